From an optimization exercise on the open Yosys and OpenROAD flow, aimed at small area, a short achievable clock period and few clock cycles per item; shortcuts taken in it are not production practice. Where RTL was checked, it was by simulation tests only, not by an equivalence proof against the original. The runs stand in the order in which they began. Some may have run side by side, so a run need not build on the results above it, and the first need not be the original design. The series may have gaps, and a smaller design here may also do less where the tests do not look. Function not checked in runs 5, 6, 15 and 17: the RTL went through the layout flow alone. Power figures rest on the tool's default switching activity, not on a simulated workload.

File: flow/run.sh
#!/bin/bash
# synth_recipe.tcl (not shown) runs the flow's synth.tcl, then flattens the netlist and writes it again
# the make line also repeats each setting of config.mk as NAME=value (left out here)
make -C /OpenROAD-flow-scripts/flow DESIGN_CONFIG=/design/flow/config.mk WORK_HOME=/design/flow/orfs CLKGATE_MAP_FILE= SYNTH_SCRIPT=/design/flow/synth_recipe.tcl finish
File: flow/config.mk
export PLATFORM = sky130hd
export DESIGN_NAME = etrle_enc
export DESIGN_NICKNAME = etrle_enc
export VERILOG_FILES = /design/flow/design.v
export SDC_FILE = /design/flow/constraint.sdc
export NUM_CORES = 4
export LEC_CHECK = 0
export CAP_MARGIN = 20
export CORE_MARGIN = 2
export CORE_UTILIZATION = 40
export PLACE_DENSITY = 0.6
export SLEW_MARGIN = 20
File: flow/constraint.sdc
create_clock -name core_clock -period 8.0 [get_ports {clk}]
set_input_delay 1.6000 -clock core_clock [delete_from_list [all_inputs] [get_ports {clk}]]
set_output_delay 1.6000 -clock core_clock [all_outputs]
set_load 0.01 [all_outputs]
File: flow/design.v
module etrle_enc (
    input  wire       clk,
    input  wire       rst,
    input  wire       in_valid,
    output wire       in_ready,
    input  wire [7:0] in_data,
    input  wire       in_last,     
    input  wire       in_empty,    
    output wire       out_valid,
    input  wire       out_ready,
    output wire [7:0] out_data
);
    localparam [1:0] S_IDLE = 2'd0;    
    localparam [1:0] S_STEP = 2'd1;    
    localparam [1:0] S_LAST = 2'd2;    
    localparam [1:0] S_END  = 2'd3;    
    localparam [1:0] E_IDLE = 2'd0;
    localparam [1:0] E_CTRL = 2'd1;
    localparam [1:0] E_DATA = 2'd2;
    localparam [1:0] E_EOL  = 2'd3;
    reg [1:0] state;
    reg [1:0] em_state;
    reg [7:0] cur;
    reg       cur_last;
    reg       have_prev;
    reg [7:0] prev;
    reg       left_nz;       
    reg       eol_sent;      
    reg       run_lit;
    reg [6:0] run_len;
    reg [7:0] buffer [0:126];
    reg       em_lit;
    reg [6:0] em_len;
    reg [6:0] em_idx;
    wire em_busy = (em_state != E_IDLE);
    reg       push;
    reg [7:0] push_byte;
    reg       push_lit;
    always @(*) begin
        push      = 1'b0;
        push_byte = prev;
        push_lit  = 1'b1;
        case (state)
            S_STEP: begin
                push     = have_prev;
                push_lit = (prev != 8'd0) || (left_nz && cur != 8'd0);
            end
            S_LAST: begin
                push     = have_prev;
                push_lit = (prev != 8'd0);
            end
            default: ;
        endcase
    end
    wire need_flush = push && (run_len != 7'd0) &&
                      ((push_lit != run_lit) || (run_len == 7'd127));
    assign in_ready = (state == S_IDLE);
    always @(posedge clk) begin
        if (rst) begin
            state     <= S_IDLE;
            em_state  <= E_IDLE;
            have_prev <= 1'b0;
            left_nz   <= 1'b0;
            run_len   <= 7'd0;
            eol_sent  <= 1'b0;
        end else begin
            case (em_state)
                E_CTRL: if (out_ready) begin
                    if (em_lit) begin
                        em_idx   <= 7'd0;
                        em_state <= E_DATA;
                    end else begin
                        em_state <= E_IDLE;
                    end
                end
                E_DATA: if (out_ready) begin
                    if (em_idx == em_len - 7'd1)
                        em_state <= E_IDLE;
                    else
                        em_idx <= em_idx + 7'd1;
                end
                E_EOL: if (out_ready)
                    em_state <= E_IDLE;
                default: ;
            endcase
            case (state)
                S_IDLE: begin
                    if (in_valid) begin
                        cur       <= in_data;
                        cur_last  <= in_last;
                        state     <= in_empty ? S_END : S_STEP;
                    end
                end
                S_STEP, S_LAST: begin
                    if (!em_busy) begin
                        if (need_flush) begin
                            em_lit   <= run_lit;
                            em_len   <= run_len;
                            em_state <= E_CTRL;
                            run_len  <= 7'd0;
                        end else begin
                            if (push) begin
                                if (push_lit)
                                    buffer[run_len] <= push_byte;
                                run_lit <= push_lit;
                                run_len <= run_len + 7'd1;
                            end
                            if (state == S_STEP) begin
                                left_nz   <= have_prev && (prev != 8'd0);
                                prev      <= cur;
                                have_prev <= 1'b1;
                                state     <= cur_last ? S_LAST : S_IDLE;
                            end else begin
                                have_prev <= 1'b0;
                                left_nz   <= 1'b0;
                                state     <= S_END;
                            end
                        end
                    end
                end
                S_END: begin
                    if (!em_busy) begin
                        if (run_len != 7'd0) begin
                            em_lit   <= run_lit;
                            em_len   <= run_len;
                            em_state <= E_CTRL;
                            run_len  <= 7'd0;
                        end else if (!eol_sent) begin
                            em_state <= E_EOL;
                            eol_sent <= 1'b1;
                        end else begin
                            eol_sent <= 1'b0;
                            state    <= S_IDLE;
                        end
                    end
                end
                default: state <= S_IDLE;
            endcase
        end
    end
    assign out_valid = em_busy;
    assign out_data  = (em_state == E_CTRL) ? {~em_lit, em_len} :
                       (em_state == E_DATA) ? buffer[em_idx] :
                       8'h00;
endmodule
==> impl_metrics.json, run 1 <==
{
  "syn_nets": 2208,
  "htree_num_levels": 3,
  "crit_end": "out_data[1]",
  "worst_hold_path_type": "register to register",
  "numClockSinks": 1070,
  "cts_hold_buf": 0,
  "cts_resized": 0,
  "routedWlPerCell_um": 27.2,
  "tightest_slew_ps": 1140,
  "power_switching_w": 0.00315,
  "min_period_over_period_pct": 80.9,
  "grt_use_met1_pct": 26.2,
  "dr.pass1.iters": 7,
  "initial_core_util_pct": 40.2,
  "finalSetupTns_ps": 0,
  "die_w_um": 329,
  "yosysTopAreaCell": "edfxtp_1",
  "start_kind": "register",
  "clockBufferDepth": 3,
  "fin_crit_ps": 6470,
  "grt_antenna_before_repair": 4,
  "final_nets": 2267,
  "io_buffers": 23,
  "gr-total-overflow": 0,
  "routabilityCongestion": 0.853,
  "async_reset_ff_share_pct": 0,
  "path_class": "register to primary output",
  "synth_edf_count": 1049,
  "finalHoldViolations": 0,
  "slowest_delay_ps": 690,
  "yosys.cell_types.count": 60,
  "use_met2_pct": 30.7,
  "yosysTopAreaCellShare_pct": 74.7,
  "rows": 119,
  "areaGrowthSynthToFinish_pct": 12.5,
  "power_density_nw_per_um2": 269,
  "seq_area_frac_synth_pct": 75.7,
  "fmax_ghz": 0.155,
  "clkLatencyLatePin_ps": 670,
  "vdd.ir_drop.worst_mv": 0.186,
  "most-common-layout-cells": "1049 x edfxtp_1, 208 x mux4_2, 168 x nor2_1",
  "yosysWarnings": 1,
  "grt_max_degree": 105,
  "worst-path-max-fanout": 35,
  "grt_setup_unrepaired": "no",
  "dominantRegCellSynth": "edfxtp_1",
  "reg2reg_slack_ps": 3410,
  "cp.arrival_ps": 4870,
  "cts_tree": "done",
  "synthesis.area_um2": 42200,
  "first_global_vias": 21700,
  "grtUsageMet3_pct": 3.20,
  "layout_commonest_cell": "edfxtp_1",
  "grt_pass1_wl_um": 148000,
  "status": "timing/DRC/antenna clean",
  "die_area_um2": 108000,
  "p_seq_share_pct": 50.3,
  "p_clk_share_pct": 38.1,
  "worst_clock_skew_ps": 18.6,
  "drc": 0,
  "crit_slowest_cell": "dfxtp_4",
  "syn_area_per_cell_um2": 19.3,
  "io-pin-count": 24,
  "maxCapViolCount": 0,
  "switching_share_pct": 24.6,
  "p_int_w": 0.00964,
  "timing.rr.end": "buffer[59][2]$_DFFE_PP_",
  "crit_path_cell_trace": "buf_4 > buf_4 > nand2b_1 > nor2_1 > a22oi_1 > a31oi_1 > o31ai_1 > o31ai_1 > clkdlybuf4s50_1",
  "combinationalPowerShare_pct": 11.6,
  "setup_viol": 0,
  "r2r-start": "prev[1]$_DFFE_PP_",
  "coreArea_um2": 105000,
  "synthTopCellsByArea": "edfxtp_1 75%, mux4_2 11%, mux2i_1 3.0%",
  "busiest_layer": "met2",
  "wl_um": 101000,
  "die_y_um": 329,
  "end_kind": "primary output",
  "power_leakage_nw": 14.9,
  "grt_use_total_pct": 18.8,
  "drive_above_1_share_pct": 18.4,
  "post_cts_buffers": 0,
  "cts_buffers": 105,
  "n_antenna_cell": 0,
  "reg2reg_depth": 7,
  "clk_pin_slew_ps": 60,
  "worstPathRequired_ps": 6400,
  "relSlewSlack_pct": 24.2,
  "ant_nets": 0,
  "first_iter_violations": 2568,
  "vias": 21300,
  "fin_hold_ws_ps": 441,
  "ys_ff_latch": 1070,
  "syn_inst": 2186,
  "via_per_inst": 5.73,
  "hpwlAfterDp_um": 61700,
  "maxSlewViolCount": 0,
  "root_buffer": "clkbuf_16"
}
## worst max-delay path: cells and delay by family (launching register included)
family	cells	cell delay, ps
AOI/OAI and AO/OA	4	1150
DFF	1	690
buffers and inverters	3	1640
and+or+nand+nor	2	650
## routing by layer
| layer | vias to the layer above | share of wire (%) |
|---|---|---|
| met5 | - | 0.031 |
| met3 | 147 | 6.9 |
| li1 | 9091 | - |
| met1 | 11300 | 42 |
| met4 | 4 | 2.1 |
| met2 | 806 | 49 |
## Yosys cell counts, types with 4 or more instances
library cell and instances:
nand2_1 84, buf_4 4, xnor2_1 9, a32o_1 4, edfxtp_1 1049, and2_1 5, a21oi_1 49, a31oi_1 25
or3_1 4, a221oi_1 7, o22ai_1 22, mux2i_1 126, xor2_1 7, inv_1 22, dfxtp_1 21, nand3_1 37
a22oi_1 22, buf_1 16, o31ai_1 9, buf_2 34, o21ai_0 22, ha_1 8, a22o_1 7, a211oi_1 14
nor4_1 4, clkbuf_1 57, o221ai_1 28, nor2_1 168, nor3_1 23, mux4_2 208, o211ai_1 10, nand2b_1 9
nor2b_1 16, o311ai_0 7, and3_1 7
## area by class of cell
class,instances,area [um^2]
Fill cell,8784,57500
Multi-Input combinational cell,978,9670
Tap cell,1391,1740
Sequential cell,1070,31900
Inverter,24,90.1
Timing Repair Buffer,66,611
Clock inverter,73,696
Clock buffer,121,2710
## power groups by stage
stage          logic (W)  registers [W]  clock network, W
3_5_place_dp     0.00149        0.00655                 0
3_3_place_gp     0.00146        0.00655                 0
2_1_floorplan   0.000900        0.00658                 0
4_1_cts          0.00149        0.00643           0.00495
5_1_grt          0.00159        0.00644           0.00518
6_report         0.00149        0.00643           0.00487
## worst min-delay path by stage
stage                                start                end  slack [ps]  cells after the start
after CTS                 cur[3]$_DFFE_PP_  prev[3]$_DFFE_PP_         450                      0
after floorplan           cur[2]$_DFFE_PP_  prev[2]$_DFFE_PP_         420                      0
after detailed placement  cur[6]$_DFFE_PP_  prev[6]$_DFFE_PP_         430                      0
final                     cur[3]$_DFFE_PP_  prev[3]$_DFFE_PP_         440                      0
after global routing      cur[3]$_DFFE_PP_  prev[3]$_DFFE_PP_         460                      0
after global placement    cur[3]$_DFFE_PP_  prev[3]$_DFFE_PP_         430                      0
## metrics by stage
stage | total power, W | setup slack (ps) | utilization (%) | cell area, um^2 | std cells
after floorplan | 0.00748 | 3560 | - | 42200 | 2186
after global placement | 0.00801 | 2280 | 41.9 | 44000 | 3528
after detailed placement | 0.00804 | 2240 | 41.9 | 44000 | 3528
after CTS | 0.0129 | 1510 | 45.2 | 47400 | 3722
after global routing | 0.0132 | 1300 | 45.2 | 47400 | 3723
final | 0.0128 | 1530 | 45.2 | 47400 | 3723
## cells by family (layout without fill, tap and decap cells)
family          count (synthesis)  after routing  synth area share (%)
flops                        1070           1070                  75.7
simple gates                  383            383                  4.38
mux                           335            335                  14.1
compound gates                236            236                  3.83
buf+inv                       138            284                  1.42
xor+xnor                       16             16                 0.332
fa+ha+maj                       8              8                 0.237
## state kept, by name, indices dropped and copies added, names as in the netlist, named ones only
signal	flops
left_nz	1
have_prev	1
em_idx	7
eol_sent	1
em_len	7
buffer	1016
prev	8
state	2
em_state	2
run_lit	1
cur_last	1
cur	8
run_len	7
em_lit	1
Testbench counts, summed over its fixed seeds: cycles 345,023, bytes 119,443.
==> run 2, diff against run 1 <==
==> flow/design.v (replaced) <==
module etrle_enc (
    input  wire       clk,
    input  wire       rst,
    input  wire       in_valid,
    output wire       in_ready,
    input  wire [7:0] in_data,
    input  wire       in_last,     
    input  wire       in_empty,    
    output wire       out_valid,
    input  wire       out_ready,
    output wire [7:0] out_data
);
    localparam integer N  = 129;    
    localparam integer QW = 2;      
    reg  [9*N-1:0] ring;
    wire [8:0] tap = ring[9*N-1 -: 9];      
    wire [8:0] s0  = ring[8:0];             
    wire tap_v = tap[8];
    wire tap_p = !tap[8] && tap[0];
    wire s0_empty = !s0[8] && !s0[0];
    reg       r_v;
    reg [7:0] r_d;
    reg       r_last, r_empty;
    reg       h_v;
    reg [7:0] h_d;
    reg       h_last, h_empty;
    reg       lnz;         
    reg       run_lit, run_zero;
    reg [6:0] run_n;
    reg       doneP, doneDZ;
    reg [6:0]    lq [0:(1<<QW)-1];
    reg [QW-1:0] lq_rd, lq_wr;
    reg [QW:0]   lq_cnt;
    wire lq_full  = lq_cnt[QW];
    wire lq_empty = (lq_cnt == 0);
    reg [7:0] k;           
    reg       k1;          
    reg       rwait;       
    reg       flush;       
    reg [7:0] wcnt;
    reg       ov;
    reg [7:0] od;
    wire hz     = (h_d == 8'd0);
    wire rnz    = (r_d != 8'd0);
    wire need_r = !h_empty && !h_last && hz;
    wire cls_ok = h_v && (!need_r || r_v);
    wire lit    = !h_empty && (!hz || (!h_last && lnz && rnz));
    wire zend   = h_last || rnz || (run_zero && run_n == 7'd126);
    wire [6:0] zn = run_zero ? run_n + 7'd1 : 7'd1;
    wire needP = lit && !run_lit;
    wire needZ = !h_empty && !lit && zend;
    wire needE = h_empty || h_last;
    wire selP  = needP && !doneP && !doneDZ;
    wire selDZ = !selP && (lit || needZ) && !doneDZ;
    wire selE  = !selP && !selDZ && needE;
    wire have_item = selP || selDZ || selE;
    wire is_last   = selE || (selDZ && !needE) || !have_item;
    wire [8:0] item = selP  ? 9'h001 :
                      selDZ ? (lit ? {1'b1, h_d} : {2'b11, zn}) :
                              9'h100;
    wire closeD = selDZ && lit && (run_n == 7'd126 || h_last);
    wire closeZ = !lit && !h_empty && run_lit && (needZ ? selDZ : !have_item);
    wire pushc  = closeD || closeZ;
    wire [6:0] push_val = closeD ? run_n + 7'd1 : run_n;
    wire sync   = !rwait;
    wire wr_ok  = s0_empty && (k1 || (sync && !(selDZ && lit)));
    wire commit = cls_ok && (!have_item || wr_ok) && (!pushc || !lq_full);
    wire push   = commit && pushc;
    wire write  = commit && have_item;
    wire advance = commit && is_last;
    wire take_r = r_v && (!h_v || advance);
    assign in_ready = !r_v || take_r;
    wire can_load = !ov || out_ready;
    wire act      = !flush && (!rwait || wcnt == 8'd0);
    wire rd_data  = act && tap_v && can_load;
    wire rd_ctrl  = act && tap_p && can_load && !lq_empty;
    wire stuck    = act && (tap_v || tap_p) && !rd_data && !rd_ctrl;
    wire cons     = rd_data || rd_ctrl || flush || rst;
    wire pop      = rd_ctrl;
    assign out_valid = ov;
    assign out_data  = od;
    integer i;
    always @(posedge clk) begin
        ring[9*N-1:18] <= ring[9*(N-1)-1:9];
        ring[17:9]     <= write ? item : s0;
        ring[8:0]      <= {tap[8] & ~cons, tap[7:1], tap[0] & ~cons};
        if (push) lq[lq_wr] <= push_val;
        if (in_valid && in_ready) begin
            r_d     <= in_data;
            r_last  <= in_last;
            r_empty <= in_empty;
        end
        if (take_r) begin
            h_d     <= r_d;
            h_last  <= r_last;
            h_empty <= r_empty;
        end
        if (rd_data || rd_ctrl)
            od <= rd_data ? tap[7:0] : {1'b0, lq[lq_rd]};
        if (rst) begin
            r_v      <= 1'b0;
            h_v      <= 1'b0;
            lnz      <= 1'b0;
            run_lit  <= 1'b0;
            run_zero <= 1'b0;
            doneP    <= 1'b0;
            doneDZ   <= 1'b0;
            lq_rd    <= 0;
            lq_wr    <= 0;
            lq_cnt   <= 0;
            k        <= 8'd0;
            k1       <= 1'b0;
            rwait    <= 1'b0;
            flush    <= 1'b1;
            wcnt     <= N - 2;
            ov       <= 1'b0;
        end else begin
            if (in_valid && in_ready) r_v <= 1'b1;
            else if (take_r)          r_v <= 1'b0;
            if (take_r)       h_v <= 1'b1;
            else if (advance) h_v <= 1'b0;
            if (commit) begin
                if (selP) begin
                    doneP   <= 1'b1;
                    run_lit <= 1'b1;
                    run_n   <= 7'd0;
                end else if (selDZ && lit) begin
                    doneDZ  <= 1'b1;
                    run_n   <= run_n + 7'd1;
                    if (closeD) run_lit <= 1'b0;
                end else if (selDZ) begin
                    doneDZ   <= 1'b1;
                    run_lit  <= 1'b0;
                    run_zero <= 1'b0;
                end else if (!have_item && !h_empty) begin
                    run_lit  <= 1'b0;
                    run_zero <= 1'b1;
                    run_n    <= zn;
                end
                if (advance) begin
                    doneP  <= 1'b0;
                    doneDZ <= 1'b0;
                    lnz    <= !h_empty && !h_last && !hz;
                end
            end
            if (push) lq_wr <= lq_wr + 1'b1;
            if (pop)  lq_rd <= lq_rd + 1'b1;
            lq_cnt <= lq_cnt + {{QW{1'b0}}, push} - {{QW{1'b0}}, pop};
            k  <= write ? 8'd1 : (k == N - 1) ? 8'd0 : k + 8'd1;
            k1 <= write || (k == 8'd0);
            if (flush) begin
                if (wcnt == 8'd0) flush <= 1'b0;
                else              wcnt  <= wcnt - 8'd1;
            end else if (stuck) begin
                rwait <= 1'b1;
                wcnt  <= N - 1;
            end else if (act) begin
                rwait <= 1'b0;
            end else begin
                wcnt <= wcnt - 8'd1;
            end
            if (rd_data || rd_ctrl) ov <= 1'b1;
            else if (out_ready)     ov <= 1'b0;
        end
    end
endmodule
==> impl_metrics.json, run 2 <==
{
  "status": "timing/DRC/antenna clean",
  "maxCapViolCount": 0,
  "combinationalPowerShare_pct": 0.6,
  "ant_nets": 0,
  "yosys.cell_types.count": 64,
  "cts_hold_buf": 0,
  "worst_hold_path_type": "register to register",
  "final_nets": 1702,
  "cp.arrival_ps": 3720,
  "yosysWarnings": 1,
  "die_area_um2": 71900,
  "min_period_over_period_pct": 66.5,
  "clockBufferDepth": 3,
  "grt_setup_unrepaired": "no",
  "initial_core_util_pct": 40.6,
  "vdd.ir_drop.worst_mv": 0.247,
  "async_reset_ff_share_pct": 0,
  "routedWlPerCell_um": 12.7,
  "largest_reg_flops": 1161,
  "yosysTopAreaCellShare_pct": 85.8,
  "io-pin-count": 24,
  "areaGrowthSynthToFinish_pct": 18.3,
  "start_kind": "register",
  "worst_clock_skew_ps": 20.8,
  "finalSetupTns_ps": 0,
  "rows": 96,
  "p_clk_share_pct": 44.8,
  "p_seq_share_pct": 54.6,
  "fin_hold_ws_ps": 314,
  "switching_share_pct": 19.0,
  "relSlewSlack_pct": 55.4,
  "htree_num_levels": 3,
  "post_cts_buffers": 0,
  "dr.pass1.iters": 5,
  "wl_met1_um": 17500,
  "coreArea_um2": 68800,
  "power_density_nw_per_um2": 355,
  "cts_tree": "done",
  "synthTopCellsByArea": "dfxtp_1 86%, edfxtp_1 6.8%, mux4_2 0.56%",
  "syn_area_per_cell_um2": 18.0,
  "end_kind": "primary output",
  "ys_ff_latch": 1260,
  "power_switching_w": 0.00223,
  "dpl.cell_count": 2496,
  "synth_common_cells": "1197 x dfxtp_1, 63 x edfxtp_1, 35 x nor2_1, 21 x a21oi_1",
  "met3WireLength_um": 1880,
  "reg2reg_depth": 14,
  "stdcell_count": 2697,
  "crit_path_cell_trace": "or4_1 > o21ai_1 > a211oi_2 > a21o_1 > o311ai_2 > clkdlybuf4s50_1",
  "largest-register": "ring",
  "grt_use_total_pct": 10.0,
  "grt_pass1_wl_um": 57200,
  "seq_area_frac_synth_pct": 92.6,
  "via_per_inst": 3.95,
  "hpwlAfterDp_um": 18500,
  "finalHoldViolations": 0,
  "fin_crit_ps": 5320,
  "n_antenna_cell": 0,
  "grt_max_degree": 26,
  "top_layer_used": "met4",
  "slowest_delay_ps": 650,
  "wl_um": 34200,
  "cts_buffers": 108,
  "drive_above_1_share_pct": 12.3,
  "grt_antenna_before_repair": 0,
  "worst-path-max-fanout": 8,
  "clkLatencyLatePin_ps": 650,
  "die_w_um": 268,
  "syn_nets": 1578,
  "root_buffer": "clkbuf_16",
  "dominantRegCellSynth": "dfxtp_1",
  "path_class": "register to primary output",
  "vias": 10700,
  "syn_inst": 1551,
  "yosysMostFrequentCell": "dfxtp_1",
  "yosysTopAreaCell": "dfxtp_1",
  "first_global_vias": 10900,
  "post-route-util_pct": 48.0,
  "wl_met2_um": 13700,
  "layout_commonest_cell": "dfxtp_1",
  "synthesis.area_um2": 27900,
  "routabilityCongestion": 0.770,
  "cts_resized": 0,
  "most-common-layout-cells": "1197 x dfxtp_1, 111 x clkbuf_16, 63 x edfxtp_1",
  "tightest_slew_ps": 668,
  "power_leakage_nw": 12.9,
  "setup_viol": 0,
  "fmax_ghz": 0.188,
  "die_y_um": 268,
  "crit_slowest_cell": "or4_1",
  "gr-total-overflow": 0,
  "p_int_w": 0.00950,
  "io_buffers": 23,
  "worstPathRequired_ps": 6400,
  "nFillCells": 5774,
  "maxSlewViolCount": 0,
  "synth_edf_count": 63,
  "drc": 0,
  "clk_pin_slew_ps": 60,
  "first_iter_violations": 506,
  "holdPathStages": 0,
  "numClockSinks": 1260
}
## run 2: final cells by class
| class | count | area, um^2 | share of cell area (%) |
|---|---|---|---|
| clock inverters | 41 | 508 | 1.54 |
| clock buffers | 160 | 3250 | 9.84 |
| inverters | 20 | 75.1 | 0.227 |
| multi-input cells | 261 | 1950 | 5.91 |
| well taps | 931 | 1160 | 3.53 |
| repair buffers | 24 | 233 | 0.704 |
| flip-flops and latches | 1260 | 25900 | 78.2 |
## run 2: path summary, 6_finish.rpt
kind,start,end,slack (ps)
max,r_d[1]$_DFFE_PP_,in_ready,2680
max reg2reg,h_d[4]$_DFFE_PP_,lq_cnt[2]$_SDFF_PP0_,4050
min reg2reg,ring[627]$_DFF_P_,ring[636]$_DFF_P_,310
min,ring[627]$_DFF_P_,ring[636]$_DFF_P_,310
## run 2: worst max-delay path, delay by kind of cell, from the launching register on
family                 cells  cell delay (ps)
AO/OA/AOI/OAI              4             1430
AND/OR/NAND/NOR            1              650
buffers and inverters      1              610
flip-flops                 1              390
## run 2: kinds of logic after synthesis
family,synth area share [%]
flops,92.6
simple gates,2.45
compound gates,2.19
buf+inv,0.435
xor+xnor,0.784
mux,0.959
fa+ha+maj,0.609
## run 2: stage by stage
stage | worst slack (ps) | instance area [um^2] | power, W
6_report | 2680 | 33000 | 0.0117
5_1_grt | 2460 | 33000 | 0.0122
4_1_cts | 2660 | 33000 | 0.0119
3_5_place_dp | 3380 | 29300 | 0.00662
3_3_place_gp | 3390 | 29300 | 0.00662
2_1_floorplan | 4280 | 27900 | 0.00659
## run 2: power by group through the flow
stage / Combinational (W) / Sequential, W / Clock [W]
after floorplan: 0.0000450 / 0.00654 / 0
after global placement: 0.0000732 / 0.00655 / 0
after detailed placement: 0.0000727 / 0.00655 / 0
after CTS: 0.0000732 / 0.00641 / 0.00542
after global routing: 0.0000795 / 0.00641 / 0.00569
final: 0.0000722 / 0.00641 / 0.00525
## run 2: metal layers
layer / global-route usage, % / vias up
li1: - / 5307
met1: 14.2 / 5088
met2: 13.9 / 185
met3: 3.25 / 86
met4: 4.50 / 0
met5: 0 / -
Testbench counts for the RTL of run 2, summed over its fixed seeds: cycles 126,512, bytes 119,443.
==> run 3, diff against run 2 <==
--- a/flow/config.mk
+++ b/flow/config.mk
@@ -9,4 +9,5 @@
 export CORE_MARGIN = 2
 export CORE_UTILIZATION = 40
+export CTS_BUF_LIST = sky130_fd_sc_hd__clkbuf_4
 export PLACE_DENSITY = 0.6
 export SLEW_MARGIN = 20
==> impl_metrics.json, run 3 <==
{
  "coreArea_um2": 68800,
  "cts_hold_buf": 0,
  "post_cts_buffers": 0,
  "synth_comb_area_leader": "simple AND/OR/NAND/NOR gates",
  "synthTopCellsByArea": "dfxtp_1 86%, edfxtp_1 6.8%, mux4_2 0.56%",
  "yosysTopAreaCell": "dfxtp_1",
  "wl_um": 35700,
  "start_kind": "register",
  "synth_xor_xnor_area_share_pct": 0.784,
  "largest-register": "ring",
  "r2r-start": "h_d[4]$_DFFE_PP_",
  "dpl.cell_count": 2496,
  "yosysWarnings": 1,
  "yosysMostFrequentCell": "dfxtp_1",
  "io_buffers": 23,
  "syn_nets": 1578,
  "vdd.ir_drop.worst_mv": 0.166,
  "die_w_um": 268,
  "finalHoldViolations": 0,
  "holdPathStages": 0,
  "htree_num_levels": 5,
  "hold_end": "ring[748]$_DFF_P_",
  "io-pin-count": 24,
  "power_density_nw_per_um2": 339,
  "worst-path-max-fanout": 8,
  "grt_max_degree": 26,
  "cts_buffers": 302,
  "root_buffer": "clkbuf_4",
  "numClockSinks": 1260,
  "first_global_vias": 12700,
  "clockBufferDepth": 4,
  "ys_ff_latch": 1260,
  "routabilityCongestion": 0.770,
  "reg2reg_slack_ps": 4130,
  "first_iter_violations": 510,
  "dr.pass1.iters": 5,
  "end_kind": "primary output",
  "areaGrowthSynthToFinish_pct": 17.2,
  "drc": 0,
  "hpwlAfterDp_um": 18500,
  "dominantRegCellSynth": "dfxtp_1",
  "grt_setup_unrepaired": "no",
  "layout_commonest_cell": "dfxtp_1",
  "timing.rr.end": "lq_cnt[2]$_SDFF_PP0_",
  "status": "timing/DRC/antenna clean",
  "crit_slowest_cell": "or4_1",
  "grt_antenna_before_repair": 2,
  "hp-start": "ring[739]$_DFF_P_",
  "synthesis.area_um2": 27900,
  "clkLatencyLatePin_ps": 1050,
  "initial_core_util_pct": 40.6,
  "vias": 11800,
  "setup_viol": 0,
  "fin_crit_ps": 5640,
  "routedWlPerCell_um": 12.0,
  "worstPathRequired_ps": 6400,
  "maxSlewViolCount": 0,
  "muxShareOfSynthArea_pct": 0.959,
  "cts_resized": 0,
  "most-common-layout-cells": "1197 x dfxtp_1, 433 x clkbuf_4, 63 x edfxtp_1",
  "relSlewSlack_pct": 55.6,
  "tightest_slew_ps": 665,
  "finalSetupTns_ps": 0,
  "grt_use_total_pct": 10.7,
  "ant_nets": 0,
  "synth_common_cells": "1197 x dfxtp_1, 63 x edfxtp_1, 35 x nor2_1, 21 x a21oi_1",
  "drive_above_1_share_pct": 23.3,
  "grt_pass1_wl_um": 61000,
  "fmax_ghz": 0.177,
  "yosys.cell_types.count": 64,
  "synth_adder_area_share_pct": 0.609,
  "largest_reg_flops": 1161,
  "die_y_um": 268,
  "synth_simple_gate_area_share_pct": 2.45,
  "clk_pin_slew_ps": 60,
  "path_buf_inv": 1,
  "synth_edf_count": 63,
  "seq_area_frac_synth_pct": 92.6,
  "maxCapViolCount": 0,
  "synth_compound_gate_area_share_pct": 2.19,
  "worst_clock_skew_ps": 65.9,
  "gr-total-overflow": 0,
  "crit_path_cell_trace": "or4_1 > o21ai_1 > a211oi_2 > a21o_1 > o311ai_2 > clkdlybuf4s50_1",
  "yosysTopAreaCellShare_pct": 85.8,
  "stdcell_count": 2983,
  "rows": 96,
  "crit_family": "compound AO/OA/AOI/OAI gates",
  "syn_inst": 1551,
  "cp.arrival_ps": 4040,
  "async_reset_ff_share_pct": 0,
  "power_leakage_nw": 13.1,
  "syn_area_per_cell_um2": 18.0,
  "slowest_delay_ps": 650,
  "path_class": "register to primary output",
  "final_nets": 1896,
  "cts_tree": "done",
  "die_area_um2": 71900,
  "min_period_over_period_pct": 70.5,
  "worst_hold_path_type": "register to register",
  "reg2reg_depth": 14,
  "via_per_inst": 3.94,
  "fin_hold_ws_ps": 281
}
## run 3: layout make-up
class,instances,area (um^2)
well taps,931,1160
inverters,20,75.1
clock inverters,49,194
repair buffers,24,233
diodes,5,12.5
flip-flops and latches,1260,25900
clock buffers,433,3250
fillers,5960,36100
multi-input cells,261,1950
## run 3: worst max-delay path by stage
stage | from | end | slack (ps) | depth (start not counted)
2_1_floorplan | r_d[1]$_DFFE_PP_ | in_ready | 4280 | 5
6_report | r_d[1]$_DFFE_PP_ | in_ready | 2360 | 6
3_5_place_dp | h_d[4]$_DFFE_PP_ | in_ready | 3380 | 6
4_1_cts | h_d[4]$_DFFE_PP_ | in_ready | 2210 | 6
3_3_place_gp | h_d[4]$_DFFE_PP_ | in_ready | 3390 | 6
5_1_grt | r_d[3]$_DFFE_PP_ | in_ready | 2030 | 6
## run 3: layer usage
layer / global-route usage [%] / up-vias / wire, um
met1: 14.0 / 5547 / 17800
met4: 7.72 / 0 / 1100
li1: - / 5846 / -
met3: 4.65 / 100 / 1980
met2: 14.1 / 267 / 14800
met5: 0 / - / 0
## run 3: report_power, final
group / internal (W) / switching, W / total (W)
combinational: 0.0000248 / 0.0000471 / 0.0000719
clock: 0.00246 / 0.00216 / 0.00462
sequential: 0.00639 / 0.0000223 / 0.00641
## run 3: through the flow
step / setup WS (ps) / util (%) / instance area [um^2] / power (W)
floorplan: 4280 / - / 27900 / 0.00659
global placement: 3390 / 42.5 / 29300 / 0.00662
detailed placement: 3380 / 42.5 / 29300 / 0.00662
CTS: 2210 / 47.6 / 32700 / 0.0114
global route: 2030 / 47.6 / 32700 / 0.0117
finish: 2360 / 47.6 / 32700 / 0.0111
## run 3: logic make-up after synthesis
kind of cell	Yosys count
adders and majority gates	13
and+or+nand+nor	126
muxes	17
buffers and inverters	30
DFF	1260
xor gates and xnor gates	25
AOI/OAI and AO/OA	80
==> run 4, diff against run 3 <==
--- a/flow/config.mk
+++ b/flow/config.mk
@@ -9,5 +9,5 @@
 export CORE_MARGIN = 2
 export CORE_UTILIZATION = 40
-export CTS_BUF_LIST = sky130_fd_sc_hd__clkbuf_4
+export CTS_BUF_LIST = sky130_fd_sc_hd__clkbuf_2 sky130_fd_sc_hd__clkbuf_4
 export PLACE_DENSITY = 0.6
 export SLEW_MARGIN = 20
==> impl_metrics.json, run 4 <==
{
  "p_int_w": 0.00887,
  "cts_buffers": 302,
  "areaGrowthSynthToFinish_pct": 17.2,
  "vdd.ir_drop.worst_mv": 0.166,
  "vias": 11800,
  "ys_ff_latch": 1260,
  "nFillCells": 5960,
  "grt_antenna_before_repair": 2,
  "synth_common_cells": "1197 x dfxtp_1, 63 x edfxtp_1, 35 x nor2_1, 21 x a21oi_1",
  "largest_reg_flops": 1161,
  "worst-path-max-fanout": 8,
  "dominantRegCellSynth": "dfxtp_1",
  "grt_setup_unrepaired": "no",
  "fin_crit_ps": 5640,
  "io_buffers": 23,
  "rows": 96,
  "yosysTopAreaCellShare_pct": 85.8,
  "die_y_um": 268,
  "tightest_slew_ps": 665,
  "worstPathRequired_ps": 6400,
  "first_global_vias": 12700,
  "yosysWarnings": 1,
  "syn_inst": 1551,
  "yosysTopAreaCell": "dfxtp_1",
  "power_switching_w": 0.00223,
  "ant_nets": 0,
  "die_w_um": 268,
  "hpwlAfterDp_um": 18500,
  "final_nets": 1896,
  "path_class": "register to primary output",
  "io-pin-count": 24,
  "layout_commonest_cell": "dfxtp_1",
  "cts_tree": "done",
  "p_seq_share_pct": 57.7,
  "synthesis.area_um2": 27900,
  "worst_hold_path_type": "register to register",
  "p_clk_share_pct": 41.6,
  "clockBufferDepth": 4,
  "grt_use_total_pct": 10.7,
  "maxSlewViolCount": 0,
  "finalSetupTns_ps": 0,
  "async_reset_ff_share_pct": 0,
  "power_density_nw_per_um2": 339,
  "first_iter_violations": 510,
  "maxCapViolCount": 0,
  "drc": 0,
  "seq_area_frac_synth_pct": 92.6,
  "grt_max_degree": 26,
  "syn_area_per_cell_um2": 18.0,
  "synthTopCellsByArea": "dfxtp_1 86%, edfxtp_1 6.8%, mux4_2 0.56%",
  "start_kind": "register",
  "worst_clock_skew_ps": 65.9,
  "clkLatencyLatePin_ps": 1050,
  "coreArea_um2": 68800,
  "htree_num_levels": 5,
  "dr.pass1.iters": 5,
  "wl_um": 35700,
  "initial_core_util_pct": 40.6,
  "setup_viol": 0,
  "grt_pass1_wl_um": 61000,
  "power.total_w": 0.0111,
  "yosys.cell_types.count": 64,
  "drive_above_1_share_pct": 23.3,
  "routedWlPerCell_um": 12.0,
  "cts_hold_buf": 0,
  "switching_share_pct": 20.1,
  "largest-register": "ring",
  "synth_edf_count": 63,
  "relSlewSlack_pct": 55.6,
  "post_cts_buffers": 0,
  "finalHoldViolations": 0,
  "routabilityCongestion": 0.770,
  "via_per_inst": 3.94,
  "min_period_over_period_pct": 70.5,
  "numClockSinks": 1260,
  "cp.arrival_ps": 4040,
  "die_area_um2": 71900,
  "end_kind": "primary output",
  "combinationalPowerShare_pct": 0.6,
  "syn_nets": 1578,
  "gr-total-overflow": 0,
  "power_leakage_nw": 13.1,
  "most-common-layout-cells": "1197 x dfxtp_1, 433 x clkbuf_4, 63 x edfxtp_1",
  "root_buffer": "clkbuf_4",
  "cts_resized": 0,
  "status": "timing/DRC/antenna clean",
  "clk_pin_slew_ps": 60,
  "yosysMostFrequentCell": "dfxtp_1",
  "fmax_ghz": 0.177
}
[run 4: layout make-up]
class	count	area, um^2	area share (%)
Tap cell	931	1160	3.56
Timing Repair Buffer	24	233	0.711
Inverter	20	75.1	0.229
Clock buffer	433	3250	9.93
Multi-Input combinational cell	261	1950	5.97
Antenna cell	5	12.5	0.0382
Clock inverter	49	194	0.592
Sequential cell	1260	25900	79.0
[run 4: per-stage QoR]
stage / setup WS (ps) / std cells / hold WS [ps] / instance area, um^2 / util (%)
finish: 2360 / 2983 / 281 / 32700 / 47.6
floorplan: 4280 / 1551 / 310 / 27900 / -
CTS: 2210 / 2978 / 276 / 32700 / 47.6
detailed placement: 3380 / 2496 / 312 / 29300 / 42.5
global route: 2030 / 2983 / 286 / 32700 / 47.6
global placement: 3390 / 2496 / 310 / 29300 / 42.5
[run 4: cells by family after synthesis]
kind of cell | count (synthesis) | share of synthesized area (%)
adders and majority gates | 13 | 0.609
AOI/OAI and AO/OA | 80 | 2.19
muxes | 17 | 0.959
xor gates and xnor gates | 25 | 0.784
and+or+nand+nor | 126 | 2.45
DFF | 1260 | 92.6
buffers and inverters | 30 | 0.435
[run 4: worst paths after layout]
check	slack, ps	depth (start not counted)	start	end
worst max-delay path	2360	6	r_d[1]$_DFFE_PP_	in_ready
worst min-delay path	280	0	ring[739]$_DFF_P_	ring[748]$_DFF_P_
worst max register to register	4130	14	h_d[4]$_DFFE_PP_	lq_cnt[2]$_SDFF_PP0_
worst min register to register	280	0	ring[739]$_DFF_P_	ring[748]$_DFF_P_
[run 4: power groups by stage]
stage,Sequential [W],Clock (W),Combinational [W]
floorplan,0.00654,0,0.0000450
global placement,0.00655,0,0.0000732
detailed placement,0.00655,0,0.0000727
CTS,0.00641,0.00487,0.0000731
global route,0.00641,0.00521,0.0000795
finish,0.00641,0.00462,0.0000719
[run 4: critical path: stages, from the launching register on]
cell	delay, ps
edfxtp_1	390
or4_1	650
o21ai_1	470
a211oi_2	280
a21o_1	300
o311ai_2	350
clkdlybuf4s50_1	610
[run 4: routing by layer]
layer,global-route usage (%),part of all wire [%]
met3,4.65,5.5
met2,14.1,41
met1,14.0,50
met4,7.72,3.1
met5,0,0
==> run 5, diff against run 4 <==
--- a/flow/design.v
+++ b/flow/design.v
@@ -19,10 +19,14 @@
     wire tap_p = !tap[8] && tap[0];
     wire s0_empty = !s0[8] && !s0[0];
-    reg       r_v;
-    reg [7:0] r_d;
-    reg       r_last, r_empty;
+    reg       r_v, r2_v;
+    reg [7:0] r_d, r2_d;
+    reg       r_nz, r2_nz;     
+    reg       r_last, r_empty, r2_last, r2_empty;
+    reg       in_rdy;
     reg       h_v;
     reg [7:0] h_d;
     reg       h_last, h_empty;
+    reg       hz;          
+    reg       rn126;       
     reg       lnz;         
     reg       run_lit, run_zero;
@@ -41,10 +45,9 @@
     reg       ov;
     reg [7:0] od;
-    wire hz     = (h_d == 8'd0);
-    wire rnz    = (r_d != 8'd0);
+    wire rnz    = r_nz;
     wire need_r = !h_empty && !h_last && hz;
     wire cls_ok = h_v && (!need_r || r_v);
     wire lit    = !h_empty && (!hz || (!h_last && lnz && rnz));
-    wire zend   = h_last || rnz || (run_zero && run_n == 7'd126);
+    wire zend   = h_last || rnz || (run_zero && rn126);
     wire [6:0] zn = run_zero ? run_n + 7'd1 : 7'd1;
     wire needP = lit && !run_lit;
@@ -59,5 +62,5 @@
                       selDZ ? (lit ? {1'b1, h_d} : {2'b11, zn}) :
                               9'h100;
-    wire closeD = selDZ && lit && (run_n == 7'd126 || h_last);
+    wire closeD = selDZ && lit && (rn126 || h_last);
     wire closeZ = !lit && !h_empty && run_lit && (needZ ? selDZ : !have_item);
     wire pushc  = closeD || closeZ;
@@ -70,5 +73,7 @@
     wire advance = commit && is_last;
     wire take_r = r_v && (!h_v || advance);
-    assign in_ready = !r_v || take_r;
+    wire accept = in_valid && in_rdy;
+    wire in_nz  = (in_data != 8'd0);
+    assign in_ready = in_rdy;
     wire can_load = !ov || out_ready;
     wire act      = !flush && (!rwait || wcnt == 8'd0);
@@ -86,11 +91,24 @@
         ring[8:0]      <= {tap[8] & ~cons, tap[7:1], tap[0] & ~cons};
         if (push) lq[lq_wr] <= push_val;
-        if (in_valid && in_ready) begin
+        if (take_r ? !r2_v : !r_v) begin
             r_d     <= in_data;
+            r_nz    <= in_nz;
             r_last  <= in_last;
             r_empty <= in_empty;
+        end else if (take_r) begin
+            r_d     <= r2_d;
+            r_nz    <= r2_nz;
+            r_last  <= r2_last;
+            r_empty <= r2_empty;
+        end
+        if (!r2_v) begin
+            r2_d     <= in_data;
+            r2_nz    <= in_nz;
+            r2_last  <= in_last;
+            r2_empty <= in_empty;
         end
         if (take_r) begin
             h_d     <= r_d;
+            hz      <= !r_nz;
             h_last  <= r_last;
             h_empty <= r_empty;
@@ -100,4 +118,7 @@
         if (rst) begin
             r_v      <= 1'b0;
+            r2_v     <= 1'b0;
+            in_rdy   <= 1'b1;
+            rn126    <= 1'b0;
             h_v      <= 1'b0;
             lnz      <= 1'b0;
@@ -116,6 +137,13 @@
             ov       <= 1'b0;
         end else begin
-            if (in_valid && in_ready) r_v <= 1'b1;
-            else if (take_r)          r_v <= 1'b0;
+            if (take_r) begin
+                r_v  <= r2_v || accept;
+                r2_v <= 1'b0;
+                in_rdy <= 1'b1;
+            end else if (accept) begin
+                r_v  <= 1'b1;
+                r2_v <= r_v;
+                in_rdy <= !r_v;
+            end
             if (take_r)       h_v <= 1'b1;
             else if (advance) h_v <= 1'b0;
@@ -125,7 +153,9 @@
                     run_lit <= 1'b1;
                     run_n   <= 7'd0;
+                    rn126   <= 1'b0;
                 end else if (selDZ && lit) begin
                     doneDZ  <= 1'b1;
                     run_n   <= run_n + 7'd1;
+                    rn126   <= (run_n == 7'd125);
                     if (closeD) run_lit <= 1'b0;
                 end else if (selDZ) begin
@@ -137,4 +167,5 @@
                     run_zero <= 1'b1;
                     run_n    <= zn;
+                    rn126    <= run_zero ? (run_n == 7'd125) : 1'b0;
                 end
                 if (advance) begin
--- a/flow/config.mk
+++ b/flow/config.mk
@@ -9,5 +9,7 @@
 export CORE_MARGIN = 2
 export CORE_UTILIZATION = 40
-export CTS_BUF_LIST = sky130_fd_sc_hd__clkbuf_2 sky130_fd_sc_hd__clkbuf_4
+export CTS_BUF_LIST = sky130_fd_sc_hd__clkbuf_16
+export CTS_CLUSTER_DIAMETER = 80
+export CTS_CLUSTER_SIZE = 32
 export PLACE_DENSITY = 0.6
 export SLEW_MARGIN = 20
==> impl_metrics.json, run 5 <==
{
  "grt_use_total_pct": 8.56,
  "busiest_layer": "met1",
  "dpl.cell_count": 2548,
  "grt_max_degree": 34,
  "cts_tree": "done",
  "worstPathRequired_ps": 8490,
  "largest_reg_flops": 1161,
  "status": "timing/DRC/antenna clean",
  "dr.pass1.iters": 4,
  "synthesis.area_um2": 28500,
  "use_met2_pct": 11.5,
  "clockBufferDepth": 3,
  "syn_inst": 1597,
  "syn_area_per_cell_um2": 17.9,
  "worst_hold_path_type": "register to register",
  "numClockSinks": 1276,
  "io_buffers": 23,
  "yosys.cell_types.count": 62,
  "stdcell_count": 2609,
  "end_kind": "register",
  "power_density_nw_per_um2": 302,
  "routabilityCongestion": 0.750,
  "cts_hold_buf": 0,
  "min_period_over_period_pct": 41.9,
  "p_clk_share_pct": 30.1,
  "crit_start": "r_nz$_DFFE_PP_",
  "switching_share_pct": 19.2,
  "gr-total-overflow": 0,
  "drc": 0,
  "nFillCells": 6067,
  "grt_pass1_wl_um": 52000,
  "grt_use_met1_pct": 13.2,
  "tightest_slew_ps": 973,
  "syn_nets": 1624,
  "power.total_w": 0.00941,
  "grt_setup_unrepaired": "no",
  "finalHoldViolations": 0,
  "drive_above_1_share_pct": 5.69,
  "root_buffer": "clkbuf_16",
  "cts_resized": 0,
  "die_y_um": 271,
  "crit_path_cell_trace": "a211oi_1 > nor2_1 > o32a_2 > a211oi_2 > inv_2 > ha_1 > inv_1 > ha_1 > inv_1 > fa_1 > xor2_1 > xnor2_1 > nor2_1",
  "crit_slowest_cell": "edfxtp_1",
  "hpwlAfterDp_um": 17100,
  "power_leakage_nw": 12.0,
  "setup_viol": 0,
  "start_kind": "register",
  "ys_ff_latch": 1276,
  "worst-path-max-fanout": 5,
  "die_area_um2": 73500,
  "io-pin-count": 24,
  "yosysWarnings": 1,
  "fmax_ghz": 0.298,
  "synth_common_cells": "1200 x dfxtp_1, 76 x edfxtp_1, 48 x nor2_1, 32 x nand2_1, 24 x a21oi_1",
  "reg2reg_depth": 13,
  "most-common-layout-cells": "1200 x dfxtp_1, 76 x edfxtp_1, 48 x nor2_1",
  "holdPathStages": 0,
  "n_antenna_cell": 0,
  "path_class": "register to register",
  "clk_pin_slew_ps": 110,
  "cp.arrival_ps": 3840,
  "first_iter_violations": 513,
  "largest-register": "ring",
  "htree_num_levels": 2,
  "maxCapViolCount": 0,
  "first_global_vias": 10200,
  "fin_crit_ps": 3360,
  "cts_buffers": 47,
  "maxSlewViolCount": 0,
  "finalSetupTns_ps": 0,
  "dominantRegCellSynth": "dfxtp_1",
  "async_reset_ff_share_pct": 0,
  "wl_um": 31000,
  "grtUsageMet3_pct": 2.07,
  "initial_core_util_pct": 40.6,
  "via_per_inst": 3.93,
  "coreArea_um2": 70300,
  "vdd.ir_drop.worst_mv": 0.181,
  "combinationalPowerShare_pct": 0.7,
  "relSlewSlack_pct": 34.9,
  "routedWlPerCell_um": 11.9,
  "synth_edf_count": 76,
  "p_seq_share_pct": 69.1,
  "multiInputGateArea_um2": 2070,
  "vias": 10300,
  "rows": 97,
  "yosysTopAreaCell": "dfxtp_1",
  "reg2reg_slack_ps": 4640,
  "synthTopCellsByArea": "dfxtp_1 84%, edfxtp_1 8.0%, nor2_1 0.63%",
  "seq_area_frac_synth_pct": 92.2,
  "grt_antenna_before_repair": 0,
  "areaGrowthSynthToFinish_pct": 9.27,
  "regArea_um2": 26300,
  "die_w_um": 271,
  "ant_nets": 0,
  "r2r-start": "r_nz$_DFFE_PP_",
  "p_int_w": 0.00761,
  "clkLatencyLatePin_ps": 600,
  "layout_commonest_cell": "dfxtp_1",
  "yosysTopAreaCellShare_pct": 84.2,
  "slowest_delay_ps": 510,
  "worst_clock_skew_ps": 17.3,
  "final_nets": 1684,
  "yosysMostFrequentCell": "dfxtp_1",
  "hp-start": "ring[1114]$_DFF_P_",
  "post_cts_buffers": 0,
  "power_switching_w": 0.00180
}
run 5: cell count changes after synthesis, sizes merged, moves of 7 or more:
cell | previous run | this run
edfxtp | 63 | 76
nor2 | 36 | 49
mux2 | 8 | 19
nand2 | 21 | 32
o2bb2ai | 7 | 0
or4 | 7 | 0
run 5: cell type report:
type,instances,share of cell area (%)
Clock inverter,14,0.373
Multi-Input combinational cell,286,6.65
Sequential cell,1276,84.4
Tap cell,940,3.77
Timing Repair Buffer,25,0.787
Clock buffer,47,3.77
Inverter,21,0.253
run 5: metrics by stage:
stage / hold WS, ps / worst slack [ps] / instance area (um^2) / utilization (%)
final: 326 / 4640 / 31200 / 44.4
after global routing: 331 / 4320 / 31200 / 44.4
after CTS: 333 / 4620 / 31200 / 44.4
after detailed placement: 312 / 4020 / 29900 / 42.5
after global placement: 311 / 4060 / 29900 / 42.5
after floorplan: 310 / 4690 / 28500 / -
run 5: path summary, 6_finish.rpt:
check / end
worst max-delay path: lq_cnt[2]$_SDFF_PP0_
worst min-delay path: ring[1123]$_DFF_P_
worst max register to register: lq_cnt[2]$_SDFF_PP0_
worst min register to register: ring[1123]$_DFF_P_
run 5: power groups by stage:
stage | sequential [W] | clock, W | combinational, W
CTS | 0.00650 | 0.00295 | 0.0000699
detailed placement | 0.00665 | 0 | 0.0000695
global route | 0.00651 | 0.00317 | 0.0000783
global placement | 0.00665 | 0 | 0.0000662
floorplan | 0.00664 | 0 | 0.0000514
finish | 0.00650 | 0.00284 | 0.0000703
run 5: worst max-delay path: cells and delay by family, from the launching register on:
kind | cells | cell delay [ps]
AOI/OAI and AO/OA | 3 | 1230
xor gates and xnor gates | 2 | 300
adders and majority gates | 3 | 830
buffers and inverters | 3 | 230
DFF | 1 | 510
and+or+nand+nor | 2 | 140
run 5: cells by family after synthesis:
group / after synthesis / share of synthesized area [%]
simple gates: 146 / 2.57
fa+ha+maj: 13 / 0.597
compound gates: 72 / 1.76
mux: 28 / 1.49
xor+xnor: 27 / 0.829
flops: 1276 / 92.2
buf+inv: 35 / 0.535
run 5: per-layer routing:
metal,share of wire [%],vias to the layer above
met1,55,4852
met4,2.5,0
met3,4.0,57
met2,38,138
met5,0,-
li1,-,5219
==> run 6, diff against run 5 <==
--- a/flow/config.mk
+++ b/flow/config.mk
@@ -9,7 +9,7 @@
 export CORE_MARGIN = 2
 export CORE_UTILIZATION = 40
-export CTS_BUF_LIST = sky130_fd_sc_hd__clkbuf_16
-export CTS_CLUSTER_DIAMETER = 80
-export CTS_CLUSTER_SIZE = 32
+export CTS_BUF_LIST = sky130_fd_sc_hd__clkbuf_8
+export CTS_CLUSTER_DIAMETER = 60
+export CTS_CLUSTER_SIZE = 18
 export PLACE_DENSITY = 0.6
 export SLEW_MARGIN = 20
==> impl_metrics.json, run 6 <==
{
  "grt_use_total_pct": 8.95,
  "die_w_um": 271,
  "grt_antenna_before_repair": 1,
  "cts_hold_buf": 0,
  "synth_adder_area_share_pct": 0.597,
  "syn_nets": 1624,
  "maxCapViolCount": 0,
  "stdcell_area_um2": 31200,
  "yosysWarnings": 1,
  "seq_area_frac_synth_pct": 92.2,
  "synth_comb_area_leader": "simple AND/OR/NAND/NOR gates",
  "synth_edf_count": 76,
  "power_leakage_nw": 12.0,
  "power.total_w": 0.00937,
  "post-route-util_pct": 44.4,
  "ys_ff_latch": 1276,
  "clk_pin_slew_ps": 110,
  "yosysTopAreaCellShare_pct": 84.2,
  "synthesis.area_um2": 28500,
  "die_area_um2": 73500,
  "via_per_inst": 3.95,
  "cp.arrival_ps": 1770,
  "largest-register": "ring",
  "post_cts_buffers": 0,
  "placed_cell_area_um2": 29900,
  "dr.pass1.iters": 4,
  "p_clk_share_pct": 29.9,
  "crit_family": "buffers and inverters",
  "yosysMostFrequentCell": "dfxtp_1",
  "gr-total-overflow": 0,
  "routabilityCongestion": 0.750,
  "die_y_um": 271,
  "setup_viol": 0,
  "grt_setup_unrepaired": "no",
  "cts_tree": "done",
  "syn_inst": 1597,
  "p_int_w": 0.00752,
  "routedWlPerCell_um": 12.0,
  "synth_xor_xnor_area_share_pct": 0.829,
  "first_global_vias": 10600,
  "switching_share_pct": 19.7,
  "largest_reg_flops": 1161,
  "dominantRegCellSynth": "dfxtp_1",
  "initial_core_util_pct": 40.6,
  "end_kind": "primary output",
  "power_density_nw_per_um2": 300,
  "worst-path-max-fanout": 1,
  "finalSetupTns_ps": 0,
  "yosysTopAreaCell": "dfxtp_1",
  "cts_resized": 0,
  "areaGrowthSynthToFinish_pct": 9.46,
  "async_reset_ff_share_pct": 0,
  "grt_pass1_wl_um": 53600,
  "finalHoldViolations": 0,
  "io_buffers": 23,
  "vias": 10500,
  "crit_slowest_cell": "clkdlybuf4s50_1",
  "slowest_delay_ps": 610,
  "relSlewSlack_pct": 35.5,
  "ant_nets": 0,
  "cts_buffers": 83,
  "root_buffer": "clkbuf_8",
  "rows": 97,
  "most-common-layout-cells": "1200 x dfxtp_1, 87 x clkbuf_8, 76 x edfxtp_1",
  "clkLatencyLatePin_ps": 700,
  "synth_common_cells": "1200 x dfxtp_1, 76 x edfxtp_1, 48 x nor2_1, 32 x nand2_1, 24 x a21oi_1",
  "synth_simple_gate_area_share_pct": 2.57,
  "combinationalPowerShare_pct": 0.7,
  "syn_area_per_cell_um2": 17.9,
  "path_class": "register to primary output",
  "vdd.ir_drop.worst_mv": 0.154,
  "tightest_slew_ps": 965,
  "numClockSinks": 1276,
  "clockBufferDepth": 3,
  "worst_hold_path_type": "register to register",
  "htree_num_levels": 3,
  "status": "timing/DRC/antenna clean",
  "coreArea_um2": 70300,
  "synth_compound_gate_area_share_pct": 1.76,
  "drc": 0,
  "worst_clock_skew_ps": 19.3,
  "fmax_ghz": 0.297,
  "final_nets": 1720,
  "fin_crit_ps": 3370,
  "start_kind": "register",
  "maxSlewViolCount": 0,
  "path_buf_inv": 1,
  "yosys.cell_types.count": 62,
  "grt_max_degree": 28,
  "power_switching_w": 0.00185,
  "io-pin-count": 24,
  "layout_commonest_cell": "dfxtp_1",
  "first_iter_violations": 537,
  "hpwlAfterDp_um": 17100,
  "min_period_over_period_pct": 42.2,
  "wl_um": 31800,
  "p_seq_share_pct": 69.4,
  "worstPathRequired_ps": 6400,
  "crit_path_cell_trace": "clkdlybuf4s50_1",
  "synthTopCellsByArea": "dfxtp_1 84%, edfxtp_1 8.0%, nor2_1 0.63%",
  "drive_above_1_share_pct": 8.10,
  "muxShareOfSynthArea_pct": 1.49
}
[run 6: cell counts after synthesis]
Identical to the previous run, type by type.
[run 6: cells by family after synthesis]
family                     after synthesis
DFF                                   1276
and+or+nand+nor                        146
AOI/OAI and AO/OA                       72
buffers and inverters                   35
muxes                                   28
xor gates and xnor gates                27
adders and majority gates               13
[run 6: final timing paths]
check / startpoint / end / slack (ps) / depth (start not counted)
max: od[2]$_DFFE_PP_ / out_data[2] / 4630 / 1
min: ring[240]$_DFF_P_ / ring[249]$_DFF_P_ / 320 / 0
max reg2reg: r_nz$_DFFE_PP_ / lq_cnt[2]$_SDFF_PP0_ / 4640 / 13
min reg2reg: ring[240]$_DFF_P_ / ring[249]$_DFF_P_ / 320 / 0
[run 6: per-layer routing]
| layer | GRT usage, % | part of all wire (%) | vias up |
|---|---|---|---|
| met1 | 13.2 | 54 | 4954 |
| met2 | 11.8 | 39 | 184 |
| li1 | - | - | 5285 |
| met3 | 2.83 | 4.7 | 82 |
| met5 | 0 | 0 | - |
| met4 | 4.09 | 2.9 | 0 |
[run 6: power by group through the flow]
stage	clock network, W	registers, W	logic [W]
detailed placement	0	0.00665	0.0000695
floorplan	0	0.00664	0.0000514
finish	0.00280	0.00650	0.0000701
global route	0.00316	0.00651	0.0000784
CTS	0.00293	0.00650	0.0000700
global placement	0	0.00665	0.0000662
[run 6: per-stage QoR]
step | hold WS, ps | setup slack [ps] | cells
4_1_cts | 319 | 4580 | 2657
3_5_place_dp | 312 | 4020 | 2548
3_3_place_gp | 311 | 4060 | 2548
2_1_floorplan | 310 | 4690 | 1597
5_1_grt | 321 | 4300 | 2658
6_report | 320 | 4630 | 2658
[run 6: cell type report]
cell class,instances,area (um^2)
inverters,21,78.8
clock buffers,87,1200
repair buffers,25,245
diodes,1,2.50
flip-flops and latches,1276,26300
clock inverters,22,146
multi-input cells,286,2070
fillers,6079,39000
well taps,940,1180
==> run 7, diff against run 6 <==
--- a/flow/design.v
+++ b/flow/design.v
@@ -34,8 +34,7 @@
     reg       doneP, doneDZ;
     reg [6:0]    lq [0:(1<<QW)-1];
-    reg [QW-1:0] lq_rd, lq_wr;
-    reg [QW:0]   lq_cnt;
-    wire lq_full  = lq_cnt[QW];
-    wire lq_empty = (lq_cnt == 0);
+    reg [QW:0]   lq_rd, lq_wr;      
+    wire lq_full  = (lq_wr == {~lq_rd[QW], lq_rd[QW-1:0]});
+    wire lq_empty = (lq_wr == lq_rd);
     reg [7:0] k;           
     reg       k1;          
@@ -90,5 +89,5 @@
         ring[17:9]     <= write ? item : s0;
         ring[8:0]      <= {tap[8] & ~cons, tap[7:1], tap[0] & ~cons};
-        if (push) lq[lq_wr] <= push_val;
+        if (push) lq[lq_wr[QW-1:0]] <= push_val;
         if (take_r ? !r2_v : !r_v) begin
             r_d     <= in_data;
@@ -115,5 +114,5 @@
         end
         if (rd_data || rd_ctrl)
-            od <= rd_data ? tap[7:0] : {1'b0, lq[lq_rd]};
+            od <= rd_data ? tap[7:0] : {1'b0, lq[lq_rd[QW-1:0]]};
         if (rst) begin
             r_v      <= 1'b0;
@@ -129,5 +128,4 @@
             lq_rd    <= 0;
             lq_wr    <= 0;
-            lq_cnt   <= 0;
             k        <= 8'd0;
             k1       <= 1'b0;
@@ -177,5 +175,4 @@
             if (push) lq_wr <= lq_wr + 1'b1;
             if (pop)  lq_rd <= lq_rd + 1'b1;
-            lq_cnt <= lq_cnt + {{QW{1'b0}}, push} - {{QW{1'b0}}, pop};
             k  <= write ? 8'd1 : (k == N - 1) ? 8'd0 : k + 8'd1;
             k1 <= write || (k == 8'd0);
--- a/flow/config.mk
+++ b/flow/config.mk
@@ -13,3 +13,4 @@
 export CTS_CLUSTER_SIZE = 18
 export PLACE_DENSITY = 0.6
+export SETUP_SLACK_MARGIN = 5
 export SLEW_MARGIN = 20
==> impl_metrics.json, run 7 <==
{
  "status": "timing/DRC/antenna clean",
  "worst-path-max-fanout": 1,
  "async_reset_ff_share_pct": 0,
  "pre_cts_ws_ps": 4690,
  "die_w_um": 271,
  "path_buf_inv": 1,
  "yosysMostFrequentCell": "dfxtp_1",
  "routabilityCongestion": 0.779,
  "seq_area_frac_synth_pct": 92.3,
  "io_buffers": 23,
  "first_global_vias": 10600,
  "crit_family": "flip-flops",
  "yosys.cell_types.count": 57,
  "via_per_inst": 3.98,
  "vias": 10600,
  "tightest_slew_ps": 870,
  "synthesis.area_um2": 28500,
  "ys_ff_latch": 1275,
  "cts_hold_buf": 0,
  "coreArea_um2": 70300,
  "worst_hold_path_type": "register to register",
  "worstPathRequired_ps": 6400,
  "dr.pass1.iters": 4,
  "areaGrowthSynthToFinish_pct": 9.34,
  "maxCapViolCount": 0,
  "drive_above_1_share_pct": 8.59,
  "min_period_over_period_pct": 37.4,
  "die_area_um2": 73400,
  "synthTopCellsByArea": "dfxtp_1 84%, edfxtp_1 8.0%, mux2_2 1.0%",
  "crit_path_cell_trace": "buf_6",
  "grt_max_degree": 35,
  "htree_num_levels": 3,
  "ant_nets": 0,
  "root_buffer": "clkbuf_8",
  "yosysWarnings": 1,
  "largest-register": "ring",
  "worst_slack_ps": 5000,
  "numClockSinks": 1275,
  "cts_buffers": 82,
  "hp-start": "ring[113]$_DFF_P_",
  "grt_use_total_pct": 8.86,
  "post-route-util_pct": 44.3,
  "cp.arrival_ps": 1400,
  "wl_um": 31700,
  "crit_slowest_cell": "edfxtp_1",
  "synth_edf_count": 76,
  "final_nets": 1713,
  "fmax_ghz": 0.334,
  "power_leakage_nw": 12.0,
  "power_density_nw_per_um2": 300,
  "first_iter_violations": 600,
  "path_class": "register to primary output",
  "dominantRegCellSynth": "dfxtp_1",
  "rows": 97,
  "end_kind": "primary output",
  "start_kind": "register",
  "synth_common_cells": "1199 x dfxtp_1, 76 x edfxtp_1, 55 x nor2_1, 26 x mux2_2, 24 x a21oi_1",
  "grt_pass1_wl_um": 53100,
  "hpwlAfterDp_um": 17200,
  "maxSlewViolCount": 0,
  "cts_tree": "done",
  "setup_viol": 0,
  "finalHoldViolations": 0,
  "layout_commonest_cell": "dfxtp_1",
  "drc": 0,
  "r2r-start": "h_last$_DFFE_PP_",
  "clockBufferDepth": 3,
  "grt_antenna_before_repair": 1,
  "relSlewSlack_pct": 42.0,
  "syn_area_per_cell_um2": 17.9,
  "worst_clock_skew_ps": 38.5,
  "vdd.ir_drop.worst_mv": 0.176,
  "crit_start": "od[5]$_DFFE_PP_",
  "finalSetupTns_ps": 0,
  "clkLatencyLatePin_ps": 700,
  "fin_crit_ps": 3000,
  "syn_inst": 1596,
  "io-pin-count": 24,
  "power.total_w": 0.00933,
  "most-common-layout-cells": "1198 x dfxtp_1, 84 x clkbuf_8, 76 x edfxtp_1",
  "routedWlPerCell_um": 12.0,
  "syn_nets": 1621,
  "clk_pin_slew_ps": 110,
  "yosysTopAreaCell": "dfxtp_1",
  "grt_setup_unrepaired": "yes",
  "largest_reg_flops": 1161,
  "yosysTopAreaCellShare_pct": 84.3,
  "gr-total-overflow": 0,
  "initial_core_util_pct": 40.5,
  "slowest_delay_ps": 520,
  "die_y_um": 271
}
-- run 7: cell count changes after synthesis, sizes merged, moves of 5 or more --
| cell | change |
|---|---|
| nand2 | -13 |
| inv | -5 |
| o31ai | -7 |
| clkbuf | +5 |
| xor2 | +6 |
| nor2 | +6 |
| a21o | +8 |
| mux2 | +7 |
-- run 7: routing by layer --
layer / vias to the layer above / routed length [um] / global-route usage (%)
met3: 77 / 1690 / 2.86
met2: 166 / 12100 / 11.8
li1: 5276 / - / -
met5: - / 0 / 0
met4: 0 / 951 / 3.93
met1: 5043 / 17000 / 13.0
-- run 7: path summary, 6_finish.rpt --
kind	cells past startpoint	slack [ps]	endpoint
worst max register to register	6	5210	r_d[3]$_DFFE_PP_
worst min register to register	0	310	ring[122]$_DFF_P_
worst max-delay path	1	5000	out_data[5]
worst min-delay path	0	310	ring[122]$_DFF_P_
-- run 7: timing repair --
action,in CTS,in global routing
pin swaps,0,1
resized for setup,38,7
endpoints found under the hold margin,0,0
endpoints found under the setup margin,10,72
setup buffers,0,1
-- run 7: report_power, final --
part / leakage [nW] / total, W / internal (W) / switching, W
Sequential: 10.4 / 0.00649 / 0.00647 / 0.0000247
Combinational: 0.923 / 0.0000653 / 0.0000282 / 0.0000371
Clock: 0.721 / 0.00278 / 0.00101 / 0.00177
-- run 7: per-stage QoR --
stage                     instance area (um^2)  std cells  hold slack [ps]
final                                    31200       2652              306
after global routing                     31200       2652              315
after CTS                                31100       2650              294
after detailed placement                 29800       2543              312
after global placement                   29800       2543              310
after floorplan                          28500       1596              310
-- run 7: cells by family after synthesis --
kind of cell,after synthesis,synth area share (%)
muxes,35,1.65
DFF,1275,92.3
and+or+nand+nor,140,2.43
adders and majority gates,11,0.483
xor gates and xnor gates,30,0.922
AOI/OAI and AO/OA,71,1.72
buffers and inverters,34,0.531
-- run 7: final cells by class --
class	instances	area (um^2)
clock buffer	84	1160
tap	940	1180
inverter	16	60.1
multi-input combinational	287	2070
fill	6077	39100
antenna	1	2.50
timing repair buffer	26	239
sequential	1275	26300
clock inverter	23	165
Testbench counts for the RTL of run 7, summed over its fixed seeds: cycles 126,512, bytes 119,443.
==> run 8, diff against run 7 <==
--- a/flow/config.mk
+++ b/flow/config.mk
@@ -13,4 +13,3 @@
 export CTS_CLUSTER_SIZE = 18
 export PLACE_DENSITY = 0.6
-export SETUP_SLACK_MARGIN = 5
 export SLEW_MARGIN = 20
==> impl_metrics.json, run 8 <==
{
  "p_seq_share_pct": 69.6,
  "power_switching_w": 0.00182,
  "maxSlewViolCount": 0,
  "tightest_slew_ps": 868,
  "yosysMostFrequentCell": "dfxtp_1",
  "crit_path_cell_trace": "clkdlybuf4s50_1",
  "yosysWarnings": 1,
  "start_kind": "register",
  "hpwlAfterDp_um": 17200,
  "worst_hold_path_type": "register to register",
  "status": "timing/DRC/antenna clean",
  "syn_nets": 1621,
  "dominantRegCellSynth": "dfxtp_1",
  "cp.arrival_ps": 1800,
  "finalSetupTns_ps": 0,
  "power_density_nw_per_um2": 300,
  "wl_um": 31600,
  "grt_max_degree": 35,
  "first_iter_violations": 610,
  "path_buf_inv": 1,
  "reg2reg_depth": 6,
  "reg2reg_slack_ps": 5020,
  "grt_antenna_before_repair": 1,
  "syn_inst": 1596,
  "io_buffers": 23,
  "clockBufferDepth": 3,
  "hp-start": "ring[113]$_DFF_P_",
  "numClockSinks": 1275,
  "first_global_vias": 10600,
  "drive_above_1_share_pct": 7.95,
  "grt_setup_unrepaired": "no",
  "cts_buffers": 82,
  "largest_reg_flops": 1161,
  "p_int_w": 0.00751,
  "async_reset_ff_share_pct": 0,
  "yosysTopAreaCellShare_pct": 84.3,
  "finalHoldViolations": 0,
  "clk_pin_slew_ps": 110,
  "end_kind": "primary output",
  "timing.rr.end": "r_d[3]$_DFFE_PP_",
  "switching_share_pct": 19.6,
  "hold_end": "ring[122]$_DFF_P_",
  "rows": 97,
  "syn_area_per_cell_um2": 17.9,
  "relSlewSlack_pct": 42.1,
  "areaGrowthSynthToFinish_pct": 9.31,
  "r2r-start": "h_last$_DFFE_PP_",
  "htree_num_levels": 3,
  "crit_family": "buffers and inverters",
  "routabilityCongestion": 0.779,
  "die_w_um": 271,
  "cts_tree": "done",
  "io-pin-count": 24,
  "largest-register": "ring",
  "worstPathRequired_ps": 6400,
  "synth_common_cells": "1199 x dfxtp_1, 76 x edfxtp_1, 55 x nor2_1, 26 x mux2_2, 24 x a21oi_1",
  "routedWlPerCell_um": 11.9,
  "p_clk_share_pct": 29.7,
  "initial_core_util_pct": 40.5,
  "crit_slowest_cell": "clkdlybuf4s50_1",
  "slowest_delay_ps": 590,
  "fin_crit_ps": 3400,
  "dr.pass1.iters": 6,
  "grt_pass1_wl_um": 53100,
  "worst-path-max-fanout": 1,
  "worst_clock_skew_ps": 37.0,
  "path_class": "register to primary output",
  "synthesis.area_um2": 28500,
  "via_per_inst": 3.97,
  "vias": 10500,
  "ant_nets": 0,
  "vdd.ir_drop.worst_mv": 0.176,
  "pre_cts_ws_ps": 4690,
  "drc": 0,
  "ys_ff_latch": 1275,
  "seq_area_frac_synth_pct": 92.3,
  "worst_slack_ps": 4600,
  "most-common-layout-cells": "1199 x dfxtp_1, 84 x clkbuf_8, 76 x edfxtp_1",
  "fmax_ghz": 0.294,
  "yosys.cell_types.count": 57,
  "holdPathStages": 0,
  "setup_viol": 0,
  "gr-total-overflow": 0,
  "maxCapViolCount": 0,
  "synth_edf_count": 76,
  "layout_commonest_cell": "dfxtp_1",
  "coreArea_um2": 70300,
  "min_period_over_period_pct": 42.5,
  "grt_use_total_pct": 8.86,
  "combinationalPowerShare_pct": 0.7,
  "root_buffer": "clkbuf_8",
  "synthTopCellsByArea": "dfxtp_1 84%, edfxtp_1 8.0%, mux2_2 1.0%",
  "final_nets": 1712,
  "die_area_um2": 73400,
  "clkLatencyLatePin_ps": 700,
  "yosysTopAreaCell": "dfxtp_1",
  "power_leakage_nw": 12.0,
  "post_cts_buffers": 0,
  "cts_hold_buf": 0,
  "die_y_um": 271,
  "cts_resized": 0
}
## run 8: cell counts after synthesis
No cell type changed its count.
## run 8: how the worst max path moves through the flow
stage / startpoint / to / slack (ps) / cells after the start
after floorplan: rst / run_n[0]$_SDFFCE_PN0P_ / 5290 / 3
after global placement: out_ready / od[3]$_DFFE_PP_ / 4730 / 4
after detailed placement: out_ready / od[1]$_DFFE_PP_ / 4690 / 4
after CTS: od[3]$_DFFE_PP_ / out_data[3] / 4540 / 1
after global routing: od[1]$_DFFE_PP_ / out_data[1] / 4540 / 1
final: od[1]$_DFFE_PP_ / out_data[1] / 4600 / 1
## run 8: logic make-up (layout without fill, tap and decap cells)
| logic type | Yosys count | in the layout | share of synthesized area (%) |
|---|---|---|---|
| muxes | 35 | 35 | 1.65 |
| other | 0 | 1 | 0 |
| xor gates and xnor gates | 30 | 30 | 0.922 |
| DFF | 1275 | 1275 | 92.3 |
| adders and majority gates | 11 | 11 | 0.483 |
| and+or+nand+nor | 140 | 140 | 2.43 |
| buffers and inverters | 34 | 148 | 0.531 |
| AOI/OAI and AO/OA | 71 | 71 | 1.72 |
## run 8: routing by layer
metal / GRT usage, % / vias up / part of all wire [%]
met2: 11.8 / 161 / 38
met3: 2.86 / 75 / 5.2
met4: 3.93 / 0 / 3.0
met5: 0 / - / 0
li1: - / 5278 / -
met1: 13.0 / 5016 / 53
## run 8: metrics by stage
stage	instances	area [um^2]	total power (W)	hold WS (ps)	util, %
after floorplan	1596	28500	0.00668	310	-
after global placement	2543	29800	0.00670	310	42.4
after detailed placement	2543	29800	0.00670	312	42.4
after CTS	2650	31100	0.00947	294	44.3
after global routing	2651	31100	0.00973	315	44.3
final	2651	31100	0.00933	306	44.3
## run 8: cell type report
class / count / area, um^2
fill: 6077 / 39100
sequential: 1275 / 26300
multi-input combinational: 287 / 2050
timing repair buffer: 25 / 245
clock buffer: 84 / 1160
inverter: 16 / 60.1
tap: 940 / 1180
clock inverter: 23 / 165
antenna: 1 / 2.50
## run 8: power groups by stage
stage | clock network, W | logic, W | registers, W
after CTS | 0.00291 | 0.0000646 | 0.00649
final | 0.00277 | 0.0000643 | 0.00649
after global routing | 0.00315 | 0.0000728 | 0.00650
after detailed placement | 0 | 0.0000642 | 0.00664
after global placement | 0 | 0.0000619 | 0.00664
after floorplan | 0 | 0.0000490 | 0.00663
==> run 9, diff against run 8 <==
--- a/flow/config.mk
+++ b/flow/config.mk
@@ -9,7 +9,8 @@
 export CORE_MARGIN = 2
 export CORE_UTILIZATION = 40
-export CTS_BUF_LIST = sky130_fd_sc_hd__clkbuf_8
-export CTS_CLUSTER_DIAMETER = 60
-export CTS_CLUSTER_SIZE = 18
+export CTS_BUF_LIST = sky130_fd_sc_hd__clkbuf_16
+export CTS_CLUSTER_DIAMETER = 80
+export CTS_CLUSTER_SIZE = 32
 export PLACE_DENSITY = 0.6
+export SETUP_SLACK_MARGIN = 5
 export SLEW_MARGIN = 20
==> impl_metrics.json, run 9 <==
{
  "regArea_um2": 26300,
  "io_buffers": 23,
  "clk_pin_slew_ps": 110,
  "initial_core_util_pct": 40.5,
  "routabilityCongestion": 0.779,
  "min_period_over_period_pct": 37.0,
  "pre_cts_ws_ps": 4690,
  "coreArea_um2": 70300,
  "rows": 97,
  "hpwlAfterDp_um": 17200,
  "dr.pass1.iters": 5,
  "fin_hold_ws_ps": 312,
  "grt_antenna_before_repair": 0,
  "vdd.ir_drop.worst_mv": 0.189,
  "crit_path_cell_trace": "clkdlybuf4s15_1",
  "final_nets": 1678,
  "syn_inst": 1596,
  "fin_crit_ps": 2960,
  "tightest_slew_ps": 885,
  "setup_viol": 0,
  "root_buffer": "clkbuf_16",
  "synth_common_cells": "1199 x dfxtp_1, 76 x edfxtp_1, 55 x nor2_1, 26 x mux2_2, 24 x a21oi_1",
  "worstPathRequired_ps": 6400,
  "io-pin-count": 24,
  "power_switching_w": 0.00179,
  "switching_share_pct": 18.9,
  "worst_slack_ps": 5040,
  "status": "timing/DRC/antenna clean",
  "maxCapViolCount": 0,
  "worst-path-max-fanout": 1,
  "fmax_ghz": 0.338,
  "synth_edf_count": 76,
  "finalSetupTns_ps": 0,
  "largest-register": "ring",
  "p_clk_share_pct": 30.6,
  "dpl.cell_count": 2543,
  "cts_buffers": 47,
  "combinationalPowerShare_pct": 0.7,
  "cp.arrival_ps": 1360,
  "power_leakage_nw": 12.0,
  "path_buf_inv": 1,
  "syn_area_per_cell_um2": 17.9,
  "seq_area_frac_synth_pct": 92.3,
  "worst_clock_skew_ps": 25.1,
  "end_kind": "primary output",
  "crit_slowest_cell": "edfxtp_1",
  "via_per_inst": 3.96,
  "synthesis.area_um2": 28500,
  "yosysTopAreaCellShare_pct": 84.3,
  "gr-total-overflow": 0,
  "first_global_vias": 10200,
  "start_kind": "register",
  "areaGrowthSynthToFinish_pct": 9.39,
  "ant_nets": 0,
  "p_int_w": 0.00766,
  "power_density_nw_per_um2": 303,
  "dominantRegCellSynth": "dfxtp_1",
  "die_area_um2": 73400,
  "nFillCells": 6057,
  "grt_setup_unrepaired": "no",
  "async_reset_ff_share_pct": 0,
  "syn_nets": 1621,
  "wl_um": 31000,
  "relSlewSlack_pct": 41.0,
  "grt_pass1_wl_um": 51600,
  "crit_family": "flip-flops",
  "largest_reg_flops": 1161,
  "numClockSinks": 1275,
  "stdcell_count": 2607,
  "die_w_um": 271,
  "htree_num_levels": 2,
  "ys_ff_latch": 1275,
  "maxSlewViolCount": 0,
  "clockBufferDepth": 3,
  "vias": 10300,
  "drive_above_1_share_pct": 6.18,
  "cts_tree": "done",
  "yosysMostFrequentCell": "dfxtp_1",
  "finalHoldViolations": 0,
  "multiInputGateArea_um2": 2070,
  "drc": 0,
  "die_y_um": 271,
  "worst_hold_path_type": "register to register",
  "grt_max_degree": 35,
  "yosysTopAreaCell": "dfxtp_1",
  "yosys.cell_types.count": 57,
  "slowest_delay_ps": 490,
  "layout_commonest_cell": "dfxtp_1",
  "grt_use_total_pct": 8.52,
  "n_antenna_cell": 0,
  "most-common-layout-cells": "1199 x dfxtp_1, 76 x edfxtp_1, 55 x nor2_1",
  "first_iter_violations": 621,
  "routedWlPerCell_um": 11.9,
  "path_class": "register to primary output",
  "synthTopCellsByArea": "dfxtp_1 84%, edfxtp_1 8.0%, mux2_2 1.0%",
  "p_seq_share_pct": 68.7,
  "power.total_w": 0.00945,
  "yosysWarnings": 1,
  "clkLatencyLatePin_ps": 600
}
==> run 9: changes by cell type in the layout (fill, tap and decap cells not counted), sizes merged <==
| cell | before | now |
|---|---|---|
| dlygate4sd2 | 0 | 2 |
| clkinvlp | 3 | 0 |
| diode | 1 | 0 |
| buf | 2 | 8 |
| clkdlybuf4s50 | 23 | 13 |
| clkbuf | 84 | 50 |
| inv | 33 | 27 |
| clkdlybuf4s15 | 0 | 2 |
==> run 9: power by group through the flow <==
stage                     registers [W]  logic [W]  clock network [W]
after CTS                       0.00650  0.0000644            0.00301
after global routing            0.00651  0.0000733            0.00323
after floorplan                 0.00663  0.0000490                  0
final                           0.00649  0.0000650            0.00289
after detailed placement        0.00664  0.0000642                  0
after global placement          0.00664  0.0000619                  0
==> run 9: final timing paths <==
check | to | from | slack (ps) | cells after the start
max reg2reg | r_d[3]$_DFFE_PP_ | h_last$_DFFE_PP_ | 5210 | 6
min reg2reg | ring[1057]$_DFF_P_ | ring[1048]$_DFF_P_ | 310 | 0
min | ring[1057]$_DFF_P_ | ring[1048]$_DFF_P_ | 310 | 0
max | out_data[7] | od[7]$_SDFFCE_PN0P_ | 5040 | 1
==> run 9: cell families after synthesis <==
kind of cell / share of synthesized area [%]
flip-flops: 92.3
AND/OR/NAND/NOR: 2.43
AO/OA/AOI/OAI: 1.72
multiplexers: 1.65
buffers and inverters: 0.531
XOR/XNOR: 0.922
adder cells (fa/ha/maj): 0.483
==> run 9: cell type report <==
| cell class | instances | share of cell area, % |
|---|---|---|
| clock buffers | 49 | 3.93 |
| clock inverters | 14 | 0.422 |
| inverters | 16 | 0.193 |
| multi-input cells | 287 | 6.63 |
| flip-flops and latches | 1275 | 84.3 |
| well taps | 940 | 3.77 |
| repair buffers | 26 | 0.707 |
==> run 9: through the flow <==
step | util [%] | cell area [um^2]
5_1_grt | 44.3 | 31200
3_5_place_dp | 42.4 | 29800
6_report | 44.3 | 31200
3_3_place_gp | 42.4 | 29800
4_1_cts | 44.3 | 31200
2_1_floorplan | - | 28500
==> run 9: metal layers <==
metal  GRT usage [%]  share of wire, %  wire length (um)
met1            13.0                55             17200
met2            11.6                38             11800
met3            2.01               3.9              1220
met4            3.24               2.5               790
met5               0                 0                 0
==> run 9: timing repair <==
action | 4_1_cts | 5_1_grt
setup endpoints to repair | 10 | 67
setup buffers | 0 | 1
resized for setup | 25 | 6
cloned | 0 | 0
hold buffers | 0 | 0
pin swaps | 0 | 1
==> run 10, diff against run 9 <==
--- a/flow/config.mk
+++ b/flow/config.mk
@@ -8,9 +8,9 @@
 export CAP_MARGIN = 20
 export CORE_MARGIN = 2
-export CORE_UTILIZATION = 40
+export CORE_UTILIZATION = 65
 export CTS_BUF_LIST = sky130_fd_sc_hd__clkbuf_16
 export CTS_CLUSTER_DIAMETER = 80
 export CTS_CLUSTER_SIZE = 32
-export PLACE_DENSITY = 0.6
+export PLACE_DENSITY = 0.75
 export SETUP_SLACK_MARGIN = 5
 export SLEW_MARGIN = 20
==> impl_metrics.json, run 10 <==
{
  "routedWlPerCell_um": 14.9,
  "hpwlAfterDp_um": 17600,
  "worst-path-max-fanout": 1,
  "yosys.cell_types.count": 57,
  "end_kind": "primary output",
  "drive_above_1_share_pct": 6.01,
  "async_reset_ff_share_pct": 0,
  "crit_family": "flip-flops",
  "yosysMostFrequentCell": "dfxtp_1",
  "cts_buffers": 46,
  "drc": 0,
  "gr-total-overflow": 0,
  "numClockSinks": 1275,
  "crit_path_cell_trace": "clkdlybuf4s15_2",
  "maxCapViolCount": 0,
  "die_y_um": 213,
  "pre_cts_ws_ps": 4760,
  "clkLatencyLatePin_ps": 610,
  "ant_nets": 0,
  "cts_tree": "done",
  "reg2reg_slack_ps": 5200,
  "grt_antenna_before_repair": 0,
  "synth_edf_count": 76,
  "ys_ff_latch": 1275,
  "dominantRegCellSynth": "dfxtp_1",
  "fin_hold_ws_ps": 321,
  "initial_core_util_pct": 66.0,
  "final_nets": 1680,
  "via_per_inst": 4.57,
  "die_w_um": 213,
  "reg2reg_depth": 7,
  "layout_commonest_cell": "dfxtp_1",
  "htree_num_levels": 2,
  "routabilityCongestion": 0.821,
  "areaGrowthSynthToFinish_pct": 7.58,
  "cp.arrival_ps": 1360,
  "grt_pass1_wl_um": 54800,
  "holdPathStages": 0,
  "relSlewSlack_pct": 42.8,
  "fin_crit_ps": 2960,
  "finalSetupTns_ps": 0,
  "power_density_nw_per_um2": 305,
  "io-pin-count": 24,
  "worstPathRequired_ps": 6400,
  "largest-register": "ring",
  "syn_area_per_cell_um2": 17.9,
  "first_global_vias": 10500,
  "vdd.ir_drop.worst_mv": 0.258,
  "dr.pass1.iters": 5,
  "power_leakage_nw": 11.9,
  "tightest_slew_ps": 858,
  "seq_area_frac_synth_pct": 92.3,
  "grt_setup_unrepaired": "yes",
  "rows": 76,
  "start_kind": "register",
  "yosysTopAreaCell": "dfxtp_1",
  "clk_pin_slew_ps": 110,
  "synthesis.area_um2": 28500,
  "worst_clock_skew_ps": 34.5,
  "io_buffers": 23,
  "status": "timing/DRC/antenna clean",
  "hold_end": "ring[539]$_DFF_P_",
  "yosysTopAreaCellShare_pct": 84.3,
  "n_antenna_cell": 0,
  "clockBufferDepth": 3,
  "synth_common_cells": "1199 x dfxtp_1, 76 x edfxtp_1, 55 x nor2_1, 26 x mux2_2, 24 x a21oi_1",
  "finalHoldViolations": 0,
  "hp-start": "ring[530]$_DFF_P_",
  "path_buf_inv": 1,
  "grt_use_total_pct": 15.5,
  "coreArea_um2": 43200,
  "most-common-layout-cells": "1199 x dfxtp_1, 76 x edfxtp_1, 55 x nor2_1",
  "cts_hold_buf": 0,
  "largest_reg_flops": 1161,
  "setup_viol": 0,
  "synthTopCellsByArea": "dfxtp_1 84%, edfxtp_1 8.0%, mux2_2 1.0%",
  "worst_hold_path_type": "register to register",
  "fmax_ghz": 0.337,
  "root_buffer": "clkbuf_16",
  "slowest_delay_ps": 480,
  "wl_um": 33600,
  "power.total_w": 0.00936,
  "timing.rr.end": "r_d[5]$_DFFE_PP_",
  "syn_nets": 1621,
  "die_area_um2": 45500,
  "path_class": "register to primary output",
  "syn_inst": 1596,
  "maxSlewViolCount": 0,
  "grt_max_degree": 35,
  "r2r-start": "h_last$_DFFE_PP_",
  "vias": 10300,
  "yosysWarnings": 1,
  "worst_slack_ps": 5040,
  "first_iter_violations": 656,
  "min_period_over_period_pct": 37.1,
  "crit_slowest_cell": "edfxtp_1"
}
==> run 10: cell counts after synthesis <==
No cell type changed its count.
==> run 10: cell type report <==
| type | count | area, um^2 |
|---|---|---|
| Clock inverter | 10 | 88.8 |
| Sequential cell | 1275 | 26300 |
| Multi-Input combinational cell | 287 | 2070 |
| Fill cell | 2651 | 12500 |
| Inverter | 16 | 60.1 |
| Timing Repair Buffer | 29 | 268 |
| Clock buffer | 46 | 1150 |
| Tap cell | 585 | 732 |
==> run 10: cells by family after synthesis <==
logic type | after synthesis | synth area share [%]
simple gates | 140 | 2.43
compound gates | 71 | 1.72
mux | 35 | 1.65
buf+inv | 34 | 0.531
flops | 1275 | 92.3
xor+xnor | 30 | 0.922
fa+ha+maj | 11 | 0.483
==> run 10: per-stage QoR <==
stage	instance area, um^2	instances	util (%)
global placement	29400	2188	68.0
global route	30700	2248	71.0
detailed placement	29400	2188	68.0
CTS	30600	2244	70.9
finish	30700	2248	71.0
floorplan	28500	1596	-
==> run 10: layer usage <==
layer	GRT usage [%]	share of wire (%)	vias to the layer above
li1	-	-	5205
met3	2.78	3.9	56
met5	0	0	-
met1	22.3	50	4882
met4	5.41	2.4	0
met2	24.1	44	122
==> run 10: worst max-delay path by stage <==
stage | start | cells after the start | end | slack, ps
after CTS | od[5]$_DFFE_PP_ | 1 | out_data[5] | 4940
after floorplan | rst | 3 | run_n[0]$_SDFFCE_PN0P_ | 5290
after detailed placement | out_ready | 4 | od[3]$_DFFE_PP_ | 4760
final | od[3]$_DFFE_PP_ | 1 | out_data[3] | 5040
after global placement | out_ready | 4 | od[3]$_DFFE_PP_ | 4780
after global routing | hz$_DFFE_PP_ | 5 | r_d[5]$_DFFE_PP_ | 4990
==> run 10: what timing repair did <==
item | in CTS | in global routing
gates resized for setup | 16 | 5
gates cloned | 0 | 0
setup buffers | 0 | 4
pin swaps | 0 | 1
setup endpoints to repair | 10 | 67
==> run 10: power by group <==
group          leakage (nW)  total (W)  switching [W]  internal, W
logic                 0.934  0.0000650      0.0000368    0.0000282
registers              10.4    0.00650      0.0000250      0.00647
clock network         0.629    0.00280        0.00173      0.00107
==> run 11, diff against run 10 <==
--- a/flow/design.v
+++ b/flow/design.v
@@ -44,4 +44,5 @@
     reg       ov;
     reg [7:0] od;
+    reg [7:0] oh;
     wire rnz    = r_nz;
     wire need_r = !h_empty && !h_last && hz;
@@ -90,14 +91,9 @@
         ring[8:0]      <= {tap[8] & ~cons, tap[7:1], tap[0] & ~cons};
         if (push) lq[lq_wr[QW-1:0]] <= push_val;
-        if (take_r ? !r2_v : !r_v) begin
-            r_d     <= in_data;
-            r_nz    <= in_nz;
-            r_last  <= in_last;
-            r_empty <= in_empty;
-        end else if (take_r) begin
-            r_d     <= r2_d;
-            r_nz    <= r2_nz;
-            r_last  <= r2_last;
-            r_empty <= r2_empty;
+        if (take_r || !r_v) begin
+            r_d     <= r2_v ? r2_d     : in_data;
+            r_nz    <= r2_v ? r2_nz    : in_nz;
+            r_last  <= r2_v ? r2_last  : in_last;
+            r_empty <= r2_v ? r2_empty : in_empty;
         end
         if (!r2_v) begin
@@ -113,6 +109,10 @@
             h_empty <= r_empty;
         end
-        if (rd_data || rd_ctrl)
+        if (rd_data || rd_ctrl) begin
             od <= rd_data ? tap[7:0] : {1'b0, lq[lq_rd[QW-1:0]]};
+            oh <= ~(rd_data ? tap[7:0] : {1'b0, lq[lq_rd[QW-1:0]]});
+        end else begin
+            od <= ~oh;
+        end
         if (rst) begin
             r_v      <= 1'b0;
==> impl_metrics.json, run 11 <==
{
  "die_y_um": 214,
  "rows": 76,
  "reg2reg_depth": 5,
  "coreArea_um2": 43300,
  "cp_num_cells": 1,
  "crit_path_cell_trace": "dlygate4sd2_1",
  "setup_viol": 0,
  "crit_family": "flip-flops",
  "synth_common_cells": "1218 x dfxtp_1, 65 x edfxtp_1, 42 x nor2_1, 36 x nand2_1, 21 x a21oi_1",
  "n_antenna_cell": 0,
  "final_nets": 1686,
  "fmax_ghz": 0.346,
  "wl_met1_um": 16900,
  "async_reset_ff_share_pct": 0,
  "fin_crit_ps": 2890,
  "crit_slowest_cell": "dfxtp_2",
  "wl_met2_um": 14800,
  "areaGrowthSynthToFinish_pct": 7.36,
  "crit_start": "od[2]$_DFF_P_",
  "layout_commonest_cell": "dfxtp_1",
  "grt_max_degree": 34,
  "ys_ff_latch": 1283,
  "maxCapViolCount": 0,
  "clockBufferDepth": 3,
  "first_iter_violations": 623,
  "slowest_delay_ps": 390,
  "path_buf_inv": 1,
  "synth_edf_count": 65,
  "yosys.cell_types.count": 65,
  "grt_use_total_pct": 15.0,
  "routabilityCongestion": 0.790,
  "nFillCells": 2656,
  "end_kind": "primary output",
  "tightest_slew_ps": 985,
  "cp.arrival_ps": 1290,
  "finalSetupTns_ps": 0,
  "syn_nets": 1631,
  "finalHoldViolations": 0,
  "synthTopCellsByArea": "dfxtp_1 85%, edfxtp_1 6.8%, mux2i_1 0.63%",
  "first_global_vias": 10400,
  "fin_hold_ws_ps": 317,
  "synthesis.area_um2": 28600,
  "cts_buffers": 46,
  "power_density_nw_per_um2": 307,
  "cts_hold_buf": 0,
  "gr-total-overflow": 0,
  "worst_hold_path_type": "register to register",
  "reg2reg_slack_ps": 5250,
  "yosysWarnings": 1,
  "path_class": "register to primary output",
  "yosysTopAreaCellShare_pct": 85.1,
  "grt_setup_unrepaired": "no",
  "via_per_inst": 4.57,
  "dr.pass1.iters": 4,
  "cts_tree": "done",
  "clk_pin_slew_ps": 110,
  "initial_core_util_pct": 66.2,
  "most-common-layout-cells": "1213 x dfxtp_1, 65 x edfxtp_1, 46 x clkbuf_16",
  "power_leakage_nw": 12.1,
  "io-pin-count": 24,
  "routedWlPerCell_um": 15.0,
  "yosysMostFrequentCell": "dfxtp_1",
  "relSlewSlack_pct": 34.3,
  "worst_clock_skew_ps": 32.4,
  "yosysTopAreaCell": "dfxtp_1",
  "die_area_um2": 45800,
  "min_period_over_period_pct": 36.1,
  "seq_area_frac_synth_pct": 92.0,
  "start_kind": "register",
  "drive_above_1_share_pct": 6.10,
  "worst-path-max-fanout": 1,
  "maxSlewViolCount": 0,
  "largest-register": "ring",
  "met3WireLength_um": 1500,
  "clkLatencyLatePin_ps": 610,
  "top_layer_used": "met4",
  "grt_antenna_before_repair": 0,
  "largest_reg_flops": 1161,
  "ant_nets": 0,
  "vdd.ir_drop.worst_mv": 0.228,
  "wl_um": 33800,
  "die_w_um": 214,
  "hpwlAfterDp_um": 18100,
  "io_buffers": 23,
  "syn_area_per_cell_um2": 17.8,
  "crit_end": "out_data[2]",
  "htree_num_levels": 2,
  "root_buffer": "clkbuf_16",
  "dominantRegCellSynth": "dfxtp_1",
  "grt_pass1_wl_um": 55000,
  "status": "timing/DRC/antenna clean",
  "r2r-start": "h_last$_DFFE_PP_",
  "worstPathRequired_ps": 6400,
  "drc": 0,
  "numClockSinks": 1283,
  "syn_inst": 1606,
  "timing.rr.end": "r_empty$_DFFE_PP_",
  "vias": 10300
}
run 11: final cells by class:
class	instances	area, um^2	share of cell area (%)
well taps	585	732	2.38
multi-input cells	291	2160	7.01
flip-flops and latches	1283	26300	85.7
repair buffers	24	229	0.745
clock buffers	46	1150	3.74
clock inverters	12	80.1	0.260
inverters	15	56.3	0.183
run 11: how the worst min path moves through the flow:
stage	start	endpoint	slack (ps)	depth (start not counted)
2_1_floorplan	ring[991]$_DFF_P_	ring[1000]$_DFF_P_	310	0
3_3_place_gp	ring[70]$_DFF_P_	ring[79]$_DFF_P_	310	0
3_5_place_dp	ring[1143]$_DFF_P_	ring[1152]$_DFF_P_	310	0
4_1_cts	ring[35]$_DFF_P_	ring[44]$_DFF_P_	320	0
5_1_grt	ring[35]$_DFF_P_	ring[44]$_DFF_P_	320	0
6_report	ring[166]$_DFF_P_	ring[175]$_DFF_P_	320	0
run 11: power breakdown:
part	switching [W]	internal (W)	total, W
sequential	0.0000420	0.00655	0.00659
clock	0.00172	0.00106	0.00278
combinational	0.0000457	0.0000321	0.0000778
total	0.00181	0.00764	0.00945
run 11: kinds of logic after synthesis:
group	count (synthesis)	share of synthesized area, %
xor+xnor	30	0.917
simple gates	140	2.55
fa+ha+maj	11	0.481
compound gates	73	1.91
buf+inv	32	0.515
flops	1283	92.0
mux	37	1.66
run 11: per-stage QoR:
step	total power (W)	cell area (um^2)	utilization (%)	instances	worst slack, ps
after floorplan	0.00678	28600	-	1606	5330
after global placement	0.00680	29500	68.2	2198	4730
after detailed placement	0.00681	29500	68.2	2198	4680
after CTS	0.00954	30700	71.1	2256	4810
after global routing	0.00977	30700	71.1	2256	5050
final	0.00945	30700	71.1	2256	5110
run 11: metal layers:
metal | vias up | global-route usage (%)
met5 | - | 0
met2 | 123 | 22.7
met4 | 0 | 3.71
met1 | 4916 | 22.2
met3 | 42 | 3.39
li1 | 5226 | -
run 11: timing repair:
| action | CTS | global route |
|---|---|---|
| setup endpoints to repair | 10 | 1 |
| gates resized for setup | 14 | 1 |
| hold endpoints to repair | 0 | 0 |
| setup buffers | 0 | 0 |
Testbench counts for the RTL of run 11, summed over its fixed seeds: cycles 126,512, bytes 119,443.
==> run 12, diff against run 11 <==
==> flow/flow/run.sh (new file) <==
#!/bin/bash
set -o pipefail
export SETUP_SLACK_MARGIN=5.6
bash standard.sh 2>&1 | tee standard_flow.log
==> flow/standard.sh (new file) <==
#!/bin/bash
# synth_recipe.tcl (not shown) runs the flow's synth.tcl, then flattens the netlist and writes it again
# the make line also repeats each setting of config.mk as NAME=value (left out here)
make -C /OpenROAD-flow-scripts/flow DESIGN_CONFIG=/design/flow/config.mk WORK_HOME=/design/flow/orfs CLKGATE_MAP_FILE= SYNTH_SCRIPT=/design/flow/synth_recipe.tcl "${@:-finish}"
--- a/flow/config.mk
+++ b/flow/config.mk
@@ -13,4 +13,3 @@
 export CTS_CLUSTER_SIZE = 32
 export PLACE_DENSITY = 0.75
-export SETUP_SLACK_MARGIN = 5
 export SLEW_MARGIN = 20
removed: flow/run.sh
==> impl_metrics.json, run 12 <==
{
  "vdd.ir_drop.worst_mv": 0.265,
  "wl_um": 33700,
  "first_iter_violations": 718,
  "yosys.cell_types.count": 65,
  "cp.arrival_ps": 1130,
  "n_antenna_cell": 0,
  "path_buf_inv": 1,
  "end_kind": "primary output",
  "syn_nets": 1631,
  "status": "timing/DRC/antenna clean",
  "root_buffer": "clkbuf_16",
  "finalHoldViolations": 0,
  "die_y_um": 214,
  "die_w_um": 214,
  "largest-register": "ring",
  "ys_ff_latch": 1283,
  "largest_reg_flops": 1161,
  "cts_buffers": 46,
  "setup_viol": 0,
  "coreArea_um2": 43300,
  "areaGrowthSynthToFinish_pct": 8.50,
  "io_buffers": 23,
  "async_reset_ff_share_pct": 0,
  "final_nets": 1705,
  "post-route-util_pct": 71.8,
  "start_kind": "register",
  "relSlewSlack_pct": 49.4,
  "combinationalPowerShare_pct": 1.0,
  "yosysWarnings": 1,
  "yosysTopAreaCellShare_pct": 85.1,
  "worstPathRequired_ps": 6400,
  "rows": 76,
  "maxSlewViolCount": 0,
  "crit_path_cell_trace": "buf_6",
  "switching_share_pct": 19.1,
  "die_area_um2": 45800,
  "yosysTopAreaCell": "dfxtp_1",
  "cts_tree": "done",
  "slowest_delay_ps": 390,
  "routabilityCongestion": 0.762,
  "clkLatencyLatePin_ps": 620,
  "layout_commonest_cell": "dfxtp_1",
  "grt_pass1_wl_um": 54600,
  "synth_common_cells": "1218 x dfxtp_1, 65 x edfxtp_1, 42 x nor2_1, 36 x nand2_1, 21 x a21oi_1",
  "yosysMostFrequentCell": "dfxtp_1",
  "crit_slowest_cell": "dfxtp_4",
  "worst_clock_skew_ps": 27.9,
  "via_per_inst": 4.54,
  "cp_num_cells": 1,
  "p_clk_share_pct": 29.4,
  "syn_inst": 1606,
  "path_class": "register to primary output",
  "clockBufferDepth": 3,
  "multiInputGateArea_um2": 2290,
  "worst_hold_path_type": "register to register",
  "crit_family": "flip-flops",
  "synthesis.area_um2": 28600,
  "grt_max_degree": 34,
  "synth_edf_count": 65,
  "hpwlAfterDp_um": 17700,
  "drive_above_1_share_pct": 8.93,
  "io-pin-count": 24,
  "fin_crit_ps": 2730,
  "ant_nets": 0,
  "p_int_w": 0.00765,
  "reg2reg_depth": 7,
  "p_seq_share_pct": 69.6,
  "finalSetupTns_ps": 0,
  "power_switching_w": 0.00181,
  "fmax_ghz": 0.366,
  "most-common-layout-cells": "1207 x dfxtp_1, 65 x edfxtp_1, 46 x clkbuf_16",
  "syn_area_per_cell_um2": 17.8,
  "initial_core_util_pct": 66.2,
  "clk_pin_slew_ps": 120,
  "regArea_um2": 26400,
  "min_period_over_period_pct": 34.1,
  "maxCapViolCount": 0,
  "gr-total-overflow": 0,
  "routedWlPerCell_um": 14.8,
  "tightest_slew_ps": 756,
  "stdcell_count": 2275,
  "grt_antenna_before_repair": 0,
  "htree_num_levels": 2,
  "seq_area_frac_synth_pct": 92.0,
  "first_global_vias": 10500,
  "vias": 10300,
  "holdPathStages": 0,
  "dr.pass1.iters": 4,
  "synthTopCellsByArea": "dfxtp_1 85%, edfxtp_1 6.8%, mux2i_1 0.63%",
  "power_leakage_nw": 12.2,
  "worst-path-max-fanout": 1,
  "power_density_nw_per_um2": 304,
  "dominantRegCellSynth": "dfxtp_1",
  "grt_setup_unrepaired": "yes",
  "cts_hold_buf": 0,
  "nFillCells": 2617,
  "dpl.cell_count": 2197,
  "grt_use_total_pct": 14.8,
  "drc": 0,
  "numClockSinks": 1283
}
[run 12: cell counts after synthesis]
Identical to the previous run, type by type.
[run 12: worst paths after layout]
kind | start | slack (ps) | to
setup / recovery | od[6]$_DFF_P_ | 5270 | out_data[6]
hold / removal | ring[1142]$_DFF_P_ | 320 | ring[1151]$_DFF_P_
setup reg to reg | wcnt[0]$_SDFFE_PP1P_ | 5680 | od[3]$_DFF_P_
hold reg to reg | ring[1142]$_DFF_P_ | 320 | ring[1151]$_DFF_P_
[run 12: final cells by class]
class	instances	share of cell area, %
Inverter	15	0.201
Tap cell	585	2.36
Sequential cell	1283	84.8
Multi-Input combinational cell	292	7.36
Timing Repair Buffer	42	1.28
Clock inverter	12	0.254
Clock buffer	46	3.70
[run 12: kinds of logic after synthesis]
kind of cell | after synthesis | synth area share [%]
DFF | 1283 | 92.0
and+or+nand+nor | 140 | 2.55
AOI/OAI and AO/OA | 73 | 1.91
muxes | 37 | 1.66
buffers and inverters | 32 | 0.515
xor gates and xnor gates | 30 | 0.917
adders and majority gates | 11 | 0.481
[run 12: power by group through the flow]
| stage | Clock, W | Combinational, W | Sequential, W |
|---|---|---|---|
| after floorplan | 0 | 0.0000631 | 0.00671 |
| after global placement | 0 | 0.0000749 | 0.00673 |
| after detailed placement | 0 | 0.0000789 | 0.00673 |
| after CTS | 0.00285 | 0.0000886 | 0.00659 |
| after global routing | 0.00306 | 0.000106 | 0.00660 |
| final | 0.00278 | 0.0000967 | 0.00659 |
[run 12: what timing repair did]
item                                    in CTS  in global routing
pin swaps                                    2                  4
setup buffers                                9                 10
endpoints found under the setup margin     114                 76
gates cloned                                 0                  1
resized for setup                           79                 12
[run 12: per-stage QoR]
step                      instance area, um^2  power [W]  worst slack (ps)  hold slack [ps]
after floorplan                         28700    0.00678              5580              310
final                                   31100    0.00946              5270              316
after global routing                    31100    0.00977              5220              312
after global placement                  29600    0.00680              4260              311
after CTS                               30900    0.00953              5240              313
after detailed placement                29600    0.00681              4230              312
[run 12: metal layers]
metal | GRT usage, % | share of wire, % | routed length, um
met1 | 21.8 | 51 | 17100
met2 | 22.1 | 43 | 14500
met3 | 3.54 | 4.2 | 1420
met4 | 4.41 | 2.0 | 690
met5 | 0 | 0 | 0
==> run 13, diff against run 12 <==
==> flow/flow/run.sh (replaced) <==
#!/bin/bash
set -o pipefail
export SETUP_SLACK_MARGIN=5.3
bash standard.sh 2>&1 | tee standard_flow.log
==> impl_metrics.json, run 13 <==
{
  "status": "timing/DRC/antenna clean",
  "root_buffer": "clkbuf_16",
  "syn_inst": 1606,
  "layout_commonest_cell": "dfxtp_1",
  "slowest_delay_ps": 380,
  "htree_num_levels": 2,
  "reg2reg_depth": 5,
  "cts_buffers": 46,
  "hp-start": "ring[166]$_DFF_P_",
  "holdPathStages": 0,
  "largest-register": "ring",
  "power_leakage_nw": 12.1,
  "crit_path_cell_trace": "buf_6",
  "yosysMostFrequentCell": "dfxtp_1",
  "reg2reg_slack_ps": 5420,
  "p_seq_share_pct": 69.7,
  "first_global_vias": 10400,
  "drive_above_1_share_pct": 7.47,
  "clkLatencyLatePin_ps": 610,
  "die_y_um": 214,
  "clockBufferDepth": 3,
  "die_w_um": 214,
  "power_density_nw_per_um2": 307,
  "coreArea_um2": 43300,
  "dominantRegCellSynth": "dfxtp_1",
  "synth_common_cells": "1218 x dfxtp_1, 65 x edfxtp_1, 42 x nor2_1, 36 x nand2_1, 21 x a21oi_1",
  "async_reset_ff_share_pct": 0,
  "synthesis.area_um2": 28600,
  "start_kind": "register",
  "use_met2_pct": 22.7,
  "ys_ff_latch": 1283,
  "vdd.ir_drop.worst_mv": 0.228,
  "routedWlPerCell_um": 15.0,
  "tightest_slew_ps": 713,
  "worstPathRequired_ps": 6400,
  "n_antenna_cell": 0,
  "yosys.cell_types.count": 65,
  "clk_pin_slew_ps": 110,
  "end_kind": "primary output",
  "path_class": "register to primary output",
  "die_area_um2": 45800,
  "crit_slowest_cell": "dfxtp_4",
  "areaGrowthSynthToFinish_pct": 7.62,
  "worst-path-max-fanout": 1,
  "finalSetupTns_ps": 0,
  "path_buf_inv": 1,
  "first_iter_violations": 579,
  "most-common-layout-cells": "1208 x dfxtp_1, 65 x edfxtp_1, 46 x clkbuf_16",
  "grt_use_met1_pct": 22.2,
  "yosysTopAreaCell": "dfxtp_1",
  "hold_end": "ring[175]$_DFF_P_",
  "p_clk_share_pct": 29.5,
  "r2r-start": "h_last$_DFFE_PP_",
  "largest_reg_flops": 1161,
  "hpwlAfterDp_um": 18100,
  "yosysWarnings": 1,
  "dr.pass1.iters": 4,
  "gr-total-overflow": 0,
  "power_switching_w": 0.00181,
  "syn_nets": 1631,
  "cts_tree": "done",
  "yosysTopAreaCellShare_pct": 85.1,
  "maxSlewViolCount": 0,
  "min_period_over_period_pct": 34.0,
  "grt_use_total_pct": 15.0,
  "combinationalPowerShare_pct": 0.8,
  "rows": 76,
  "setup_viol": 0,
  "crit_family": "flip-flops",
  "fmax_ghz": 0.368,
  "grt_max_degree": 34,
  "io_buffers": 23,
  "grtUsageMet3_pct": 3.39,
  "wl_um": 33900,
  "drc": 0,
  "maxCapViolCount": 0,
  "p_int_w": 0.00764,
  "routabilityCongestion": 0.790,
  "io-pin-count": 24,
  "finalHoldViolations": 0,
  "busiest_layer": "met2",
  "numClockSinks": 1283,
  "worst_hold_path_type": "register to register",
  "grt_setup_unrepaired": "yes",
  "vias": 10300,
  "fin_crit_ps": 2720,
  "worst_clock_skew_ps": 33.2,
  "grt_pass1_wl_um": 55000,
  "timing.rr.end": "lq[0][1]$_DFFE_PP_",
  "pre_cts_ws_ps": 4680,
  "via_per_inst": 4.56,
  "nFillCells": 2635,
  "initial_core_util_pct": 66.2,
  "cp.arrival_ps": 1120,
  "syn_area_per_cell_um2": 17.8,
  "ant_nets": 0,
  "synthTopCellsByArea": "dfxtp_1 85%, edfxtp_1 6.8%, mux2i_1 0.63%",
  "seq_area_frac_synth_pct": 92.0,
  "grt_antenna_before_repair": 0,
  "switching_share_pct": 19.2,
  "synth_edf_count": 65,
  "final_nets": 1689,
  "relSlewSlack_pct": 52.3,
  "worst_slack_ps": 5280
}
-- run 13: metal layers --
metal	share of wire (%)	routed length, um	up-vias
met1	50	17100	4906
met4	1.6	541	0
met5	0	0	-
met3	4.3	1460	41
li1	-	-	5231
met2	44	14800	117
-- run 13: logic make-up (layout without fill, tap and decap cells) --
| group | after synthesis | count (layout) | synth area share (%) |
|---|---|---|---|
| AOI/OAI and AO/OA | 73 | 73 | 1.91 |
| xor gates and xnor gates | 30 | 30 | 0.917 |
| adders and majority gates | 11 | 11 | 0.481 |
| buffers and inverters | 32 | 100 | 0.515 |
| DFF | 1283 | 1283 | 92.0 |
| muxes | 37 | 37 | 1.66 |
| and+or+nand+nor | 140 | 140 | 2.55 |
-- run 13: power by group through the flow --
stage | clock network [W] | registers (W) | logic, W
floorplan | 0 | 0.00671 | 0.0000620
global placement | 0 | 0.00673 | 0.0000738
detailed placement | 0 | 0.00673 | 0.0000770
CTS | 0.00287 | 0.00659 | 0.0000786
global route | 0.00308 | 0.00660 | 0.0000885
finish | 0.00279 | 0.00659 | 0.0000798
-- run 13: repair_timing --
item / CTS / global route
resized for setup: 66 / 4
setup buffers: 1 / 2
setup endpoints to repair: 21 / 39
pin swaps: 0 / 1
hold buffers: 0 / 0
-- run 13: layout make-up --
type	instances	area, um^2	area share (%)
flip-flops and latches	1283	26400	85.5
multi-input cells	291	2170	7.03
clock buffers	46	1150	3.73
well taps	585	732	2.37
repair buffers	27	273	0.885
clock inverters	12	80.1	0.260
inverters	15	60.1	0.195
-- run 13: worst max path at each step --
stage / from / endpoint / slack (ps) / depth (start not counted)
after floorplan: out_ready / oh[0]$_DFFE_PN_ / 5330 / 4
after global placement: rst / run_n[3]$_SDFFCE_PN0P_ / 4730 / 4
after detailed placement: out_ready / oh[0]$_DFFE_PN_ / 4680 / 5
after CTS: od[4]$_DFF_P_ / out_data[4] / 5250 / 1
after global routing: od[5]$_DFF_P_ / out_data[5] / 5230 / 1
final: od[5]$_DFF_P_ / out_data[5] / 5280 / 1
-- run 13: through the flow --
step | total power, W | hold slack (ps) | utilization [%] | instances | cell area, um^2
after global routing | 0.00977 | 322 | 71.2 | 2259 | 30800
after CTS | 0.00954 | 323 | 71.2 | 2257 | 30800
final | 0.00945 | 319 | 71.2 | 2259 | 30800
after global placement | 0.00680 | 312 | 68.2 | 2198 | 29500
after floorplan | 0.00678 | 310 | - | 1606 | 28600
after detailed placement | 0.00681 | 312 | 68.2 | 2198 | 29500
==> run 14, diff against run 13 <==
--- a/flow/config.mk
+++ b/flow/config.mk
@@ -6,4 +6,5 @@
 export NUM_CORES = 4
 export LEC_CHECK = 0
+export ABC_AREA = 1
 export CAP_MARGIN = 20
 export CORE_MARGIN = 2
==> impl_metrics.json, run 14 <==
{
  "status": "timing/DRC/antenna clean",
  "ant_nets": 0,
  "syn_area_per_cell_um2": 16.5,
  "grt_pass1_wl_um": 57700,
  "yosysTopAreaCellShare_pct": 85.0,
  "grt_antenna_before_repair": 0,
  "synth_edf_count": 65,
  "stdcell_area_um2": 30900,
  "yosys.cell_types.count": 38,
  "maxSlewViolCount": 0,
  "gr-total-overflow": 0,
  "io-pin-count": 24,
  "end_kind": "primary output",
  "routedWlPerCell_um": 14.6,
  "worst_slack_ps": 5270,
  "cts_hold_buf": 0,
  "pre_cts_ws_ps": 4460,
  "fin_crit_ps": 2730,
  "fmax_ghz": 0.366,
  "syn_inst": 1742,
  "routabilityCongestion": 0.751,
  "vias": 11000,
  "areaGrowthSynthToFinish_pct": 7.82,
  "ys_ff_latch": 1283,
  "crit_slowest_cell": "dfxtp_4",
  "power_density_nw_per_um2": 305,
  "yosysWarnings": 1,
  "largest_reg_flops": 1161,
  "cp.arrival_ps": 1130,
  "start_kind": "register",
  "die_area_um2": 45900,
  "finalSetupTns_ps": 0,
  "initial_core_util_pct": 66.2,
  "worst_hold_path_type": "register to register",
  "die_y_um": 214,
  "io_buffers": 23,
  "final_nets": 1829,
  "synth_common_cells": "1218 x dfxtp_1, 121 x nand2_1, 70 x nor2_1, 66 x inv_1, 65 x edfxtp_1",
  "hpwlAfterDp_um": 18900,
  "fin_hold_ws_ps": 326,
  "worstPathRequired_ps": 6400,
  "clk_pin_slew_ps": 120,
  "root_buffer": "clkbuf_16",
  "min_period_over_period_pct": 34.2,
  "drc": 0,
  "path_class": "register to primary output",
  "syn_nets": 1767,
  "rows": 76,
  "async_reset_ff_share_pct": 0,
  "nFillCells": 2704,
  "numClockSinks": 1283,
  "crit_family": "flip-flops",
  "largest-register": "ring",
  "path_buf_inv": 1,
  "regArea_um2": 26400,
  "finalHoldViolations": 0,
  "post-route-util_pct": 71.4,
  "dr.pass1.iters": 4,
  "layout_commonest_cell": "dfxtp_1",
  "grt_setup_unrepaired": "yes",
  "clockBufferDepth": 3,
  "crit_path_cell_trace": "buf_2",
  "via_per_inst": 4.56,
  "grt_use_total_pct": 15.6,
  "vdd.ir_drop.worst_mv": 0.200,
  "cts_buffers": 46,
  "synthTopCellsByArea": "dfxtp_1 85%, edfxtp_1 6.8%, nand2_1 1.6%",
  "clkLatencyLatePin_ps": 610,
  "tightest_slew_ps": 683,
  "coreArea_um2": 43400,
  "yosysTopAreaCell": "dfxtp_1",
  "wl_um": 35100,
  "yosysMostFrequentCell": "dfxtp_1",
  "grt_max_degree": 34,
  "worst-path-max-fanout": 1,
  "most-common-layout-cells": "1208 x dfxtp_1, 120 x nand2_1, 76 x inv_1",
  "worst_clock_skew_ps": 23.0,
  "relSlewSlack_pct": 54.5,
  "cts_tree": "done",
  "die_w_um": 214,
  "first_iter_violations": 679,
  "placed_cell_area_um2": 29600,
  "synthesis.area_um2": 28700,
  "n_antenna_cell": 0,
  "setup_viol": 0,
  "multiInputGateArea_um2": 2070,
  "seq_area_frac_synth_pct": 91.8,
  "dominantRegCellSynth": "dfxtp_1",
  "drive_above_1_share_pct": 6.44,
  "maxCapViolCount": 0,
  "first_global_vias": 11200,
  "power_leakage_nw": 12.4,
  "htree_num_levels": 2,
  "slowest_delay_ps": 390
}
## run 14: report_power, final
group	leakage [nW]	total [W]	internal (W)	switching (W)
logic	1.29	0.0000817	0.0000276	0.0000542
clock network	0.657	0.00281	0.00109	0.00173
registers	10.4	0.00655	0.00652	0.0000304
total	12.4	0.00945	0.00763	0.00181
## run 14: logic make-up (layout without fill, tap and decap cells)
group | count (synthesis) | count (layout) | share of synthesized area (%)
compound gates | 98 | 98 | 2.11
fa+ha+maj | 11 | 11 | 0.480
buf+inv | 83 | 158 | 1.12
flops | 1283 | 1283 | 91.8
xor+xnor | 22 | 22 | 0.671
simple gates | 245 | 245 | 3.86
## run 14: what timing repair did
action,4_1_cts,5_1_grt
resized for setup,64,10
pin swaps,0,0
hold endpoints to repair,0,0
gates cloned,1,0
endpoints found under the setup margin,46,64
setup buffers,0,1
## run 14: path summary, 6_finish.rpt
check	from	to	slack (ps)	depth (start not counted)
max	od[3]$_DFF_P_	out_data[3]	5270	1
min	ring[475]$_DFF_P_	ring[484]$_DFF_P_	330	0
max reg2reg	h_last$_DFFE_PP_	lq[2][5]$_DFFE_PP_	5440	7
min reg2reg	ring[475]$_DFF_P_	ring[484]$_DFF_P_	330	0
## run 14: layout make-up
class / instances / share of cell area, %
Clock buffer: 47 / 3.80
Clock inverter: 14 / 0.267
Inverter: 72 / 0.885
Multi-Input combinational cell: 376 / 6.70
Sequential cell: 1283 / 85.2
Tap cell: 585 / 2.37
Timing Repair Buffer: 24 / 0.784
Timing Repair inverter: 1 / 0.0162
## run 14: stage by stage
| step | power [W] | std cells |
|---|---|---|
| after floorplan | 0.00674 | 1742 |
| after global placement | 0.00677 | 2339 |
| after detailed placement | 0.00678 | 2339 |
| after CTS | 0.00951 | 2401 |
| after global routing | 0.00975 | 2402 |
| final | 0.00945 | 2402 |
## run 14: per-layer routing
metal  GRT usage (%)  vias to the layer above  wire length (um)
met5               0                        -                 0
met4            4.49                        0               733
met3            3.19                       63              1390
met2            23.9                      156             15200
met1            23.0                     5173             17800
li1                -                     5572                 -
==> run 15, diff against run 14 <==
--- a/flow/design.v
+++ b/flow/design.v
@@ -12,5 +12,4 @@
 );
     localparam integer N  = 129;    
-    localparam integer QW = 2;      
     reg  [9*N-1:0] ring;
     wire [8:0] tap = ring[9*N-1 -: 9];      
@@ -33,8 +32,11 @@
     reg [6:0] run_n;
     reg       doneP, doneDZ;
-    reg [6:0]    lq [0:(1<<QW)-1];
-    reg [QW:0]   lq_rd, lq_wr;      
-    wire lq_full  = (lq_wr == {~lq_rd[QW], lq_rd[QW-1:0]});
-    wire lq_empty = (lq_wr == lq_rd);
+    localparam integer LQ = 6;
+    reg [6:0] lq [0:LQ-1];
+    reg [2:0] lq_rd, lq_wr;
+    reg       lq_rl, lq_wl;
+    wire lq_same  = (lq_wr == lq_rd);
+    wire lq_full  = lq_same && (lq_wl != lq_rl);
+    wire lq_empty = lq_same && (lq_wl == lq_rl);
     reg [7:0] k;           
     reg       k1;          
@@ -90,5 +92,5 @@
         ring[17:9]     <= write ? item : s0;
         ring[8:0]      <= {tap[8] & ~cons, tap[7:1], tap[0] & ~cons};
-        if (push) lq[lq_wr[QW-1:0]] <= push_val;
+        if (push) lq[lq_wr] <= push_val;
         if (take_r || !r_v) begin
             r_d     <= r2_v ? r2_d     : in_data;
@@ -110,6 +112,6 @@
         end
         if (rd_data || rd_ctrl) begin
-            od <= rd_data ? tap[7:0] : {1'b0, lq[lq_rd[QW-1:0]]};
-            oh <= ~(rd_data ? tap[7:0] : {1'b0, lq[lq_rd[QW-1:0]]});
+            od <= rd_data ? tap[7:0] : {1'b0, lq[lq_rd]};
+            oh <= ~(rd_data ? tap[7:0] : {1'b0, lq[lq_rd]});
         end else begin
             od <= ~oh;
@@ -126,6 +128,8 @@
             doneP    <= 1'b0;
             doneDZ   <= 1'b0;
-            lq_rd    <= 0;
-            lq_wr    <= 0;
+            lq_rd    <= 3'd0;
+            lq_wr    <= 3'd0;
+            lq_rl    <= 1'b0;
+            lq_wl    <= 1'b0;
             k        <= 8'd0;
             k1       <= 1'b0;
@@ -173,6 +177,12 @@
                 end
             end
-            if (push) lq_wr <= lq_wr + 1'b1;
-            if (pop)  lq_rd <= lq_rd + 1'b1;
+            if (push) begin
+                lq_wr <= (lq_wr == LQ - 1) ? 3'd0 : lq_wr + 3'd1;
+                if (lq_wr == LQ - 1) lq_wl <= ~lq_wl;
+            end
+            if (pop) begin
+                lq_rd <= (lq_rd == LQ - 1) ? 3'd0 : lq_rd + 3'd1;
+                if (lq_rd == LQ - 1) lq_rl <= ~lq_rl;
+            end
             k  <= write ? 8'd1 : (k == N - 1) ? 8'd0 : k + 8'd1;
             k1 <= write || (k == 8'd0);
--- a/flow/config.mk
+++ b/flow/config.mk
@@ -6,5 +6,4 @@
 export NUM_CORES = 4
 export LEC_CHECK = 0
-export ABC_AREA = 1
 export CAP_MARGIN = 20
 export CORE_MARGIN = 2
==> impl_metrics.json, run 15 <==
{
  "worstPathRequired_ps": 6400,
  "slowest_delay_ps": 390,
  "final_nets": 1745,
  "routabilityCongestion": 0.776,
  "first_iter_violations": 522,
  "worst_hold_path_type": "register to register",
  "die_w_um": 216,
  "cts_tree": "done",
  "grt_pass1_wl_um": 57300,
  "crit_path_cell_trace": "buf_6",
  "relSlewSlack_pct": 42.2,
  "wl_um": 35000,
  "htree_num_levels": 2,
  "worst_slack_ps": 5290,
  "maxSlewViolCount": 0,
  "die_area_um2": 46700,
  "most-common-layout-cells": "1211 x dfxtp_1, 79 x edfxtp_1, 50 x nor2_1",
  "first_global_vias": 10900,
  "worst_clock_skew_ps": 21.3,
  "yosysMostFrequentCell": "dfxtp_1",
  "io-pin-count": 24,
  "synth_edf_count": 79,
  "synth_common_cells": "1221 x dfxtp_1, 79 x edfxtp_1, 51 x nor2_1, 43 x nand2_1, 30 x a21oi_1",
  "ys_ff_latch": 1300,
  "power_leakage_nw": 12.2,
  "fin_hold_ws_ps": 316,
  "setup_viol": 0,
  "coreArea_um2": 44300,
  "die_y_um": 216,
  "tightest_slew_ps": 866,
  "yosysTopAreaCell": "dfxtp_1",
  "gr-total-overflow": 0,
  "synthesis.area_um2": 29200,
  "dpl.cell_count": 2258,
  "routedWlPerCell_um": 15.0,
  "end_kind": "primary output",
  "grtUsageMet3_pct": 3.31,
  "cts_buffers": 46,
  "power_density_nw_per_um2": 301,
  "clkLatencyLatePin_ps": 610,
  "grt_antenna_before_repair": 0,
  "io_buffers": 23,
  "async_reset_ff_share_pct": 0,
  "synthTopCellsByArea": "dfxtp_1 84%, edfxtp_1 8.1%, mux2i_1 0.79%",
  "vias": 10700,
  "yosysTopAreaCellShare_pct": 83.6,
  "dominantRegCellSynth": "dfxtp_1",
  "grt_setup_unrepaired": "yes",
  "yosysWarnings": 1,
  "drc": 0,
  "finalSetupTns_ps": 0,
  "n_antenna_cell": 0,
  "fmax_ghz": 0.369,
  "syn_inst": 1665,
  "rows": 77,
  "stdcell_count": 2328,
  "numClockSinks": 1300,
  "largest_reg_flops": 1161,
  "ant_nets": 0,
  "fin_crit_ps": 2710,
  "grt_use_met1_pct": 22.6,
  "pre_cts_ws_ps": 3820,
  "crit_slowest_cell": "dfxtp_2",
  "use_met2_pct": 23.3,
  "layout_commonest_cell": "dfxtp_1",
  "hpwlAfterDp_um": 18500,
  "cp.arrival_ps": 1110,
  "min_period_over_period_pct": 33.9,
  "seq_area_frac_synth_pct": 91.7,
  "start_kind": "register",
  "dr.pass1.iters": 4,
  "busiest_layer": "met2",
  "vdd.ir_drop.worst_mv": 0.257,
  "clockBufferDepth": 3,
  "areaGrowthSynthToFinish_pct": 8.05,
  "drive_above_1_share_pct": 6.97,
  "worst-path-max-fanout": 1,
  "path_class": "register to primary output",
  "grt_use_total_pct": 15.4,
  "maxCapViolCount": 0,
  "crit_family": "flip-flops",
  "yosys.cell_types.count": 60,
  "via_per_inst": 4.60,
  "path_buf_inv": 1,
  "root_buffer": "clkbuf_16",
  "syn_area_per_cell_um2": 17.6,
  "initial_core_util_pct": 66.0,
  "largest-register": "ring",
  "finalHoldViolations": 0,
  "nFillCells": 2708,
  "grt_max_degree": 34,
  "clk_pin_slew_ps": 110,
  "syn_nets": 1685,
  "status": "timing/DRC/antenna clean"
}
run 15: cell types whose count changed after synthesis, moves of 8 or more:
cell      before  now
xnor2_1       10   18
nand3_1       23   10
nand2_1      121   43
nor2_1        70   51
o21ai_0       51   11
mux2_2         0   12
mux2i_1        0   23
a21oi_1       16   30
o31ai_1        0    8
edfxtp_1      65   79
inv_1         66   14
run 15: cells by family after synthesis:
| kind of cell | share of synthesized area (%) |
|---|---|
| xor+xnor | 1.02 |
| simple gates | 2.82 |
| flops | 91.7 |
| mux | 1.79 |
| fa+ha+maj | 0.257 |
| compound gates | 1.84 |
| buf+inv | 0.556 |
run 15: metal layers:
metal / routed length [um] / vias to the layer above / part of all wire, %
met1: 17700 / 5078 / 51
met3: 1280 / 61 / 3.6
met2: 15200 / 110 / 44
met4: 757 / 0 / 2.2
met5: 0 / - / 0
li1: - / 5469 / -
run 15: path summary, 6_finish.rpt:
| kind | depth (start not counted) | startpoint | slack (ps) | to |
|---|---|---|---|---|
| hold reg to reg | 0 | ring[867]$_DFF_P_ | 320 | ring[876]$_DFF_P_ |
| setup / recovery | 1 | od[3]$_DFF_P_ | 5290 | out_data[3] |
| hold / removal | 0 | ring[867]$_DFF_P_ | 320 | ring[876]$_DFF_P_ |
| setup reg to reg | 7 | run_zero$_SDFFE_PP0P_ | 5370 | lq[4][4]$_DFFE_PP_ |
run 15: where the power goes:
| group | leakage (nW) | switching [W] | internal (W) |
|---|---|---|---|
| clock | 0.642 | 0.00173 | 0.00108 |
| sequential | 10.6 | 0.0000300 | 0.00661 |
| combinational | 1.01 | 0.0000418 | 0.0000322 |
| total | 12.2 | 0.00180 | 0.00772 |
run 15: cell type report:
type / count / area, um^2 / area share (%)
clock buffers: 47 / 1180 / 3.72
multi-input cells: 327 / 2370 / 7.49
inverters: 16 / 61.3 / 0.194
repair buffers: 34 / 352 / 1.11
well taps: 592 / 741 / 2.34
clock inverters: 12 / 58.8 / 0.186
flip-flops and latches: 1300 / 26800 / 84.9
run 15: metrics by stage:
stage | instance area (um^2) | utilization [%] | total power [W]
CTS | 31500 | 71.0 | 0.00960
detailed placement | 30100 | 68.0 | 0.00685
floorplan | 29200 | - | 0.00682
global placement | 30100 | 68.0 | 0.00685
finish | 31600 | 71.3 | 0.00952
global route | 31600 | 71.3 | 0.00983
run 15: timing repair:
item,in CTS,in global routing
setup endpoints to repair,89,86
cloned,0,0
pin swaps,1,1
resized for setup,76,8
hold buffers,0,0
setup buffers,4,7
==> run 16, diff against run 15 <==
--- a/flow/design.v
+++ b/flow/design.v
@@ -12,4 +12,5 @@
 );
     localparam integer N  = 129;    
+    localparam integer QW = 2;      
     reg  [9*N-1:0] ring;
     wire [8:0] tap = ring[9*N-1 -: 9];      
@@ -32,11 +33,8 @@
     reg [6:0] run_n;
     reg       doneP, doneDZ;
-    localparam integer LQ = 6;
-    reg [6:0] lq [0:LQ-1];
-    reg [2:0] lq_rd, lq_wr;
-    reg       lq_rl, lq_wl;
-    wire lq_same  = (lq_wr == lq_rd);
-    wire lq_full  = lq_same && (lq_wl != lq_rl);
-    wire lq_empty = lq_same && (lq_wl == lq_rl);
+    reg [6:0]    lq [0:(1<<QW)-1];
+    reg [QW:0]   lq_rd, lq_wr;      
+    wire lq_full  = (lq_wr == {~lq_rd[QW], lq_rd[QW-1:0]});
+    wire lq_empty = (lq_wr == lq_rd);
     reg [7:0] k;           
     reg       k1;          
@@ -92,5 +90,5 @@
         ring[17:9]     <= write ? item : s0;
         ring[8:0]      <= {tap[8] & ~cons, tap[7:1], tap[0] & ~cons};
-        if (push) lq[lq_wr] <= push_val;
+        if (push) lq[lq_wr[QW-1:0]] <= push_val;
         if (take_r || !r_v) begin
             r_d     <= r2_v ? r2_d     : in_data;
@@ -112,6 +110,6 @@
         end
         if (rd_data || rd_ctrl) begin
-            od <= rd_data ? tap[7:0] : {1'b0, lq[lq_rd]};
-            oh <= ~(rd_data ? tap[7:0] : {1'b0, lq[lq_rd]});
+            od <= rd_data ? tap[7:0] : {1'b0, lq[lq_rd[QW-1:0]]};
+            oh <= ~(rd_data ? tap[7:0] : {1'b0, lq[lq_rd[QW-1:0]]});
         end else begin
             od <= ~oh;
@@ -128,8 +126,6 @@
             doneP    <= 1'b0;
             doneDZ   <= 1'b0;
-            lq_rd    <= 3'd0;
-            lq_wr    <= 3'd0;
-            lq_rl    <= 1'b0;
-            lq_wl    <= 1'b0;
+            lq_rd    <= 0;
+            lq_wr    <= 0;
             k        <= 8'd0;
             k1       <= 1'b0;
@@ -177,12 +173,6 @@
                 end
             end
-            if (push) begin
-                lq_wr <= (lq_wr == LQ - 1) ? 3'd0 : lq_wr + 3'd1;
-                if (lq_wr == LQ - 1) lq_wl <= ~lq_wl;
-            end
-            if (pop) begin
-                lq_rd <= (lq_rd == LQ - 1) ? 3'd0 : lq_rd + 3'd1;
-                if (lq_rd == LQ - 1) lq_rl <= ~lq_rl;
-            end
+            if (push) lq_wr <= lq_wr + 1'b1;
+            if (pop)  lq_rd <= lq_rd + 1'b1;
             k  <= write ? 8'd1 : (k == N - 1) ? 8'd0 : k + 8'd1;
             k1 <= write || (k == 8'd0);
--- a/flow/config.mk
+++ b/flow/config.mk
@@ -8,8 +8,8 @@
 export CAP_MARGIN = 20
 export CORE_MARGIN = 2
-export CORE_UTILIZATION = 65
+export CORE_UTILIZATION = 55
 export CTS_BUF_LIST = sky130_fd_sc_hd__clkbuf_16
 export CTS_CLUSTER_DIAMETER = 80
 export CTS_CLUSTER_SIZE = 32
-export PLACE_DENSITY = 0.75
+export PLACE_DENSITY = 0.65
 export SLEW_MARGIN = 20
==> impl_metrics.json, run 16 <==
{
  "slowest_delay_ps": 380,
  "die_y_um": 232,
  "worst_clock_skew_ps": 19.6,
  "stdcell_area_um2": 31100,
  "tightest_slew_ps": 764,
  "path_buf_inv": 1,
  "rows": 83,
  "io-pin-count": 24,
  "die_w_um": 232,
  "drive_above_1_share_pct": 7.70,
  "n_antenna_cell": 0,
  "fmax_ghz": 0.368,
  "worst_hold_path_type": "register to register",
  "post-route-util_pct": 60.4,
  "hpwlAfterDp_um": 16500,
  "synth_compound_gate_area_share_pct": 1.91,
  "async_reset_ff_share_pct": 0,
  "synth_xor_xnor_area_share_pct": 0.917,
  "via_per_inst": 4.31,
  "worstPathRequired_ps": 6400,
  "most-common-layout-cells": "1208 x dfxtp_1, 65 x edfxtp_1, 49 x clkbuf_16",
  "crit_family": "flip-flops",
  "syn_nets": 1631,
  "maxCapViolCount": 0,
  "cts_hold_buf": 0,
  "status": "timing/DRC/antenna clean",
  "io_buffers": 23,
  "ys_ff_latch": 1283,
  "syn_inst": 1606,
  "synth_common_cells": "1218 x dfxtp_1, 65 x edfxtp_1, 42 x nor2_1, 36 x nand2_1, 21 x a21oi_1",
  "ant_nets": 0,
  "dr.pass1.iters": 4,
  "gr-total-overflow": 0,
  "synth_adder_area_share_pct": 0.481,
  "placed_cell_area_um2": 29600,
  "cp.arrival_ps": 1110,
  "root_buffer": "clkbuf_16",
  "synthTopCellsByArea": "dfxtp_1 85%, edfxtp_1 6.8%, mux2i_1 0.63%",
  "grt_antenna_before_repair": 0,
  "areaGrowthSynthToFinish_pct": 8.48,
  "cts_tree": "done",
  "final_nets": 1688,
  "yosysTopAreaCellShare_pct": 85.1,
  "yosysWarnings": 1,
  "first_iter_violations": 625,
  "grt_pass1_wl_um": 50800,
  "syn_area_per_cell_um2": 17.8,
  "fin_crit_ps": 2710,
  "htree_num_levels": 2,
  "yosysTopAreaCell": "dfxtp_1",
  "clkLatencyLatePin_ps": 610,
  "end_kind": "primary output",
  "routabilityCongestion": 0.735,
  "routedWlPerCell_um": 13.0,
  "power.total_w": 0.00956,
  "min_period_over_period_pct": 33.9,
  "synth_comb_area_leader": "simple AND/OR/NAND/NOR gates",
  "power_density_nw_per_um2": 308,
  "synth_simple_gate_area_share_pct": 2.55,
  "layout_commonest_cell": "dfxtp_1",
  "crit_slowest_cell": "dfxtp_4",
  "yosys.cell_types.count": 65,
  "die_area_um2": 53900,
  "numClockSinks": 1283,
  "first_global_vias": 10000,
  "finalSetupTns_ps": 0,
  "largest-register": "ring",
  "worst-path-max-fanout": 1,
  "start_kind": "register",
  "muxShareOfSynthArea_pct": 1.66,
  "largest_reg_flops": 1161,
  "yosysMostFrequentCell": "dfxtp_1",
  "seq_area_frac_synth_pct": 92.0,
  "finalHoldViolations": 0,
  "maxSlewViolCount": 0,
  "drc": 0,
  "crit_path_cell_trace": "buf_6",
  "power_leakage_nw": 12.1,
  "grt_max_degree": 34,
  "setup_viol": 0,
  "vias": 10200,
  "coreArea_um2": 51400,
  "clockBufferDepth": 3,
  "relSlewSlack_pct": 48.8,
  "cts_buffers": 47,
  "initial_core_util_pct": 55.7,
  "clk_pin_slew_ps": 110,
  "synth_edf_count": 65,
  "grt_use_total_pct": 11.7,
  "path_class": "register to primary output",
  "vdd.ir_drop.worst_mv": 0.232,
  "dominantRegCellSynth": "dfxtp_1",
  "wl_um": 30700,
  "synthesis.area_um2": 28600,
  "grt_setup_unrepaired": "yes"
}
-- run 16: changes by cell type in the layout (fill, tap and decap cells not counted), sizes merged, moves of 5 or more --
| cell | delta |
|---|---|
| nand3 | +5 |
| nor2 | -9 |
| ha | +5 |
| buf | -10 |
| mux2i | -5 |
| nand2 | -7 |
| a21oi | -6 |
| xnor2 | -8 |
| edfxtp | -14 |
-- run 16: where the power goes --
part	switching, W	internal [W]	leakage [nW]	total, W
sequential	0.0000368	0.00655	10.4	0.00658
clock	0.00173	0.00117	0.695	0.00290
combinational	0.0000456	0.0000326	0.993	0.0000782
total	0.00181	0.00775	12.1	0.00956
-- run 16: metrics by stage --
stage	hold WS (ps)	setup slack, ps	cells
3_3_place_gp	311	4220	2292
6_report	316	5290	2356
4_1_cts	317	5120	2355
2_1_floorplan	310	5330	1606
5_1_grt	312	5230	2356
3_5_place_dp	312	4120	2292
-- run 16: cells by family after synthesis --
logic type,after synthesis
DFF,1283
buffers and inverters,32
AOI/OAI and AO/OA,73
adders and majority gates,11
muxes,37
and+or+nand+nor,140
xor gates and xnor gates,30
-- run 16: cell type report --
class,instances,area (um^2)
inverters,15,60.1
repair buffers,25,256
multi-input cells,291,2170
clock inverters,13,145
clock buffers,49,1230
well taps,680,851
flip-flops and latches,1283,26400
fillers,3719,20300
-- run 16: per-layer routing --
metal / vias up / GRT usage (%) / part of all wire, %
met2: 106 / 15.9 / 38
met1: 4775 / 18.2 / 55
met3: 50 / 2.38 / 3.9
met4: 0 / 4.51 / 2.5
met5: - / 0 / 0
li1: 5235 / - / -
-- run 16: worst paths after layout --
| path | start | endpoint | slack, ps | depth (start not counted) |
|---|---|---|---|---|
| worst max register to register | h_last$_DFFE_PP_ | h_last$_DFFE_PP_ | 5470 | 6 |
| worst min-delay path | ring[308]$_DFF_P_ | ring[317]$_DFF_P_ | 320 | 0 |
| worst min register to register | ring[308]$_DFF_P_ | ring[317]$_DFF_P_ | 320 | 0 |
| worst max-delay path | od[4]$_DFF_P_ | out_data[4] | 5290 | 1 |
-- run 16: what timing repair did --
action	in CTS	in global routing
gates cloned	0	0
setup buffers	1	1
setup endpoints to repair	47	46
pin swaps	0	2
gates resized for setup	68	7
Testbench counts for the RTL of run 16, summed over its fixed seeds: cycles 126,512, bytes 119,443.
==> run 17, diff against run 16 <==
--- a/flow/design.v
+++ b/flow/design.v
@@ -59,17 +59,27 @@
     wire have_item = selP || selDZ || selE;
     wire is_last   = selE || (selDZ && !needE) || !have_item;
-    wire [8:0] item = selP  ? 9'h001 :
-                      selDZ ? (lit ? {1'b1, h_d} : {2'b11, zn}) :
-                              9'h100;
-    wire closeD = selDZ && lit && (rn126 || h_last);
+    wire [8:0] item1 = selP  ? 9'h001 :
+                       selDZ ? (lit ? {1'b1, h_d} : {2'b11, zn}) :
+                               9'h100;
+    wire has2  = selP || (selDZ && needE);
+    wire [8:0] item2 = selP ? {1'b1, h_d} : 9'h100;
+    reg       pv;
+    reg       pD;        
+    reg [8:0] pi;
+    wire two   = !pv && has2;
+    wire consD = lit && (selDZ || (selP && two));
+    wire closeD = consD && (h_last || (!selP && rn126));
     wire closeZ = !lit && !h_empty && run_lit && (needZ ? selDZ : !have_item);
     wire pushc  = closeD || closeZ;
-    wire [6:0] push_val = closeD ? run_n + 7'd1 : run_n;
+    wire [6:0] push_val = closeD ? (selP ? 7'd1 : run_n + 7'd1) : run_n;
     wire sync   = !rwait;
-    wire wr_ok  = s0_empty && (k1 || (sync && !(selDZ && lit)));
-    wire commit = cls_ok && (!have_item || wr_ok) && (!pushc || !lq_full);
+    wire wr_ok1 = s0_empty && (k1 || (sync && !(selDZ && lit)));
+    wire wr_okp = s0_empty && (k1 || (sync && !pD));
+    wire commit = cls_ok && (!have_item || (pv ? wr_okp : wr_ok1)) &&
+                  (!pushc || !lq_full);
     wire push   = commit && pushc;
-    wire write  = commit && have_item;
-    wire advance = commit && is_last;
+    wire write  = pv ? wr_okp : (commit && have_item);
+    wire [8:0] item = pv ? pi : item1;
+    wire advance = commit && (is_last || (two && (selDZ || !needE)));
     wire take_r = r_v && (!h_v || advance);
     wire accept = in_valid && in_rdy;
@@ -91,4 +101,8 @@
         ring[8:0]      <= {tap[8] & ~cons, tap[7:1], tap[0] & ~cons};
         if (push) lq[lq_wr[QW-1:0]] <= push_val;
+        if (pv ? wr_okp : two) begin
+            pi <= pv ? item1 : item2;
+            pD <= pv ? (selDZ && lit) : selP;
+        end
         if (take_r || !r_v) begin
             r_d     <= r2_v ? r2_d     : in_data;
@@ -118,4 +132,5 @@
             r_v      <= 1'b0;
             r2_v     <= 1'b0;
+            pv       <= 1'b0;
             in_rdy   <= 1'b1;
             rn126    <= 1'b0;
@@ -149,7 +164,8 @@
                 if (selP) begin
                     doneP   <= 1'b1;
-                    run_lit <= 1'b1;
-                    run_n   <= 7'd0;
+                    run_lit <= !closeD;
+                    run_n   <= two ? 7'd1 : 7'd0;
                     rn126   <= 1'b0;
+                    if (two) doneDZ <= 1'b1;
                 end else if (selDZ && lit) begin
                     doneDZ  <= 1'b1;
@@ -173,4 +189,9 @@
                 end
             end
+            if (pv) begin
+                if (wr_okp) pv <= commit && have_item;
+            end else begin
+                pv <= commit && two;
+            end
             if (push) lq_wr <= lq_wr + 1'b1;
             if (pop)  lq_rd <= lq_rd + 1'b1;
--- a/flow/config.mk
+++ b/flow/config.mk
@@ -8,8 +8,8 @@
 export CAP_MARGIN = 20
 export CORE_MARGIN = 2
-export CORE_UTILIZATION = 55
+export CORE_UTILIZATION = 65
 export CTS_BUF_LIST = sky130_fd_sc_hd__clkbuf_16
 export CTS_CLUSTER_DIAMETER = 80
 export CTS_CLUSTER_SIZE = 32
-export PLACE_DENSITY = 0.65
+export PLACE_DENSITY = 0.75
 export SLEW_MARGIN = 20
==> impl_metrics.json, run 17 <==
{
  "status": "timing/DRC/antenna clean",
  "maxSlewViolCount": 0,
  "coreArea_um2": 44400,
  "path_class": "register to primary output",
  "routabilityCongestion": 0.818,
  "final_nets": 1770,
  "synth_comb_area_leader": "compound AO/OA/AOI/OAI gates",
  "drive_above_1_share_pct": 8.32,
  "clk_pin_slew_ps": 110,
  "start_kind": "register",
  "crit_slowest_cell": "dfxtp_4",
  "syn_inst": 1684,
  "p_seq_share_pct": 69.6,
  "power_density_nw_per_um2": 303,
  "grt_antenna_before_repair": 0,
  "synth_edf_count": 75,
  "grt_setup_unrepaired": "yes",
  "hold_end": "ring[108]$_DFF_P_",
  "clkLatencyLatePin_ps": 620,
  "die_area_um2": 46900,
  "r2r-start": "h_last$_DFFE_PP_",
  "post-route-util_pct": 71.4,
  "crit_start": "od[4]$_DFF_P_",
  "worst_clock_skew_ps": 21.2,
  "hp-start": "ring[99]$_DFF_P_",
  "synth_common_cells": "1219 x dfxtp_1, 75 x edfxtp_1, 47 x nand2_1, 32 x nor2_1, 25 x a21oi_1",
  "largest_reg_flops": 1161,
  "ant_nets": 0,
  "yosysMostFrequentCell": "dfxtp_1",
  "worst_hold_path_type": "register to register",
  "hpwlAfterDp_um": 19400,
  "most-common-layout-cells": "1209 x dfxtp_1, 75 x edfxtp_1, 47 x clkbuf_16",
  "rows": 77,
  "setup_viol": 0,
  "power_switching_w": 0.00184,
  "yosysWarnings": 1,
  "finalHoldViolations": 0,
  "reg2reg_depth": 5,
  "seq_area_frac_synth_pct": 90.9,
  "cts_buffers": 46,
  "synth_adder_area_share_pct": 0.469,
  "muxShareOfSynthArea_pct": 1.84,
  "cts_hold_buf": 0,
  "die_w_um": 216,
  "grt_pass1_wl_um": 58700,
  "routedWlPerCell_um": 15.3,
  "numClockSinks": 1294,
  "power_leakage_nw": 12.3,
  "clockBufferDepth": 3,
  "min_period_over_period_pct": 34.0,
  "cts_tree": "done",
  "vias": 11100,
  "p_clk_share_pct": 29.1,
  "worst-path-max-fanout": 1,
  "cp.arrival_ps": 1120,
  "timing.rr.end": "lq[2][4]$_DFFE_PP_",
  "dr.pass1.iters": 8,
  "dominantRegCellSynth": "dfxtp_1",
  "first_global_vias": 11200,
  "switching_share_pct": 19.2,
  "die_y_um": 216,
  "areaGrowthSynthToFinish_pct": 8.07,
  "root_buffer": "clkbuf_16",
  "yosysTopAreaCellShare_pct": 83.2,
  "pre_cts_ws_ps": 4310,
  "reg2reg_slack_ps": 5330,
  "syn_nets": 1709,
  "end_kind": "primary output",
  "syn_area_per_cell_um2": 17.4,
  "grt_use_total_pct": 15.7,
  "relSlewSlack_pct": 51.7,
  "path_buf_inv": 1,
  "worstPathRequired_ps": 6400,
  "synth_compound_gate_area_share_pct": 2.78,
  "via_per_inst": 4.73,
  "grt_max_degree": 35,
  "async_reset_ff_share_pct": 0,
  "first_iter_violations": 680,
  "yosysTopAreaCell": "dfxtp_1",
  "p_int_w": 0.00778,
  "crit_family": "flip-flops",
  "wl_um": 35800,
  "gr-total-overflow": 0,
  "synthesis.area_um2": 29300,
  "n_antenna_cell": 0,
  "largest-register": "ring",
  "fmax_ghz": 0.367,
  "crit_path_cell_trace": "buf_6",
  "slowest_delay_ps": 390,
  "vdd.ir_drop.worst_mv": 0.247,
  "io_buffers": 23,
  "tightest_slew_ps": 720,
  "synth_simple_gate_area_share_pct": 2.72,
  "fin_hold_ws_ps": 322,
  "combinationalPowerShare_pct": 1.2,
  "initial_core_util_pct": 66.1,
  "finalSetupTns_ps": 0,
  "synth_xor_xnor_area_share_pct": 0.716,
  "yosys.cell_types.count": 69,
  "layout_commonest_cell": "dfxtp_1",
  "fin_crit_ps": 2720,
  "holdPathStages": 0,
  "synthTopCellsByArea": "dfxtp_1 83%, edfxtp_1 7.7%, mux2_2 0.69%",
  "io-pin-count": 24,
  "htree_num_levels": 2,
  "ys_ff_latch": 1294,
  "drc": 0,
  "worst_slack_ps": 5280,
  "maxCapViolCount": 0
}
## run 17: cell count changes in the layout (fill, tap and decap cells not counted), sizes merged, moves of 5 or more
| cell | change |
|---|---|
| buf | +11 |
| nand2 | +11 |
| edfxtp | +10 |
| nor2 | -9 |
| nor3 | +9 |
| o21ai | +8 |
| nor4 | +7 |
| xor2 | -7 |
| inv | +6 |
| mux2 | +6 |
| a211oi | +5 |
## run 17: cell type report
class / instances / area, um^2
clock buffers: 47 / 1180
clock inverters: 11 / 62.6
fillers: 2723 / 12700
inverters: 20 / 78.8
multi-input cells: 348 / 2630
flip-flops and latches: 1294 / 26700
well taps: 592 / 741
repair buffers: 35 / 343
## run 17: what timing repair did
action,4_1_cts,5_1_grt
pin swaps,1,2
setup buffers,2,9
setup endpoints to repair,103,100
resized for setup,75,16
## run 17: power by group through the flow
stage          Combinational, W  Sequential (W)  Clock (W)
2_1_floorplan         0.0000802         0.00682          0
5_1_grt                0.000129         0.00672    0.00310
6_report               0.000118         0.00670    0.00280
4_1_cts                0.000108         0.00670    0.00289
3_5_place_dp           0.000104         0.00685          0
3_3_place_gp           0.000100         0.00684          0
## run 17: kinds of logic (layout without fill, tap and decap cells)
family	Yosys count	in the layout
xor gates and xnor gates	24	24
buffers and inverters	42	113
adders and majority gates	11	11
AOI/OAI and AO/OA	112	112
muxes	43	43
DFF	1294	1294
and+or+nand+nor	158	158
## run 17: how the worst max path moves through the flow
stage / to / slack [ps] / cells after the start
floorplan: wcnt[4]$_SDFFE_PP1P_ / 5220 / 6
global placement: oh[5]$_DFFE_PN_ / 4400 / 4
detailed placement: od[5]$_DFF_P_ / 4310 / 5
CTS: h_d[5]$_DFFE_PP_ / 5160 / 6
global route: lq[2][2]$_DFFE_PP_ / 5170 / 6
finish: out_data[4] / 5280 / 1
## run 17: through the flow
| step | total power (W) | instances | cell area, um^2 |
|---|---|---|---|
| 2_1_floorplan | 0.00690 | 1684 | 29400 |
| 3_3_place_gp | 0.00694 | 2278 | 30200 |
| 3_5_place_dp | 0.00695 | 2278 | 30200 |
| 4_1_cts | 0.00970 | 2338 | 31600 |
| 5_1_grt | 0.00995 | 2347 | 31700 |
| 6_report | 0.00962 | 2347 | 31700 |
## run 17: layer usage
metal	up-vias	routed length (um)	global-route usage (%)
met5	-	0	0
met4	0	782	4.52
met3	59	1350	3.07
met2	164	15700	23.9
met1	5296	17900	23.2
li1	5583	-	-

## port drivers added, routing unchanged
No port has a modelled driver above. Below, the same layouts with a new extraction and two added sets of constraints. Step 1 assumes that a clkbuf_16 drives the clock port and a buf_2 every other input. Step 2 adds t to the input delays and takes it off the output delays; t is the mean of the earliest and latest rising clock arrival at the registers after step 1. Input paths then give back, and output paths get back, about the clock's delay inside the block. Slacks: ideal / step 1 / step 2; pairs: ideal / step 1.
run | shift t [ns] | setup WS [ns] | worst hold slack (ns) | worst slew at a driven data input, ns | cell pins on the clock port's net
run 1 | 0.736 | 1.530 / 1.459 / 2.196 | 0.441 / 0.441 / 0.441 | 0.07 | 1
run 2 | 0.698 | 2.678 / 2.621 / 3.319 | 0.314 / 0.314 / 0.314 | 0.05 | 1
run 3 | 1.066 | 2.357 / 2.301 / 3.367 | 0.281 / 0.281 / 0.281 | 0.05 | 1
run 4 | 1.066 | 2.357 / 2.301 / 3.367 | 0.281 / 0.281 / 0.281 | 0.05 | 1
run 5 | 0.652 | 4.645 / 4.645 / 4.039 | 0.326 / 0.326 / 0.326 | 0.03 | 1
run 6 | 0.737 | 4.627 / 4.573 / 4.029 | 0.320 / 0.320 / 0.320 | 0.03 | 1
run 7 | 0.738 | 5.004 / 4.949 / 4.741 | 0.306 / 0.306 / 0.306 | 0.07 | 1
run 8 | 0.740 | 4.602 / 4.547 / 4.733 | 0.306 / 0.306 / 0.306 | 0.07 | 1
run 9 | 0.647 | 5.039 / 4.981 / 4.732 | 0.312 / 0.312 / 0.312 | 0.06 | 1
run 10 | 0.649 | 5.035 / 4.981 / 4.765 | 0.321 / 0.321 / 0.321 | 0.03 | 1
run 11 | 0.649 | 5.109 / 5.058 / 4.651 | 0.317 / 0.317 / 0.317 | 0.03 | 1
run 12 | 0.653 | 5.271 / 5.221 / 5.013 | 0.316 / 0.316 / 0.316 | 0.03 | 1
run 13 | 0.649 | 5.282 / 5.230 / 4.773 | 0.319 / 0.319 / 0.319 | 0.03 | 1
run 14 | 0.659 | 5.265 / 5.207 / 4.719 | 0.326 / 0.326 / 0.326 | 0.04 | 1
run 15 | 0.655 | 5.287 / 5.235 / 4.808 | 0.316 / 0.316 / 0.316 | 0.04 | 1
run 16 | 0.656 | 5.285 / 5.230 / 4.806 | 0.316 / 0.316 / 0.316 | 0.04 | 1
run 17 | 0.659 | 5.277 / 5.225 / 4.682 | 0.322 / 0.322 / 0.322 | 0.03 | 1
After both steps every run listed still meets setup and hold. For run 5, which loses most, drivers alone change the setup slack by 0.000 ns; drivers and shift together by -0.606 ns.
